This is an optimization exercise on Yosys and OpenROAD, whose aim is small area, not a production implementation.
At most, simulation tests tie the RTL to the original design; equivalence was not proved.
Runs are listed by start time; runs that overlapped did not see each other's results, and the first one shown may already differ from the original design.
Not every run is shown, and edits may drop behaviour that the tests do not exercise.
No functional check of the RTL was part of runs 5 and 6.
Power is estimated from default activity; no workload was simulated. The flow treats the clock pin as an ideal source, which a real chip does not have.

--- design/flow/constraint.sdc ---
create_clock -name core_clock -period 6.5 [get_ports {clk}]
set_input_delay 1.3000 -clock core_clock [delete_from_list [all_inputs] [get_ports {clk}]]
set_output_delay 1.3000 -clock core_clock [all_outputs]
set_load 0.01 [all_outputs]
--- design/flow/run.sh ---
#!/bin/bash
# synth_recipe.tcl (not shown) runs the flow's synth.tcl, then flattens the netlist and writes it again
# the make line also repeats each setting of config.mk as NAME=value (left out here)
make -C /OpenROAD-flow-scripts/flow DESIGN_CONFIG=/design/flow/config.mk WORK_HOME=/design/flow/orfs CLKGATE_MAP_FILE= SYNTH_SCRIPT=/design/flow/synth_recipe.tcl finish
--- design/flow/config.mk ---
export PLATFORM = sky130hd
export DESIGN_NAME = crc_frame_enc
export DESIGN_NICKNAME = crc_frame_enc
export VERILOG_FILES = /design/flow/design.v
export SDC_FILE = /design/flow/constraint.sdc
export NUM_CORES = 4
export LEC_CHECK = 0
export CAP_MARGIN = 20
export CORE_MARGIN = 2
export CORE_UTILIZATION = 35
export PLACE_DENSITY = 0.55
export SLEW_MARGIN = 20
--- design/flow/design.v ---
module crc_frame_enc (
    input  wire        clk,
    input  wire        rst,         
    input  wire        cmd_valid,
    output wire        cmd_ready,
    input  wire [15:0] cmd,
    output wire        rsp_valid,
    output wire [2:0]  rsp_kind,
    output wire [63:0] rsp_data
);
    localparam integer RL = 528;            
    localparam [3:0] T_OK    = 4'd0;
    localparam [3:0] T_VAL16 = 4'd1;
    localparam [3:0] T_BOOL  = 4'd2;
    localparam [3:0] T_END   = 4'd4;
    localparam [3:0] T_STAT  = 4'd5;
    localparam [1:0] PH_LOAD  = 2'd0;
    localparam [1:0] PH_EMIT  = 2'd1;
    localparam [1:0] PH_DONE  = 2'd2;
    localparam [1:0] PH_FAULT = 2'd3;
    localparam [1:0] M_IDLE = 2'd0;
    localparam [1:0] M_RUN  = 2'd1;         
    localparam [1:0] M_SCAN = 2'd2;         
    reg [RL-1:0] ring;                      
    reg [9:0]    p;
    reg [15:0]   crc;
    reg [6:0]    wp;
    reg          slotv, slotb, cksv, repv;
    reg [3:0]    seq;
    reg [1:0]    phase;
    reg [2:0]    err;
    reg [1:0]    mode;
    reg          f;                         
    reg          al;                        
    reg          rv;                        
    reg [3:0]    rt;
    wire [7:0] op  = cmd[15:8];
    wire [7:0] opr = cmd[7:0];
    wire       oz  = (opr == 8'h00);
    wire is_rst   = (op == 8'h01);
    wire is_stat  = (op == 8'h02);
    wire is_init  = (op == 8'h10);
    wire is_upd   = (op == 8'h11);
    wire is_rd    = (op == 8'h12);
    wire is_chk   = (op == 8'h13);
    wire is_new   = (op == 8'h20);
    wire is_push  = (op == 8'h21);
    wire is_slot  = (op == 8'h22);
    wire is_start = (op == 8'h23);
    wire is_next  = (op == 8'h24);
    wire nfmt     = is_rst | is_stat | is_init | is_rd | is_chk | is_new | is_start | is_next;
    wire illegal  = ~(nfmt | is_upd | is_push | is_slot) | (nfmt & ~oz);
    wire ph_load  = (phase == PH_LOAD);
    wire ph_emit  = (phase == PH_EMIT);
    wire ph_done  = (phase == PH_DONE);
    wire ph_fault = (phase == PH_FAULT);
    wire slot_ok   = (opr == 8'd1) | (opr == 8'd2);
    wire [2:0] code =
        illegal  ? 3'd4 :
        is_push  ? (!ph_load ? 3'd3 : wp[6] ? 3'd2 : 3'd0) :
        is_slot  ? (!ph_load ? 3'd3 : slot_ok ? 3'd0 : 3'd1) :
        is_start ? (ph_fault ? 3'd3 : !wp[6] ? 3'd2 : !slotv ? 3'd3 : 3'd0) :
        is_next  ? ((ph_load | ph_fault) ? 3'd3 : 3'd0) : 3'd0;
    wire fault     = (code != 3'd0);
    wire push_ok   = is_push & ph_load & ~wp[6];
    wire start_ok  = is_start & ~fault;
    wire next_emit = is_next & ~fault & ph_emit;
    wire       idle   = (mode == M_IDLE);
    wire       p_last = (p == RL - 1);
    wire [9:0] p_nx   = p_last ? 10'd0 : p + 10'd1;
    wire [2:0] bi     = p[2:0];
    wire       b0     = (bi == 3'd0);
    wire       b7     = (bi == 3'd7);
    wire [6:0] seq7   = {seq, 3'b000} - {3'b000, seq};
    wire       alnext = (p_nx == {seq7, 3'b000});
    wire act   = b0 ? (idle & cmd_valid & (is_upd | (push_ok & (p[9:3] == wp)))) : f;
    wire opbit = opr[bi];
    wire fin = (mode == M_RUN) & p_last;
    assign cmd_ready = idle ? ((is_upd | push_ok) ? (f & b7) :
                               start_ok  ? p_last :
                               next_emit ? alnext : 1'b1)
                            : (fin & (start_ok | (is_next & oz)));
    wire acc = cmd_valid & cmd_ready & ~rst;
    wire [55:0] win;
    genvar gi;
    generate
        for (gi = 0; gi < 56; gi = gi + 1) begin : g_win
            assign win[gi] = ring[RL-1-gi];
        end
    endgenerate
    wire tap    = ring[RL-1];
    wire last9  = (seq == 4'd9);
    wire scan   = (mode == M_SCAN);
    wire run    = (mode == M_RUN);
    wire rep    = scan & al & ((seq == 4'd0) | last9 | (|win));
    wire rn     = rep & ~last9;
    wire r9     = rep & last9;
    wire        rot   = run & p[9];
    wire        dbit  = run ? tap : opbit;
    wire        j     = crc[0] ^ dbit;
    wire [15:0] crc_sh = rot ? {crc[0], crc[15:1]}
                             : ({1'b0, crc[15:1]} ^ (j ? 16'h8408 : 16'h0000));
    always @(posedge clk) begin
        ring <= {ring[RL-2:0], (act & is_push) ? opbit : rot ? crc[0] : tap};
    end
    always @(posedge clk) begin
        if (rst) begin
            p     <= 10'd0;
            crc   <= 16'hFFFF;
            wp    <= 7'd0;
            slotv <= 1'b0;
            slotb <= 1'b0;
            cksv  <= 1'b0;
            repv  <= 1'b0;
            seq   <= 4'd0;
            phase <= PH_LOAD;
            err   <= 3'd0;
            mode  <= M_IDLE;
            f     <= 1'b0;
            al    <= 1'b0;
            rv    <= 1'b0;
            rt    <= T_OK;
        end else begin
            p  <= p_nx;
            f  <= act & ~b7;
            al <= alnext | fin;
            rv <= 1'b0;
            rt <= T_OK;
            if ((act & is_upd) | run)
                crc <= crc_sh;
            if (fin) begin
                mode  <= M_IDLE;
                cksv  <= 1'b1;
                seq   <= 4'd0;
                repv  <= 1'b0;
                phase <= PH_EMIT;
            end
            if (acc & fin) begin
                if (is_start) begin
                    crc  <= 16'hFFFF;
                    mode <= M_RUN;
                end else
                    mode <= M_SCAN;
            end
            if (acc & ~fin) begin
                rv <= ~(start_ok | next_emit);
                if (fault) begin
                    rt <= {1'b1, code};
                    if (!ph_fault) begin
                        phase <= PH_FAULT;
                        err   <= code;
                    end
                end else begin
                    if (is_stat) rt <= T_STAT;
                    if (is_rd)   rt <= T_VAL16;
                    if (is_chk)  rt <= T_BOOL;
                    if (is_next & ph_done) rt <= T_END;
                    if (is_rst | is_init | is_start)
                        crc <= 16'hFFFF;
                    if (is_rst | is_new) begin
                        wp    <= 7'd0;
                        slotv <= 1'b0;
                        cksv  <= 1'b0;
                        repv  <= 1'b0;
                        seq   <= 4'd0;
                        phase <= PH_LOAD;
                        err   <= 3'd0;
                    end
                    if (is_push) wp <= wp + 7'd1;
                    if (is_slot) begin
                        slotv <= 1'b1;
                        slotb <= opr[1];
                    end
                    if (is_start) mode <= M_RUN;
                    if (next_emit) mode <= M_SCAN;
                end
            end
            if (scan & al) begin
                seq <= seq + 4'd1;
                if (rep) begin
                    repv <= 1'b1;
                    mode <= M_IDLE;
                    if (last9) phase <= PH_DONE;
                end
            end
        end
    end
    wire sel_val  = (rt == T_VAL16);
    wire sel_bool = (rt == T_BOOL);
    wire sel_stat = (rt == T_STAT);
    wire sel_flt  = rt[3];
    wire [31:0] stat_word = {12'd0, seq, 1'b0, wp, repv, cksv, slotv, err, phase};
    assign rsp_valid = rv | rep | fin;    
    assign rsp_kind  = rep ? 3'd3 : sel_flt ? 3'd6 : rt[2:0];
    assign rsp_data[63:56] = rep ? {4'b1000, seq} : 8'h00;
    assign rsp_data[55:32] = rn ? win[55:32] : 24'd0;
    assign rsp_data[31:16] = (rn ? win[31:16] : 16'd0)
                           | (r9 ? win[23:8] : 16'd0)
                           | (sel_stat ? stat_word[31:16] : 16'd0);
    assign rsp_data[15:8]  = (rn ? win[15:8] : 8'd0)
                           | (r9 ? {2'b00, 2'b11, slotb, 3'b000} : 8'd0)
                           | (sel_val ? crc[15:8] : 8'd0)
                           | (sel_stat ? stat_word[15:8] : 8'd0);
    assign rsp_data[7:0]   = (rep ? win[7:0] : 8'd0)
                           | (sel_val ? crc[7:0] : 8'd0)
                           | (sel_stat ? stat_word[7:0] : 8'd0)
                           | (sel_bool ? {7'd0, crc == 16'hF0B8} : 8'd0)
                           | (sel_flt ? {5'd0, rt[2:0]} : 8'd0);
endmodule
==> results.py, run 1 <==
metrics = {
    "outcome": {
        "status": "finished clean",
    },
    "routing": {
        "ant_nets": 0,
        "routed_via_density": 4.34,
        "drc": 0,
        "num_vias": 8045,
        "drt-wirelength-per-cell_um": 13.7,
        "wirelength_mm": 25.5,
        "drt-pass1-iter-count": 9,
        "drtIter0Drc": 632,
    },
    "setup_path": {
        "slowest_delay_ps": 640,
        "worstSetupPathType": "input port to output pin",
        "path_cells": "clkdlybuf4s50_1 > or4b_1 > a211oi_2 > o311ai_2 > o21ai_4 > nor4_1 > a22oi_4 > nor2b_1 > clkdlybuf4s50_1",
        "reg2reg_slack_ps": 3120,
        "crit_path_end_kind": "output pin",
        "reg2regPathDepth": 10,
        "r2r_end": "crc[2]$_SDFF_PP1_",
        "rr_startpoint": "phase[0]$_SDFF_PP0_",
        "start_kind": "input port",
        "crit_path_frequent_cell": "clkdlybuf4s50_1",
        "crit_required_ps": 5200,
        "crit_arrival_ps": 4690,
        "slowest_stage": "clkdlybuf4s50_1",
        "crit_path_max_fanout": 12,
    },
    "grt": {
        "overflow": 0,
        "grt_max_degree": 43,
        "antenna_found_initial": 0,
        "grt_pass1_vias": 7791,
        "grt_pass1_wl_mm": 41.7,
        "grt.total_usage_pct": 11.6,
    },
    "sta": {
        "clock_skew_ps": 12.6,
        "slew_viol_final": 0,
        "grt_setup_unrepaired": "no",
        "max_freq_mhz": 167,
        "setup_viol": 0,
        "worstMarginPinSlew_ps": 794,
        "period_share_pct": 92.2,
        "setup_slack_ps": 508,
        "tns_ps": 0,
        "relSlewSlack_pct": 47.1,
        "finalHoldViolCount": 0,
        "period_needed_ps": 5990,
    },
    "worst_hold_path": {
        "hold_path_class": "flop to flop",
        "whs_path_depth": 0,
        "worst_hold_path.endpoint": "ring[405]$_DFF_P_",
        "hold_start": "ring[404]$_DFF_P_",
    },
    "clock_network": {
        "cts_max_level": 2,
        "cts.sinks": 583,
        "hold_buffers": 0,
        "post_cts_buffers": 0,
        "cts_tree": "done",
        "clk-insertion-delay-late_ps": 580,
        "cts-root-buf": "clkbuf_16",
        "post_cts_resized": 0,
        "cts_buffer_depth": 3,
        "cts_buffers": 54,
        "clkSlewWorstSetupHoldPaths_ps": 60,
    },
    "die": {
        "io_pins": 88,
        "die_area_um2": 44900,
        "start_util_pct": 35.2,
        "die_h_um": 212,
        "dieWidth_um": 212,
        "fp.coreArea_um2": 42900,
        "rows": 76,
    },
    "flow_run": {
        "drv_cap": 0,
    },
    "placed_design": {
        "place_worst_setup_slack_ps": 527,
        "portBuffers": 84,
        "gp_congestion": 0.847,
        "dp_hpwl_mm": 15.7,
    },
    "final_layout": {
        "areaGrowthSynthToFinish_pct": 22.2,
        "diodes": 0,
        "post-route-util_pct": 43.1,
        "fin_nets": 1258,
        "n_fill_cell": 3920,
        "drive_gt1_share_pct": 10.7,
        "multi_input_area_um2": 3180,
        "regArea_um2": 11700,
    },
    "synth": {
        "synth_cell_types": 80,
        "ys_ff_latch": 583,
        "syn_avg_cell_area_um2": 13.5,
        "yosys-top-cells-count": "dfxtp_1, nand2_1, nor2_1, a21oi_1, mux2i_1",
        "syn_area_um2": 15100,
        "synth_edf_count": 0,
        "synth_top_area_cell": "dfxtp_1",
        "yosys_warnings": 1,
        "synthFlopType": "dfxtp_1",
        "synth-seq-area-share_pct": 77.2,
        "syn_inst": 1118,
        "yosysTopAreaCellShare_pct": 77.2,
        "yosys-top-cells-area": "dfxtp_1, mux2i_1, nand2_1",
        "synthArstFlopShare_pct": 0,
        "yosysMostFrequentCell": "dfxtp_1",
    },
    "power_and_ir_drop": {
        "ir_drop_mv": 0.217,
        "leakage_uw": 0.00715,
        "power_density_nw_per_um2": 374,
    },
}
==> registers in the layout, indices dropped and copies added, names as in the netlist <==
| signal | flops |
|---|---|
| al | 1 |
| cksv | 1 |
| crc | 16 |
| err | 3 |
| f | 1 |
| mode | 2 |
| p | 10 |
| phase | 2 |
| repv | 1 |
| ring | 528 |
| rt | 4 |
| rv | 1 |
| seq | 4 |
| slotb | 1 |
| slotv | 1 |
| wp | 7 |
==> through the flow <==
step           cells  power (uW)  instance area [um^2]  hold WS (ps)
3_3_place_gp    1755        3750                 16600           312
2_1_floorplan   1120        3720                 15100           310
6_report        1854        6910                 18500           314
4_1_cts         1853        7010                 18500           318
3_5_place_dp    1755        3750                 16600           312
5_1_grt         1854        7170                 18500           319
==> logic make-up after synthesis <==
kind of cell | share of synthesized area, %
DFF | 77.2
muxes | 2.22
other | 0.0248
AOI/OAI and AO/OA | 5.90
and+or+nand+nor | 10.2
buffers and inverters | 1.87
adders and majority gates | 0.993
xor gates and xnor gates | 1.57
==> cell type report <==
type | instances | share of cell area (%)
clock buffers | 74 | 8.44
clock inverters | 24 | 1.79
inverters | 26 | 0.528
multi-input cells | 471 | 17.2
flip-flops and latches | 583 | 63.2
well taps | 585 | 3.96
repair buffers | 91 | 4.88
==> per-layer routing <==
| metal | share of wire [%] | GRT usage [%] | vias to the layer above |
|---|---|---|---|
| li1 | - | - | 4010 |
| met3 | 6.5 | 3.20 | 43 |
| met1 | 52 | 17.2 | 3772 |
| met5 | 0 | 0 | - |
| met4 | 2.0 | 3.84 | 0 |
| met2 | 40 | 16.1 | 220 |
==> where the power goes <==
| part | internal, uW | switching, uW |
|---|---|---|
| Clock | 1960 | 1280 |
| Sequential | 3580 | 8.75 |
| Combinational | 36.3 | 45.3 |
==> how the worst max path moves through the flow <==
stage / start / to / slack (ps) / cells after the start
after floorplan: cmd[8] / cmd_ready / 1890 / 8
after global placement: cmd[9] / cmd_ready / 580 / 9
after detailed placement: cmd[9] / cmd_ready / 530 / 9
after CTS: cmd[9] / cmd_ready / 510 / 9
after global routing: cmd[9] / cmd_ready / 330 / 9
final: cmd[9] / cmd_ready / 510 / 9
==> placed cells by master (no fill, tap or decap), types with 4 or more instances in the layout <==
cell type,netlist,routed
dfxtp_1,583,583
clkdlybuf4s50_1,0,84
nand2_1,72,72
clkbuf_16,0,56
nor2_1,42,42
a21oi_1,37,37
mux2i_1,29,29
and3_1,28,28
inv_1,23,23
nor4_1,20,20
o21ai_0,19,18
nand3_1,16,16
nor3_1,16,16
nand4_1,14,14
clkinv_2,0,13
ha_1,12,12
xor2_1,11,11
xnor2_1,11,11
or3_1,10,10
nand2_2,10,10
a222oi_1,9,9
clkbuf_8,0,9
clkbuf_1,25,9
nand2b_1,7,7
nor2b_1,7,7
bufinv_16,0,7
buf_4,5,6
o21a_1,5,5
nand3b_1,5,5
o21ai_1,4,4
a22oi_1,4,4
a211oi_1,4,4
==> critical path, delay by kind of cell <==
family / cells / cell delay (ps)
simple gates: 3 / 1020
buf+inv: 2 / 1210
compound gates: 4 / 1150
==> run 2: changes to the inputs <==
--- a/design/flow/config.mk
+++ b/design/flow/config.mk
@@ -7,6 +7,8 @@
 export LEC_CHECK = 0
 export CAP_MARGIN = 20
 export CORE_MARGIN = 2
-export CORE_UTILIZATION = 35
-export PLACE_DENSITY = 0.55
+export CORE_UTILIZATION = 50
+export CTS_BUF_LIST = sky130_fd_sc_hd__clkbuf_2 sky130_fd_sc_hd__clkbuf_4 sky130_fd_sc_hd__clkbuf_8
+export CTS_CLUSTER_SIZE = 20
+export PLACE_DENSITY = 0.65
 export SLEW_MARGIN = 20
==> run 2 against run 1 <==
Compared with the run above: first-iteration DRC count decreased by 23%; area after synthesis unchanged; setup slack improved by 71 ps; hold slack got worse by 12 ps; still clean.
==> results.py, run 2 <==
metrics = {
    "clock_network": {
        "post_cts_resized": 0,
        "clkSlewWorstSetupHoldPaths_ps": 60,
        "hold_buffers": 0,
        "post_cts_buffers": 0,
        "clk-insertion-delay-late_ps": 590,
        "cts-root-buf": "clkbuf_8",
        "cts_buffers": 85,
        "cts_buffer_depth": 3,
        "cts_max_level": 3,
        "cts.sinks": 583,
        "cts_tree": "done",
    },
    "routing": {
        "ant_nets": 0,
        "wirelength_mm": 25.1,
        "drc": 0,
        "drtIter0Drc": 486,
        "drt-wirelength-per-cell_um": 14.6,
        "drt-pass1-iter-count": 6,
        "routed_via_density": 4.80,
        "num_vias": 8224,
    },
    "synth": {
        "ys_ff_latch": 583,
        "yosys_warnings": 1,
        "yosysTopAreaCellShare_pct": 77.2,
        "synth_edf_count": 0,
        "yosys-top-cells-count": "dfxtp_1, nand2_1, nor2_1, a21oi_1, mux2i_1",
        "synth-seq-area-share_pct": 77.2,
        "yosys-top-cells-area": "dfxtp_1, mux2i_1, nand2_1",
        "syn_area_um2": 15100,
        "synth_cell_types": 80,
        "synth_top_area_cell": "dfxtp_1",
        "syn_inst": 1118,
        "synthArstFlopShare_pct": 0,
        "syn_avg_cell_area_um2": 13.5,
        "synthFlopType": "dfxtp_1",
        "yosysMostFrequentCell": "dfxtp_1",
    },
    "grt": {
        "grt.total_usage_pct": 16.3,
        "grt_pass1_vias": 8010,
        "grt_max_degree": 43,
        "overflow": 0,
        "grt_pass1_wl_mm": 41.2,
        "antenna_found_initial": 0,
    },
    "placed_design": {
        "portBuffers": 84,
        "gp_congestion": 0.842,
        "dp_hpwl_mm": 15.3,
        "place_area_um2": 16300,
        "place_worst_setup_slack_ps": 598,
    },
    "die": {
        "start_util_pct": 50.9,
        "die_area_um2": 31600,
        "die_h_um": 178,
        "io_pins": 88,
        "dieWidth_um": 178,
        "fp.coreArea_um2": 29700,
        "rows": 63,
    },
    "setup_path": {
        "crit_required_ps": 5200,
        "worstSetupPathType": "input port to output pin",
        "reg2regPathDepth": 10,
        "slowest_delay_ps": 670,
        "slowest_stage": "clkdlybuf4s50_1",
        "crit_path_frequent_cell": "clkdlybuf4s50_1",
        "crit_path_max_fanout": 12,
        "path_buf_inv": 2,
        "path_delay_family": "buffers and inverters",
        "crit_arrival_ps": 4620,
        "crit_path_end_kind": "output pin",
        "crit_cells": 9,
        "start_kind": "input port",
        "path_cells": "clkdlybuf4s50_1 > or4b_1 > a211oi_2 > o311ai_2 > o21ai_4 > nor4_1 > a22oi_4 > nor2b_1 > clkdlybuf4s50_1",
    },
    "sta": {
        "period_needed_ps": 5920,
        "worstMarginPinSlew_ps": 1060,
        "relSlewSlack_pct": 29.2,
        "setup_slack_ps": 579,
        "tns_ps": 0,
        "finalHoldViolCount": 0,
        "slew_viol_final": 0,
        "setup_viol": 0,
        "grt_setup_unrepaired": "no",
        "whs_ps": 303,
        "clock_skew_ps": 24.0,
        "max_freq_mhz": 169,
        "period_share_pct": 91.1,
    },
    "final_layout": {
        "diodes": 0,
        "fin_area_um2": 18100,
        "drive_gt1_share_pct": 15.1,
        "top_register": "ring",
        "fin_nets": 1288,
        "final_common_cell": "dfxtp_1",
        "reg_top3": "ring x528, crc x16, p x10",
        "layout_common_cells": "dfxtp_1, clkbuf_8, clkdlybuf4s50_1",
        "largest_register_ffs": 528,
        "areaGrowthSynthToFinish_pct": 20.0,
    },
    "outcome": {
        "status": "finished clean",
    },
    "power_and_ir_drop": {
        "leakage_uw": 0.00717,
        "p_total_uw": 6610,
        "ir_drop_mv": 0.201,
        "power_density_nw_per_um2": 364,
    },
    "worst_hold_path": {
        "hold_path_class": "flop to flop",
        "whs_path_depth": 0,
    },
    "flow_run": {
        "drv_cap": 0,
    },
}
run 2: worst register-to-register path, stage by stage (launching register included):
cell,delay (ps)
dfxtp_1,440
inv_1,120
ha_1,290
or4b_1,480
a211oi_2,260
o311ai_2,190
o21ai_4,360
nor3_2,110
or2_4,320
a31oi_4,600
nand2_1,120
run 2: cells by family after synthesis:
| logic type | Yosys count | synth area share (%) |
|---|---|---|
| other | 1 | 0.0248 |
| AO/OA/AOI/OAI | 122 | 5.90 |
| XOR/XNOR | 24 | 1.57 |
| adder cells (fa/ha/maj) | 12 | 0.993 |
| flip-flops | 583 | 77.2 |
| buffers and inverters | 66 | 1.87 |
| multiplexers | 31 | 2.22 |
| AND/OR/NAND/NOR | 279 | 10.2 |
run 2: final cells by class:
cell class,instances,area [um^2]
clock buffer,134,1660
multi-input combinational,471,3180
inverter,26,97.6
sequential,583,11700
clock inverter,20,153
fill,2328,11600
tap,390,488
timing repair buffer,90,886
run 2: final timing paths:
| path | start | to | slack [ps] |
|---|---|---|---|
| setup / recovery | cmd[9] | cmd_ready | 580 |
| hold / removal | ring[424]$_DFF_P_ | ring[425]$_DFF_P_ | 300 |
| setup reg to reg | phase[1]$_SDFF_PP0_ | crc[1]$_SDFF_PP1_ | 3070 |
| hold reg to reg | ring[424]$_DFF_P_ | ring[425]$_DFF_P_ | 300 |
run 2: per-layer routing:
metal  GRT usage (%)  up-vias  share of wire [%]
met5               0        -                  0
met4            6.08        0                1.8
met3            3.81       46                6.4
met2            23.2      261                 42
met1            23.9     3826                 50
li1                -     4091                  -
run 2: per-stage QoR:
step / std cells / util, %
finish: 1714 / 61.0
global route: 1714 / 61.0
CTS: 1714 / 61.0
detailed placement: 1560 / 54.9
global placement: 1560 / 54.9
floorplan: 1120 / -
run 2: where the power goes:
| group | internal (uW) | switching [uW] |
|---|---|---|
| sequential | 3580 | 8.75 |
| combinational | 36.1 | 45.8 |
| clock | 1640 | 1300 |
| total | 5260 | 1350 |
==> run 3: changes to the inputs <==
==> design/flow/flow/run.sh (new file) <==
#!/bin/bash
# Own layout flow: the standard ORFS flow (standard.sh), changed only in how the
# layout is made:
#  1. ABC maps the standard synthesis's logic with an area script (flow/area.abc)
#     instead of ORFS's speed script, which buffers and upsizes. Every other synthesis
#     step, the registers and their names are those of synth_recipe.tcl.
#  2. Every port still gets a buffer, but a sky130_fd_sc_hd__buf_1.
#  3. CTS inserts no dummy loads; its buffer list and clustering are set below.
# Each tool's full output stays in orfs/logs/ (one log per step); make's output is in
# flow.log.
set -euo pipefail
W=$PWD
F=$W/flow
{ head -n 1 synth_recipe.tcl; cat "$F/abc_proc.tcl"; tail -n +2 synth_recipe.tcl; } > my_synth.tcl
sed "s#$W/synth_recipe.tcl#$W/my_synth.tcl#" standard.sh > my_standard.sh
grep -q my_synth.tcl my_standard.sh
export MY_ABC_SCRIPT=$F/area.abc
export BUFFER_PORTS_ARGS="-buffer_cell sky130_fd_sc_hd__buf_1"
export CTS_ARGS="-sink_clustering_enable -repair_clock_nets -dont_use_dummy_load -buf_list sky130_fd_sc_hd__clkbuf_16 -sink_clustering_size 30 -sink_clustering_max_diameter 60"
bash my_standard.sh > flow.log 2>&1
==> design/flow/flow/abc_proc.tcl (new file) <==
# Map with an area-oriented ABC script instead of ORFS's (which buffers and upsizes for speed).
proc abc {args} {
  set out {}
  set skip 0
  foreach a $args {
    if {$skip} { set skip 0; continue }
    if {$a eq "-script" || $a eq "-D"} { set skip 1; continue }
    lappend out $a
  }
  yosys abc -script $::env(MY_ABC_SCRIPT) {*}$out
}
==> design/flow/flow/area.abc (new file) <==
strash
&get -n
&st
&dch
&nf -R 1000
&put
==> design/flow/standard.sh (new file) <==
#!/bin/bash
# synth_recipe.tcl (not shown) runs the flow's synth.tcl, then flattens the netlist and writes it again
# the make line also repeats each setting of config.mk as NAME=value (left out here)
make -C /OpenROAD-flow-scripts/flow DESIGN_CONFIG=/design/flow/config.mk WORK_HOME=/design/flow/orfs CLKGATE_MAP_FILE= SYNTH_SCRIPT=/design/flow/synth_recipe.tcl "${@:-finish}"
==> design/flow/config.mk (replaced) <==
export PLATFORM = sky130hd
export DESIGN_NAME = crc_frame_enc
export DESIGN_NICKNAME = crc_frame_enc
export VERILOG_FILES = /design/flow/design.v
export SDC_FILE = /design/flow/constraint.sdc
export NUM_CORES = 4
export LEC_CHECK = 0
export CAP_MARGIN = 20
export CORE_MARGIN = 2
export CORE_UTILIZATION = 60
export PLACE_DENSITY = 0.7
export SLEW_MARGIN = 20
removed: design/flow/run.sh
==> run 3 against run 2 <==
Compared with the run above: still clean on timing, DRC and antenna; synthesized cell count is 9.8% lower; utilization is 6.4 points higher; die area is 21% lower; final cell count is 16% lower; area after synthesis is 5.3% lower; global-route usage is 1.1 points higher; clock skew is 33 ps higher; register-to-register slack worse by 1000 ps; critical path type unchanged; largest power group unchanged.
==> results.py, run 3 <==
metrics = {
    "outcome": {
        "status": "finished clean",
    },
    "synth": {
        "synth_cell_types": 50,
        "yosys_warnings": 1,
        "synth-seq-area-share_pct": 81.5,
        "syn_avg_cell_area_um2": 14.2,
        "ys_ff_latch": 583,
        "synthFlopType": "dfxtp_1",
        "syn_area_um2": 14300,
        "yosys-top-cells-area": "dfxtp_1, nand2_1, nor2_1",
        "synth_top_area_cell": "dfxtp_1",
        "yosysTopAreaCellShare_pct": 81.5,
        "synthArstFlopShare_pct": 0,
        "yosysMostFrequentCell": "dfxtp_1",
        "syn_inst": 1008,
        "yosys-top-cells-count": "dfxtp_1, nand2_1, nor2_1, and2_0, nor4_1",
        "synth_edf_count": 0,
    },
    "final_layout": {
        "fin_area_um2": 15800,
        "largest_register_ffs": 528,
        "areaGrowthSynthToFinish_pct": 10.5,
        "diodes": 0,
        "final_common_cell": "dfxtp_1",
        "reg_top3": "ring x528, crc x16, p x10",
        "fin_nets": 1159,
        "top_register": "ring",
        "layout_common_cells": "dfxtp_1, buf_1, nand2_1",
        "drive_gt1_share_pct": 3.82,
    },
    "clock_network": {
        "cts_max_level": 1,
        "cts_tree": "done",
        "cts-root-buf": "clkbuf_16",
        "cts_buffer_depth": 3,
        "cts.sinks": 583,
        "post_cts_buffers": 0,
        "clkSlewWorstSetupHoldPaths_ps": 100,
        "post_cts_resized": 0,
        "cts_buffers": 29,
        "clk-insertion-delay-late_ps": 560,
        "hold_buffers": 0,
    },
    "die": {
        "die_area_um2": 25100,
        "start_util_pct": 61.0,
        "io_pins": 88,
        "dieWidth_um": 158,
        "fp.coreArea_um2": 23500,
        "rows": 56,
        "die_h_um": 158,
    },
    "sta": {
        "slew_viol_final": 0,
        "max_freq_mhz": 178,
        "worstMarginPinSlew_ps": 782,
        "period_share_pct": 86.3,
        "grt_setup_unrepaired": "no",
        "relSlewSlack_pct": 47.4,
        "period_needed_ps": 5610,
        "setup_viol": 0,
        "tns_ps": 0,
        "clock_skew_ps": 57.1,
        "finalHoldViolCount": 0,
        "setup_slack_ps": 888,
        "whs_ps": 286,
    },
    "routing": {
        "drtIter0Drc": 475,
        "routed_via_density": 4.94,
        "drt-wirelength-per-cell_um": 14.9,
        "wirelength_mm": 21.5,
        "ant_nets": 0,
        "drc": 0,
        "num_vias": 7138,
        "drt-pass1-iter-count": 5,
    },
    "placed_design": {
        "gp_congestion": 0.898,
        "place_area_um2": 15100,
        "portBuffers": 84,
        "place_worst_setup_slack_ps": 787,
        "dp_hpwl_mm": 13.1,
    },
    "setup_path": {
        "crit_path_frequent_cell": "nor2_1",
        "crit_path_end_kind": "output pin",
        "path_delay_family": "simple AND/OR/NAND/NOR gates",
        "crit_path_max_fanout": 7,
        "slowest_delay_ps": 590,
        "start_kind": "input port",
        "path_cells": "buf_1 > nor2_1 > nand3b_1 > nor4b_1 > a31oi_1 > nand3_1 > nor4bb_1 > nor2_1 > nor4_1 > nor2_1 > o21ai_0 > nand2_1 > or3_1 > o21ai_0 > a21oi_1 > a21oi_1 > buf_1",
        "slowest_stage": "nor4_1",
        "crit_required_ps": 5200,
        "crit_arrival_ps": 4310,
        "path_buf_inv": 2,
        "worstSetupPathType": "input port to output pin",
    },
    "flow_run": {
        "drv_cap": 0,
    },
    "power_and_ir_drop": {
        "leakage_uw": 0.00622,
        "power_density_nw_per_um2": 342,
        "ir_drop_mv": 0.264,
        "p_total_uw": 5400,
    },
    "grt": {
        "antenna_found_initial": 0,
        "grt_max_degree": 49,
        "grt_pass1_wl_mm": 34.9,
        "overflow": 0,
        "grt_pass1_vias": 6842,
        "grt.total_usage_pct": 17.4,
    },
    "worst_hold_path": {
        "hold_path_class": "flop to flop",
    },
}
run 3: cell count changes in the layout (fill, tap and decap cells not counted), sizes merged, moves of 19 or more:
cell / previous run / this run
a21oi: 37 / 18
and2: 1 / 26
buf: 6 / 91
clkbuf: 134 / 29
clkdlybuf4s50: 84 / 0
inv: 31 / 0
run 3: per-stage QoR:
| stage | cells | utilization (%) |
|---|---|---|
| after floorplan | 1010 | - |
| after global placement | 1415 | 64.2 |
| after detailed placement | 1416 | 64.3 |
| after CTS | 1445 | 67.4 |
| after global routing | 1445 | 67.4 |
| final | 1445 | 67.4 |
run 3: layout make-up:
class / instances / area (um^2)
clock buffer: 29 / 726
tap: 319 / 399
multi-input combinational: 402 / 2570
sequential: 583 / 11700
inverter: 21 / 78.8
fill: 1707 / 7660
timing repair buffer: 91 / 372
run 3: cell families (layout without fill, tap and decap cells):
group,Yosys count,count (layout),share of synthesized area (%)
xor+xnor,29,29,1.77
other cells,1,3,0.0262
buf+inv,25,141,0.761
mux,17,17,1.36
flops,583,583,81.5
compound gates,94,94,4.69
simple gates,247,247,8.79
fa+ha+maj,12,12,1.05
run 3: worst paths after layout:
path | startpoint | endpoint | slack (ps) | cells after the start
max | cmd[10] | cmd_ready | 890 | 17
min | ring[332]$_DFF_P_ | ring[333]$_DFF_P_ | 290 | 0
max reg2reg | p[1]$_SDFF_PP0_ | wp[5]$_SDFFE_PP0P_ | 2060 | 16
min reg2reg | ring[332]$_DFF_P_ | ring[333]$_DFF_P_ | 290 | 0
run 3: where the power goes:
part / internal, uW / switching, uW
combinational: 19.0 / 29.1
clock: 793 / 984
sequential: 3570 / 6.27
run 3: layer usage:
| layer | part of all wire [%] | global-route usage (%) |
|---|---|---|
| met2 | 41 | 25.5 |
| met4 | 1.6 | 4.76 |
| met3 | 5.4 | 2.89 |
| met1 | 52 | 26.7 |
| met5 | 0 | 0 |
==> run 4: changes to the inputs <==
--- a/design/flow/flow/run.sh
+++ b/design/flow/flow/run.sh
@@ -16,5 +16,5 @@
 grep -q my_synth.tcl my_standard.sh
 export MY_ABC_SCRIPT=$F/area.abc
 export BUFFER_PORTS_ARGS="-buffer_cell sky130_fd_sc_hd__buf_1"
-export CTS_ARGS="-sink_clustering_enable -repair_clock_nets -dont_use_dummy_load -buf_list sky130_fd_sc_hd__clkbuf_16 -sink_clustering_size 30 -sink_clustering_max_diameter 60"
+export CTS_ARGS="-sink_clustering_enable -repair_clock_nets -dont_use_dummy_load -buf_list sky130_fd_sc_hd__clkbuf_8 -sink_clustering_size 20 -sink_clustering_max_diameter 50"
 bash my_standard.sh > flow.log 2>&1
==> run 4 against run 3 <==
Compared with the run above: first-iteration DRC count shrank 12%; hold slack better by 14 ps; still clean; non-clock buffer count is the same; critical path type unchanged.
==> results.py, run 4 <==
metrics = {
    "die": {
        "start_util_pct": 61.0,
        "die_h_um": 158,
        "die_area_um2": 25100,
        "rows": 56,
        "dieWidth_um": 158,
        "io_pins": 88,
        "fp.coreArea_um2": 23500,
    },
    "final_layout": {
        "multi_input_area_um2": 2570,
        "final_common_cell": "dfxtp_1",
        "n_fill_cell": 1740,
        "drive_gt1_share_pct": 4.67,
        "largest_register_ffs": 528,
        "layout_common_cells": "dfxtp_1, buf_1, nand2_1",
        "diodes": 0,
        "top_register": "ring",
        "areaGrowthSynthToFinish_pct": 9.18,
        "fin_area_um2": 15600,
        "reg_top3": "ring x528, crc x16, p x10",
        "regArea_um2": 11700,
        "fin_nets": 1169,
    },
    "routing": {
        "drtIter0Drc": 418,
        "routed_via_density": 4.93,
        "drc": 0,
        "num_vias": 7179,
        "ant_nets": 0,
        "wirelength_mm": 21.2,
        "drt-pass1-iter-count": 6,
        "drt-wirelength-per-cell_um": 14.6,
    },
    "sta": {
        "clock_skew_ps": 79.8,
        "period_needed_ps": 5600,
        "slew_viol_final": 0,
        "finalHoldViolCount": 0,
        "relSlewSlack_pct": 49.0,
        "setup_viol": 0,
        "period_share_pct": 86.1,
        "tns_ps": 0,
        "max_freq_mhz": 179,
        "worstMarginPinSlew_ps": 758,
        "grt_setup_unrepaired": "no",
    },
    "setup_path": {
        "start_kind": "input port",
        "crit_path_end_kind": "output pin",
        "reg2reg_slack_ps": 2070,
        "r2r_end": "wp[5]$_SDFFE_PP0P_",
        "crit_path_max_fanout": 7,
        "rr_startpoint": "p[1]$_SDFF_PP0_",
        "cp-endpoint": "cmd_ready",
        "worstSetupPathType": "input port to output pin",
        "crit_start": "cmd[10]",
        "reg2regPathDepth": 16,
        "crit_required_ps": 5200,
        "crit_arrival_ps": 4300,
    },
    "synth": {
        "syn_avg_cell_area_um2": 14.2,
        "synthFlopType": "dfxtp_1",
        "yosys-top-cells-count": "dfxtp_1, nand2_1, nor2_1, and2_0, nor4_1",
        "synth_top_area_cell": "dfxtp_1",
        "yosysTopAreaCellShare_pct": 81.5,
        "synth-seq-area-share_pct": 81.5,
        "syn_area_um2": 14300,
        "yosysMostFrequentCell": "dfxtp_1",
        "synth_edf_count": 0,
        "syn_inst": 1008,
        "synth_cell_types": 50,
        "synthArstFlopShare_pct": 0,
        "ys_ff_latch": 583,
        "yosys_warnings": 1,
        "yosys-top-cells-area": "dfxtp_1, nand2_1, nor2_1",
    },
    "clock_network": {
        "cts_tree": "done",
        "cts_max_level": 2,
        "clk-insertion-delay-late_ps": 550,
        "post_cts_resized": 0,
        "cts_buffers": 39,
        "cts_buffer_depth": 3,
        "post_cts_buffers": 0,
        "hold_buffers": 0,
        "cts.sinks": 583,
        "clkSlewWorstSetupHoldPaths_ps": 110,
        "cts-root-buf": "clkbuf_8",
    },
    "placed_design": {
        "portBuffers": 84,
        "dp_hpwl_mm": 13.1,
        "gp_congestion": 0.898,
        "place_area_um2": 15100,
    },
    "grt": {
        "grtUsageMet1_pct": 26.5,
        "top_usage_layer": "met1",
        "grt_pass1_vias": 6894,
        "antenna_found_initial": 0,
        "overflow": 0,
        "grtUsageMet3_pct": 3.08,
        "grtUsageMet2_pct": 24.7,
        "grt_max_degree": 49,
        "grt.total_usage_pct": 17.4,
        "grt_pass1_wl_mm": 34.6,
    },
    "power_and_ir_drop": {
        "leakage_uw": 0.00614,
        "ir_drop_mv": 0.196,
        "power_density_nw_per_um2": 329,
    },
    "outcome": {
        "status": "finished clean",
    },
    "flow_run": {
        "drv_cap": 0,
    },
    "worst_hold_path": {
        "hold_path_class": "flop to flop",
    },
}
==> run 4: changes by cell type in the layout (fill, tap and decap cells not counted), sizes merged <==
cell / delta
clkbuf: +10
==> run 4: worst min path at each step <==
stage	from	to	cells past startpoint
4_1_cts	ring[349]$_DFF_P_	ring[350]$_DFF_P_	0
5_1_grt	ring[368]$_DFF_P_	ring[369]$_DFF_P_	0
2_1_floorplan	ring[99]$_DFF_P_	ring[100]$_DFF_P_	0
6_report	ring[368]$_DFF_P_	ring[369]$_DFF_P_	0
3_5_place_dp	ring[144]$_DFF_P_	ring[145]$_DFF_P_	0
3_3_place_gp	ring[222]$_DFF_P_	ring[223]$_DFF_P_	0
==> run 4: per-stage QoR <==
step           cells  hold slack, ps  power [uW]  utilization [%]  setup slack, ps
4_1_cts         1455             302        5190             66.6              948
5_1_grt         1455             304        5320             66.6              479
6_report        1455             300        5140             66.6              902
3_5_place_dp    1416             312        3710             64.3              787
3_3_place_gp    1415             310        3710             64.2              981
2_1_floorplan   1010             310        3690                -             1060
==> run 4: power breakdown <==
| part | switching (uW) | internal [uW] | total, uW |
|---|---|---|---|
| logic | 28.8 | 19.0 | 47.9 |
| clock network | 966 | 542 | 1510 |
| registers | 6.28 | 3570 | 3580 |
==> run 4: layout make-up <==
cell class | count | area share, %
flip-flops and latches | 583 | 74.7
repair buffers | 91 | 2.38
clock buffers | 39 | 3.43
inverters | 21 | 0.504
multi-input cells | 402 | 16.4
well taps | 319 | 2.55
==> run 4: layer usage <==
| layer | wire length (um) | vias to the layer above |
|---|---|---|
| met5 | 0 | - |
| met4 | 520 | 0 |
| met3 | 1100 | 50 |
| met2 | 8510 | 182 |
| met1 | 11100 | 3313 |
| li1 | - | 3634 |
==> run 4: cell families (layout without fill, tap and decap cells) <==
| kind of cell | count (synthesis) | in the layout | share of synthesized area [%] |
|---|---|---|---|
| AO/OA/AOI/OAI | 94 | 94 | 4.69 |
| XOR/XNOR | 29 | 29 | 1.77 |
| adder cells (fa/ha/maj) | 12 | 12 | 1.05 |
| buffers and inverters | 25 | 151 | 0.761 |
| flip-flops | 583 | 583 | 81.5 |
| multiplexers | 17 | 17 | 1.36 |
| other | 1 | 3 | 0.0262 |
| AND/OR/NAND/NOR | 247 | 247 | 8.79 |
==> run 4: critical path, cell delays in order <==
cell and delay [ps]:
buf_1 110, nor2_1 110, nand3b_1 140, nor4b_1 80
a31oi_1 210, nand3_1 100, nor4bb_1 260, nor2_1 60
nor4_1 580, nor2_1 100, o21ai_0 190, nand2_1 120
or3_1 380, o21ai_0 110, a21oi_1 90, a21oi_1 170
buf_1 180
==> run 5: changes to the inputs <==
--- a/design/flow/design.v
+++ b/design/flow/design.v
@@ -21,9 +21,11 @@
     localparam [1:0] M_IDLE = 2'd0;
     localparam [1:0] M_RUN  = 2'd1;         
     localparam [1:0] M_SCAN = 2'd2;         
+    localparam [1:0] M_BOOT = 2'd3;         
     reg [RL-1:0] ring;                      
+    reg [15:0]   crc;                       
     reg [9:0]    p;
-    reg [15:0]   crc;
+    reg          par;                       
     reg [6:0]    wp;
     reg          slotv, slotb, cksv, repv;
     reg [3:0]    seq;
@@ -65,21 +67,36 @@
     wire push_ok   = is_push & ph_load & ~wp[6];
     wire start_ok  = is_start & ~fault;
     wire next_emit = is_next & ~fault & ph_emit;
+    wire init16    = (is_init | is_rst) & oz;   
+    wire ser16     = init16 | start_ok;          
+    wire ser       = ser16 | is_upd | push_ok;   
     wire       idle   = (mode == M_IDLE);
+    wire       run    = (mode == M_RUN);
+    wire       scan   = (mode == M_SCAN);
+    wire       boot   = (mode == M_BOOT);
     wire       p_last = (p == RL - 1);
     wire [9:0] p_nx   = p_last ? 10'd0 : p + 10'd1;
     wire [2:0] bi     = p[2:0];
     wire       b0     = (bi == 3'd0);
     wire       b7     = (bi == 3'd7);
+    wire       n0     = b0 & ~p[3];             
+    wire       n15    = b7 & p[3];              
+    wire       k0     = b0 & (p[3] == par);     
+    wire       k15    = b7 & (p[3] != par);     
+    wire       p512   = p[9] & n0;
     wire [6:0] seq7   = {seq, 3'b000} - {3'b000, seq};
     wire       alnext = (p_nx == {seq7, 3'b000});
-    wire act   = b0 ? (idle & cmd_valid & (is_upd | (push_ok & (p[9:3] == wp)))) : f;
+    wire       fin    = run & p_last;
+    wire begin_ser = cmd_valid &
+        ((idle & ((is_upd & k0) | (push_ok & b0 & (p[9:3] == wp)) | (init16 & n0))) |
+         ((idle | run) & start_ok & p512));
+    wire act   = f | begin_ser;
+    wire endp  = ser16 ? n15 : b7;
     wire opbit = opr[bi];
-    wire fin = (mode == M_RUN) & p_last;
-    assign cmd_ready = idle ? ((is_upd | push_ok) ? (f & b7) :
-                               start_ok  ? p_last :
+    assign cmd_ready = idle ? (ser ? (f & endp) :
+                               (is_rd | is_chk) ? k15 :
                                next_emit ? alnext : 1'b1)
-                            : (fin & (start_ok | (is_next & oz)));
+                            : (fin & ((f & is_start) | (is_next & oz)));
     wire acc = cmd_valid & cmd_ready & ~rst;
     wire [55:0] win;
     genvar gi;
@@ -90,23 +107,29 @@
     endgenerate
     wire tap    = ring[RL-1];
     wire last9  = (seq == 4'd9);
-    wire scan   = (mode == M_SCAN);
-    wire run    = (mode == M_RUN);
     wire rep    = scan & al & ((seq == 4'd0) | last9 | (|win));
     wire rn     = rep & ~last9;
     wire r9     = rep & last9;
-    wire        rot   = run & p[9];
-    wire        dbit  = run ? tap : opbit;
-    wire        j     = crc[0] ^ dbit;
-    wire [15:0] crc_sh = rot ? {crc[0], crc[15:1]}
-                             : ({1'b0, crc[15:1]} ^ (j ? 16'h8408 : 16'h0000));
+    wire        cks_out = run & p[9];                   
+    wire        fill    = boot | (act & ser16);         
+    wire        stp     = (act & is_upd) | (run & ~p[9]);
+    wire        dbit    = run ? tap : opbit;
+    wire        j       = stp & (crc[0] ^ dbit);
+    wire [15:0] crc_nx;
+    assign crc_nx[15]   = fill | (crc[0] ^ (stp & dbit));
+    assign crc_nx[14:11] = crc[15:12];
+    assign crc_nx[10]   = crc[11] ^ j;
+    assign crc_nx[9:4]  = crc[10:5];
+    assign crc_nx[3]    = crc[4] ^ j;
+    assign crc_nx[2:0]  = crc[3:1];
     always @(posedge clk) begin
-        ring <= {ring[RL-2:0], (act & is_push) ? opbit : rot ? crc[0] : tap};
+        ring <= {ring[RL-2:0], (act & is_push) ? opbit : cks_out ? crc[0] : tap};
+        crc  <= crc_nx;
     end
     always @(posedge clk) begin
         if (rst) begin
             p     <= 10'd0;
-            crc   <= 16'hFFFF;
+            par   <= 1'b0;
             wp    <= 7'd0;
             slotv <= 1'b0;
             slotb <= 1'b0;
@@ -115,19 +138,19 @@
             seq   <= 4'd0;
             phase <= PH_LOAD;
             err   <= 3'd0;
-            mode  <= M_IDLE;
+            mode  <= M_BOOT;
             f     <= 1'b0;
             al    <= 1'b0;
             rv    <= 1'b0;
             rt    <= T_OK;
         end else begin
             p  <= p_nx;
-            f  <= act & ~b7;
+            f  <= act & ~endp;
             al <= alnext | fin;
             rv <= 1'b0;
             rt <= T_OK;
-            if ((act & is_upd) | run)
-                crc <= crc_sh;
+            if (boot & n15)
+                mode <= M_IDLE;
             if (fin) begin
                 mode  <= M_IDLE;
                 cksv  <= 1'b1;
@@ -137,8 +160,8 @@
             end
             if (acc & fin) begin
                 if (is_start) begin
-                    crc  <= 16'hFFFF;
                     mode <= M_RUN;
+                    par  <= 1'b0;
                 end else
                     mode <= M_SCAN;
             end
@@ -155,8 +178,7 @@
                     if (is_rd)   rt <= T_VAL16;
                     if (is_chk)  rt <= T_BOOL;
                     if (is_next & ph_done) rt <= T_END;
-                    if (is_rst | is_init | is_start)
-                        crc <= 16'hFFFF;
+                    if (is_upd)  par <= ~par;
                     if (is_rst | is_new) begin
                         wp    <= 7'd0;
                         slotv <= 1'b0;
@@ -171,7 +193,10 @@
                         slotv <= 1'b1;
                         slotb <= opr[1];
                     end
-                    if (is_start) mode <= M_RUN;
+                    if (is_start) begin
+                        mode <= M_RUN;
+                        par  <= 1'b0;
+                    end
                     if (next_emit) mode <= M_SCAN;
                 end
             end
==> design/flow/flow/area.abc (replaced) <==
strash
&get -n
&deepsyn -T 20
&put
strash
&get -n
&dch -f
&nf -R 1000
&put
==> run 5 against run 4 <==
Compared with the run above: clock skew is 21 ps lower; non-clock buffer count is 3 lower; first-iteration DRC count increased by 5.5%; flip-flop and latch count rose by 1; clock power about the same; area after synthesis decreased by 1.3%; synthesized cell count is 3.6% lower; largest power group unchanged.
==> results.py, run 5 <==
metrics = {
    "placed_design": {
        "dp_hpwl_mm": 12.9,
        "portBuffers": 84,
        "gp_congestion": 0.906,
    },
    "setup_path": {
        "start_kind": "input port",
        "reg2reg_slack_ps": 1680,
        "crit_cells": 16,
        "path_buf_inv": 4,
        "crit_path_end_kind": "output pin",
        "crit_required_ps": 5200,
        "path_cells": "buf_1 > nor3_1 > nor3b_1 > nand3_1 > clkinv_1 > o22ai_1 > o21ai_0 > a21boi_0 > nand2_1 > nor3_1 > a31oi_1 > o21a_1 > a32oi_1 > o32a_1 > clkinv_1 > buf_1",
        "path_delay_family": "simple AND/OR/NAND/NOR gates",
        "rr_startpoint": "p[0]$_SDFF_PP0_",
        "worstSetupPathType": "input port to output pin",
        "r2r_end": "wp[5]$_SDFFE_PP0P_",
        "slowest_delay_ps": 540,
        "crit_arrival_ps": 4660,
        "reg2regPathDepth": 19,
        "cp-endpoint": "cmd_ready",
        "crit_start": "cmd[11]",
        "slowest_stage": "nor3b_1",
        "crit_path_max_fanout": 5,
    },
    "die": {
        "io_pins": 88,
        "dieWidth_um": 157,
        "fp.coreArea_um2": 23300,
        "rows": 56,
        "die_area_um2": 24800,
        "die_h_um": 157,
        "start_util_pct": 60.7,
    },
    "power_and_ir_drop": {
        "leakage_uw": 0.00597,
        "switchingPower_uw": 1010,
        "combPwrFrac_pct": 1.0,
        "power_density_nw_per_um2": 335,
        "p_int_uw": 4150,
        "p_total_uw": 5160,
        "swShare_pct": 19.5,
        "pwr-share-clk_pct": 28.8,
        "ir_drop_mv": 0.282,
        "seqPwrFrac_pct": 70.2,
    },
    "synth": {
        "synth_edf_count": 0,
        "syn_inst": 972,
        "synth_top_area_cell": "dfxtp_1",
        "syn_area_um2": 14100,
        "synthMuxAreaShare_pct": 0.682,
        "synth-compound-area-share_pct": 5.37,
        "yosysTopAreaCellShare_pct": 82.7,
        "synth_comb_area_leader": "simple AND/OR/NAND/NOR gates",
        "synth_cell_types": 51,
        "yosys-top-cells-count": "dfxtp_1, nor2_1, nand2_1, clkinv_1, and2_0",
        "synthFlopType": "dfxtp_1",
        "synth-seq-area-share_pct": 82.7,
        "ys_ff_latch": 584,
        "yosys.area_share.adder_pct": 1.06,
        "yosys-top-cells-area": "dfxtp_1, and2_0, a222oi_1",
        "yosys.area_share.simple_pct": 7.54,
        "synthArstFlopShare_pct": 0,
        "synth-xor-area-share_pct": 1.49,
        "yosys_warnings": 1,
        "yosysMostFrequentCell": "dfxtp_1",
        "syn_avg_cell_area_um2": 14.5,
    },
    "sta": {
        "worstMarginPinSlew_ps": 1000,
        "grt_setup_unrepaired": "no",
        "clock_skew_ps": 59.2,
        "max_freq_mhz": 168,
        "relSlewSlack_pct": 33.0,
        "setup_viol": 0,
        "tns_ps": 0,
        "slew_viol_final": 0,
        "period_share_pct": 91.6,
        "finalHoldViolCount": 0,
        "period_needed_ps": 5960,
    },
    "clock_network": {
        "cts_buffers": 38,
        "clk-insertion-delay-late_ps": 550,
        "cts.sinks": 584,
        "cts_max_level": 2,
        "cts_tree": "done",
        "post_cts_resized": 0,
        "post_cts_buffers": 0,
        "cts-root-buf": "clkbuf_8",
        "cts_buffer_depth": 3,
        "clkSlewWorstSetupHoldPaths_ps": 100,
        "hold_buffers": 0,
    },
    "routing": {
        "ant_nets": 0,
        "drt-wirelength-per-cell_um": 14.5,
        "drtIter0Drc": 441,
        "drc": 0,
        "drt-pass1-iter-count": 6,
        "routed_via_density": 4.95,
        "num_vias": 7003,
        "wirelength_mm": 20.4,
    },
    "grt": {
        "grt_pass1_wl_mm": 33.2,
        "grt_max_degree": 25,
        "grt.total_usage_pct": 16.8,
        "grt_pass1_vias": 6564,
        "overflow": 0,
        "antenna_found_initial": 0,
    },
    "final_layout": {
        "diodes": 0,
        "fin_nets": 1129,
        "largest_register_ffs": 528,
        "final_common_cell": "dfxtp_1",
        "layout_common_cells": "dfxtp_1, buf_1, nor2_1",
        "reg_top3": "ring x528, crc x16, p x10",
        "drive_gt1_share_pct": 4.11,
        "areaGrowthSynthToFinish_pct": 8.83,
        "top_register": "ring",
    },
    "worst_hold_path": {
        "hold_start": "ring[113]$_DFF_P_",
        "hold_path_class": "flop to flop",
        "whs_path_depth": 0,
    },
    "flow_run": {
        "drv_cap": 0,
    },
    "outcome": {
        "status": "finished clean",
    },
}
run 5: cell count changes in the layout (fill, tap and decap cells not counted), sizes merged, moves of 5 or more:
cell    previous run  this run
nor2b              2        10
mux2i             15         4
a222oi            10        16
nand3              8        17
nand2             66        37
clkinv            21        33
nor2              56        40
a22oi              7         2
nor4              23        18
run 5: cells by family (layout without fill, tap and decap cells):
group           after synthesis  after routing
mux                           7              7
simple gates                205            205
buf+inv                      37            159
other cells                   1              3
compound gates              102            102
fa+ha+maj                    12             12
flops                       584            584
xor+xnor                     24             24
run 5: cell type report:
cell class                      count  area, um^2
Multi-Input combinational cell    353        2290
Sequential cell                   584       11700
Inverter                           33         124
Tap cell                          319         399
Fill cell                        1722        7890
Clock buffer                       38         523
Timing Repair Buffer               88         345
run 5: worst min-delay path by stage:
| stage | slack, ps | endpoint |
|---|---|---|
| after floorplan | 310 | ring[100]$_DFF_P_ |
| after global placement | 310 | ring[245]$_DFF_P_ |
| after detailed placement | 310 | ring[101]$_DFF_P_ |
| after CTS | 290 | ring[44]$_DFF_P_ |
| after global routing | 280 | ring[44]$_DFF_P_ |
| final | 290 | ring[114]$_DFF_P_ |
run 5: metal layers:
layer / share of wire [%] / GRT usage [%]
met1: 52 / 25.3
met2: 40 / 23.9
met3: 5.9 / 3.36
met4: 2.6 / 6.75
met5: 0 / 0
run 5: through the flow:
step	setup slack (ps)	cell area [um^2]	utilization (%)	hold slack [ps]	std cells
after floorplan	1050	14100	-	310	974
after global placement	521	14900	63.8	310	1377
after detailed placement	372	14900	63.8	312	1377
after CTS	583	15400	66.1	288	1415
after global routing	69.7	15400	66.1	281	1415
final	543	15400	66.1	290	1415
run 5: power by group through the flow:
stage / Combinational (uW) / Clock [uW] / Sequential (uW)
floorplan: 36.3 / 0 / 3690
global placement: 52.8 / 0 / 3700
detailed placement: 52.9 / 0 / 3700
CTS: 53.1 / 1550 / 3620
global route: 59.1 / 1660 / 3620
finish: 53.4 / 1480 / 3620
==> run 6: changes to the inputs <==
--- a/design/flow/design.v
+++ b/design/flow/design.v
@@ -29,8 +29,7 @@
     reg [6:0]    wp;
     reg          slotv, slotb, cksv, repv;
     reg [3:0]    seq;
-    reg [1:0]    phase;
-    reg [2:0]    err;
+    reg [2:0]    st;                        
     reg [1:0]    mode;
     reg          f;                         
     reg          al;                        
@@ -52,10 +51,12 @@
     wire is_next  = (op == 8'h24);
     wire nfmt     = is_rst | is_stat | is_init | is_rd | is_chk | is_new | is_start | is_next;
     wire illegal  = ~(nfmt | is_upd | is_push | is_slot) | (nfmt & ~oz);
-    wire ph_load  = (phase == PH_LOAD);
-    wire ph_emit  = (phase == PH_EMIT);
-    wire ph_done  = (phase == PH_DONE);
-    wire ph_fault = (phase == PH_FAULT);
+    wire ph_load  = (st == 3'd0);
+    wire ph_emit  = (st == 3'd1);
+    wire ph_done  = (st == 3'd2);
+    wire ph_fault = st[2];
+    wire [1:0] phase = ph_fault ? PH_FAULT : st[1:0];
+    wire [2:0] err   = ph_fault ? {st[1] & st[0], st[1] ^ st[0], ~st[0]} : 3'd0;
     wire slot_ok   = (opr == 8'd1) | (opr == 8'd2);
     wire [2:0] code =
         illegal  ? 3'd4 :
@@ -136,8 +137,7 @@
             cksv  <= 1'b0;
             repv  <= 1'b0;
             seq   <= 4'd0;
-            phase <= PH_LOAD;
-            err   <= 3'd0;
+            st    <= 3'd0;
             mode  <= M_BOOT;
             f     <= 1'b0;
             al    <= 1'b0;
@@ -156,7 +156,7 @@
                 cksv  <= 1'b1;
                 seq   <= 4'd0;
                 repv  <= 1'b0;
-                phase <= PH_EMIT;
+                st    <= 3'd1;
             end
             if (acc & fin) begin
                 if (is_start) begin
@@ -169,10 +169,8 @@
                 rv <= ~(start_ok | next_emit);
                 if (fault) begin
                     rt <= {1'b1, code};
-                    if (!ph_fault) begin
-                        phase <= PH_FAULT;
-                        err   <= code;
-                    end
+                    if (!ph_fault)
+                        st <= {1'b1, code[1:0] - 2'd1};
                 end else begin
                     if (is_stat) rt <= T_STAT;
                     if (is_rd)   rt <= T_VAL16;
@@ -185,8 +183,7 @@
                         cksv  <= 1'b0;
                         repv  <= 1'b0;
                         seq   <= 4'd0;
-                        phase <= PH_LOAD;
-                        err   <= 3'd0;
+                        st    <= 3'd0;
                     end
                     if (is_push) wp <= wp + 7'd1;
                     if (is_slot) begin
@@ -205,7 +202,7 @@
                 if (rep) begin
                     repv <= 1'b1;
                     mode <= M_IDLE;
-                    if (last9) phase <= PH_DONE;
+                    if (last9) st <= 3'd2;
                 end
             end
         end
--- a/design/flow/flow/run.sh
+++ b/design/flow/flow/run.sh
@@ -16,5 +16,5 @@
 grep -q my_synth.tcl my_standard.sh
 export MY_ABC_SCRIPT=$F/area.abc
 export BUFFER_PORTS_ARGS="-buffer_cell sky130_fd_sc_hd__buf_1"
-export CTS_ARGS="-sink_clustering_enable -repair_clock_nets -dont_use_dummy_load -buf_list sky130_fd_sc_hd__clkbuf_8 -sink_clustering_size 20 -sink_clustering_max_diameter 50"
+export CTS_ARGS="-sink_clustering_enable -repair_clock_nets -dont_use_dummy_load -buf_list sky130_fd_sc_hd__clkbuf_8 -sink_clustering_size 22 -sink_clustering_max_diameter 45"
 bash my_standard.sh > flow.log 2>&1
--- a/design/flow/config.mk
+++ b/design/flow/config.mk
@@ -7,6 +7,6 @@
 export LEC_CHECK = 0
 export CAP_MARGIN = 20
 export CORE_MARGIN = 2
-export CORE_UTILIZATION = 60
-export PLACE_DENSITY = 0.7
+export CORE_UTILIZATION = 70
+export PLACE_DENSITY = 0.8
 export SLEW_MARGIN = 20
==> run 6 against run 5 <==
Compared with the run above: flip-flop and latch count shrank 2; synthesized cell count grew 1.5%; die area shrank 14%; non-clock buffer count grew 6; global-route usage grew 5.2 points; clock skew grew 7.7 ps; area after synthesis is essentially flat; register-to-register slack gained 220 ps; sequential power shrank 1%.
==> results.py, run 6 <==
metrics = {
    "synth": {
        "synth_cell_types": 45,
        "syn_area_um2": 14100,
        "synthArstFlopShare_pct": 0,
        "yosysMostFrequentCell": "dfxtp_1",
        "yosys-top-cells-area": "dfxtp_1, and3_1, nor2_1",
        "synthFlopType": "dfxtp_1",
        "yosysTopAreaCellShare_pct": 82.5,
        "synth_edf_count": 0,
        "syn_avg_cell_area_um2": 14.3,
        "yosys_warnings": 1,
        "synth_top_area_cell": "dfxtp_1",
        "synth-seq-area-share_pct": 82.5,
        "syn_inst": 987,
        "ys_ff_latch": 582,
        "yosys-top-cells-count": "dfxtp_1, nor2_1, nand2_1, clkinv_1, and3_1",
    },
    "sta": {
        "slew_viol_final": 0,
        "clock_skew_ps": 66.9,
        "worstMarginPinSlew_ps": 775,
        "max_freq_mhz": 164,
        "period_share_pct": 93.6,
        "setup_viol": 0,
        "tns_ps": 0,
        "period_needed_ps": 6080,
        "grt_setup_unrepaired": "no",
        "relSlewSlack_pct": 48.3,
        "finalHoldViolCount": 0,
    },
    "power_and_ir_drop": {
        "ir_drop_mv": 0.339,
        "combPwrFrac_pct": 0.7,
        "seqPwrFrac_pct": 70.4,
        "power_density_nw_per_um2": 331,
        "p_int_uw": 4110,
        "leakage_uw": 0.00604,
        "pwr-share-clk_pct": 28.9,
        "swShare_pct": 19.0,
        "switchingPower_uw": 966,
    },
    "routing": {
        "drt-pass1-iter-count": 7,
        "wirelength_mm": 23.1,
        "drc": 0,
        "ant_nets": 0,
        "num_vias": 7338,
        "drtIter0Drc": 484,
        "drt-wirelength-per-cell_um": 16.7,
        "routed_via_density": 5.31,
    },
    "setup_path": {
        "rr_startpoint": "st[2]$_SDFF_PP0_",
        "reg2reg_slack_ps": 1900,
        "reg2regPathDepth": 20,
        "crit_required_ps": 5200,
        "crit_path_max_fanout": 6,
        "crit_arrival_ps": 4780,
        "start_kind": "input port",
        "r2r_end": "wp[6]$_SDFFE_PP0P_",
        "crit_path_end_kind": "output pin",
        "worstSetupPathType": "input port to output pin",
    },
    "clock_network": {
        "cts-root-buf": "clkbuf_8",
        "clkSlewWorstSetupHoldPaths_ps": 90,
        "clk-insertion-delay-late_ps": 550,
        "cts_tree": "done",
        "cts_buffer_depth": 3,
        "hold_buffers": 0,
        "cts_buffers": 38,
        "cts_max_level": 2,
        "cts.sinks": 582,
    },
    "grt": {
        "grt_pass1_wl_mm": 37.7,
        "grt_pass1_vias": 7245,
        "grt.total_usage_pct": 22.0,
        "overflow": 0,
        "antenna_found_initial": 0,
        "grt_max_degree": 41,
    },
    "flow_run": {
        "drv_cap": 0,
    },
    "worst_hold_path": {
        "hold_path_class": "flop to flop",
        "worst_hold_path.endpoint": "ring[192]$_DFF_P_",
        "whs_path_depth": 0,
        "hold_start": "ring[191]$_DFF_P_",
    },
    "final_layout": {
        "final_common_cell": "dfxtp_1",
        "drive_gt1_share_pct": 4.74,
        "diodes": 0,
        "largest_register_ffs": 528,
        "fin_nets": 1151,
        "layout_common_cells": "dfxtp_1, buf_1, nor2_1",
        "top_register": "ring",
        "n_fill_cell": 1119,
        "areaGrowthSynthToFinish_pct": 8.76,
        "reg_top3": "ring x528, crc x16, p x10",
        "final_cell_count_no_fill": 1382,
    },
    "die": {
        "rows": 51,
        "dieWidth_um": 146,
        "fp.coreArea_um2": 19700,
        "start_util_pct": 71.8,
        "io_pins": 88,
        "die_area_um2": 21300,
        "die_h_um": 146,
    },
    "placed_design": {
        "dp_hpwl_mm": 15.3,
        "gp_congestion": 0.904,
        "dp_cells": 1344,
        "portBuffers": 84,
    },
    "outcome": {
        "status": "finished clean",
    },
}
run 6: cell types whose count changed in the layout (fill, tap and decap cells not counted), moves of 4 or more:
cell	delta
a21oi_1	+10
and2_0	-25
and3_1	+21
buf_4	+6
nand2_1	+4
nand3_1	-7
nor2_1	+6
nor2b_1	-4
nor3_1	+7
nor3b_1	-4
nor4_1	+4
or3_1	+4
run 6: cell families (layout without fill, tap and decap cells):
family / after synthesis / in the layout / synth area share [%]
multiplexers: 5 / 5 / 0.541
flip-flops: 582 / 582 / 82.5
AO/OA/AOI/OAI: 107 / 107 / 5.34
adder cells (fa/ha/maj): 13 / 13 / 1.15
XOR/XNOR: 20 / 20 / 1.24
buffers and inverters: 39 / 167 / 1.14
AND/OR/NAND/NOR: 220 / 220 / 8.03
other: 1 / 3 / 0.0266
run 6: layer usage:
layer	vias to the layer above	share of wire, %	track usage [%]
met5	-	0	0
met3	39	7.1	4.13
li1	3598	-	-
met4	0	1.7	6.12
met1	3434	46	31.9
met2	267	45	34.6
run 6: timing repair:
action | in CTS | in global routing
setup buffers | 0 | 0
setup endpoints to repair | 0 | 1
resized for setup | 0 | 1
run 6: area by class of cell:
type                       instances  area, um^2  share of cell area, %
sequential                       582       11700                   75.9
multi-input combinational        368        2330                   15.1
timing repair buffer              94         390                   2.54
inverter                          35         131                  0.856
tap                              265         332                   2.16
clock buffer                      38         523                   3.41
run 6: critical path: stages:
cell	delay [ps]
buf_1	130
clkinv_1	90
nand3_1	150
nor3_1	310
and3_1	340
nor3_1	100
nor2_1	120
a211oi_1	80
or2_0	260
or3_1	430
ha_1	230
nor2b_1	170
and2_0	250
nor2_1	150
o21a_1	160
a21oi_1	70
o21ai_0	230
buf_1	210
run 6: worst max-delay path by stage:
stage               startpoint                 end  slack [ps]  depth (start not counted)
finish                 cmd[12]           cmd_ready         420                         18
global route            cmd[5]           cmd_ready          90                         16
CTS                    cmd[13]           cmd_ready         400                         18
detailed placement     cmd[13]  wp[6]$_SDFFE_PP0P_         300                         25
global placement       cmd[13]  wp[6]$_SDFFE_PP0P_         440                         25
floorplan               cmd[5]  wp[6]$_SDFFE_PP0P_         710                         22
run 6: per-stage QoR:
step                      power, uW  setup slack [ps]  hold slack (ps)  utilization [%]  cell area (um^2)
after floorplan                3670               707              310                -             14100
after global placement         3690               445              311             75.4             14800
after detailed placement       3690               305              312             75.4             14800
after CTS                      5110               395              299             78.1             15300
after global routing           5240              90.3              299             78.1             15400
final                          5080               419              288             78.1             15400
run 6: power groups by stage:
stage          Clock (uW)  Sequential, uW  Combinational, uW
6_report             1470            3570               34.9
5_1_grt              1620            3570               39.3
4_1_cts              1500            3570               34.5
3_5_place_dp            0            3650               34.4
3_3_place_gp            0            3650               33.8
2_1_floorplan           0            3650               20.9
==> run 7: changes to the inputs <==
--- a/design/flow/design.v
+++ b/design/flow/design.v
@@ -33,6 +33,7 @@
     reg [1:0]    mode;
     reg          f;                         
     reg          al;                        
+    reg          nz;                        
     reg          rv;                        
     reg [3:0]    rt;
     wire [7:0] op  = cmd[15:8];
@@ -108,7 +109,10 @@
     endgenerate
     wire tap    = ring[RL-1];
     wire last9  = (seq == 4'd9);
-    wire rep    = scan & al & ((seq == 4'd0) | last9 | (|win));
+    wire [6:0] pb = p[9:3];
+    wire bnd = b0 & ((pb == 7'd0) | (pb == 7'd7) | (pb == 7'd14) | (pb == 7'd21) | (pb == 7'd28) |
+                     (pb == 7'd35) | (pb == 7'd42) | (pb == 7'd49) | (pb == 7'd56) | (pb == 7'd63));
+    wire rep    = scan & al & ((seq == 4'd0) | last9 | nz);
     wire rn     = rep & ~last9;
     wire r9     = rep & last9;
     wire        cks_out = run & p[9];                   
@@ -126,6 +130,7 @@
     always @(posedge clk) begin
         ring <= {ring[RL-2:0], (act & is_push) ? opbit : cks_out ? crc[0] : tap};
         crc  <= crc_nx;
+        nz   <= ring[RL-57] | (nz & ~bnd);
     end
     always @(posedge clk) begin
         if (rst) begin
--- a/design/flow/flow/run.sh
+++ b/design/flow/flow/run.sh
@@ -16,5 +16,5 @@
 grep -q my_synth.tcl my_standard.sh
 export MY_ABC_SCRIPT=$F/area.abc
 export BUFFER_PORTS_ARGS="-buffer_cell sky130_fd_sc_hd__buf_1"
-export CTS_ARGS="-sink_clustering_enable -repair_clock_nets -dont_use_dummy_load -buf_list sky130_fd_sc_hd__clkbuf_8 -sink_clustering_size 22 -sink_clustering_max_diameter 45"
+export CTS_ARGS="-sink_clustering_enable -repair_clock_nets -dont_use_dummy_load -buf_list sky130_fd_sc_hd__clkbuf_8 -sink_clustering_size 20 -sink_clustering_max_diameter 50"
 bash my_standard.sh > flow.log 2>&1
--- a/design/flow/config.mk
+++ b/design/flow/config.mk
@@ -7,6 +7,6 @@
 export LEC_CHECK = 0
 export CAP_MARGIN = 20
 export CORE_MARGIN = 2
-export CORE_UTILIZATION = 70
-export PLACE_DENSITY = 0.8
+export CORE_UTILIZATION = 60
+export PLACE_DENSITY = 0.7
 export SLEW_MARGIN = 20
==> run 7 against run 6 <==
Compared with the run above: clock skew grew 30 ps; die area grew 16%; critical path depth shrank 1; critical endpoint unchanged; largest power group unchanged; design area grew 0.13%; area after synthesis shrank 0.20%; total power grew 1.2%.
==> results.py, run 7 <==
metrics = {
    "sta": {
        "period_share_pct": 90.2,
        "tns_ps": 0,
        "max_freq_mhz": 171,
        "period_needed_ps": 5860,
        "worstMarginPinSlew_ps": 938,
        "setup_viol": 0,
        "slew_viol_final": 0,
        "clock_skew_ps": 97.4,
        "finalHoldViolCount": 0,
        "setup_slack_ps": 640,
        "grt_setup_unrepaired": "no",
        "relSlewSlack_pct": 37.4,
    },
    "routing": {
        "wirelength_mm": 19.6,
        "routed_via_density": 4.78,
        "drtIter0Drc": 401,
        "num_vias": 6770,
        "ant_nets": 0,
        "drc": 0,
        "drt-pass1-iter-count": 5,
        "drt-wirelength-per-cell_um": 13.8,
    },
    "power_and_ir_drop": {
        "ir_drop_mv": 0.286,
        "p_int_uw": 4140,
        "switchingPower_uw": 991,
        "seqPwrFrac_pct": 70.0,
        "leakage_uw": 0.00596,
        "power_density_nw_per_um2": 334,
        "pwr-share-clk_pct": 29.0,
        "swShare_pct": 19.3,
        "combPwrFrac_pct": 1.0,
        "p_total_uw": 5140,
    },
    "setup_path": {
        "crit_arrival_ps": 4560,
        "crit_required_ps": 5200,
        "path_cells": "buf_1 > or3_1 > nand3b_1 > nor2_1 > a21oi_1 > clkinv_1 > nor3_1 > a2111o_1 > o211ai_1 > ha_1 > nand2_1 > nor2_1 > nor2_1 > o21a_1 > a32oi_1 > o22ai_1 > buf_1",
        "start_kind": "input port",
        "worstSetupPathType": "input port to output pin",
        "crit_path_max_fanout": 7,
        "slowest_delay_ps": 470,
        "crit_path_frequent_cell": "nor2_1",
        "slowest_stage": "a2111o_1",
        "crit_path_end_kind": "output pin",
    },
    "grt": {
        "antenna_found_initial": 0,
        "overflow": 0,
        "grt_pass1_vias": 6338,
        "grt_pass1_wl_mm": 31.9,
        "grt.total_usage_pct": 16.2,
        "grt_max_degree": 47,
    },
    "synth": {
        "yosys-top-cells-area": "dfxtp_1, and2_0, nor2_1",
        "yosysTopAreaCellShare_pct": 82.8,
        "yosysMostFrequentCell": "dfxtp_1",
        "synth_edf_count": 0,
        "synthArstFlopShare_pct": 0,
        "synth_top_area_cell": "dfxtp_1",
        "yosys_warnings": 1,
        "ys_ff_latch": 583,
        "synth-seq-area-share_pct": 82.8,
        "yosys-top-cells-count": "dfxtp_1, nor2_1, nand2_1, clkinv_1, and2_0",
        "syn_inst": 970,
        "syn_avg_cell_area_um2": 14.5,
        "syn_area_um2": 14100,
        "synthFlopType": "dfxtp_1",
        "synth_cell_types": 49,
    },
    "outcome": {
        "status": "finished clean",
    },
    "final_layout": {
        "drive_gt1_share_pct": 4.56,
        "final_common_cell": "dfxtp_1",
        "fin_nets": 1131,
        "largest_register_ffs": 528,
        "reg_top3": "ring x528, crc x16, p x10",
        "areaGrowthSynthToFinish_pct": 9.12,
        "top_register": "ring",
        "diodes": 0,
        "layout_common_cells": "dfxtp_1, buf_1, nor2_1",
        "n_fill_cell": 1758,
    },
    "clock_network": {
        "post_cts_resized": 0,
        "clkSlewWorstSetupHoldPaths_ps": 110,
        "cts-root-buf": "clkbuf_8",
        "cts_buffer_depth": 3,
        "hold_buffers": 0,
        "post_cts_buffers": 0,
        "cts.sinks": 583,
        "clk-insertion-delay-late_ps": 560,
        "cts_max_level": 2,
        "cts_buffers": 39,
        "cts_tree": "done",
    },
    "die": {
        "start_util_pct": 60.6,
        "io_pins": 88,
        "rows": 56,
        "dieWidth_um": 157,
        "die_h_um": 157,
        "die_area_um2": 24700,
        "fp.coreArea_um2": 23300,
    },
    "placed_design": {
        "place_worst_setup_slack_ps": 719,
        "gp_congestion": 0.844,
        "dp_hpwl_mm": 12.3,
        "portBuffers": 84,
    },
    "worst_hold_path": {
        "hold_path_class": "flop to flop",
    },
    "flow_run": {
        "drv_cap": 0,
    },
}
## run 7: cell count changes after synthesis, sizes merged, moves of 3 or more
| cell | change |
|---|---|
| a211oi | -4 |
| a21o | +3 |
| o211ai | +4 |
| and2 | +26 |
| o2111ai | -4 |
| o21ai | +7 |
| nor4 | -14 |
| a21oi | -8 |
| xor2 | +10 |
| and3 | -25 |
| nor3 | -8 |
| nor3b | +3 |
| or3 | -3 |
## run 7: routing by layer
metal / vias to the layer above / global-route usage (%) / part of all wire (%)
li1: 3471 / - / -
met1: 3076 / 25.8 / 54
met2: 188 / 21.7 / 38
met3: 35 / 3.66 / 5.6
met4: 0 / 5.15 / 2.3
met5: - / 0 / 0
## run 7: power by group through the flow
stage	clock, uW	combinational (uW)	sequential [uW]
CTS	1550	50.1	3600
finish	1490	49.6	3600
global route	1670	56.2	3600
global placement	0	50.1	3680
detailed placement	0	50.0	3680
floorplan	0	33.4	3670
## run 7: layout make-up
cell class	count	area (um^2)	share of cell area [%]
clock buffers	39	537	3.49
inverters	33	124	0.806
multi-input cells	352	2280	14.8
flip-flops and latches	583	11700	75.9
well taps	319	399	2.60
repair buffers	90	360	2.34
## run 7: cell families after synthesis
kind of cell / Yosys count / synth area share, %
other cells: 1 / 0.0266
fa+ha+maj: 13 / 1.15
xor+xnor: 31 / 1.93
simple gates: 193 / 7.02
compound gates: 107 / 5.41
mux: 5 / 0.533
buf+inv: 37 / 1.09
flops: 583 / 82.8
## run 7: worst max-delay path: cells and delay by family
family / cells / cell delay (ps)
AND/OR/NAND/NOR: 7 / 1500
AO/OA/AOI/OAI: 6 / 1230
buffers and inverters: 3 / 290
adder cells (fa/ha/maj): 1 / 240
## run 7: final timing paths
check	cells after the start	start	slack, ps	to
max	17	cmd[11]	640	cmd_ready
min	0	ring[126]$_DFF_P_	240	ring[127]$_DFF_P_
max reg2reg	21	p[1]$_SDFF_PP0_	2240	wp[6]$_SDFFE_PP0P_
min reg2reg	0	ring[126]$_DFF_P_	240	ring[127]$_DFF_P_
## run 7: metrics by stage
stage               std cells  instance area, um^2  hold WS (ps)  utilization, %
floorplan                 972                14100           310               -
global placement         1377                14800           311            63.8
detailed placement       1377                14800           312            63.8
CTS                      1416                15400           224            66.1
global route             1416                15400           225            66.1
finish                   1416                15400           244            66.1
==> run 8: changes to the inputs <==
--- a/design/flow/design.v
+++ b/design/flow/design.v
@@ -26,16 +26,20 @@
     reg [15:0]   crc;                       
     reg [9:0]    p;
     reg          par;                       
-    reg [6:0]    wp;
-    reg          slotv, slotb, cksv, repv;
-    reg [3:0]    seq;
-    reg [2:0]    st;                        
+    reg [6:0]    cnt;                       
+    reg          slotv, slotb, cksv;
+    reg [2:0]    err;                       
     reg [1:0]    mode;
     reg          f;                         
     reg          al;                        
     reg          nz;                        
     reg          rv;                        
     reg [3:0]    rt;
+    wire [6:0] wp   = cksv ? 7'd64 : cnt;
+    wire [3:0] seq  = cksv ? cnt[3:0] : 4'd0;
+    wire       wp64 = cksv | cnt[6];
+    wire [3:0] sq   = cnt[3:0];                 
+    wire       repv = cksv & (sq != 4'd0);
     wire [7:0] op  = cmd[15:8];
     wire [7:0] opr = cmd[7:0];
     wire       oz  = (opr == 8'h00);
@@ -52,21 +56,21 @@
     wire is_next  = (op == 8'h24);
     wire nfmt     = is_rst | is_stat | is_init | is_rd | is_chk | is_new | is_start | is_next;
     wire illegal  = ~(nfmt | is_upd | is_push | is_slot) | (nfmt & ~oz);
-    wire ph_load  = (st == 3'd0);
-    wire ph_emit  = (st == 3'd1);
-    wire ph_done  = (st == 3'd2);
-    wire ph_fault = st[2];
-    wire [1:0] phase = ph_fault ? PH_FAULT : st[1:0];
-    wire [2:0] err   = ph_fault ? {st[1] & st[0], st[1] ^ st[0], ~st[0]} : 3'd0;
+    wire ph_fault = (err != 3'd0);
+    wire sq10     = (sq == 4'd10);
+    wire ph_load  = ~ph_fault & ~cksv;
+    wire ph_emit  = ~ph_fault & cksv & ~sq10;
+    wire ph_done  = ~ph_fault & cksv & sq10;
+    wire [1:0] phase = ph_fault ? PH_FAULT : ph_done ? PH_DONE : cksv ? PH_EMIT : PH_LOAD;
     wire slot_ok   = (opr == 8'd1) | (opr == 8'd2);
     wire [2:0] code =
         illegal  ? 3'd4 :
-        is_push  ? (!ph_load ? 3'd3 : wp[6] ? 3'd2 : 3'd0) :
+        is_push  ? (!ph_load ? 3'd3 : wp64 ? 3'd2 : 3'd0) :
         is_slot  ? (!ph_load ? 3'd3 : slot_ok ? 3'd0 : 3'd1) :
-        is_start ? (ph_fault ? 3'd3 : !wp[6] ? 3'd2 : !slotv ? 3'd3 : 3'd0) :
+        is_start ? (ph_fault ? 3'd3 : !wp64 ? 3'd2 : !slotv ? 3'd3 : 3'd0) :
         is_next  ? ((ph_load | ph_fault) ? 3'd3 : 3'd0) : 3'd0;
     wire fault     = (code != 3'd0);
-    wire push_ok   = is_push & ph_load & ~wp[6];
+    wire push_ok   = is_push & ph_load & ~cnt[6];
     wire start_ok  = is_start & ~fault;
     wire next_emit = is_next & ~fault & ph_emit;
     wire init16    = (is_init | is_rst) & oz;   
@@ -86,11 +90,11 @@
     wire       k0     = b0 & (p[3] == par);     
     wire       k15    = b7 & (p[3] != par);     
     wire       p512   = p[9] & n0;
-    wire [6:0] seq7   = {seq, 3'b000} - {3'b000, seq};
+    wire [6:0] seq7   = {sq, 3'b000} - {3'b000, sq};
     wire       alnext = (p_nx == {seq7, 3'b000});
     wire       fin    = run & p_last;
     wire begin_ser = cmd_valid &
-        ((idle & ((is_upd & k0) | (push_ok & b0 & (p[9:3] == wp)) | (init16 & n0))) |
+        ((idle & ((is_upd & k0) | (push_ok & b0 & (p[9:3] == cnt)) | (init16 & n0))) |
          ((idle | run) & start_ok & p512));
     wire act   = f | begin_ser;
     wire endp  = ser16 ? n15 : b7;
@@ -108,11 +112,11 @@
         end
     endgenerate
     wire tap    = ring[RL-1];
-    wire last9  = (seq == 4'd9);
+    wire last9  = (sq == 4'd9);
     wire [6:0] pb = p[9:3];
     wire bnd = b0 & ((pb == 7'd0) | (pb == 7'd7) | (pb == 7'd14) | (pb == 7'd21) | (pb == 7'd28) |
                      (pb == 7'd35) | (pb == 7'd42) | (pb == 7'd49) | (pb == 7'd56) | (pb == 7'd63));
-    wire rep    = scan & al & ((seq == 4'd0) | last9 | nz);
+    wire rep    = scan & al & ((sq == 4'd0) | last9 | nz);
     wire rn     = rep & ~last9;
     wire r9     = rep & last9;
     wire        cks_out = run & p[9];                   
@@ -136,13 +140,11 @@
         if (rst) begin
             p     <= 10'd0;
             par   <= 1'b0;
-            wp    <= 7'd0;
+            cnt   <= 7'd0;
             slotv <= 1'b0;
             slotb <= 1'b0;
             cksv  <= 1'b0;
-            repv  <= 1'b0;
-            seq   <= 4'd0;
-            st    <= 3'd0;
+            err   <= 3'd0;
             mode  <= M_BOOT;
             f     <= 1'b0;
             al    <= 1'b0;
@@ -159,9 +161,7 @@
             if (fin) begin
                 mode  <= M_IDLE;
                 cksv  <= 1'b1;
-                seq   <= 4'd0;
-                repv  <= 1'b0;
-                st    <= 3'd1;
+                cnt   <= 7'd0;
             end
             if (acc & fin) begin
                 if (is_start) begin
@@ -175,7 +175,7 @@
                 if (fault) begin
                     rt <= {1'b1, code};
                     if (!ph_fault)
-                        st <= {1'b1, code[1:0] - 2'd1};
+                        err <= code;
                 end else begin
                     if (is_stat) rt <= T_STAT;
                     if (is_rd)   rt <= T_VAL16;
@@ -183,14 +183,12 @@
                     if (is_next & ph_done) rt <= T_END;
                     if (is_upd)  par <= ~par;
                     if (is_rst | is_new) begin
-                        wp    <= 7'd0;
+                        cnt   <= 7'd0;
                         slotv <= 1'b0;
                         cksv  <= 1'b0;
-                        repv  <= 1'b0;
-                        seq   <= 4'd0;
-                        st    <= 3'd0;
+                        err   <= 3'd0;
                     end
-                    if (is_push) wp <= wp + 7'd1;
+                    if (is_push) cnt <= cnt + 7'd1;
                     if (is_slot) begin
                         slotv <= 1'b1;
                         slotb <= opr[1];
@@ -203,12 +201,9 @@
                 end
             end
             if (scan & al) begin
-                seq <= seq + 4'd1;
-                if (rep) begin
-                    repv <= 1'b1;
+                cnt <= cnt + 7'd1;
+                if (rep)
                     mode <= M_IDLE;
-                    if (last9) st <= 3'd2;
-                end
             end
         end
     end
@@ -219,7 +214,7 @@
     wire [31:0] stat_word = {12'd0, seq, 1'b0, wp, repv, cksv, slotv, err, phase};
     assign rsp_valid = rv | rep | fin;    
     assign rsp_kind  = rep ? 3'd3 : sel_flt ? 3'd6 : rt[2:0];
-    assign rsp_data[63:56] = rep ? {4'b1000, seq} : 8'h00;
+    assign rsp_data[63:56] = rep ? {4'b1000, sq} : 8'h00;
     assign rsp_data[55:32] = rn ? win[55:32] : 24'd0;
     assign rsp_data[31:16] = (rn ? win[31:16] : 16'd0)
                            | (r9 ? win[23:8] : 16'd0)
==> run 8 against run 7 <==
Compared with the run above: still clean on timing, DRC and antenna; global-route usage grew 0.38 points; clock-buffer cell count is the same; design area shrank 1.4%; clock power is essentially flat; setup slack gained 67 ps; register-to-register slack lost 770 ps; largest power group unchanged; highest routed layer unchanged.
==> results.py, run 8 <==
metrics = {
    "synth": {
        "ys_ff_latch": 578,
        "synthFlopType": "dfxtp_1",
        "synth_cell_types": 53,
        "syn_inst": 955,
        "yosysMostFrequentCell": "dfxtp_1",
        "yosys-top-cells-count": "dfxtp_1, nand2_1, nor2_1, and2_0, clkinv_1",
        "yosys_warnings": 1,
        "synth_top_area_cell": "dfxtp_1",
        "syn_area_um2": 13900,
        "syn_avg_cell_area_um2": 14.6,
        "synthArstFlopShare_pct": 0,
        "yosys-top-cells-area": "dfxtp_1, and2_0, a22o_1",
        "synth-seq-area-share_pct": 83.1,
        "synth_edf_count": 0,
        "yosysTopAreaCellShare_pct": 83.1,
    },
    "routing": {
        "m1WireLength_mm": 10.7,
        "drc": 0,
        "ant_nets": 0,
        "met3_length_mm": 1.17,
        "dr_wl_met2_mm": 7.64,
        "drt-pass1-iter-count": 5,
        "drt-wirelength-per-cell_um": 14.6,
        "wirelength_mm": 19.9,
        "num_vias": 6794,
        "drtIter0Drc": 494,
        "routed_via_density": 4.97,
        "highest_layer": "met4",
    },
    "setup_path": {
        "r2r_end": "cnt[6]$_SDFF_PP0_",
        "start_kind": "input port",
        "reg2reg_slack_ps": 1470,
        "reg2regPathDepth": 17,
        "path_cells": "buf_1 > or4_1 > nor2_1 > nand2_1 > nor4_1 > a221oi_1 > or3_1 > nor3_1 > buf_4 > nor2_1 > o21a_1 > nand3_1 > a31oi_1 > buf_1",
        "crit_path_end_kind": "output pin",
        "crit_path_max_fanout": 7,
        "path_delay_family": "simple AND/OR/NAND/NOR gates",
        "worstSetupPathType": "input port to output pin",
        "slowest_delay_ps": 590,
        "crit_arrival_ps": 4490,
        "slowest_stage": "or4_1",
        "crit_required_ps": 5200,
        "rr_startpoint": "cnt[0]$_SDFF_PP0_",
        "path_buf_inv": 3,
    },
    "final_layout": {
        "drive_gt1_share_pct": 4.44,
        "final_cell_count_no_fill": 1366,
        "final_common_cell": "dfxtp_1",
        "post-route-util_pct": 66.8,
        "layout_common_cells": "dfxtp_1, buf_1, nor2_1, nand2_1, clkbuf_8",
        "top_register": "ring",
        "fin_nets": 1110,
        "areaGrowthSynthToFinish_pct": 8.92,
        "n_fill_cell": 1681,
        "regArea_um2": 11600,
        "diodes": 0,
        "multi_input_area_um2": 2250,
        "largest_register_ffs": 528,
        "reg_top3": "ring x528, crc x16, p x10",
    },
    "worst_hold_path": {
        "hold_path_class": "flop to flop",
        "hold_start": "ring[22]$_DFF_P_",
        "worst_hold_path.endpoint": "ring[23]$_DFF_P_",
        "whs_path_depth": 0,
    },
    "clock_network": {
        "cts_buffer_depth": 3,
        "clk-insertion-delay-late_ps": 560,
        "post_cts_resized": 0,
        "clkSlewWorstSetupHoldPaths_ps": 100,
        "hold_buffers": 0,
        "cts_max_level": 2,
        "cts-root-buf": "clkbuf_8",
        "cts_buffers": 39,
        "post_cts_buffers": 0,
        "cts_tree": "done",
        "cts.sinks": 578,
    },
    "die": {
        "die_area_um2": 24400,
        "io_pins": 88,
        "fp.coreArea_um2": 22700,
        "die_h_um": 156,
        "rows": 55,
        "dieWidth_um": 156,
        "start_util_pct": 61.3,
    },
    "power_and_ir_drop": {
        "ir_drop_mv": 0.261,
        "leakage_uw": 0.00592,
        "power_density_nw_per_um2": 334,
    },
    "placed_design": {
        "portBuffers": 84,
        "dp_hpwl_mm": 12.1,
        "dp_cells": 1327,
        "gp_congestion": 0.916,
    },
    "sta": {
        "relSlewSlack_pct": 49.2,
        "grt_setup_unrepaired": "no",
        "max_freq_mhz": 173,
        "period_share_pct": 89.1,
        "slew_viol_final": 0,
        "period_needed_ps": 5790,
        "worstMarginPinSlew_ps": 755,
        "finalHoldViolCount": 0,
        "setup_viol": 0,
        "tns_ps": 0,
        "clock_skew_ps": 62.7,
    },
    "outcome": {
        "status": "finished clean",
    },
    "grt": {
        "antenna_found_initial": 0,
        "grt_pass1_wl_mm": 32.5,
        "overflow": 0,
        "grt_max_degree": 47,
        "grt.total_usage_pct": 16.5,
        "grt_pass1_vias": 6522,
    },
    "flow_run": {
        "drv_cap": 0,
    },
}
[run 8: cell types whose count changed after synthesis, sizes merged, moves of 3 or more]
cell / delta
clkinv: -8
o221ai: +3
xor2: -6
a21oi: -11
o21ai: -4
a22o: +5
a211oi: +3
nor3: +4
nand4: -5
nand3: +4
dfxtp: -5
ha: -5
nand2: +5
[run 8: how the worst max path moves through the flow]
stage                              to  depth (start not counted)    start
finish                      cmd_ready                         14  cmd[12]
global route                cmd_ready                         13  cmd[12]
CTS                         cmd_ready                         13  cmd[12]
detailed placement  cnt[6]$_SDFF_PP0_                         19  cmd[12]
global placement    cnt[6]$_SDFF_PP0_                         19  cmd[12]
floorplan           cnt[6]$_SDFF_PP0_                         19   cmd[7]
[run 8: cells by family (layout without fill, tap and decap cells)]
| group | after synthesis | after routing | share of synthesized area [%] |
|---|---|---|---|
| XOR/XNOR | 23 | 23 | 1.45 |
| multiplexers | 5 | 5 | 0.539 |
| buffers and inverters | 29 | 153 | 0.890 |
| AND/OR/NAND/NOR | 207 | 207 | 7.64 |
| other | 1 | 3 | 0.0269 |
| AO/OA/AOI/OAI | 104 | 104 | 5.63 |
| flip-flops | 578 | 578 | 83.1 |
| adder cells (fa/ha/maj) | 8 | 8 | 0.719 |
[run 8: final cells by class]
class                   count  area share, %
clock buffers              39           3.54
well taps                 285           2.35
inverters                  25          0.619
multi-input cells         350           14.9
flip-flops and latches    578           76.3
repair buffers             89           2.33
[run 8: routing by layer]
metal | GRT usage, % | vias up
li1 | - | 3448
met1 | 25.3 | 3116
met2 | 23.0 | 186
met3 | 3.82 | 44
met4 | 6.03 | 0
met5 | 0 | -
[run 8: power by group]
group	switching, uW	internal (uW)	total (uW)
logic	18.3	12.5	30.8
registers	2.82	3540	3540
clock network	951	543	1490
[run 8: metrics by stage]
stage,power [uW],worst slack (ps),instance area [um^2],hold slack [ps]
final,5070,707,15200,283
after global routing,5250,369,15200,296
after CTS,5120,802,15200,283
after detailed placement,3660,497,14600,312
after global placement,3660,531,14600,310
after floorplan,3640,1070,13900,310
==> run 9: changes to the inputs <==
--- a/design/flow/flow/run.sh
+++ b/design/flow/flow/run.sh
@@ -16,5 +16,5 @@
 grep -q my_synth.tcl my_standard.sh
 export MY_ABC_SCRIPT=$F/area.abc
 export BUFFER_PORTS_ARGS="-buffer_cell sky130_fd_sc_hd__buf_1"
-export CTS_ARGS="-sink_clustering_enable -repair_clock_nets -dont_use_dummy_load -buf_list sky130_fd_sc_hd__clkbuf_8 -sink_clustering_size 20 -sink_clustering_max_diameter 50"
+export CTS_ARGS="-sink_clustering_enable -repair_clock_nets -dont_use_dummy_load -buf_list sky130_fd_sc_hd__clkbuf_16 -sink_clustering_size 32 -sink_clustering_max_diameter 100"
 bash my_standard.sh > flow.log 2>&1
==> run 9 against run 8 <==
Compared with the run above: still clean on timing, DRC and antenna; register-to-register slack improved by 30 ps; critical path depth unchanged; hold slack improved by 4.9 ps; clock skew decreased by 14 ps; flip-flop and latch count unchanged; via count decreased by 1.4%; largest power group unchanged.
==> results.py, run 9 <==
metrics = {
    "die": {
        "io_pins": 88,
        "die_h_um": 156,
        "rows": 55,
        "fp.coreArea_um2": 22700,
        "die_area_um2": 24400,
        "dieWidth_um": 156,
        "start_util_pct": 61.3,
    },
    "sta": {
        "tns_ps": 0,
        "worstMarginPinSlew_ps": 742,
        "grt_setup_unrepaired": "no",
        "slew_viol_final": 0,
        "max_freq_mhz": 172,
        "relSlewSlack_pct": 50.1,
        "clock_skew_ps": 48.7,
        "setup_viol": 0,
        "period_needed_ps": 5810,
        "finalHoldViolCount": 0,
        "period_share_pct": 89.4,
    },
    "setup_path": {
        "crit_path_max_fanout": 7,
        "path_delay_family": "simple AND/OR/NAND/NOR gates",
        "r2r_end": "cnt[6]$_SDFF_PP0_",
        "crit_path_end_kind": "output pin",
        "cp-endpoint": "cmd_ready",
        "worstSetupPathType": "input port to output pin",
        "start_kind": "input port",
        "reg2reg_slack_ps": 1500,
        "crit_start": "cmd[12]",
        "slowest_delay_ps": 610,
        "reg2regPathDepth": 17,
        "slowest_stage": "or4_1",
        "rr_startpoint": "cnt[0]$_SDFF_PP0_",
        "crit_arrival_ps": 4510,
        "crit_cells": 14,
        "path_cells": "buf_1 > or4_1 > nor2_1 > nand2_1 > nor4_1 > a221oi_1 > or3_1 > nor3_1 > buf_4 > nor2_1 > o21a_1 > nand3_1 > a31oi_1 > buf_1",
        "path_buf_inv": 3,
        "crit_required_ps": 5200,
    },
    "placed_design": {
        "place_area_um2": 14600,
        "portBuffers": 84,
        "dp_hpwl_mm": 12.1,
        "gp_congestion": 0.916,
        "dp_cells": 1327,
    },
    "final_layout": {
        "drive_gt1_share_pct": 2.91,
        "fin_area_um2": 15200,
        "largest_register_ffs": 528,
        "final_cell_count_no_fill": 1349,
        "diodes": 0,
        "layout_common_cells": "dfxtp_1, buf_1, nor2_1, nand2_1, and2_0",
        "areaGrowthSynthToFinish_pct": 9.02,
        "post-route-util_pct": 66.8,
        "reg_top3": "ring x528, crc x16, p x10",
        "final_common_cell": "dfxtp_1",
        "n_fill_cell": 1666,
        "top_register": "ring",
        "fin_nets": 1093,
    },
    "routing": {
        "drt-pass1-iter-count": 6,
        "num_vias": 6696,
        "wirelength_mm": 19.6,
        "drt-wirelength-per-cell_um": 14.5,
        "drtIter0Drc": 544,
        "routed_via_density": 4.96,
        "ant_nets": 0,
        "drc": 0,
    },
    "grt": {
        "overflow": 0,
        "grt_pass1_wl_mm": 31.8,
        "grt.total_usage_pct": 16.1,
        "antenna_found_initial": 0,
        "grt_max_degree": 47,
        "grt_pass1_vias": 6288,
    },
    "synth": {
        "yosysTopAreaCellShare_pct": 83.1,
        "yosys-top-cells-count": "dfxtp_1, nand2_1, nor2_1, and2_0, clkinv_1",
        "synthFlopType": "dfxtp_1",
        "yosysMostFrequentCell": "dfxtp_1",
        "syn_area_um2": 13900,
        "synth_cell_types": 53,
        "yosys_warnings": 1,
        "synth-seq-area-share_pct": 83.1,
        "synth_top_area_cell": "dfxtp_1",
        "synthArstFlopShare_pct": 0,
        "syn_inst": 955,
        "syn_avg_cell_area_um2": 14.6,
        "yosys-top-cells-area": "dfxtp_1, and2_0, a22o_1",
        "ys_ff_latch": 578,
        "synth_edf_count": 0,
    },
    "power_and_ir_drop": {
        "combPwrFrac_pct": 0.6,
        "swShare_pct": 18.5,
        "seqPwrFrac_pct": 69.3,
        "power_density_nw_per_um2": 337,
        "leakage_uw": 0.00591,
        "ir_drop_mv": 0.221,
        "p_int_uw": 4170,
        "switchingPower_uw": 946,
        "pwr-share-clk_pct": 30.1,
    },
    "clock_network": {
        "cts.sinks": 578,
        "post_cts_buffers": 0,
        "post_cts_resized": 0,
        "clk-insertion-delay-late_ps": 540,
        "cts-root-buf": "clkbuf_16",
        "hold_buffers": 0,
        "cts_buffers": 22,
        "cts_buffer_depth": 3,
        "cts_tree": "done",
        "clkSlewWorstSetupHoldPaths_ps": 110,
        "cts_max_level": 1,
    },
    "worst_hold_path": {
        "hold_path_class": "flop to flop",
    },
    "flow_run": {
        "drv_cap": 0,
    },
    "outcome": {
        "status": "finished clean",
    },
}
run 9: power by group through the flow:
stage	Sequential [uW]	Combinational, uW	Clock (uW)
2_1_floorplan	3620	18.1	0
3_3_place_gp	3630	30.1	0
3_5_place_dp	3630	30.4	0
4_1_cts	3540	30.6	1590
5_1_grt	3550	34.1	1700
6_report	3540	30.6	1540
run 9: worst min path at each step:
| stage | endpoint | start | slack [ps] | cells after the start |
|---|---|---|---|---|
| after floorplan | ring[100]$_DFF_P_ | ring[99]$_DFF_P_ | 310 | 0 |
| after global placement | ring[255]$_DFF_P_ | ring[254]$_DFF_P_ | 310 | 0 |
| after detailed placement | ring[113]$_DFF_P_ | ring[112]$_DFF_P_ | 310 | 0 |
| after CTS | ring[150]$_DFF_P_ | ring[149]$_DFF_P_ | 290 | 0 |
| after global routing | ring[150]$_DFF_P_ | ring[149]$_DFF_P_ | 290 | 0 |
| final | ring[150]$_DFF_P_ | ring[149]$_DFF_P_ | 290 | 0 |
run 9: metal layers:
metal / track usage [%] / wire [um] / up-vias
met1: 25.4 / 10600 / 3067
met2: 22.7 / 7580 / 172
met5: 0 / 0 / -
li1: - / - / 3423
met4: 4.63 / 360 / 0
met3: 2.99 / 1050 / 34
run 9: kinds of logic (layout without fill, tap and decap cells):
family	after synthesis	in the layout	share of synthesized area (%)
flops	578	578	83.1
simple gates	207	207	7.64
compound gates	104	104	5.63
buf+inv	29	136	0.890
xor+xnor	23	23	1.45
fa+ha+maj	8	8	0.719
mux	5	5	0.539
other cells	1	3	0.0269
run 9: final cells by class:
cell class              instances  area [um^2]  area share, %
flip-flops and latches        578        11600           76.2
multi-input cells             350         2250           14.9
clock buffers                  22          551           3.63
well taps                     285          357           2.35
repair buffers                 89          353           2.32
inverters                      25         93.8          0.618
run 9: worst reg2reg max path, stage by stage (launching register included):
cell      delay, ps
dfxtp_1         700
clkinv_1        330
ha_1            350
a31oi_1         220
xnor2_1         170
xnor2_1          80
or4_1           510
a2111o_1        400
nand4_1         120
nand2_1          70
a31oi_1         240
nand3b_1        120
nand2b_1        280
or2_0           380
o22ai_1         390
nor3b_1         310
nor3_1           80
a21o_1          150
run 9: through the flow:
stage	power, uW	hold slack, ps	setup WS, ps
after CTS	5160	290	802
final	5110	288	690
after global routing	5280	289	369
after floorplan	3640	310	1070
after detailed placement	3660	312	497
after global placement	3660	310	531
==> run 10: changes to the inputs <==
--- a/design/flow/design.v
+++ b/design/flow/design.v
@@ -63,12 +63,12 @@
     wire ph_done  = ~ph_fault & cksv & sq10;
     wire [1:0] phase = ph_fault ? PH_FAULT : ph_done ? PH_DONE : cksv ? PH_EMIT : PH_LOAD;
     wire slot_ok   = (opr == 8'd1) | (opr == 8'd2);
-    wire [2:0] code =
-        illegal  ? 3'd4 :
-        is_push  ? (!ph_load ? 3'd3 : wp64 ? 3'd2 : 3'd0) :
-        is_slot  ? (!ph_load ? 3'd3 : slot_ok ? 3'd0 : 3'd1) :
-        is_start ? (ph_fault ? 3'd3 : !wp64 ? 3'd2 : !slotv ? 3'd3 : 3'd0) :
-        is_next  ? ((ph_load | ph_fault) ? 3'd3 : 3'd0) : 3'd0;
+    wire f_seq  = ~illegal & (((is_push | is_slot) & ~ph_load) |
+                              (is_start & (ph_fault | (wp64 & ~slotv))) |
+                              (is_next & (ph_load | ph_fault)));
+    wire f_len  = ~illegal & ((is_push & ph_load & wp64) | (is_start & ~ph_fault & ~wp64));
+    wire f_slot = ~illegal & is_slot & ph_load & ~slot_ok;
+    wire [2:0] code = {illegal, f_len | f_seq, f_slot | f_seq};
     wire fault     = (code != 3'd0);
     wire push_ok   = is_push & ph_load & ~cnt[6];
     wire start_ok  = is_start & ~fault;
@@ -80,7 +80,7 @@
     wire       run    = (mode == M_RUN);
     wire       scan   = (mode == M_SCAN);
     wire       boot   = (mode == M_BOOT);
-    wire       p_last = (p == RL - 1);
+    wire       p_last = p[9] & p[3] & (p[2:0] == 3'd7);    
     wire [9:0] p_nx   = p_last ? 10'd0 : p + 10'd1;
     wire [2:0] bi     = p[2:0];
     wire       b0     = (bi == 3'd0);
@@ -90,8 +90,7 @@
     wire       k0     = b0 & (p[3] == par);     
     wire       k15    = b7 & (p[3] != par);     
     wire       p512   = p[9] & n0;
-    wire [6:0] seq7   = {sq, 3'b000} - {3'b000, sq};
-    wire       alnext = (p_nx == {seq7, 3'b000});
+    wire       alnext = b7 & ((p[9:3] + {3'b000, sq} + 7'd1) == {sq, 3'b000}) | (p_last & (sq == 4'd0));
     wire       fin    = run & p_last;
     wire begin_ser = cmd_valid &
         ((idle & ((is_upd & k0) | (push_ok & b0 & (p[9:3] == cnt)) | (init16 & n0))) |
--- a/design/flow/flow/run.sh
+++ b/design/flow/flow/run.sh
@@ -16,5 +16,5 @@
 grep -q my_synth.tcl my_standard.sh
 export MY_ABC_SCRIPT=$F/area.abc
 export BUFFER_PORTS_ARGS="-buffer_cell sky130_fd_sc_hd__buf_1"
-export CTS_ARGS="-sink_clustering_enable -repair_clock_nets -dont_use_dummy_load -buf_list sky130_fd_sc_hd__clkbuf_16 -sink_clustering_size 32 -sink_clustering_max_diameter 100"
+export CTS_ARGS="-sink_clustering_enable -repair_clock_nets -dont_use_dummy_load -buf_list sky130_fd_sc_hd__clkbuf_8 -sink_clustering_size 20 -sink_clustering_max_diameter 50"
 bash my_standard.sh > flow.log 2>&1
==> run 10 against run 9 <==
Compared with the run above: still clean; area after synthesis fell by 0.76%; design area fell by 1.2%; sequential power barely moved; clock skew fell by 5.8 ps; clock-buffer cell count rose by 15; die area fell by 0.75%; global-route usage barely moved; clock power fell by 5%; flip-flop and latch count did not move; first-iteration DRC count fell by 16%; critical endpoint unchanged.
==> results.py, run 10 <==
metrics = {
    "outcome": {
        "status": "finished clean",
    },
    "placed_design": {
        "gp_congestion": 0.945,
        "dp_hpwl_mm": 11.9,
        "portBuffers": 84,
    },
    "synth": {
        "yosysMostFrequentCell": "dfxtp_1",
        "yosys.area_share.simple_pct": 6.88,
        "syn_inst": 938,
        "ys_ff_latch": 578,
        "synth_edf_count": 0,
        "synth-compound-area-share_pct": 5.62,
        "synthMuxAreaShare_pct": 0.616,
        "syn_avg_cell_area_um2": 14.7,
        "yosys_warnings": 1,
        "yosysTopAreaCellShare_pct": 83.7,
        "yosys.area_share.adder_pct": 0.996,
        "synth_cell_types": 51,
        "synthArstFlopShare_pct": 0,
        "synth-xor-area-share_pct": 1.08,
        "synth-seq-area-share_pct": 83.7,
        "yosys-top-cells-area": "dfxtp_1, and2_0, a22o_1",
        "synth_top_area_cell": "dfxtp_1",
        "synthFlopType": "dfxtp_1",
        "yosys-top-cells-count": "dfxtp_1, nor2_1, nand2_1, clkinv_1, and2_0",
        "synth_comb_area_leader": "simple AND/OR/NAND/NOR gates",
        "syn_area_um2": 13800,
    },
    "power_and_ir_drop": {
        "combPwrFrac_pct": 0.6,
        "p_int_uw": 4070,
        "ir_drop_mv": 0.278,
        "p_total_uw": 5030,
        "power_density_nw_per_um2": 336,
        "switchingPower_uw": 963,
        "pwr-share-clk_pct": 29.0,
        "leakage_uw": 0.00583,
        "seqPwrFrac_pct": 70.4,
        "swShare_pct": 19.1,
    },
    "worst_hold_path": {
        "whs_path_depth": 0,
        "worst_hold_path.endpoint": "ring[501]$_DFF_P_",
        "hold_start": "ring[500]$_DFF_P_",
        "hold_path_class": "flop to flop",
    },
    "final_layout": {
        "diodes": 0,
        "layout_common_cells": "dfxtp_1, buf_1, nor2_1",
        "fin_nets": 1091,
        "largest_register_ffs": 528,
        "drive_gt1_share_pct": 3.97,
        "top_register": "ring",
        "post-route-util_pct": 66.2,
        "final_common_cell": "dfxtp_1",
        "reg_top3": "ring x528, crc x16, p x10",
        "areaGrowthSynthToFinish_pct": 8.52,
        "n_fill_cell": 1664,
    },
    "setup_path": {
        "r2r_end": "cnt[5]$_SDFF_PP0_",
        "start_kind": "input port",
        "crit_arrival_ps": 4390,
        "crit_path_max_fanout": 8,
        "worstSetupPathType": "input port to output pin",
        "rr_startpoint": "err[2]$_SDFFE_PP0P_",
        "crit_required_ps": 5200,
        "crit_path_end_kind": "output pin",
        "reg2regPathDepth": 21,
        "reg2reg_slack_ps": 1670,
    },
    "die": {
        "dieWidth_um": 156,
        "fp.coreArea_um2": 22600,
        "rows": 55,
        "io_pins": 88,
        "die_area_um2": 24300,
        "start_util_pct": 61.0,
        "die_h_um": 156,
    },
    "clock_network": {
        "post_cts_buffers": 0,
        "cts_buffer_depth": 3,
        "hold_buffers": 0,
        "clkSlewWorstSetupHoldPaths_ps": 110,
        "cts_max_level": 2,
        "cts.sinks": 578,
        "cts_tree": "done",
        "cts_buffers": 37,
        "cts-root-buf": "clkbuf_8",
        "post_cts_resized": 0,
        "clk-insertion-delay-late_ps": 540,
    },
    "routing": {
        "routed_via_density": 4.92,
        "ant_nets": 0,
        "drc": 0,
        "wirelength_mm": 19.1,
        "drtIter0Drc": 459,
        "drt-pass1-iter-count": 5,
        "drt-wirelength-per-cell_um": 14.2,
        "num_vias": 6610,
    },
    "sta": {
        "period_share_pct": 87.6,
        "max_freq_mhz": 176,
        "relSlewSlack_pct": 27.9,
        "clock_skew_ps": 42.9,
        "tns_ps": 0,
        "grt_setup_unrepaired": "no",
        "finalHoldViolCount": 0,
        "worstMarginPinSlew_ps": 1070,
        "period_needed_ps": 5690,
        "setup_viol": 0,
        "slew_viol_final": 0,
    },
    "grt": {
        "grt_pass1_vias": 6189,
        "grt.total_usage_pct": 16.1,
        "grt_max_degree": 47,
        "antenna_found_initial": 0,
        "overflow": 0,
        "grt_pass1_wl_mm": 31.4,
    },
    "flow_run": {
        "drv_cap": 0,
    },
}
## run 10: cell types whose count changed in the layout (fill, tap and decap cells not counted), moves of 4 or more
cell,change
clkbuf_16,-22
nand2_1,-8
xnor2_1,-5
nor3_1,+4
a21oi_1,+5
clkbuf_8,+37
nand4_1,-4
clkinv_1,+5
nand2b_1,+5
nor4_1,-4
## run 10: area by class of cell
class | count | area (um^2) | share of cell area, %
sequential | 578 | 11600 | 77.2
multi-input combinational | 328 | 2110 | 14.1
clock buffer | 37 | 509 | 3.40
tap | 285 | 357 | 2.38
timing repair buffer | 86 | 330 | 2.20
inverter | 30 | 113 | 0.751
## run 10: how the worst max path moves through the flow
| stage | from | end | slack, ps |
|---|---|---|---|
| global placement | cmd[5] | cnt[3]$_SDFF_PP0_ | 930 |
| global route | cmd[8] | cmd_ready | 470 |
| finish | cmd[8] | cmd_ready | 810 |
| floorplan | cmd[5] | cnt[1]$_SDFF_PP0_ | 1620 |
| detailed placement | cmd[8] | cnt[2]$_SDFF_PP0_ | 750 |
| CTS | cmd[8] | cmd_ready | 890 |
## run 10: power groups by stage
stage                     clock network (uW)  registers [uW]  logic (uW)
after CTS                               1510            3540        28.8
after floorplan                            0            3630        18.4
after detailed placement                   0            3630        28.7
after global routing                    1640            3550        32.1
after global placement                     0            3630        27.7
final                                   1460            3540        28.8
## run 10: cells by family after synthesis
logic type | count (synthesis)
xor+xnor | 17
flops | 578
other cells | 1
fa+ha+maj | 11
mux | 6
compound gates | 105
simple gates | 186
buf+inv | 34
## run 10: worst max-delay path: stages
cell	delay, ps
buf_1	220
nand2b_1	110
nor4_1	500
nand2_1	370
a21oi_1	220
nor4b_1	140
nor3_1	330
clkinv_1	180
nor2_1	220
nor2_1	100
nand2_1	100
nand2_1	70
a32o_1	210
a22o_1	190
buf_1	140
## run 10: through the flow
| step | hold slack (ps) | instance area [um^2] | std cells | setup slack [ps] |
|---|---|---|---|---|
| after detailed placement | 312 | 14500 | 1307 | 746 |
| final | 308 | 15000 | 1344 | 807 |
| after global routing | 307 | 15000 | 1344 | 470 |
| after CTS | 311 | 15000 | 1344 | 894 |
| after global placement | 311 | 14500 | 1307 | 933 |
| after floorplan | 310 | 13800 | 940 | 1620 |
## run 10: metal layers
layer | GRT usage (%) | vias up | routed length [um]
met2 | 21.3 | 198 | 7140
met3 | 3.56 | 39 | 1130
met1 | 25.9 | 3011 | 10400
met5 | 0 | - | 0
li1 | - | 3362 | -
met4 | 5.68 | 0 | 465
==> run 11: changes to the inputs <==
--- a/design/flow/config.mk
+++ b/design/flow/config.mk
@@ -5,8 +5,8 @@
 export SDC_FILE = /design/flow/constraint.sdc
 export NUM_CORES = 4
 export LEC_CHECK = 0
-export CAP_MARGIN = 20
+export CAP_MARGIN = 0
 export CORE_MARGIN = 2
 export CORE_UTILIZATION = 60
 export PLACE_DENSITY = 0.7
-export SLEW_MARGIN = 20
+export SLEW_MARGIN = 0
==> run 11 against run 10 <==
Compared with the run above: still clean; final cell count unchanged; maximum frequency did not move; total power did not move; first-iteration DRC count did not move; routed wire length unchanged; via count stayed put; die area is the same; sequential share of layout area unchanged; critical path depth unchanged; clock power hardly changed; clock skew unchanged; largest cell class unchanged; highest routed layer unchanged.
==> results.py, run 11 <==
metrics = {
    "routing": {
        "num_vias": 6610,
        "drt-pass1-iter-count": 5,
        "drc": 0,
        "drtIter0Drc": 459,
        "routed_via_density": 4.92,
        "drt-wirelength-per-cell_um": 14.2,
        "ant_nets": 0,
        "wirelength_mm": 19.1,
    },
    "synth": {
        "synth_edf_count": 0,
        "yosys-top-cells-area": "dfxtp_1, and2_0, a22o_1",
        "synthArstFlopShare_pct": 0,
        "syn_avg_cell_area_um2": 14.7,
        "syn_area_um2": 13800,
        "ys_ff_latch": 578,
        "synthFlopType": "dfxtp_1",
        "synth_top_area_cell": "dfxtp_1",
        "synth-seq-area-share_pct": 83.7,
        "yosys-top-cells-count": "dfxtp_1, nor2_1, nand2_1, clkinv_1, and2_0",
        "yosysTopAreaCellShare_pct": 83.7,
        "yosys_warnings": 1,
        "syn_inst": 938,
        "synth_cell_types": 51,
        "yosysMostFrequentCell": "dfxtp_1",
    },
    "grt": {
        "grt_max_degree": 47,
        "grt_pass1_wl_mm": 31.4,
        "grt_pass1_vias": 6189,
        "grt.total_usage_pct": 16.1,
        "antenna_found_initial": 0,
        "overflow": 0,
    },
    "die": {
        "rows": 55,
        "die_h_um": 156,
        "io_pins": 88,
        "die_area_um2": 24300,
        "dieWidth_um": 156,
        "fp.coreArea_um2": 22600,
        "start_util_pct": 61.0,
    },
    "clock_network": {
        "post_cts_resized": 0,
        "cts-root-buf": "clkbuf_8",
        "cts.sinks": 578,
        "cts_buffers": 37,
        "cts_buffer_depth": 3,
        "post_cts_buffers": 0,
        "clk-insertion-delay-late_ps": 540,
        "cts_tree": "done",
        "hold_buffers": 0,
        "cts_max_level": 2,
        "clkSlewWorstSetupHoldPaths_ps": 110,
    },
    "power_and_ir_drop": {
        "p_int_uw": 4070,
        "leakage_uw": 0.00583,
        "combPwrFrac_pct": 0.6,
        "swShare_pct": 19.1,
        "seqPwrFrac_pct": 70.4,
        "power_density_nw_per_um2": 336,
        "pwr-share-clk_pct": 29.0,
        "switchingPower_uw": 963,
        "ir_drop_mv": 0.278,
    },
    "worst_hold_path": {
        "hold_path_class": "flop to flop",
        "whs_path_depth": 0,
    },
    "setup_path": {
        "reg2regPathDepth": 21,
        "slowest_stage": "nor4_1",
        "crit_cells": 15,
        "crit_required_ps": 5200,
        "crit_path_frequent_cell": "nand2_1",
        "crit_path_max_fanout": 8,
        "start_kind": "input port",
        "path_buf_inv": 3,
        "path_delay_family": "simple AND/OR/NAND/NOR gates",
        "crit_path_end_kind": "output pin",
        "worstSetupPathType": "input port to output pin",
        "crit_arrival_ps": 4390,
        "path_cells": "buf_1 > nand2b_1 > nor4_1 > nand2_1 > a21oi_1 > nor4b_1 > nor3_1 > clkinv_1 > nor2_1 > nor2_1 > nand2_1 > nand2_1 > a32o_1 > a22o_1 > buf_1",
        "slowest_delay_ps": 500,
    },
    "placed_design": {
        "gp_congestion": 0.945,
        "portBuffers": 84,
        "dp_hpwl_mm": 11.9,
    },
    "sta": {
        "period_share_pct": 87.6,
        "worstMarginPinSlew_ps": 1070,
        "max_freq_mhz": 176,
        "relSlewSlack_pct": 27.9,
        "grt_setup_unrepaired": "no",
        "tns_ps": 0,
        "finalHoldViolCount": 0,
        "slew_viol_final": 0,
        "setup_viol": 0,
        "clock_skew_ps": 42.9,
        "period_needed_ps": 5690,
        "whs_ps": 308,
    },
    "final_layout": {
        "fin_nets": 1091,
        "top_register": "ring",
        "areaGrowthSynthToFinish_pct": 8.52,
        "diodes": 0,
        "reg_top3": "ring x528, crc x16, p x10",
        "final_common_cell": "dfxtp_1",
        "layout_common_cells": "dfxtp_1, buf_1, nor2_1",
        "largest_register_ffs": 528,
        "drive_gt1_share_pct": 3.97,
    },
    "outcome": {
        "status": "finished clean",
    },
    "flow_run": {
        "drv_cap": 0,
    },
}
-- run 11: cell counts after synthesis --
Identical to the previous run, type by type.
-- run 11: kinds of logic (layout without fill, tap and decap cells) --
family | Yosys count | in the layout | synth area share [%]
compound gates | 105 | 105 | 5.62
xor+xnor | 17 | 17 | 1.08
fa+ha+maj | 11 | 11 | 0.996
buf+inv | 34 | 153 | 1.03
flops | 578 | 578 | 83.7
mux | 6 | 6 | 0.616
other cells | 1 | 3 | 0.0271
simple gates | 186 | 186 | 6.88
-- run 11: worst register-to-register path, delay by kind of cell, from the launching register on --
family | cells | cell delay [ps]
AND/OR/NAND/NOR | 13 | 2760
AO/OA/AOI/OAI | 7 | 1480
flip-flops | 1 | 350
buffers and inverters | 1 | 180
-- run 11: cell type report --
type                            instances  area [um^2]
Multi-Input combinational cell        328         2110
Tap cell                              285          357
Sequential cell                       578        11600
Clock buffer                           37          509
Timing Repair Buffer                   86          330
Inverter                               30          113
Fill cell                            1664         7650
-- run 11: stage by stage --
stage	worst slack (ps)	cell area (um^2)	total power [uW]	cells	util (%)
CTS	894	15000	5090	1344	66.2
detailed placement	746	14500	3660	1307	64.0
global placement	933	14500	3650	1307	64.0
finish	807	15000	5030	1344	66.2
floorplan	1620	13800	3640	940	-
global route	470	15000	5220	1344	66.2
-- run 11: per-layer routing --
| metal | global-route usage [%] | vias up | wire length (um) |
|---|---|---|---|
| met3 | 3.56 | 39 | 1130 |
| met1 | 25.9 | 3011 | 10400 |
| li1 | - | 3362 | - |
| met2 | 21.3 | 198 | 7140 |
| met4 | 5.68 | 0 | 465 |
| met5 | 0 | - | 0 |
-- run 11: power by group through the flow --
stage	logic (uW)	registers, uW	clock network (uW)
floorplan	18.4	3630	0
global placement	27.7	3630	0
detailed placement	28.7	3630	0
CTS	28.8	3540	1510
global route	32.1	3550	1640
finish	28.8	3540	1460
-- run 11: final timing paths --
kind	start	endpoint	slack, ps
min	ring[500]$_DFF_P_	ring[501]$_DFF_P_	310
min reg2reg	ring[500]$_DFF_P_	ring[501]$_DFF_P_	310
max	cmd[8]	cmd_ready	810
max reg2reg	err[2]$_SDFFE_PP0P_	cnt[5]$_SDFF_PP0_	1670
==> run 12: changes to the inputs <==
--- a/design/flow/flow/run.sh
+++ b/design/flow/flow/run.sh
@@ -16,5 +16,5 @@
 grep -q my_synth.tcl my_standard.sh
 export MY_ABC_SCRIPT=$F/area.abc
 export BUFFER_PORTS_ARGS="-buffer_cell sky130_fd_sc_hd__buf_1"
-export CTS_ARGS="-sink_clustering_enable -repair_clock_nets -dont_use_dummy_load -buf_list sky130_fd_sc_hd__clkbuf_8 -sink_clustering_size 20 -sink_clustering_max_diameter 50"
+export CTS_ARGS="-sink_clustering_enable -repair_clock_nets -dont_use_dummy_load -buf_list sky130_fd_sc_hd__clkbuf_8 -sink_clustering_size 20 -sink_clustering_max_diameter 90"
 bash my_standard.sh > flow.log 2>&1
--- a/design/flow/config.mk
+++ b/design/flow/config.mk
@@ -5,8 +5,8 @@
 export SDC_FILE = /design/flow/constraint.sdc
 export NUM_CORES = 4
 export LEC_CHECK = 0
-export CAP_MARGIN = 0
+export CAP_MARGIN = 20
 export CORE_MARGIN = 2
 export CORE_UTILIZATION = 60
 export PLACE_DENSITY = 0.7
-export SLEW_MARGIN = 0
+export SLEW_MARGIN = 20
==> run 12 against run 11 <==
Compared with the run above: routed wire length down 1.3%; area after synthesis unchanged; design area shrank 0.28%; critical path depth is the same; global-route usage down 0.29 points; utilization fell by 0.18 points; clock power fell by 4%; setup slack got worse by 26 ps; critical endpoint unchanged; synthesized cell count unchanged; register-to-register slack better by 30 ps; largest cell class unchanged; total power is 1.2% lower.
==> results.py, run 12 <==
metrics = {
    "routing": {
        "wirelength_mm": 18.9,
        "routed_via_density": 4.90,
        "drtIter0Drc": 408,
        "drt-pass1-iter-count": 5,
        "num_vias": 6575,
        "ant_nets": 0,
        "drc": 0,
        "drt-wirelength-per-cell_um": 14.1,
    },
    "die": {
        "die_h_um": 156,
        "rows": 55,
        "fp.coreArea_um2": 22600,
        "dieWidth_um": 156,
        "io_pins": 88,
        "start_util_pct": 61.0,
        "die_area_um2": 24300,
    },
    "grt": {
        "grt_max_degree": 47,
        "grt_pass1_wl_mm": 31.0,
        "grt_pass1_vias": 6154,
        "antenna_found_initial": 0,
        "grt.total_usage_pct": 15.9,
        "overflow": 0,
    },
    "synth": {
        "synth_top_area_cell": "dfxtp_1",
        "synth_cell_types": 51,
        "yosysMostFrequentCell": "dfxtp_1",
        "yosysTopAreaCellShare_pct": 83.7,
        "syn_inst": 938,
        "syn_avg_cell_area_um2": 14.7,
        "synthArstFlopShare_pct": 0,
        "yosys-top-cells-area": "dfxtp_1, and2_0, a22o_1",
        "yosys_warnings": 1,
        "ys_ff_latch": 578,
        "synthFlopType": "dfxtp_1",
        "syn_area_um2": 13800,
        "synth-seq-area-share_pct": 83.7,
        "yosys-top-cells-count": "dfxtp_1, nor2_1, nand2_1, clkinv_1, and2_0",
        "synth_edf_count": 0,
    },
    "sta": {
        "clock_skew_ps": 30.9,
        "relSlewSlack_pct": 29.9,
        "finalHoldViolCount": 0,
        "period_needed_ps": 5720,
        "slew_viol_final": 0,
        "worstMarginPinSlew_ps": 1040,
        "tns_ps": 0,
        "grt_setup_unrepaired": "no",
        "max_freq_mhz": 175,
        "setup_viol": 0,
        "period_share_pct": 88.0,
    },
    "placed_design": {
        "gp_congestion": 0.945,
        "portBuffers": 84,
        "dp_hpwl_mm": 11.9,
    },
    "setup_path": {
        "crit_path_end_kind": "output pin",
        "crit_path_frequent_cell": "nand2_1",
        "worstSetupPathType": "input port to output pin",
        "crit_path_max_fanout": 8,
        "start_kind": "input port",
        "crit_required_ps": 5200,
        "slowest_delay_ps": 520,
        "crit_arrival_ps": 4420,
        "path_cells": "buf_1 > nand2b_1 > nor4_1 > nand2_1 > a21oi_1 > nor4b_1 > nor3_1 > clkinv_1 > nor2_1 > nor2_1 > nand2_1 > nand2_1 > a32o_1 > a22o_1 > buf_1",
        "slowest_stage": "nor4_1",
    },
    "clock_network": {
        "cts_buffer_depth": 3,
        "cts.sinks": 578,
        "clk-insertion-delay-late_ps": 540,
        "post_cts_buffers": 0,
        "post_cts_resized": 0,
        "hold_buffers": 0,
        "clkSlewWorstSetupHoldPaths_ps": 110,
        "cts_max_level": 2,
        "cts-root-buf": "clkbuf_8",
        "cts_buffers": 34,
        "cts_tree": "done",
    },
    "power_and_ir_drop": {
        "pwr-share-clk_pct": 28.1,
        "power_density_nw_per_um2": 332,
        "combPwrFrac_pct": 0.6,
        "seqPwrFrac_pct": 71.3,
        "p_int_uw": 4030,
        "leakage_uw": 0.00581,
        "ir_drop_mv": 0.245,
        "switchingPower_uw": 941,
        "swShare_pct": 18.9,
    },
    "final_layout": {
        "layout_common_cells": "dfxtp_1, buf_1, nor2_1",
        "post-route-util_pct": 66.0,
        "reg_top3": "ring x528, crc x16, p x10",
        "areaGrowthSynthToFinish_pct": 8.22,
        "largest_register_ffs": 528,
        "diodes": 0,
        "drive_gt1_share_pct": 3.69,
        "n_fill_cell": 1667,
        "final_common_cell": "dfxtp_1",
        "fin_nets": 1088,
        "top_register": "ring",
    },
    "worst_hold_path": {
        "hold_path_class": "flop to flop",
    },
    "flow_run": {
        "drv_cap": 0,
    },
    "outcome": {
        "status": "finished clean",
    },
}
[run 12: cell counts after synthesis]
Identical to the previous run, type by type.
[run 12: per-stage QoR]
stage          power, uW  worst slack [ps]  instances  hold WS, ps  instance area (um^2)
2_1_floorplan       3640              1620        940          310                 13800
3_3_place_gp        3650               933       1307          311                 14500
3_5_place_dp        3660               746       1307          312                 14500
4_1_cts             5030               894       1341          321                 15000
5_1_grt             5150               470       1341          323                 15000
6_report            4970               781       1341          317                 15000
[run 12: cells by family (layout without fill, tap and decap cells)]
logic type / after synthesis / count (layout) / share of synthesized area [%]
multiplexers: 6 / 6 / 0.616
buffers and inverters: 34 / 150 / 1.03
AO/OA/AOI/OAI: 105 / 105 / 5.62
adder cells (fa/ha/maj): 11 / 11 / 0.996
AND/OR/NAND/NOR: 186 / 186 / 6.88
flip-flops: 578 / 578 / 83.7
other: 1 / 3 / 0.0271
XOR/XNOR: 17 / 17 / 1.08
[run 12: final timing paths]
check,from,to,slack (ps),depth (start not counted)
setup reg to reg,err[2]$_SDFFE_PP0P_,cnt[2]$_SDFF_PP0_,1700,21
hold reg to reg,ring[194]$_DFF_P_,ring[195]$_DFF_P_,320,0
setup / recovery,cmd[8],cmd_ready,780,15
hold / removal,ring[194]$_DFF_P_,ring[195]$_DFF_P_,320,0
[run 12: final cells by class]
| cell class | count | area (um^2) | share of cell area, % |
|---|---|---|---|
| sequential | 578 | 11600 | 77.4 |
| multi-input combinational | 328 | 2110 | 14.1 |
| inverter | 30 | 113 | 0.753 |
| clock buffer | 34 | 468 | 3.13 |
| timing repair buffer | 86 | 330 | 2.21 |
| tap | 285 | 357 | 2.38 |
[run 12: per-layer routing]
| metal | vias up | wire (um) | GRT usage, % |
|---|---|---|---|
| met5 | - | 0 | 0 |
| met4 | 0 | 468 | 5.29 |
| met3 | 41 | 1080 | 3.28 |
| met2 | 194 | 7000 | 21.0 |
| met1 | 2984 | 10400 | 25.7 |
| li1 | 3356 | - | - |
[run 12: power by group through the flow]
stage	logic [uW]	clock network (uW)	registers [uW]
after global placement	27.7	0	3630
after global routing	32.1	1570	3550
after CTS	28.8	1450	3550
after floorplan	18.4	0	3630
final	28.9	1400	3540
after detailed placement	28.7	0	3630
[run 12: critical path: cells and delay by family]
family,cells,cell delay [ps]
and+or+nand+nor,9,1950
AOI/OAI and AO/OA,3,620
buffers and inverters,3,550
==> run 13: changes to the inputs <==
--- a/design/flow/flow/run.sh
+++ b/design/flow/flow/run.sh
@@ -16,5 +16,5 @@
 grep -q my_synth.tcl my_standard.sh
 export MY_ABC_SCRIPT=$F/area.abc
 export BUFFER_PORTS_ARGS="-buffer_cell sky130_fd_sc_hd__buf_1"
-export CTS_ARGS="-sink_clustering_enable -repair_clock_nets -dont_use_dummy_load -buf_list sky130_fd_sc_hd__clkbuf_8 -sink_clustering_size 20 -sink_clustering_max_diameter 90"
+export CTS_ARGS="-sink_clustering_enable -repair_clock_nets -dont_use_dummy_load -buf_list sky130_fd_sc_hd__clkbuf_8 -sink_clustering_size 22 -sink_clustering_max_diameter 70"
 bash my_standard.sh > flow.log 2>&1
==> run 13 against run 12 <==
Compared with the run above: area after synthesis stayed put; final cell count is 0.30% lower; non-clock buffer count did not move; clock-buffer cell count fell by 4; sequential share of layout area grew 0.29 points; critical path depth unchanged; synthesized cell count unchanged; first-iteration DRC count increased by 9.6%; flip-flop and latch count stayed put; setup slack better by 16 ps; sequential power hardly changed; critical path type unchanged.
==> results.py, run 13 <==
metrics = {
    "setup_path": {
        "crit_arrival_ps": 4400,
        "crit_path_frequent_cell": "nand2_1",
        "start_kind": "input port",
        "path_cells": "buf_1 > nand2b_1 > nor4_1 > nand2_1 > a21oi_1 > nor4b_1 > nor3_1 > clkinv_1 > nor2_1 > nor2_1 > nand2_1 > nand2_1 > a32o_1 > a22o_1 > buf_1",
        "slowest_delay_ps": 500,
        "slowest_stage": "nor4_1",
        "crit_path_max_fanout": 8,
        "worstSetupPathType": "input port to output pin",
        "crit_required_ps": 5200,
        "crit_start": "cmd[8]",
        "rr_startpoint": "err[2]$_SDFFE_PP0P_",
        "crit_path_end_kind": "output pin",
    },
    "die": {
        "io_pins": 88,
        "die_area_um2": 24300,
        "rows": 55,
        "fp.coreArea_um2": 22600,
        "start_util_pct": 61.0,
        "die_h_um": 156,
        "dieWidth_um": 156,
    },
    "synth": {
        "synth-seq-area-share_pct": 83.7,
        "yosys-top-cells-area": "dfxtp_1, and2_0, a22o_1",
        "syn_area_um2": 13800,
        "yosys-top-cells-count": "dfxtp_1, nor2_1, nand2_1, clkinv_1, and2_0",
        "synthArstFlopShare_pct": 0,
        "yosys_warnings": 1,
        "yosysTopAreaCellShare_pct": 83.7,
        "yosysMostFrequentCell": "dfxtp_1",
        "ys_ff_latch": 578,
        "synth_top_area_cell": "dfxtp_1",
        "syn_avg_cell_area_um2": 14.7,
        "synth_edf_count": 0,
        "synthFlopType": "dfxtp_1",
        "syn_inst": 938,
        "synth_cell_types": 51,
    },
    "worst_hold_path": {
        "hold_path_class": "flop to flop",
        "hold_start": "ring[194]$_DFF_P_",
    },
    "routing": {
        "routed_via_density": 4.90,
        "num_vias": 6549,
        "drt-wirelength-per-cell_um": 14.2,
        "drt-pass1-iter-count": 7,
        "wirelength_mm": 18.9,
        "drc": 0,
        "ant_nets": 0,
        "drtIter0Drc": 447,
    },
    "grt": {
        "grt_max_degree": 47,
        "grt_pass1_vias": 6087,
        "grt_pass1_wl_mm": 31.0,
        "grt.total_usage_pct": 15.7,
        "overflow": 0,
        "antenna_found_initial": 0,
    },
    "placed_design": {
        "place_area_um2": 14500,
        "portBuffers": 84,
        "gp_congestion": 0.945,
        "dp_hpwl_mm": 11.9,
        "place_worst_setup_slack_ps": 746,
    },
    "power_and_ir_drop": {
        "switchingPower_uw": 934,
        "power_density_nw_per_um2": 329,
        "swShare_pct": 19.0,
        "ir_drop_mv": 0.244,
        "pwr-share-clk_pct": 27.1,
        "combPwrFrac_pct": 0.6,
        "p_int_uw": 3970,
        "p_total_uw": 4900,
        "seqPwrFrac_pct": 72.3,
        "leakage_uw": 0.00578,
    },
    "sta": {
        "finalHoldViolCount": 0,
        "setup_viol": 0,
        "slew_viol_final": 0,
        "grt_setup_unrepaired": "no",
        "period_share_pct": 87.7,
        "worstMarginPinSlew_ps": 1060,
        "max_freq_mhz": 175,
        "clock_skew_ps": 44.0,
        "tns_ps": 0,
        "setup_slack_ps": 797,
        "relSlewSlack_pct": 28.1,
        "period_needed_ps": 5700,
    },
    "final_layout": {
        "diodes": 0,
        "layout_common_cells": "dfxtp_1, buf_1, nor2_1",
        "largest_register_ffs": 528,
        "fin_area_um2": 14900,
        "fin_nets": 1084,
        "post-route-util_pct": 65.8,
        "areaGrowthSynthToFinish_pct": 7.82,
        "reg_top3": "ring x528, crc x16, p x10",
        "final_common_cell": "dfxtp_1",
        "top_register": "ring",
        "drive_gt1_share_pct": 3.33,
    },
    "clock_network": {
        "hold_buffers": 0,
        "clkSlewWorstSetupHoldPaths_ps": 110,
        "cts.sinks": 578,
        "cts_tree": "done",
        "cts_buffer_depth": 3,
        "cts_max_level": 1,
        "post_cts_buffers": 0,
        "cts_buffers": 30,
        "clk-insertion-delay-late_ps": 610,
        "post_cts_resized": 0,
        "cts-root-buf": "clkbuf_8",
    },
    "flow_run": {
        "drv_cap": 0,
    },
    "outcome": {
        "status": "finished clean",
    },
}
## run 13: cell counts after synthesis
No cell type changed its count.
## run 13: layout make-up
| type | instances | area (um^2) |
|---|---|---|
| sequential | 578 | 11600 |
| tap | 285 | 357 |
| timing repair buffer | 86 | 330 |
| clock buffer | 30 | 413 |
| multi-input combinational | 328 | 2110 |
| inverter | 30 | 113 |
| fill | 1672 | 7740 |
## run 13: per-stage QoR
step                      hold WS (ps)  std cells
after floorplan                    310        940
after CTS                          288       1337
after detailed placement           312       1307
after global routing               289       1337
after global placement             311       1307
final                              289       1337
## run 13: layer usage
| layer | wire (um) | track usage [%] | vias to the layer above | share of wire, % |
|---|---|---|---|---|
| met5 | 0 | 0 | - | 0 |
| met4 | 373 | 4.46 | 0 | 2.0 |
| met3 | 1120 | 3.11 | 32 | 5.9 |
| met2 | 6990 | 21.2 | 185 | 37 |
| met1 | 10400 | 25.7 | 2987 | 55 |
| li1 | - | - | 3345 | - |
## run 13: path summary, 6_finish.rpt
check,end,slack (ps),cells after the start
max,cmd_ready,800,15
max reg2reg,cnt[6]$_SDFF_PP0_,1700,21
min,ring[195]$_DFF_P_,290,0
min reg2reg,ring[195]$_DFF_P_,290,0
## run 13: cell families (layout without fill, tap and decap cells)
logic type | Yosys count | count (layout) | share of synthesized area, %
XOR/XNOR | 17 | 17 | 1.08
AO/OA/AOI/OAI | 105 | 105 | 5.62
buffers and inverters | 34 | 146 | 1.03
multiplexers | 6 | 6 | 0.616
AND/OR/NAND/NOR | 186 | 186 | 6.88
other | 1 | 3 | 0.0271
adder cells (fa/ha/maj) | 11 | 11 | 0.996
flip-flops | 578 | 578 | 83.7
## run 13: critical path: cells and delay by family
family,cells,cell delay [ps]
and+or+nand+nor,9,1930
buffers and inverters,3,540
AOI/OAI and AO/OA,3,620
## run 13: power groups by stage
stage	Combinational, uW	Sequential (uW)	Clock (uW)
after global routing	32.1	3550	1500
after CTS	28.8	3550	1380
after floorplan	18.4	3630	0
final	29.0	3550	1330
after detailed placement	28.7	3630	0
after global placement	27.7	3630	0
==> run 14: changes to the inputs <==
--- a/design/flow/design.v
+++ b/design/flow/design.v
@@ -43,17 +43,20 @@
     wire [7:0] op  = cmd[15:8];
     wire [7:0] opr = cmd[7:0];
     wire       oz  = (opr == 8'h00);
-    wire is_rst   = (op == 8'h01);
-    wire is_stat  = (op == 8'h02);
-    wire is_init  = (op == 8'h10);
-    wire is_upd   = (op == 8'h11);
-    wire is_rd    = (op == 8'h12);
-    wire is_chk   = (op == 8'h13);
-    wire is_new   = (op == 8'h20);
-    wire is_push  = (op == 8'h21);
-    wire is_slot  = (op == 8'h22);
-    wire is_start = (op == 8'h23);
-    wire is_next  = (op == 8'h24);
+    wire h0 = (op[7:4] == 4'h0), h1 = (op[7:4] == 4'h1), h2 = (op[7:4] == 4'h2);
+    wire l0 = (op[3:0] == 4'h0), l1 = (op[3:0] == 4'h1), l2 = (op[3:0] == 4'h2);
+    wire l3 = (op[3:0] == 4'h3), l4 = (op[3:0] == 4'h4);
+    wire is_rst   = h0 & l1;
+    wire is_stat  = h0 & l2;
+    wire is_init  = h1 & l0;
+    wire is_upd   = h1 & l1;
+    wire is_rd    = h1 & l2;
+    wire is_chk   = h1 & l3;
+    wire is_new   = h2 & l0;
+    wire is_push  = h2 & l1;
+    wire is_slot  = h2 & l2;
+    wire is_start = h2 & l3;
+    wire is_next  = h2 & l4;
     wire nfmt     = is_rst | is_stat | is_init | is_rd | is_chk | is_new | is_start | is_next;
     wire illegal  = ~(nfmt | is_upd | is_push | is_slot) | (nfmt & ~oz);
     wire ph_fault = (err != 3'd0);
--- a/design/flow/flow/run.sh
+++ b/design/flow/flow/run.sh
@@ -16,5 +16,5 @@
 grep -q my_synth.tcl my_standard.sh
 export MY_ABC_SCRIPT=$F/area.abc
 export BUFFER_PORTS_ARGS="-buffer_cell sky130_fd_sc_hd__buf_1"
-export CTS_ARGS="-sink_clustering_enable -repair_clock_nets -dont_use_dummy_load -buf_list sky130_fd_sc_hd__clkbuf_8 -sink_clustering_size 22 -sink_clustering_max_diameter 70"
+export CTS_ARGS="-sink_clustering_enable -repair_clock_nets -dont_use_dummy_load -buf_list sky130_fd_sc_hd__clkbuf_8 -sink_clustering_size 20 -sink_clustering_max_diameter 90"
 bash my_standard.sh > flow.log 2>&1
==> run 14 against run 13 <==
Compared with the run above: hold slack improved by 37 ps; critical path depth fell by 1; design area barely moved; still clean; maximum frequency rose by 3.6%; setup slack improved by 200 ps; first-iteration DRC count rose by 16%.
==> results.py, run 14 <==
metrics = {
    "routing": {
        "ant_nets": 0,
        "num_vias": 6693,
        "routed_via_density": 4.99,
        "drt-pass1-iter-count": 8,
        "drc": 0,
        "drtIter0Drc": 517,
        "drt-wirelength-per-cell_um": 14.5,
        "wirelength_mm": 19.5,
    },
    "synth": {
        "yosys-top-cells-count": "dfxtp_1, nor2_1, nand2_1, and2_0, clkinv_1",
        "syn_inst": 937,
        "synth_edf_count": 0,
        "synth_top_area_cell": "dfxtp_1",
        "syn_avg_cell_area_um2": 14.7,
        "synthFlopType": "dfxtp_1",
        "yosysTopAreaCellShare_pct": 84.0,
        "yosysMostFrequentCell": "dfxtp_1",
        "synth_cell_types": 51,
        "yosys-top-cells-area": "dfxtp_1, and2_0, nor2_1",
        "syn_area_um2": 13800,
        "ys_ff_latch": 578,
        "yosys_warnings": 1,
        "synth-seq-area-share_pct": 84.0,
        "synthArstFlopShare_pct": 0,
    },
    "sta": {
        "setup_viol": 0,
        "tns_ps": 0,
        "grt_setup_unrepaired": "no",
        "slew_viol_final": 0,
        "finalHoldViolCount": 0,
        "period_share_pct": 84.7,
        "max_freq_mhz": 182,
        "period_needed_ps": 5510,
        "worstMarginPinSlew_ps": 845,
        "clock_skew_ps": 23.2,
        "relSlewSlack_pct": 43.1,
    },
    "power_and_ir_drop": {
        "power_density_nw_per_um2": 334,
        "p_total_uw": 4980,
        "leakage_uw": 0.00581,
        "ir_drop_mv": 0.244,
    },
    "setup_path": {
        "worstSetupPathType": "input port to output pin",
        "crit_arrival_ps": 4210,
        "start_kind": "input port",
        "crit_required_ps": 5200,
        "crit_path_end_kind": "output pin",
        "crit_path_max_fanout": 8,
    },
    "grt": {
        "grt_pass1_wl_mm": 32.1,
        "grtUsageMet3_pct": 4.01,
        "overflow": 0,
        "grt_max_degree": 47,
        "grt_pass1_vias": 6269,
        "grt.total_usage_pct": 16.5,
        "top_usage_layer": "met1",
        "grtUsageMet2_pct": 21.8,
        "grtUsageMet1_pct": 26.0,
        "antenna_found_initial": 0,
    },
    "final_layout": {
        "top_register": "ring",
        "largest_register_ffs": 528,
        "final_common_cell": "dfxtp_1",
        "diodes": 0,
        "fin_nets": 1087,
        "reg_top3": "ring x528, crc x16, p x10",
        "areaGrowthSynthToFinish_pct": 8.25,
        "final_cell_count_no_fill": 1340,
        "drive_gt1_share_pct": 3.70,
        "post-route-util_pct": 66.0,
        "fin_area_um2": 14900,
        "layout_common_cells": "dfxtp_1, buf_1, nor2_1",
    },
    "die": {
        "rows": 55,
        "io_pins": 88,
        "start_util_pct": 61.0,
        "fp.coreArea_um2": 22600,
        "die_h_um": 155,
        "dieWidth_um": 155,
        "die_area_um2": 24200,
    },
    "clock_network": {
        "hold_buffers": 0,
        "cts_max_level": 2,
        "cts.sinks": 578,
        "cts_buffers": 34,
        "cts_tree": "done",
        "clk-insertion-delay-late_ps": 550,
        "cts_buffer_depth": 3,
        "post_cts_resized": 0,
        "cts-root-buf": "clkbuf_8",
        "post_cts_buffers": 0,
        "clkSlewWorstSetupHoldPaths_ps": 110,
    },
    "flow_run": {
        "drv_cap": 0,
    },
    "placed_design": {
        "dp_hpwl_mm": 12.0,
        "portBuffers": 84,
        "gp_congestion": 0.892,
        "dp_cells": 1306,
        "place_area_um2": 14400,
    },
    "outcome": {
        "status": "finished clean",
    },
    "worst_hold_path": {
        "hold_path_class": "flop to flop",
    },
}
==> run 14: routing by layer <==
layer / up-vias / routed length [um]
met4: 0 / 537
met3: 47 / 1350
met5: - / 0
met2: 229 / 7320
met1: 3062 / 10300
li1: 3355 / -
==> run 14: cell type report <==
cell class / instances / area, um^2
repair buffers: 86 / 330
multi-input cells: 331 / 2080
well taps: 285 / 357
fillers: 1633 / 7670
clock buffers: 34 / 468
inverters: 26 / 97.6
flip-flops and latches: 578 / 11600
==> run 14: where the power goes <==
part,switching (uW),internal (uW)
Sequential,3.62,3540
Combinational,16.0,11.5
Clock,929,477
==> run 14: path summary, 6_finish.rpt <==
| path | from | to | slack [ps] | cells past startpoint |
|---|---|---|---|---|
| min reg2reg | ring[123]$_DFF_P_ | ring[124]$_DFF_P_ | 330 | 0 |
| max | cmd[12] | cmd_ready | 990 | 14 |
| min | ring[123]$_DFF_P_ | ring[124]$_DFF_P_ | 330 | 0 |
| max reg2reg | err[2]$_SDFFE_PP0P_ | cnt[6]$_SDFF_PP0_ | 2120 | 20 |
==> run 14: logic make-up after synthesis <==
logic type | synth area share [%]
DFF | 84.0
AOI/OAI and AO/OA | 5.42
buffers and inverters | 0.927
muxes | 0.618
xor gates and xnor gates | 0.636
and+or+nand+nor | 7.33
adders and majority gates | 1.00
other | 0.0272
==> run 14: worst max-delay path: stages <==
cell and delay (ps):
buf_1 240, nand4b_1 190, nor2_1 160, a211oi_1 240, nor2_1 70, nor4_1 730, nor3_1 210, and2_0 290
nor2_1 200, nand2_1 80, nand2_1 90, a32oi_1 60, o22ai_1 150, buf_1 190
==> run 14: metrics by stage <==
stage	setup WS (ps)	hold slack, ps
finish	994	326
global route	620	318
CTS	1050	325
detailed placement	627	312
global placement	699	310
floorplan	1230	310
==> run 15: changes to the inputs <==
--- a/design/flow/flow/run.sh
+++ b/design/flow/flow/run.sh
@@ -16,5 +16,5 @@
 grep -q my_synth.tcl my_standard.sh
 export MY_ABC_SCRIPT=$F/area.abc
 export BUFFER_PORTS_ARGS="-buffer_cell sky130_fd_sc_hd__buf_1"
-export CTS_ARGS="-sink_clustering_enable -repair_clock_nets -dont_use_dummy_load -buf_list sky130_fd_sc_hd__clkbuf_8 -sink_clustering_size 20 -sink_clustering_max_diameter 90"
+export CTS_ARGS="-sink_clustering_enable -repair_clock_nets -dont_use_dummy_load -buf_list sky130_fd_sc_hd__clkbuf_8 -sink_clustering_size 22 -sink_clustering_max_diameter 80"
 bash my_standard.sh > flow.log 2>&1
==> design/flow/flow/area.abc (replaced) <==
strash
&get -n
&deepsyn -J 100 -T 300
&put
strash
&get -n
&dch -f
&nf -R 1000
&put
--- a/design/flow/config.mk
+++ b/design/flow/config.mk
@@ -7,6 +7,6 @@
 export LEC_CHECK = 0
 export CAP_MARGIN = 20
 export CORE_MARGIN = 2
-export CORE_UTILIZATION = 60
-export PLACE_DENSITY = 0.7
+export CORE_UTILIZATION = 65
+export PLACE_DENSITY = 0.8
 export SLEW_MARGIN = 20
==> run 15 against run 14 <==
Compared with the run above: synthesized cell count increased by 0.43%; maximum frequency is 2.2% lower; critical path type unchanged; register-to-register slack got worse by 300 ps; largest cell class unchanged; critical endpoint unchanged.
==> results.py, run 15 <==
metrics = {
    "outcome": {
        "status": "finished clean",
    },
    "routing": {
        "routed_via_density": 5.10,
        "drt-wirelength-per-cell_um": 15.3,
        "drc": 0,
        "num_vias": 6794,
        "wirelength_mm": 20.3,
        "drtIter0Drc": 389,
        "drt-pass1-iter-count": 6,
        "ant_nets": 0,
    },
    "final_layout": {
        "final_common_cell": "dfxtp_1",
        "diodes": 0,
        "fin_nets": 1088,
        "largest_register_ffs": 528,
        "reg_top3": "ring x528, crc x16, p x10",
        "multi_input_area_um2": 2090,
        "regArea_um2": 11600,
        "n_fill_cell": 1396,
        "fin_area_um2": 14800,
        "areaGrowthSynthToFinish_pct": 7.82,
        "layout_common_cells": "dfxtp_1, buf_1, nand2_1",
        "final_cell_count_no_fill": 1331,
        "top_register": "ring",
        "drive_gt1_share_pct": 3.22,
    },
    "sta": {
        "relSlewSlack_pct": 51.9,
        "max_freq_mhz": 178,
        "worstMarginPinSlew_ps": 715,
        "grt_setup_unrepaired": "no",
        "setup_viol": 0,
        "period_share_pct": 86.6,
        "period_needed_ps": 5630,
        "finalHoldViolCount": 0,
        "tns_ps": 0,
        "setup_slack_ps": 870,
        "slew_viol_final": 0,
        "clock_skew_ps": 41.5,
    },
    "setup_path": {
        "rr_startpoint": "p[3]$_SDFF_PP0_",
        "crit_path_max_fanout": 5,
        "slowest_delay_ps": 610,
        "reg2reg_slack_ps": 1820,
        "crit_required_ps": 5200,
        "r2r_end": "cnt[5]$_SDFF_PP0_",
        "path_buf_inv": 2,
        "path_cells": "buf_1 > nor4_1 > nand2_1 > or3_1 > nor4b_1 > nor4_1 > or3_1 > nor2_1 > nor2_1 > a32oi_1 > o22ai_1 > buf_1",
        "worstSetupPathType": "input port to output pin",
        "slowest_stage": "nor4b_1",
        "start_kind": "input port",
        "reg2regPathDepth": 18,
        "path_delay_family": "simple AND/OR/NAND/NOR gates",
        "crit_path_end_kind": "output pin",
        "crit_arrival_ps": 4330,
    },
    "synth": {
        "yosys_warnings": 1,
        "ys_ff_latch": 578,
        "yosys-top-cells-area": "dfxtp_1, and2_0, nand2_1",
        "synthArstFlopShare_pct": 0,
        "yosys-top-cells-count": "dfxtp_1, nand2_1, nor2_1, a21oi_1, and2_0",
        "synth_edf_count": 0,
        "synth-seq-area-share_pct": 84.0,
        "yosysTopAreaCellShare_pct": 84.0,
        "syn_inst": 941,
        "synth_top_area_cell": "dfxtp_1",
        "synth_cell_types": 50,
        "yosysMostFrequentCell": "dfxtp_1",
        "syn_area_um2": 13800,
        "synthFlopType": "dfxtp_1",
        "syn_avg_cell_area_um2": 14.6,
    },
    "placed_design": {
        "portBuffers": 84,
        "dp_cells": 1301,
        "place_area_um2": 14400,
        "gp_congestion": 0.932,
        "dp_hpwl_mm": 13.1,
        "place_worst_setup_slack_ps": 721,
    },
    "clock_network": {
        "cts.sinks": 578,
        "cts_buffers": 30,
        "clk-insertion-delay-late_ps": 580,
        "post_cts_buffers": 0,
        "cts-root-buf": "clkbuf_8",
        "cts_max_level": 1,
        "clkSlewWorstSetupHoldPaths_ps": 120,
        "cts_tree": "done",
        "hold_buffers": 0,
        "cts_buffer_depth": 3,
        "post_cts_resized": 0,
    },
    "die": {
        "die_area_um2": 22400,
        "start_util_pct": 65.9,
        "die_h_um": 150,
        "dieWidth_um": 150,
        "io_pins": 88,
        "fp.coreArea_um2": 20900,
        "rows": 53,
    },
    "worst_hold_path": {
        "worst_hold_path.endpoint": "ring[199]$_DFF_P_",
        "hold_path_class": "flop to flop",
        "hold_start": "ring[198]$_DFF_P_",
        "whs_path_depth": 0,
    },
    "power_and_ir_drop": {
        "p_total_uw": 4900,
        "ir_drop_mv": 0.213,
        "leakage_uw": 0.00575,
        "power_density_nw_per_um2": 330,
    },
    "grt": {
        "grt_pass1_vias": 6565,
        "grt_max_degree": 47,
        "grt_pass1_wl_mm": 33.0,
        "overflow": 0,
        "grt.total_usage_pct": 18.4,
        "antenna_found_initial": 0,
    },
    "flow_run": {
        "drv_cap": 0,
    },
}
run 15: metrics by stage:
step | utilization [%] | hold slack (ps)
after floorplan | - | 310
after global placement | 69.1 | 311
after detailed placement | 69.1 | 312
after CTS | 71.1 | 303
after global routing | 71.1 | 302
final | 71.1 | 299
run 15: area by class of cell:
cell class	instances	area share [%]
clock buffer	30	2.78
multi-input combinational	338	14.1
tap	275	2.32
timing repair buffer	87	2.28
inverter	23	0.582
sequential	578	78.0
run 15: worst max-delay path by stage:
stage | start | to | slack, ps | cells after the start
after floorplan | cmd[5] | cnt[6]$_SDFF_PP0_ | 1510 | 18
after CTS | cmd[5] | cmd_ready | 930 | 12
after detailed placement | cmd[5] | cnt[0]$_SDFF_PP0_ | 720 | 17
after global placement | cmd[8] | cnt[5]$_SDFF_PP0_ | 900 | 20
after global routing | cmd[5] | cmd_ready | 610 | 12
final | cmd[5] | cmd_ready | 870 | 12
run 15: worst register-to-register path, stage by stage, from the launching register on:
cell	delay (ps)
dfxtp_1	610
clkinv_1	260
ha_1	260
nand2b_1	80
xnor2_1	120
nand4_1	120
nor4_1	270
a22oi_1	130
a2111oi_0	500
nand2_1	110
o22ai_1	230
nand3b_1	180
nand2b_1	210
nor2_1	430
a21o_1	280
and2_0	200
and4_1	260
a21oi_1	90
a311oi_1	250
run 15: where the power goes:
part,switching [uW],internal (uW)
clock network,908,418
logic,19.4,10.9
registers,2.96,3540
total,931,3970
run 15: cell families (layout without fill, tap and decap cells):
group / Yosys count / in the layout / synth area share (%)
buffers and inverters: 27 / 140 / 0.845
flip-flops: 578 / 578 / 84.0
adder cells (fa/ha/maj): 11 / 11 / 1.00
AO/OA/AOI/OAI: 117 / 117 / 5.94
AND/OR/NAND/NOR: 195 / 195 / 7.35
XOR/XNOR: 10 / 10 / 0.636
other: 1 / 3 / 0.0272
multiplexers: 2 / 2 / 0.145
run 15: layer usage:
layer / GRT usage, % / up-vias / wire length [um]
li1: - / 3383 / -
met1: 27.3 / 3168 / 10200
met2: 28.6 / 215 / 8630
met3: 2.99 / 28 / 1180
met4: 4.38 / 0 / 284
met5: 0 / - / 0

==> re-timing with driven ports <==
No port has a modelled driver above. Below, the same layouts with a new extraction and two added sets of constraints. Step 1 assumes that a clkbuf_16 drives the clock port and a buf_2 every other input. Step 2 adds t to the input delays and takes it off the output delays; t is the mean of the earliest and latest rising clock arrival at the registers after step 1. Input paths then give back, and output paths get back, about the clock's delay inside the block. Slacks: ideal / step 1 / step 2; pairs: ideal / step 1.
| run | t, ns | setup WS [ns] | worst setup path at the end | worst register clock-pin slew, ns | worst data-port slew with drivers (ns) |
|---|---|---|---|---|---|
| run 1 | 0.629 | 0.508 / 0.488 / 0.488 | input to output | 0.07 / 0.07 | 0.05 |
| run 2 | 0.626 | 0.579 / 0.559 / 0.559 | input to output | 0.06 / 0.06 | 0.04 |
| run 3 | 0.579 | 0.888 / 0.863 / 0.633 | input to register | 0.10 / 0.10 | 0.03 |
| run 4 | 0.558 | 0.902 / 0.877 / 0.662 | input to register | 0.12 / 0.12 | 0.03 |
| run 5 | 0.560 | 0.543 / 0.523 / 0.247 | input to register | 0.11 / 0.11 | 0.03 |
| run 6 | 0.559 | 0.419 / 0.398 / 0.217 | input to register | 0.12 / 0.12 | 0.03 |
| run 7 | 0.548 | 0.640 / 0.620 / 0.590 | input to register | 0.11 / 0.11 | 0.03 |
| run 8 | 0.570 | 0.707 / 0.686 / 0.299 | input to register | 0.11 / 0.11 | 0.03 |
| run 9 | 0.555 | 0.690 / 0.668 / 0.322 | input to register | 0.11 / 0.11 | 0.03 |
| run 10 | 0.567 | 0.807 / 0.785 / 0.562 | input to register | 0.11 / 0.11 | 0.04 |
| run 11 | 0.567 | 0.807 / 0.785 / 0.562 | input to register | 0.11 / 0.11 | 0.04 |
| run 12 | 0.566 | 0.781 / 0.759 / 0.576 | input to register | 0.11 / 0.11 | 0.04 |
| run 13 | 0.611 | 0.797 / 0.775 / 0.601 | input to register | 0.12 / 0.12 | 0.04 |
| run 14 | 0.574 | 0.994 / 0.972 / 0.510 | input to register | 0.12 / 0.12 | 0.04 |
| run 15 | 0.603 | 0.870 / 0.851 / 0.579 | input to register | 0.12 / 0.12 | 0.04 |
After both steps every run listed still meets setup and hold. For run 14, which loses most, drivers alone change the setup slack by -0.022 ns; drivers and shift together by -0.484 ns.
